Source: an optimization exercise on an open RTL-to-GDS flow (aim: small area, a short achievable clock period and few clock cycles per item). Production flows keep margins and buffers that such runs may drop. RTL that was checked went through simulation tests only; none was proved equivalent to the original. Runs are listed by start time; runs that overlapped did not see each other's results, and the first one shown may already differ from the original design. The series may have gaps, and a smaller design here may also do less where the tests do not look. Only the layout flow was run in runs 3 to 8, 10 to 17 and 19; the RTL was not checked for function there.

$ cat design.v
module m3p_rle (
    input  wire        clk,
    input  wire        rst,         
    input  wire        start,       
    input  wire [1:0]  op,          
    input  wire [15:0] width,       
    input  wire [15:0] src_len,     
    output reg  [1:0]  status,      
    output reg  [1:0]  errcode,     
    output reg  [15:0] dst_len,
    output reg         src_re,
    output reg  [15:0] src_addr,
    input  wire [7:0]  src_rdata,
    output reg         dst_we,
    output reg  [15:0] dst_waddr,
    output reg  [7:0]  dst_wdata,
    output reg         dst_re,
    output reg  [15:0] dst_raddr,
    input  wire [7:0]  dst_rdata
);
    localparam ST_IDLE = 2'd0, ST_BUSY = 2'd1, ST_DONE = 2'd2, ST_ERROR = 2'd3;
    localparam OP_PREDICT = 2'd0, OP_UNPREDICT = 2'd1, OP_ENCODE = 2'd2, OP_DECODE = 2'd3;
    localparam ERR_NONE = 2'd0, ERR_INVARG = 2'd1, ERR_MALFORMED = 2'd2;
    localparam S_IDLE    = 5'd0,
               S_F_X     = 5'd1,    
               S_F_W     = 5'd2,    
               S_F_N     = 5'd3,    
               S_F_NW    = 5'd4,    
               S_F_NWC   = 5'd5,    
               S_F_WR    = 5'd23,   
               S_EZ_RD   = 5'd6,    
               S_EZ_CHK  = 5'd7,    
               S_EZ_EMIT = 5'd8,    
               S_EL_RD   = 5'd9,    
               S_EL_CHK  = 5'd10,   
               S_EL_CHK2 = 5'd11,   
               S_EL_EMIT = 5'd12,   
               S_EL_CRD  = 5'd13,   
               S_EL_CWR  = 5'd14,   
               S_DZ_RD   = 5'd15,   
               S_DZ_GET  = 5'd16,   
               S_DZ_FILL = 5'd17,   
               S_DL_RD   = 5'd18,   
               S_DL_GET  = 5'd19,   
               S_DL_CHK  = 5'd20,   
               S_DL_CRD  = 5'd21,   
               S_DL_CWR  = 5'd22;   
    reg [4:0]  state;
    reg [1:0]  cmd_op;
    reg [15:0] pos;
    reg [7:0]  k;
    reg [7:0]  x_q, w_q, n_q, nw_q;
    reg        ctx_ok;              
    wire is_predict = (cmd_op == OP_PREDICT);
    wire [16:0] pos17     = {1'b0, pos};
    wire [16:0] width17   = {1'b0, width};
    wire        w_ok      = (pos != 16'd0);
    wire        n_ok      = (pos17 >= width17);
    wire        nw_ok     = (pos17 >= width17 + 17'd1);
    wire [15:0] w_addr    = pos - 16'd1;
    wire [15:0] n_addr    = pos - width;
    wire [15:0] nw_addr   = pos - width - 16'd1;
    wire [7:0]  ctx_raw   = is_predict ? src_rdata : dst_rdata;
    wire [7:0]  ctx_byte  = ctx_ok ? ctx_raw : 8'd0;
    function [7:0] pred;
        input [7:0] w, n, nw;
        reg signed [10:0] lin;
        reg [7:0] lo, hi;
        begin
            lin = $signed({3'b000, n}) + $signed({3'b000, w}) - $signed({3'b000, nw});
            lo  = (w < n) ? w : n;
            if (nw < lo) lo = nw;
            hi  = (w > n) ? w : n;
            if (nw > hi) hi = nw;
            if (lin < $signed({3'b000, lo}))
                pred = lo;
            else if (lin > $signed({3'b000, hi}))
                pred = hi;
            else
                pred = lin[7:0];
        end
    endfunction
    wire [7:0] p_val    = pred(w_q, n_q, nw_q);
    wire [7:0] filt_out = is_predict ? (x_q - p_val) : (x_q + p_val);
    wire [16:0] len17     = {1'b0, src_len};
    wire [16:0] pos_k     = pos17 + {9'd0, k};
    wire [16:0] pos_k1    = pos_k + 17'd1;
    wire        pk_in     = (pos_k < len17);       
    wire        pk1_in    = (pos_k1 < len17);      
    always @(*) begin
        src_re    = 1'b0;
        src_addr  = pos;
        dst_re    = 1'b0;
        dst_raddr = w_addr;
        dst_we    = 1'b0;
        dst_waddr = dst_len;
        dst_wdata = 8'd0;
        case (state)
            S_F_X: begin
                src_re   = (pos != src_len);
                src_addr = pos;
            end
            S_F_W: begin
                src_re    = is_predict && w_ok;
                src_addr  = w_addr;
                dst_re    = !is_predict && w_ok;
                dst_raddr = w_addr;
            end
            S_F_N: begin
                src_re    = is_predict && n_ok;
                src_addr  = n_addr;
                dst_re    = !is_predict && n_ok;
                dst_raddr = n_addr;
            end
            S_F_NW: begin
                src_re    = is_predict && nw_ok;
                src_addr  = nw_addr;
                dst_re    = !is_predict && nw_ok;
                dst_raddr = nw_addr;
            end
            S_F_WR: begin
                dst_we    = 1'b1;
                dst_waddr = pos;
                dst_wdata = filt_out;
            end
            S_EZ_RD, S_EL_RD: begin
                src_re   = pk_in && !(state == S_EZ_RD && k == 8'd255);
                src_addr = pos_k[15:0];
            end
            S_EL_CHK: begin
                src_re   = pk1_in;
                src_addr = pos_k1[15:0];
            end
            S_EZ_EMIT, S_EL_EMIT: begin
                dst_we    = 1'b1;
                dst_wdata = k;
            end
            S_EL_CRD, S_DL_CRD: begin
                src_re   = (k != 8'd0);
                src_addr = pos;
            end
            S_EL_CWR, S_DL_CWR: begin
                dst_we    = 1'b1;
                dst_wdata = src_rdata;
            end
            S_DZ_RD: begin
                src_re   = (pos17 < len17);
                src_addr = pos;
            end
            S_DL_RD: begin
                src_re   = 1'b1;
                src_addr = pos;
            end
            S_DZ_FILL: begin
                dst_we    = (k != 8'd0);
                dst_wdata = 8'd0;
            end
            default: ;
        endcase
    end
    always @(posedge clk) begin
        if (rst) begin
            state   <= S_IDLE;
            status  <= ST_IDLE;
            errcode <= ERR_NONE;
            dst_len <= 16'd0;
            cmd_op  <= OP_PREDICT;
            pos     <= 16'd0;
            k       <= 8'd0;
            x_q     <= 8'd0;
            w_q     <= 8'd0;
            n_q     <= 8'd0;
            nw_q    <= 8'd0;
            ctx_ok  <= 1'b0;
        end else begin
            case (state)
                S_IDLE: begin
                    if (start) begin
                        cmd_op  <= op;
                        errcode <= ERR_NONE;
                        dst_len <= 16'd0;
                        pos     <= 16'd0;
                        k       <= 8'd0;
                        if ((op == OP_PREDICT || op == OP_UNPREDICT) && width == 16'd0) begin
                            status  <= ST_ERROR;
                            errcode <= ERR_INVARG;
                        end else begin
                            status <= ST_BUSY;
                            case (op)
                                OP_PREDICT, OP_UNPREDICT: state <= S_F_X;
                                OP_ENCODE:                state <= S_EZ_RD;
                                default:                  state <= S_DZ_RD;
                            endcase
                        end
                    end
                end
                S_F_X: begin
                    if (pos == src_len) begin
                        status <= ST_DONE;
                        state  <= S_IDLE;
                    end else begin
                        state <= S_F_W;
                    end
                end
                S_F_W: begin
                    x_q    <= src_rdata;
                    ctx_ok <= w_ok;
                    state  <= S_F_N;
                end
                S_F_N: begin
                    w_q    <= ctx_byte;
                    ctx_ok <= n_ok;
                    state  <= S_F_NW;
                end
                S_F_NW: begin
                    n_q    <= ctx_byte;
                    ctx_ok <= nw_ok;
                    state  <= S_F_NWC;
                end
                S_F_NWC: begin
                    nw_q  <= ctx_byte;
                    state <= S_F_WR;
                end
                S_F_WR: begin
                    dst_len <= dst_len + 16'd1;
                    pos     <= pos + 16'd1;
                    state   <= S_F_X;
                end
                S_EZ_RD: begin
                    if (pk_in && k != 8'd255)
                        state <= S_EZ_CHK;
                    else
                        state <= S_EZ_EMIT;
                end
                S_EZ_CHK: begin
                    if (src_rdata == 8'd0) begin
                        k     <= k + 8'd1;
                        state <= S_EZ_RD;
                    end else begin
                        state <= S_EZ_EMIT;
                    end
                end
                S_EZ_EMIT: begin
                    dst_len <= dst_len + 16'd1;
                    pos     <= pos_k[15:0];
                    k       <= 8'd0;
                    if (pos_k == len17) begin
                        status <= ST_DONE;
                        state  <= S_IDLE;
                    end else begin
                        state <= S_EL_RD;
                    end
                end
                S_EL_RD: begin
                    if (pk_in)
                        state <= S_EL_CHK;
                    else
                        state <= S_EL_EMIT;
                end
                S_EL_CHK: begin
                    if (src_rdata != 8'd0 && k != 8'd255) begin
                        k     <= k + 8'd1;
                        state <= S_EL_RD;
                    end else if (k < 8'd254) begin
                        if (pk1_in) begin
                            state <= S_EL_CHK2;
                        end else begin
                            k     <= k + 8'd1;
                            state <= S_EL_RD;
                        end
                    end else begin
                        state <= S_EL_EMIT;
                    end
                end
                S_EL_CHK2: begin
                    if (src_rdata != 8'd0) begin
                        k     <= k + 8'd1;
                        state <= S_EL_RD;
                    end else begin
                        state <= S_EL_EMIT;
                    end
                end
                S_EL_EMIT: begin
                    dst_len <= dst_len + 16'd1;
                    state   <= S_EL_CRD;
                end
                S_EL_CRD: begin
                    if (k != 8'd0) begin
                        state <= S_EL_CWR;
                    end else if (pos == src_len) begin
                        status <= ST_DONE;
                        state  <= S_IDLE;
                    end else begin
                        state <= S_EZ_RD;
                    end
                end
                S_EL_CWR: begin
                    dst_len <= dst_len + 16'd1;
                    pos     <= pos + 16'd1;
                    k       <= k - 8'd1;
                    state   <= S_EL_CRD;
                end
                S_DZ_RD: begin
                    if (pos17 < len17) begin
                        state <= S_DZ_GET;
                    end else begin
                        status  <= ST_ERROR;
                        errcode <= ERR_MALFORMED;
                        dst_len <= 16'd0;
                        state   <= S_IDLE;
                    end
                end
                S_DZ_GET: begin
                    k     <= src_rdata;
                    pos   <= pos + 16'd1;
                    state <= S_DZ_FILL;
                end
                S_DZ_FILL: begin
                    if (k != 8'd0) begin
                        dst_len <= dst_len + 16'd1;
                        k       <= k - 8'd1;
                    end else if (pos == src_len) begin
                        status <= ST_DONE;
                        state  <= S_IDLE;
                    end else begin
                        state <= S_DL_RD;
                    end
                end
                S_DL_RD: begin
                    state <= S_DL_GET;
                end
                S_DL_GET: begin
                    k     <= src_rdata;
                    pos   <= pos + 16'd1;
                    state <= S_DL_CHK;
                end
                S_DL_CHK: begin
                    if (pos_k > len17) begin
                        status  <= ST_ERROR;
                        errcode <= ERR_MALFORMED;
                        dst_len <= 16'd0;
                        state   <= S_IDLE;
                    end else begin
                        state <= S_DL_CRD;
                    end
                end
                S_DL_CRD: begin
                    if (k != 8'd0) begin
                        state <= S_DL_CWR;
                    end else if (pos == src_len) begin
                        status <= ST_DONE;
                        state  <= S_IDLE;
                    end else begin
                        state <= S_DZ_RD;
                    end
                end
                S_DL_CWR: begin
                    dst_len <= dst_len + 16'd1;
                    pos     <= pos + 16'd1;
                    k       <= k - 8'd1;
                    state   <= S_DL_CRD;
                end
                default: state <= S_IDLE;
            endcase
        end
    end
endmodule
$ cat run.sh
#!/bin/bash
# synth_recipe.tcl (not shown) runs the flow's synth.tcl, then flattens the netlist and writes it again
# the make line also repeats each setting of config.mk as NAME=value (left out here)
make -C /OpenROAD-flow-scripts/flow DESIGN_CONFIG=/design/flow/config.mk WORK_HOME=/design/flow/orfs CLKGATE_MAP_FILE= SYNTH_SCRIPT=/design/flow/synth_recipe.tcl finish
$ cat constraint.sdc
create_clock -name core_clock -period 12.0 [get_ports {clk}]
set_input_delay 2.4000 -clock core_clock [delete_from_list [all_inputs] [get_ports {clk}]]
set_output_delay 2.4000 -clock core_clock [all_outputs]
set_load 0.01 [all_outputs]
$ cat config.mk
export PLATFORM = sky130hd
export DESIGN_NAME = m3p_rle
export DESIGN_NICKNAME = m3p_rle
export VERILOG_FILES = /design/flow/design.v
export SDC_FILE = /design/flow/constraint.sdc
export NUM_CORES = 4
export LEC_CHECK = 0
export CAP_MARGIN = 20
export CORE_MARGIN = 2
export CORE_UTILIZATION = 40
export SLEW_MARGIN = 20
==> impl_metrics.ini, run 1 <==
[timing]
setup_violations = 0
hold_violations = 0
relSlewSlack_pct = 30.2
finClkSkew_ns = 0.0130
worst_slew_pin_slew_ns = 1.04
period_share_pct = 94.5
fin_setup_tns_ns = 0
fin_crit_ns = 11.34
max_freq_mhz = 88.2
slew_violations = 0
rsz0062_at_grt = no

[final_layout]
drive_above_1_share_pct = 5.11
fin_area_um2 = 14200
nNetsFinal = 2030
antennaDiodeCount = 0
layout-area-overhead-vs-synth_pct = 17.3
fill_cells = 3042

[synthesis]
yosysMostFrequentCell = nand2_1
synth_edf_count = 0
syn-cell-area_um2 = 12100
ys.flop_type = dfxtp_1
synthesis.nets = 1929
ys.warnings.count = 1
yosysSeqAreaShare_pct = 13.9
async_flop_share_pct = 0
synth_top_area_share_pct = 15.5
synth_area_leaders = ha_1 15%, dfxtp_1 14%, nand2_1 6.4%, xnor2_1 5.7%, a21oi_1 5.5%
ys_types = 87
avgSynthCellArea_um2 = 7.08
ys_ff_latch = 84
syn_inst = 1714
synth_common_cells = 207 x nand2_1, 151 x nor2_1, 150 x ha_1, 134 x a21oi_1, 125 x inv_1
yosys.area.top_type = ha_1

[setup_path]
arrival_ns = 8.94
cpPeakStageDelay_ns = 0.55
cp_max_fo = 13
crit_path_top_delay_cell = clkdlybuf4s50_1
critPathLaunchType = register
r2r_start = pos[2]
rr_endpoint = k[1]
endpoint_kind = primary output
r2r_cells = 22
crit_top_cell = ha_1
required_ns = 9.60
crit_type = register to primary output
r2r_setup_slack_ns = 5.71

[clock_tree]
cts-root-buf = clkbuf_16
clock_path_buffers = 2
numCtsBuffers = 9
worstSkewPairLatency_ns = 0.36
cts.sinks = 84
cts_hold_buf = 0
htreeDepth = 3
clk_pin_slew_ns = 0.07
cts_tree = done

[floorplanning]
coreArea_um2 = 29800
die_y_um = 178
die_w_um = 178
fp-row-count = 63
pin_count = 132
die_area_um2 = 31800
start_util_pct = 40.7

[route]
drt_iter0_drc = 1331
postRouteAntennaNets = 0
vias_per_cell = 5.98
num_vias = 13200
drtPass1Iterations = 6
drcViolationCount = 0
routed_wl_um = 44700
wl_per_cell_um = 20.2

[worst_hold_path]
hold_end = status[0]
worstHoldPathCells = 2
hp-start = status[0]
hold_class = register to register

[global_route]
grt_pass1_wl_um = 69100
grt_pass1_vias = 12400
overflow = 0
grt_usage_pct = 27.8
grt_antenna_before_repair = 0
grt_max_degree = 68

[placement]
io_buffers = 131
hpwl_um = 35000
placed_area_um2 = 13900
gp_congestion = 0.923

[status]
status = no timing/DRC/antenna violations

[job]
cap_viol_max_count = 0
## cell families after synthesis
kind of cell	synth area share (%)
simple gates	24.6
compound gates	26.8
buf+inv	6.23
fa+ha+maj	17.4
xor+xnor	8.19
flops	13.9
mux	2.90
## repair_timing
item                       in CTS  in global routing
setup endpoints to repair       0                  3
setup buffers                   0                  3
resized for setup               0                  4
## placed cells by master, fill, tap and decap left out, types with 26 or more instances in the layout
cell and instances:
nand2_1 207, nor2_1 151, ha_1 150, a21oi_1 134, clkdlybuf4s50_1 130, inv_1 125
o21ai_0 109, dfxtp_1 84, xnor2_1 79, nand3_1 52, o21a_1 35, nor2b_1 33
nor3_1 33, xor2_1 32, buf_4 32, nand4_1 26
## registers in the layout, indices dropped and copies added (netlist names)
name	cells
cmd_op	2
pos	16
w_q	8
k	8
nw_q	8
state	5
errcode	2
x_q	8
n_q	8
status	2
dst_len	16
ctx_ok	1
## final cells by class
type / count / area, µm² / area share, %
clock buffers: 11 / 243 / 1.70
clock inverters: 5 / 58.8 / 0.413
inverters: 125 / 469 / 3.30
multi-input cells: 1431 / 9730 / 68.3
flip-flops and latches: 84 / 1680 / 11.8
well taps: 390 / 488 / 3.43
repair buffers: 164 / 1570 / 11.0
## layer usage
| metal | global-route usage, % | vias up | part of all wire, % |
|---|---|---|---|
| li1 | - | 6368 | - |
| met1 | 37.3 | 6198 | 44 |
| met2 | 47.5 | 553 | 47 |
| met3 | 2.69 | 93 | 6.5 |
| met4 | 7.55 | 0 | 2.7 |
| met5 | 0 | - | 0 |
## worst max path at each step
| stage | start | end | slack [ns] | depth (start not counted) |
|---|---|---|---|---|
| 6_report | n_q[5] | dst_wdata[7] | 0.66 | 40 |
| 5_1_grt | n_q[5] | dst_wdata[7] | 0.007 | 41 |
| 4_1_cts | n_q[5] | dst_wdata[7] | 0.31 | 36 |
| 3_5_place_dp | n_q[5] | dst_wdata[7] | 0.75 | 36 |
| 3_3_place_gp | n_q[7] | dst_wdata[7] | 0.93 | 37 |
| 2_1_floorplan | n_q[7] | dst_wdata[7] | 2.01 | 38 |
## critical path: cells and delay by family (launching register included)
| kind | cells | cell delay (ns) |
|---|---|---|
| xor gates and xnor gates | 2 | 0.43 |
| buffers and inverters | 5 | 0.96 |
| muxes | 3 | 0.87 |
| DFF | 1 | 0.38 |
| adders and majority gates | 4 | 1.06 |
| AOI/OAI and AO/OA | 9 | 1.99 |
| and+or+nand+nor | 17 | 2.87 |
## stage by stage
stage | utilization (%) | setup WS [ns] | std cells | hold slack [ns]
floorplan | - | 2.01 | 1714 | 0.441
finish | 47.8 | 0.662 | 2210 | 0.462
global placement | 46.6 | 0.934 | 2191 | 0.450
detailed placement | 46.6 | 0.750 | 2191 | 0.449
CTS | 47.6 | 0.311 | 2207 | 0.463
global route | 47.8 | 0.00740 | 2210 | 0.482
Testbench counts, summed over its fixed seeds: cycles 544,180, items 31,322.
Power of run 1 is not shown: the default activity estimate is doubtful for this run.
==> run 2: changes to the inputs <==
==> design.v (replaced) <==
module m3p_rle (
    input  wire        clk,
    input  wire        rst,         
    input  wire        start,       
    input  wire [1:0]  op,          
    input  wire [15:0] width,       
    input  wire [15:0] src_len,     
    output reg  [1:0]  status,      
    output reg  [1:0]  errcode,     
    output reg  [15:0] dst_len,
    output reg         src_re,
    output reg  [15:0] src_addr,
    input  wire [7:0]  src_rdata,
    output reg         dst_we,
    output reg  [15:0] dst_waddr,
    output reg  [7:0]  dst_wdata,
    output reg         dst_re,
    output reg  [15:0] dst_raddr,
    input  wire [7:0]  dst_rdata
);
    localparam ST_IDLE = 2'd0, ST_BUSY = 2'd1, ST_DONE = 2'd2, ST_ERROR = 2'd3;
    localparam OP_PREDICT = 2'd0, OP_UNPREDICT = 2'd1, OP_ENCODE = 2'd2, OP_DECODE = 2'd3;
    localparam ERR_NONE = 2'd0, ERR_INVARG = 2'd1, ERR_MALFORMED = 2'd2;
    localparam M_ZC = 2'd0,    
               M_ZF = 2'd1,    
               M_LC = 2'd2,    
               M_LD = 2'd3;    
    wire busy = (status == ST_BUSY);
    reg [1:0]  opq;
    reg [15:0] ip;         
    reg        imore;      
    reg [16:0] na;         
    reg [7:0]  xq, nq;     
    reg [7:0]  wv, nwv;    
    reg [7:0]  kw;         
    reg        ph;         
    reg        wide;       
    reg        cap_x, cap_n, nok1, v2, v3;    
    reg        cv, nv, rv;                    
    reg [1:0]  prime;      
    reg [1:0]  md;
    reg        zw;         
    wire is_pred = (opq == OP_PREDICT);
    wire is_unp  = (opq == OP_UNPREDICT);
    wire is_enc  = (opq == OP_ENCODE);
    wire is_filt = ~opq[1];
    function [7:0] med;
        input [7:0] a, b, c;      
        reg ge_ab, ge_ac, ge_bc;
        begin
            ge_ab = (a >= b);
            ge_ac = (a >= c);
            ge_bc = (b >= c);
            if (!ge_ac && !ge_bc)
                med = ge_ab ? b : a;          
            else if (ge_ac && ge_bc)
                med = ge_ab ? a : b;          
            else
                med = a + b - c;
        end
    endfunction
    wire [7:0] pv   = med(wv, nq, nwv);
    wire [7:0] fres = is_pred ? (xq - pv) : (xq + pv);
    wire iss_x = busy && is_filt &&
                 (is_pred ? (!ph && imore) : (imore && (wide || !(cap_n || v2 || v3))));
    wire iss_n = busy && is_filt && (is_pred ? ph : iss_x);
    wire f_done = !imore && !ph && !cap_n && !cap_x && !v2;
    wire       cz      = (xq == 8'd0);
    wire       nx_nz   = !nv || (nq != 8'd0);
    wire       k_max   = (kw == 8'd255);
    wire       k_lt254 = (kw[7:1] != 7'h7f);
    wire       k_one   = (kw == 8'd1);
    wire       cur_lt_rem = (na[15:8] != 8'd0) || (xq < na[7:0]);
    reg        p_adv, p_we, p_wslot, p_fin, p_err;
    reg [7:0]  p_wd;
    always @(*) begin
        p_adv = 1'b0; p_we = 1'b0; p_wslot = 1'b0; p_fin = 1'b0; p_err = 1'b0;
        p_wd  = xq;
        if (prime != 2'd0) begin
            p_adv = 1'b1;
        end else if (is_enc) begin
            if (!md[0]) begin
                if (cv && cz && !k_max) begin
                    p_adv = 1'b1; p_we = 1'b1; p_wslot = 1'b1; p_wd = kw + 8'd1;
                end else if (!zw) begin
                    p_we = 1'b1; p_wslot = 1'b1; p_wd = kw;
                end else if (!cv) begin
                    p_fin = 1'b1;
                end else if (!cz || nx_nz) begin
                    p_adv = 1'b1; p_we = 1'b1;
                end
            end else begin
                if (cv && ((!cz && !k_max) || (nx_nz && k_lt254))) begin
                    p_adv = 1'b1; p_we = 1'b1;
                end else begin
                    p_we = 1'b1; p_wslot = 1'b1; p_wd = kw;
                    if (!cv) p_fin = 1'b1;
                    else if (cz) p_adv = 1'b1;
                end
            end
        end else begin
            case (md)
                M_ZC: begin
                    if (!cv) begin
                        p_err = 1'b1;
                    end else begin
                        p_adv = 1'b1;
                        if (!cz) begin
                            p_we = 1'b1; p_wd = 8'd0;
                        end
                        if ((cz || xq == 8'd1) && !nv) p_fin = 1'b1;
                    end
                end
                M_ZF: begin
                    p_we = 1'b1; p_wd = 8'd0;
                    if (k_one && !cv) p_fin = 1'b1;
                end
                M_LC: begin
                    if (!cur_lt_rem) begin
                        p_err = 1'b1;
                    end else begin
                        p_adv = 1'b1;
                        if (cz && !nv) p_fin = 1'b1;
                    end
                end
                default: begin  
                    p_adv = 1'b1; p_we = 1'b1;
                    if (k_one && !nv) p_fin = 1'b1;
                end
            endcase
        end
    end
    wire [15:0] ip_inc = ip + 16'd1;
    always @(*) begin
        src_re    = 1'b0;
        src_addr  = ip;
        dst_re    = 1'b0;
        dst_raddr = na[15:0];
        dst_we    = 1'b0;
        dst_waddr = dst_len;
        dst_wdata = kw;
        if (busy) begin
            if (is_filt) begin
                src_re    = iss_x || iss_n;
                src_addr  = (is_pred && ph) ? na[15:0] : ip;
                dst_re    = is_unp && iss_x && !na[16];
                dst_we    = v3;
            end else begin
                src_re    = p_adv && imore;
                dst_we    = p_we;
                dst_waddr = p_wslot ? na[15:0] : dst_len;
                dst_wdata = p_wd;
            end
        end
    end
    always @(posedge clk) begin
        if (rst) begin
            status  <= ST_IDLE;
            errcode <= ERR_NONE;
            dst_len <= 16'd0;
            opq     <= OP_PREDICT;
            ip      <= 16'd0;
            imore   <= 1'b0;
            na      <= 17'd0;
            xq      <= 8'd0;
            nq      <= 8'd0;
            wv      <= 8'd0;
            nwv     <= 8'd0;
            kw      <= 8'd0;
            ph      <= 1'b0;
            wide    <= 1'b0;
            cap_x   <= 1'b0;
            cap_n   <= 1'b0;
            nok1    <= 1'b0;
            v2      <= 1'b0;
            v3      <= 1'b0;
            cv      <= 1'b0;
            nv      <= 1'b0;
            rv      <= 1'b0;
            prime   <= 2'd0;
            md      <= 2'd0;
            zw      <= 1'b0;
        end else if (!busy) begin
            if (start) begin
                opq     <= op;
                errcode <= ERR_NONE;
                dst_len <= (op == OP_ENCODE) ? 16'd2 : 16'd0;
                ip      <= 16'd0;
                imore   <= (src_len != 16'd0);
                ph      <= 1'b0;
                wide    <= (width[15:2] != 14'd0);
                cap_x   <= 1'b0;
                cap_n   <= 1'b0;
                v2      <= 1'b0;
                v3      <= 1'b0;
                wv      <= 8'd0;
                nwv     <= 8'd0;
                kw      <= 8'd0;
                cv      <= 1'b0;
                nv      <= 1'b0;
                rv      <= 1'b0;
                prime   <= 2'd3;
                md      <= 2'd0;
                zw      <= 1'b0;
                case (op)
                    OP_ENCODE: na <= 17'd0;
                    OP_DECODE: na <= {1'b0, src_len};
                    default:   na <= 17'd0 - {1'b0, width};
                endcase
                if (!op[1] && width == 16'd0) begin
                    status  <= ST_ERROR;
                    errcode <= ERR_INVARG;
                end else begin
                    status  <= ST_BUSY;
                end
            end
        end else if (is_filt) begin
            cap_x <= iss_x;
            cap_n <= iss_n;
            if (is_pred) ph <= iss_x;
            if (iss_n) begin
                nok1  <= !na[16];
                ip    <= ip_inc;
                imore <= (ip_inc != src_len);
                na    <= na + 17'd1;
            end
            if (cap_x) xq <= src_rdata;
            if (cap_n) nq <= nok1 ? (is_pred ? src_rdata : dst_rdata) : 8'd0;
            v2 <= cap_n;
            if (v2) begin
                kw  <= fres;
                wv  <= is_pred ? xq : fres;
                nwv <= nq;
            end
            v3 <= v2;
            if (v3) dst_len <= dst_len + 16'd1;
            if (f_done) status <= ST_DONE;
        end else begin
            if (p_adv) begin
                xq <= nq;
                cv <= nv;
                nq <= src_rdata;
                nv <= rv;
                rv <= imore;
                if (imore) begin
                    ip    <= ip_inc;
                    imore <= (ip_inc != src_len);
                end
            end
            if (prime != 2'd0) begin
                prime <= prime - 2'd1;
            end else if (is_enc) begin
                if (!md[0]) begin
                    if (cv && cz && !k_max) begin
                        kw <= kw + 8'd1;
                        zw <= 1'b1;
                    end else if (!zw) begin
                        zw <= 1'b1;
                    end else if (!cv) begin
                        dst_len <= na[15:0] + 16'd1;
                    end else begin
                        md <= 2'd1;
                        na <= na + 17'd1;
                        if (!cz || nx_nz) begin
                            dst_len <= dst_len + 16'd1;
                            kw      <= 8'd1;
                        end else begin
                            kw      <= 8'd0;
                        end
                    end
                end else begin
                    if (cv && ((!cz && !k_max) || (nx_nz && k_lt254))) begin
                        dst_len <= dst_len + 16'd1;
                        kw      <= kw + 8'd1;
                    end else if (cv) begin
                        md      <= 2'd0;
                        na      <= {1'b0, dst_len};
                        dst_len <= dst_len + 16'd2;
                        zw      <= 1'b0;
                        kw      <= cz ? 8'd1 : 8'd0;
                    end
                end
            end else begin
                if (p_adv) na <= na - 17'd1;
                if (p_we) dst_len <= dst_len + 16'd1;
                case (md)
                    M_ZC: begin
                        kw <= xq - 8'd1;
                        if (cz || xq == 8'd1) md <= M_LC;
                        else md <= M_ZF;
                    end
                    M_ZF: begin
                        kw <= kw - 8'd1;
                        if (k_one) md <= M_LC;
                    end
                    M_LC: begin
                        kw <= xq;
                        md <= cz ? M_ZC : M_LD;
                    end
                    default: begin
                        kw <= kw - 8'd1;
                        if (k_one) md <= M_ZC;
                    end
                endcase
            end
            if (p_fin) status <= ST_DONE;
            if (p_err) begin
                status  <= ST_ERROR;
                errcode <= ERR_MALFORMED;
                dst_len <= 16'd0;
            end
        end
    end
endmodule
==> impl_metrics.ini, run 2 <==
[status]
status = no timing/DRC/antenna violations

[timing]
fin_crit_ns = 6.76
slew_violations = 0
finClkSkew_ns = 0.0190
fin_setup_tns_ns = 0
relSlewSlack_pct = 24.9
max_freq_mhz = 148
period_share_pct = 56.4
rsz0062_at_grt = no
setup_violations = 0
hold_violations = 0
worst_slew_pin_slew_ns = 1.12

[final_layout]
largest_register_ffs = 17
multiInputGateArea_um2 = 8540
seq_area_um2 = 2220
layout-area-overhead-vs-synth_pct = 14.2
fin_util_pct = 46.5
mostFrequentLayoutCells = 183 x nand2_1, 148 x nor2_1, 130 x clkdlybuf4s50_1, 113 x a21oi_1, 110 x dfxtp_1
drive_above_1_share_pct = 5.64
regMostFlops = na
fill_cells = 2972
nNetsFinal = 1798
final_cells = 2068
reg.largest.list = na: 17 flops, dst_len: 16 flops, ip: 16 flops
final_common_cell = nand2_1
antennaDiodeCount = 0

[setup_path]
endpoint_kind = primary output
crit_type = register to primary output
r2r_start = nq[6]
required_ns = 9.60
crit_path_start = xq[3]
critPathLaunchType = register
r2r_cells = 23
cp.depth = 7
crit_path_top_delay_cell = clkdlybuf4s50_1
rr_endpoint = wv[7]
critPathTopFamily = compound AO/OA/AOI/OAI gates
cpPeakStageDelay_ns = 0.62
arrival_ns = 4.36
critPathBufInv = 1
path_cells = nor4_2 > nand3_1 > a22o_1 > nand3_1 > o2111ai_2 > o21ai_0 > clkdlybuf4s50_1
cp_max_fo = 25
r2r_setup_slack_ns = 6.76
crit_top_cell = nand3_1

[floorplanning]
fp-row-count = 62
start_util_pct = 40.7
coreArea_um2 = 28700
die_area_um2 = 30600
die_w_um = 175
pin_count = 132
die_y_um = 175

[global_route]
overflow = 0
grt_pass1_vias = 12200
grt_antenna_before_repair = 0
grt_usage_pct = 29.5
grt_max_degree = 80
grt_pass1_wl_um = 71400

[clock_tree]
clk_pin_slew_ns = 0.08
cts_setup_buffers = 0
cts_tree = done
cts.sinks = 111
cts-root-buf = clkbuf_16
numCtsBuffers = 9
cts_resized = 0
htreeDepth = 3
cts_hold_buf = 0
clock_path_buffers = 2
worstSkewPairLatency_ns = 0.38

[route]
drtPass1Iterations = 7
vias_per_cell = 6.31
postRouteAntennaNets = 0
drcViolationCount = 0
wl_per_cell_um = 22.4
wl_met1_um = 19700
drt_iter0_drc = 1741
top_layer_used = met4
routed_wl_um = 46400
num_vias = 13100
wl_met3_um = 3290
wl_met2_um = 21300

[worst_hold_path]
hold_end = wide
hp-start = wide
worstHoldPathCells = 2
hold_class = register to register

[synthesis]
syn_inst = 1663
async_flop_share_pct = 0
ys_types = 82
yosysMostFrequentCell = nand2_1
yosys.area.top_type = dfxtp_1
synth_edf_count = 0
synth_top_area_share_pct = 19.0
ys_ff_latch = 111
avgSynthCellArea_um2 = 7.03
ys.flop_type = dfxtp_1
ys.warnings.count = 1
yosysSeqAreaShare_pct = 19.0
synthesis.nets = 1782
synth_common_cells = 183 x nand2_1, 148 x nor2_1, 113 x a21oi_1, 111 x clkbuf_1, 111 x dfxtp_1
syn-cell-area_um2 = 11700
synth_area_leaders = dfxtp_1 19%, ha_1 6.2%, nand2_1 5.9%, xnor2_1 5.5%, a21oi_1 4.8%

[placement]
hpwl_um = 33700
placedCellCount = 2051
gp_congestion = 0.937
io_buffers = 131

[job]
cap_viol_max_count = 0
[run 2: changes by cell type after synthesis, sizes merged, moves of 19 or more]
cell	change
xor2	+21
a21oi	-20
buf	+32
nor2b	-22
clkbuf	+45
dfxtp	+27
nand3	+41
nand2	-24
a211oi	+19
inv	-49
o21a	-23
ha	-92
[run 2: logic make-up (layout without fill, tap and decap cells)]
logic type	Yosys count	after routing	synth area share [%]
compound gates	484	484	28.0
mux	32	32	2.91
flops	111	111	19.0
xor+xnor	126	126	9.51
fa+ha+maj	66	66	7.58
simple gates	615	615	25.0
buf+inv	229	250	8.02
[run 2: how the worst max path moves through the flow]
stage                   end  slack (ns)
3_3_place_gp   dst_waddr[0]        5.90
5_1_grt        dst_waddr[0]        5.06
6_report       dst_waddr[0]        5.24
3_5_place_dp   dst_waddr[0]        5.74
2_1_floorplan  dst_wdata[5]        7.07
4_1_cts        dst_waddr[0]        5.34
[run 2: layer usage]
layer	track usage, %	vias up
met5	0	-
met4	13.8	0
met3	2.72	115
met2	48.4	699
met1	39.2	6166
li1	-	6071
[run 2: through the flow]
step | area [µm²] | hold slack, ns | setup WS (ns)
6_report | 13300 | 0.465 | 5.24
5_1_grt | 13300 | 0.486 | 5.06
4_1_cts | 13300 | 0.464 | 5.34
3_5_place_dp | 13000 | 0.450 | 5.74
3_3_place_gp | 13000 | 0.441 | 5.90
2_1_floorplan | 11700 | 0.429 | 7.07
[run 2: tightest hold or removal path: stages, from the launching register on]
cell and delay (ns):
dfxtp_1 0.32, nand2_1 0.05, a21oi_1 0.05
[run 2: area by class of cell]
class	count	share of cell area, %
multi-input cells	1323	64.0
clock inverters	5	0.431
clock buffers	11	1.89
repair buffers	156	11.2
flip-flops and latches	111	16.7
well taps	384	3.60
inverters	78	2.19
Testbench counts for the RTL of run 2, summed over its fixed seeds: cycles 158,584, items 31,322.
Power of run 2 is not shown: the default activity estimate is doubtful for this run.
==> run 3: changes to the inputs <==
==> design.v (replaced) <==
module m3p_rle (
    input  wire        clk,
    input  wire        rst,         
    input  wire        start,       
    input  wire [1:0]  op,          
    input  wire [15:0] width,       
    input  wire [15:0] src_len,     
    output reg  [1:0]  status,      
    output reg  [1:0]  errcode,     
    output reg  [15:0] dst_len,
    output reg         src_re,
    output reg  [15:0] src_addr,
    input  wire [7:0]  src_rdata,
    output reg         dst_we,
    output reg  [15:0] dst_waddr,
    output reg  [7:0]  dst_wdata,
    output reg         dst_re,
    output reg  [15:0] dst_raddr,
    input  wire [7:0]  dst_rdata
);
    localparam ST_IDLE = 2'd0, ST_BUSY = 2'd1, ST_DONE = 2'd2, ST_ERROR = 2'd3;
    localparam OP_PREDICT = 2'd0, OP_UNPREDICT = 2'd1, OP_ENCODE = 2'd2, OP_DECODE = 2'd3;
    localparam ERR_NONE = 2'd0, ERR_INVARG = 2'd1, ERR_MALFORMED = 2'd2;
    localparam M_ZC = 2'd0,    
               M_ZF = 2'd1,    
               M_LC = 2'd2,    
               M_LD = 2'd3;    
    wire busy = (status == ST_BUSY);
    reg [1:0]  opq;
    reg [15:0] ip;         
    reg        imore;      
    reg [16:0] na;         
    reg [7:0]  xq, nq;     
    reg        xz, nz;     
    reg [7:0]  kw;         
    reg        ph;         
    reg        wide;       
    reg        cap_x, cap_n, nok1, v2, v3;
    reg [7:0]  aq, dq;     
    reg [7:0]  x2, n2, nw2, wv;
    reg        cn;         
    reg        cv, nv, rv;                    
    reg [1:0]  prime;      
    reg [1:0]  md;
    reg        zw;         
    reg        fin_q;      
    wire is_pred = (opq == OP_PREDICT);
    wire is_unp  = (opq == OP_UNPREDICT);
    wire is_enc  = (opq == OP_ENCODE);
    wire is_filt = ~opq[1];
    wire [15:0] ip_inc = ip + 16'd1;
    wire iss_x = busy && is_filt &&
                 (is_pred ? (!ph && imore)
                          : (imore && (wide || !(cap_n || v2 || v3 || dst_we))));
    wire iss_n = busy && is_filt && (is_pred ? ph : iss_x);
    wire f_done = !imore && !ph && !cap_x && !cap_n && !v2 && !v3;
    wire       c1   = (wv >= n2);        
    wire       c2   = (wv >= nw2);       
    wire       selw = (c1 && c2 && cn) || (!c1 && !c2 && !cn);
    wire       seln = (!c1 && c2 && cn) || (c1 && !c2 && !cn);
    wire [7:0] xw   = is_pred ? (x2 - wv) : (x2 + wv);
    wire [7:0] dw   = is_pred ? (dq - wv) : (dq + wv);
    wire [7:0] fres = selw ? xw : (seln ? aq : dw);
    wire       nx_nz   = !nv || !nz;
    wire       k_max   = (kw == 8'd255);
    wire       k_lt254 = (kw[7:1] != 7'h7f);
    wire       k_one   = (kw == 8'd1);
    wire       x_one   = (xq == 8'd1);
    wire [7:0] kw_inc  = kw + 8'd1;
    reg        p_adv, p_we, p_wslot, p_fin, p_err;
    reg [7:0]  p_wd;
    always @(*) begin
        p_adv = 1'b0; p_we = 1'b0; p_wslot = 1'b0; p_fin = 1'b0; p_err = 1'b0;
        p_wd  = xq;
        if (!busy || is_filt || fin_q) begin
        end else if (prime != 2'd0) begin
            p_adv = 1'b1;
        end else if (is_enc) begin
            if (!md[0]) begin
                if (cv && xz && !k_max) begin
                    p_adv = 1'b1; p_we = 1'b1; p_wslot = 1'b1; p_wd = kw_inc;
                end else if (!zw) begin
                    p_we = 1'b1; p_wslot = 1'b1; p_wd = kw;
                end else if (!cv) begin
                    p_fin = 1'b1;
                end else if (!xz || nx_nz) begin
                    p_adv = 1'b1; p_we = 1'b1;
                end
            end else begin
                if (cv && ((!xz && !k_max) || (nx_nz && k_lt254))) begin
                    p_adv = 1'b1; p_we = 1'b1;
                end else begin
                    p_we = 1'b1; p_wslot = 1'b1; p_wd = kw;
                    if (!cv) p_fin = 1'b1;
                    else if (xz) p_adv = 1'b1;
                end
            end
        end else begin
            case (md)
                M_ZC: begin
                    if (!cv) begin
                        p_err = 1'b1;
                    end else begin
                        p_adv = 1'b1;
                        if (!xz) begin
                            p_we = 1'b1; p_wd = 8'd0;
                        end
                        if ((xz || x_one) && !nv) p_fin = 1'b1;
                    end
                end
                M_ZF: begin
                    p_we = 1'b1; p_wd = 8'd0;
                    if (k_one && !cv) p_fin = 1'b1;
                end
                M_LC: begin
                    p_adv = 1'b1;
                    if (xz && !nv) p_fin = 1'b1;
                end
                default: begin  
                    if (!cv) begin
                        p_err = 1'b1;
                    end else begin
                        p_adv = 1'b1; p_we = 1'b1;
                        if (k_one && !nv) p_fin = 1'b1;
                    end
                end
            endcase
        end
    end
    always @(*) begin
        dst_raddr = na[15:0];
        if (is_filt) begin
            src_re   = iss_x || iss_n;
            src_addr = ph ? na[15:0] : ip;
            dst_re   = is_unp && iss_x && !na[16];
        end else begin
            src_re   = p_adv;
            src_addr = ip;
            dst_re   = 1'b0;
        end
    end
    always @(posedge clk) begin
        if (rst) begin
            status    <= ST_IDLE;
            errcode   <= ERR_NONE;
            dst_len   <= 16'd0;
            dst_we    <= 1'b0;
            dst_waddr <= 16'd0;
            dst_wdata <= 8'd0;
            opq     <= OP_PREDICT;
            ip      <= 16'd0;
            imore   <= 1'b0;
            na      <= 17'd0;
            xq      <= 8'd0;
            nq      <= 8'd0;
            xz      <= 1'b0;
            nz      <= 1'b0;
            kw      <= 8'd0;
            ph      <= 1'b0;
            wide    <= 1'b0;
            cap_x   <= 1'b0;
            cap_n   <= 1'b0;
            nok1    <= 1'b0;
            v2      <= 1'b0;
            v3      <= 1'b0;
            aq      <= 8'd0;
            dq      <= 8'd0;
            x2      <= 8'd0;
            n2      <= 8'd0;
            nw2     <= 8'd0;
            wv      <= 8'd0;
            cn      <= 1'b0;
            cv      <= 1'b0;
            nv      <= 1'b0;
            rv      <= 1'b0;
            prime   <= 2'd0;
            md      <= 2'd0;
            zw      <= 1'b0;
            fin_q   <= 1'b0;
        end else if (!busy) begin
            dst_we <= 1'b0;
            if (start) begin
                opq     <= op;
                errcode <= ERR_NONE;
                dst_len <= (op == OP_ENCODE) ? 16'd2 : 16'd0;
                ip      <= 16'd0;
                imore   <= (src_len != 16'd0);
                ph      <= 1'b0;
                wide    <= (width > 16'd4);
                cap_x   <= 1'b0;
                cap_n   <= 1'b0;
                v2      <= 1'b0;
                v3      <= 1'b0;
                n2      <= 8'd0;
                wv      <= 8'd0;
                kw      <= 8'd0;
                cv      <= 1'b0;
                nv      <= 1'b0;
                rv      <= 1'b0;
                prime   <= 2'd3;
                md      <= 2'd0;
                zw      <= 1'b0;
                fin_q   <= 1'b0;
                na      <= op[1] ? 17'd0 : (17'd0 - {1'b0, width});
                if (!op[1] && width == 16'd0) begin
                    status  <= ST_ERROR;
                    errcode <= ERR_INVARG;
                end else begin
                    status  <= ST_BUSY;
                end
            end
        end else if (is_filt) begin
            cap_x <= iss_x;
            cap_n <= iss_n;
            if (is_pred) ph <= iss_x;
            if (iss_n) begin
                nok1  <= !na[16];
                ip    <= ip_inc;
                imore <= (ip_inc != src_len);
                na    <= na + 17'd1;
            end
            if (cap_x) xq <= src_rdata;
            if (cap_n) nq <= nok1 ? (is_pred ? src_rdata : dst_rdata) : 8'd0;
            v2 <= cap_n;
            if (v2) begin
                aq  <= is_pred ? (xq - nq) : (xq + nq);
                dq  <= is_pred ? (xq - nq + n2) : (xq + nq - n2);
                cn  <= (nq >= n2);
                x2  <= xq;
                n2  <= nq;
                nw2 <= n2;
            end
            v3 <= v2;
            dst_we <= v3;
            if (v3) begin
                dst_wdata <= fres;
                dst_waddr <= dst_len;
                dst_len   <= dst_len + 16'd1;
                wv        <= is_pred ? x2 : fres;
            end
            if (f_done) status <= ST_DONE;
        end else begin
            if (p_adv) begin
                xq <= nq;
                xz <= nz;
                cv <= nv;
                nq <= src_rdata;
                nz <= (src_rdata == 8'd0);
                nv <= rv;
                rv <= imore;
                if (imore) begin
                    ip    <= ip_inc;
                    imore <= (ip_inc != src_len);
                end
            end
            dst_we    <= p_we;
            dst_wdata <= p_wd;
            dst_waddr <= p_wslot ? na[15:0] : dst_len;
            if (prime != 2'd0) begin
                prime <= prime - 2'd1;
            end else if (fin_q) begin
                status <= ST_DONE;
            end else if (is_enc) begin
                if (!md[0]) begin
                    if (cv && xz && !k_max) begin
                        kw <= kw_inc;
                        zw <= 1'b1;
                    end else if (!zw) begin
                        zw <= 1'b1;
                    end else if (!cv) begin
                        dst_len <= na[15:0] + 16'd1;
                    end else begin
                        md <= 2'd1;
                        na <= na + 17'd1;
                        if (!xz || nx_nz) begin
                            dst_len <= dst_len + 16'd1;
                            kw      <= 8'd1;
                        end else begin
                            kw      <= 8'd0;
                        end
                    end
                end else begin
                    if (cv && ((!xz && !k_max) || (nx_nz && k_lt254))) begin
                        dst_len <= dst_len + 16'd1;
                        kw      <= kw_inc;
                    end else if (cv) begin
                        md      <= 2'd0;
                        na      <= {1'b0, dst_len};
                        dst_len <= dst_len + 16'd2;
                        zw      <= 1'b0;
                        kw      <= xz ? 8'd1 : 8'd0;
                    end
                end
            end else begin
                if (p_we) dst_len <= dst_len + 16'd1;
                case (md)
                    M_ZC: begin
                        kw <= xq - 8'd1;
                        if (xz || x_one) md <= M_LC;
                        else md <= M_ZF;
                    end
                    M_ZF: begin
                        kw <= kw - 8'd1;
                        if (k_one) md <= M_LC;
                    end
                    M_LC: begin
                        kw <= xq;
                        md <= xz ? M_ZC : M_LD;
                    end
                    default: begin
                        kw <= kw - 8'd1;
                        if (k_one) md <= M_ZC;
                    end
                endcase
            end
            if (p_fin) fin_q <= 1'b1;
            if (p_err) begin
                status  <= ST_ERROR;
                errcode <= ERR_MALFORMED;
                dst_len <= 16'd0;
            end
        end
    end
endmodule
==> impl_metrics.ini, run 3 <==
[setup_path]
cp_max_fo = 49
required_ns = 9.60
critPathLaunchType = register
crit_type = register to primary output
arrival_ns = 4.12
endpoint_kind = primary output

[global_route]
grt_pass1_wl_um = 81000
grt_max_degree = 89
grt_antenna_before_repair = 0
grt_usage_pct = 27.1
grt_pass1_vias = 13900
overflow = 0

[route]
drcViolationCount = 0
postRouteAntennaNets = 0
num_vias = 14500
wl_per_cell_um = 21.7
vias_per_cell = 6.11
routed_wl_um = 51500
drtPass1Iterations = 6
drt_iter0_drc = 1618

[timing]
fin_crit_ns = 6.52
finClkSkew_ns = 0.0170
relSlewSlack_pct = 36.0
worst_slew_pin_slew_ns = 0.958
setup_violations = 0
period_share_pct = 54.4
hold_violations = 0
fin_setup_tns_ns = 0
rsz0062_at_grt = no
slew_violations = 0
max_freq_mhz = 153

[floorplanning]
coreArea_um2 = 35500
die_area_um2 = 37400
die_y_um = 193
pin_count = 132
start_util_pct = 40.4
die_w_um = 193
fp-row-count = 69

[synthesis]
synth_area_leaders = dfxtp_1 24%, ha_1 6.9%, a21oi_1 5.8%, nor2_1 4.9%, nand2_1 4.7%
async_flop_share_pct = 0
synthesis.nets = 2034
avgSynthCellArea_um2 = 7.57
synth_edf_count = 0
yosysMostFrequentCell = nor2_1
synth_top_area_share_pct = 24.0
synth_common_cells = 187 x nor2_1, 180 x nand2_1, 172 x dfxtp_1, 166 x a21oi_1, 98 x clkbuf_1
yosys.area.top_type = dfxtp_1
ys_types = 108
yosysSeqAreaShare_pct = 24.0
syn_inst = 1896
ys.warnings.count = 1
ys.flop_type = dfxtp_1
ys_ff_latch = 172
syn-cell-area_um2 = 14300

[placement]
gp_congestion = 0.927
hpwl_um = 37600
io_buffers = 131

[clock_tree]
clock_path_buffers = 2
cts-root-buf = clkbuf_16
cts_resized = 0
htreeDepth = 4
worstSkewPairLatency_ns = 0.46
cts.sinks = 172
cts_hold_buf = 0
cts_setup_buffers = 0
numCtsBuffers = 17
clk_pin_slew_ns = 0.08
cts_tree = done

[final_layout]
fin_util_pct = 45.7
largest_register_ffs = 17
layout-area-overhead-vs-synth_pct = 13.2
nNetsFinal = 2041
drive_above_1_share_pct = 7.10
final_common_cell = nor2_1
mostFrequentLayoutCells = 186 x nor2_1, 180 x nand2_1, 171 x dfxtp_1, 166 x a21oi_1, 130 x clkdlybuf4s50_1
antennaDiodeCount = 0
fill_cells = 3609
regMostFlops = na

[job]
cap_viol_max_count = 0

[worst_hold_path]
hold_class = register to register

[status]
status = no timing/DRC/antenna violations
run 3: cells by family after synthesis:
kind of cell | share of synthesized area [%]
AOI/OAI and AO/OA | 27.7
xor gates and xnor gates | 7.11
adders and majority gates | 8.10
buffers and inverters | 7.29
DFF | 24.0
muxes | 4.64
and+or+nand+nor | 21.2
run 3: final timing paths:
check / from / endpoint / slack (ns) / depth (start not counted)
setup / recovery: opq[1] / src_re / 5.48 / 8
hold / removal: nw2[4] / nw2[4] / 0.46 / 2
setup reg to reg: opq[1] / wv[5] / 7.62 / 13
hold reg to reg: nw2[4] / nw2[4] / 0.46 / 2
run 3: layout make-up:
type	count	area [µm²]	area share, %
flip-flops and latches	172	3440	21.2
repair buffers	149	1450	8.92
clock inverters	14	170	1.05
clock buffers	18	439	2.71
multi-input cells	1485	9860	60.7
inverters	78	293	1.80
well taps	461	577	3.55
run 3: through the flow:
step	hold slack [ns]	cells	cell area, µm²	worst slack [ns]
floorplan	0.432	1896	14300	7.58
global placement	0.443	2345	15600	6.18
detailed placement	0.448	2345	15600	6.10
CTS	0.459	2377	16200	5.57
global route	0.483	2377	16200	5.29
finish	0.459	2377	16200	5.48
run 3: worst max-delay path, stage by stage, from the launching register on:
cell	delay, ns
dfxtp_2	0.32
buf_4	0.46
nand2b_1	0.57
nor2_2	0.79
a32oi_1	0.27
o21ai_2	0.18
a211oi_4	0.16
a311o_1	0.37
clkdlybuf4s50_1	0.52
run 3: layer usage:
layer	GRT usage [%]	vias up	part of all wire [%]
li1	-	6875	-
met1	38.6	6964	46
met2	42.4	596	45
met3	3.50	80	6.5
met4	8.82	0	2.2
met5	0	-	0
Power of run 3 is not shown: the default activity estimate is doubtful for this run.
==> run 4: changes to the inputs <==
==> design.v (replaced) <==
module m3p_rle (
    input  wire        clk,
    input  wire        rst,         
    input  wire        start,       
    input  wire [1:0]  op,          
    input  wire [15:0] width,       
    input  wire [15:0] src_len,     
    output reg  [1:0]  status,      
    output reg  [1:0]  errcode,     
    output reg  [15:0] dst_len,
    output reg         src_re,
    output reg  [15:0] src_addr,
    input  wire [7:0]  src_rdata,
    output reg         dst_we,
    output reg  [15:0] dst_waddr,
    output reg  [7:0]  dst_wdata,
    output reg         dst_re,
    output reg  [15:0] dst_raddr,
    input  wire [7:0]  dst_rdata
);
    localparam ST_IDLE = 2'd0, ST_BUSY = 2'd1, ST_DONE = 2'd2, ST_ERROR = 2'd3;
    localparam OP_PREDICT = 2'd0, OP_UNPREDICT = 2'd1, OP_ENCODE = 2'd2, OP_DECODE = 2'd3;
    localparam ERR_NONE = 2'd0, ERR_INVARG = 2'd1, ERR_MALFORMED = 2'd2;
    localparam M_ZC = 2'd0,    
               M_ZF = 2'd1,    
               M_LC = 2'd2,    
               M_LD = 2'd3;    
    wire busy = (status == ST_BUSY);
    wire acc  = !busy && start;           
    reg [1:0]  opq;
    reg [15:0] ip;         
    reg        imore;      
    reg [16:0] na;         
    reg [7:0]  xq, nq;     
    reg        xz, nz;     
    reg        cv, nv;     
    reg        rv;         
    reg [1:0]  prime;      
    reg [7:0]  kw;         
    reg [1:0]  md;
    reg        zw;         
    reg        fin_q;      
    reg        ph;         
    reg        wide;       
    reg        isx, isn, nok_i;    
    reg        cap_x, cap_n, nok_c;    
    reg        v2, v3;
    reg [7:0]  aq, dq;     
    reg [7:0]  x2, n2, nw2, wv;
    reg        cn;         
    wire is_pred = (opq == OP_PREDICT);
    wire is_unp  = (opq == OP_UNPREDICT);
    wire is_enc  = (opq == OP_ENCODE);
    wire filt    = !opq[1];
    wire fb      = busy && filt;
    wire cb      = busy && !filt;
    wire [15:0] ip_inc = ip + 16'd1;
    wire [16:0] na_inc = na + 17'd1;
    wire f_empty = !src_re && !cap_n && !v2 && !v3;
    wire dx = fb && imore && (is_pred ? !ph : (wide || f_empty));   
    wire dn = fb && (is_pred ? ph : dx);                             
    wire f_done = fb && !imore && !ph && !src_re && !cap_x && !cap_n && !v2 && !v3;
    wire       c1   = (wv >= n2);        
    wire       c2   = (wv >= nw2);       
    wire       selw = (c1 && c2 && cn) || (!c1 && !c2 && !cn);
    wire       seln = (!c1 && c2 && cn) || (c1 && !c2 && !cn);
    wire [7:0] xw   = is_pred ? (x2 - wv) : (x2 + wv);
    wire [7:0] dw   = is_pred ? (dq - wv) : (dq + wv);
    wire [7:0] fres = selw ? xw : (seln ? aq : dw);
    wire       nx_nz   = !nv || !nz;
    wire       k_max   = (kw == 8'd255);
    wire       k_lt254 = (kw[7:1] != 7'h7f);
    wire       k_one   = (kw == 8'd1);
    wire       k_two   = (kw == 8'd2);
    wire       x_one   = (xq == 8'd1);
    wire       z_cont  = cv && xz && !k_max;
    wire       l_cont  = cv && ((!xz && !k_max) || (nx_nz && k_lt254));
    wire       lit1    = !xz || nx_nz;
    reg        p_adv, p_we, p_wslot, p_fin, p_err;
    reg [1:0]  p_wd;       
    always @(*) begin
        p_adv = 1'b0; p_we = 1'b0; p_wslot = 1'b0; p_fin = 1'b0; p_err = 1'b0;
        p_wd  = 2'd0;
        if (is_enc) begin
            if (!md[0]) begin
                if (z_cont) begin
                    p_adv = 1'b1; p_we = 1'b1; p_wslot = 1'b1; p_wd = 2'd2;
                end else if (!zw) begin
                    p_we = 1'b1; p_wslot = 1'b1; p_wd = 2'd1;
                end else if (!cv) begin
                    p_fin = 1'b1;
                end else if (lit1) begin
                    p_adv = 1'b1; p_we = 1'b1;
                end
            end else begin
                if (l_cont) begin
                    p_adv = 1'b1; p_we = 1'b1;
                end else begin
                    p_we = 1'b1; p_wslot = 1'b1; p_wd = 2'd1;
                    if (!cv) p_fin = 1'b1;
                    else if (xz) p_adv = 1'b1;
                end
            end
        end else begin
            case (md)
                M_ZC: begin
                    if (!cv) begin
                        p_err = 1'b1;
                    end else begin
                        p_adv = 1'b1;
                        p_we  = !xz; p_wd = 2'd3;
                        if ((xz || x_one) && !nv) p_fin = 1'b1;
                    end
                end
                M_ZF: begin
                    p_we = 1'b1; p_wd = 2'd3;
                    if (k_two && !cv) p_fin = 1'b1;
                end
                M_LC: begin
                    p_adv = 1'b1;
                    if (xz && !nv) p_fin = 1'b1;
                end
                default: begin  
                    if (!cv) begin
                        p_err = 1'b1;
                    end else begin
                        p_adv = 1'b1; p_we = 1'b1;
                        if (k_one && !nv) p_fin = 1'b1;
                    end
                end
            endcase
        end
    end
    wire go   = cb && !fin_q && (prime == 2'd0);
    wire act  = go && (!p_adv || rv);
    wire adv  = cb && ((prime != 2'd0) ? rv : (act && p_adv));
    wire lost = rv && !adv;               
    always @(posedge clk) begin
        if (rst) begin
            status  <= ST_IDLE;
            errcode <= ERR_NONE;
        end else if (acc) begin
            if (!op[1] && width == 16'd0) begin
                status  <= ST_ERROR;
                errcode <= ERR_INVARG;
            end else begin
                status  <= ST_BUSY;
                errcode <= ERR_NONE;
            end
        end else if (f_done || (cb && fin_q)) begin
            status  <= ST_DONE;
        end else if (act && p_err) begin
            status  <= ST_ERROR;
            errcode <= ERR_MALFORMED;
        end
    end
    wire dl_ldna = act && is_enc && !md[0] && !z_cont && zw && !cv;
    wire dl_inc2 = act && is_enc && md[0] && !l_cont && cv;
    wire dl_inc1 = (fb && v3) ||
                   (act && ((is_enc && !md[0] && !z_cont && zw && cv && lit1) ||
                            (is_enc && md[0] && l_cont) ||
                            (!is_enc && p_we)));
    always @(posedge clk) begin
        if (rst || (act && p_err))
            dst_len <= 16'd0;
        else if (acc)
            dst_len <= {14'd0, op == OP_ENCODE, 1'b0};
        else if (dl_ldna)
            dst_len <= na_inc[15:0];
        else if (dl_inc1 || dl_inc2)
            dst_len <= dst_len + {14'd0, dl_inc2, dl_inc1};
    end
    wire na_ldlen = act && is_enc && md[0] && !l_cont && cv;
    wire na_inc_e = dn || (act && is_enc && !md[0] && !z_cont && zw && cv);
    always @(posedge clk) begin
        if (acc)
            na <= op[1] ? 17'd0 : {1'b1, ~width};
        else if (na_ldlen)
            na <= {1'b0, dst_len};
        else if (na_inc_e)
            na <= na_inc;
    end
    wire ip_en = dx || (adv && imore);
    always @(posedge clk) begin
        if (acc) begin
            ip    <= 16'd0;
            imore <= (src_len != 16'd0);
        end else if (ip_en) begin
            ip    <= ip_inc;
            imore <= (ip_inc != src_len);
        end
    end
    always @(posedge clk) begin
        if (rst) begin
            src_re <= 1'b0;
        end else if (acc) begin
            src_re <= op[1];
        end else if (fb) begin
            src_re <= dx || dn;
        end else begin
            src_re <= cb && !fin_q;
        end
    end
    always @(posedge clk) begin
        if (acc)
            src_addr <= 16'd0;
        else if (fb) begin
            if (dx)
                src_addr <= ip;
            else if (dn)
                src_addr <= na_inc[15:0];
        end else
            src_addr <= lost ? ip : src_addr + 16'd1;
    end
    always @(posedge clk) begin
        if (rst)
            dst_re <= 1'b0;
        else
            dst_re <= is_unp && dx && !na_inc[16];
    end
    always @(*) dst_raddr = na[15:0];
    always @(posedge clk) begin
        if (rst)
            dst_we <= 1'b0;
        else
            dst_we <= (fb && v3) || (act && p_we);
    end
    always @(posedge clk) begin
        if (fb) begin
            dst_waddr <= dst_len;
            dst_wdata <= fres;
        end else begin
            dst_waddr <= p_wslot ? na[15:0] : dst_len;
            case (p_wd)
                2'd0: dst_wdata <= xq;
                2'd1: dst_wdata <= kw;
                2'd2: dst_wdata <= kw + 8'd1;
                default: dst_wdata <= 8'd0;
            endcase
        end
    end
    always @(posedge clk) begin
        if (acc) begin
            opq   <= op;
            wide  <= (width > 16'd4);
            ph    <= 1'b0;
            isx   <= 1'b0;
            isn   <= 1'b0;
            cap_x <= 1'b0;
            cap_n <= 1'b0;
            v2    <= 1'b0;
            v3    <= 1'b0;
        end else begin
            if (is_pred && fb) ph <= dx;
            isx   <= dx;
            isn   <= dn;
            cap_x <= isx;
            cap_n <= isn;
            v2    <= cap_n;
            v3    <= v2;
        end
        if (dn) nok_i <= !na_inc[16];
        nok_c <= nok_i;
    end
    always @(posedge clk) begin
        aq  <= is_pred ? (xq - nq) : (xq + nq);
        dq  <= is_pred ? (xq - nq + n2) : (xq + nq - n2);
        cn  <= (nq >= n2);
        x2  <= xq;
        n2  <= nq;
        nw2 <= n2;
    end
    always @(posedge clk) begin
        if (acc)
            wv <= 8'd0;
        else if (fb && v3)
            wv <= is_pred ? x2 : fres;
    end
    always @(posedge clk) begin
        if (acc) begin
            nq    <= 8'd0;
            cv    <= 1'b0;
            nv    <= 1'b0;
            rv    <= 1'b0;
            prime <= 2'd2;
        end else if (fb) begin
            if (cap_x) xq <= src_rdata;
            if (cap_n) nq <= nok_c ? (is_pred ? src_rdata : dst_rdata) : 8'd0;
        end else begin
            rv <= !lost;
            if (adv) begin
                xq <= nq;
                xz <= nz;
                cv <= nv;
                nq <= src_rdata;
                nz <= (src_rdata == 8'd0);
                nv <= imore;
                if (prime != 2'd0) prime <= prime - 2'd1;
            end
        end
    end
    always @(posedge clk) begin
        if (acc) begin
            kw    <= 8'd0;
            md    <= 2'd0;
            zw    <= 1'b0;
            fin_q <= 1'b0;
        end else if (act) begin
            if (p_fin) fin_q <= 1'b1;
            if (is_enc) begin
                if (!md[0]) begin
                    if (z_cont) begin
                        kw <= kw + 8'd1;
                        zw <= 1'b1;
                    end else if (!zw) begin
                        zw <= 1'b1;
                    end else if (cv) begin
                        md <= 2'd1;
                        kw <= {7'd0, lit1};
                    end
                end else begin
                    if (l_cont) begin
                        kw <= kw + 8'd1;
                    end else if (cv) begin
                        md <= 2'd0;
                        zw <= 1'b0;
                        kw <= {7'd0, xz};
                    end
                end
            end else begin
                case (md)
                    M_ZC: begin
                        kw <= xq;
                        md <= (xz || x_one) ? M_LC : M_ZF;
                    end
                    M_ZF: begin
                        kw <= kw - 8'd1;
                        if (k_two) md <= M_LC;
                    end
                    M_LC: begin
                        kw <= xq;
                        md <= xz ? M_ZC : M_LD;
                    end
                    default: begin
                        kw <= kw - 8'd1;
                        if (k_one) md <= M_ZC;
                    end
                endcase
            end
        end
    end
endmodule
==> impl_metrics.ini, run 4 <==
[status]
status = no timing/DRC/antenna violations

[global_route]
grt_usage_pct = 23.0
busiest_layer = met2
gr-usage-met2_pct = 36.5
grt_max_degree = 55
use_met1_pct = 31.0
overflow = 0
grt_antenna_before_repair = 0
use_met3_pct = 5.22
grt_pass1_wl_um = 60000
grt_pass1_vias = 10700

[route]
vias_per_cell = 5.74
drt_iter0_drc = 948
routed_wl_um = 37900
num_vias = 11200
drtPass1Iterations = 7
drcViolationCount = 0
wl_per_cell_um = 19.4
postRouteAntennaNets = 0

[synthesis]
avgSynthCellArea_um2 = 8.50
syn-cell-area_um2 = 12600
synthesis.nets = 1619
synth_area_leaders = dfxtp_1 26%, ha_1 8.1%, edfxtp_1 7.6%, xnor2_1 4.5%, o21ai_0 4.1%
ys.flop_type = dfxtp_1
syn_inst = 1478
yosys.area.top_type = dfxtp_1
synth_common_cells = 161 x dfxtp_1, 130 x nand2_1, 106 x nor2_1, 104 x o21ai_0, 101 x a21oi_1
synth_edf_count = 32
synth_top_area_share_pct = 25.7
yosysSeqAreaShare_pct = 33.3
async_flop_share_pct = 0
yosysMostFrequentCell = dfxtp_1
ys.warnings.count = 1
ys_types = 83
ys_ff_latch = 193

[floorplanning]
pin_count = 132
start_util_pct = 40.9
fp-row-count = 64
die_y_um = 181
die_w_um = 181
coreArea_um2 = 30700
die_area_um2 = 32800

[timing]
fin_crit_ns = 4.92
fin_setup_tns_ns = 0
period_share_pct = 41.0
finClkSkew_ns = 0.0170
rsz0062_at_grt = no
setup_slack_ns = 7.08
worst_slew_pin_slew_ns = 1.03
hold_violations = 0
relSlewSlack_pct = 31.0
max_freq_mhz = 203
slew_violations = 0
setup_violations = 0

[setup_path]
r2r_setup_slack_ns = 7.45
path_cells = clkdlybuf4s50_1 > nand2_2 > buf_4 > inv_2 > a2111oi_0 > nand4_1 > nor3_1 > nand4_1 > a2111oi_0 > a31oi_1
cp_max_fo = 54
arrival_ns = 5.11
crit_path_top_delay_cell = buf_4
crit_path_start = start
r2r_start = kw[0]
critPathLaunchType = primary input
cpPeakStageDelay_ns = 0.48
required_ns = 12.18
endpoint_kind = register
crit_type = primary input to register

[clock_tree]
clock_path_buffers = 2
htreeDepth = 4
cts_hold_buf = 0
cts.sinks = 193
worstSkewPairLatency_ns = 0.46
cts_tree = done
numCtsBuffers = 17
cts-root-buf = clkbuf_16
cts_setup_buffers = 0
clk_pin_slew_ns = 0.07
cts_resized = 0

[final_layout]
fill_cells = 3113
largest_register_ffs = 17
fin_util_pct = 47.5
layout-area-overhead-vs-synth_pct = 16.3
regMostFlops = na
final_cells = 1958
final_common_cell = dfxtp_1
nNetsFinal = 1689
mostFrequentLayoutCells = 161 x dfxtp_1, 131 x clkdlybuf4s50_1, 129 x nand2_1, 104 x nor2_1, 104 x o21ai_0
drive_above_1_share_pct = 6.73

[placement]
hpwl_um = 28100
placedCellCount = 1924
dp_slack_ns = 6.64
gp_congestion = 0.917
io_buffers = 131

[job]
cap_viol_max_count = 0

[worst_hold_path]
hp-start = n2[6]
hold_class = register to register
-- run 4: cell types whose count changed after synthesis, sizes merged, moves of 13 or more --
cell	previous run	this run
o21a	14	0
nor3	53	34
a221oi	6	21
o31ai	6	19
nor2	194	106
a211oi	84	34
nand2	183	130
edfxtp	0	32
a311oi	28	1
xor2	41	58
mux2i	44	18
a21oi	168	106
clkbuf	101	44
-- run 4: layout make-up --
cell class	instances	area [µm²]	area share [%]
Antenna cell	1	2.50	0.0171
Clock buffer	18	439	3.01
Clock inverter	14	155	1.06
Inverter	82	308	2.11
Multi-Input combinational cell	1108	7610	52.0
Sequential cell	193	4180	28.6
Tap cell	396	495	3.39
Timing Repair Buffer	146	1420	9.74
-- run 4: path summary, 6_finish.rpt --
path / endpoint / cells after the start
setup reg to reg: dst_len[10] / 14
hold reg to reg: nw2[6] / 0
hold / removal: nw2[6] / 0
setup / recovery: imore / 10
-- run 4: cells by family (layout without fill, tap and decap cells) --
group	count (synthesis)	count (layout)	share of synthesized area (%)
and+or+nand+nor	438	438	16.8
AOI/OAI and AO/OA	421	421	22.7
DFF	193	193	33.3
buffers and inverters	177	260	6.26
xor gates and xnor gates	123	123	8.57
adders and majority gates	88	88	9.18
muxes	38	38	3.23
other	0	1	0
-- run 4: through the flow --
step                      area, µm²  hold slack [ns]
after floorplan               12600            0.323
after global placement        14000            0.366
after detailed placement      14000            0.365
after CTS                     14600            0.378
after global routing          14600            0.390
final                         14600            0.378
-- run 4: metal layers --
| layer | vias up | share of wire [%] |
|---|---|---|
| met5 | - | 0 |
| met4 | 0 | 2.5 |
| met3 | 48 | 6.3 |
| met2 | 365 | 45 |
| met1 | 5352 | 46 |
| li1 | 5479 | - |
-- run 4: worst max-delay path: cells and delay by family --
kind	cells	cell delay, ns
buffers and inverters	3	1.23
and+or+nand+nor	4	0.45
AOI/OAI and AO/OA	3	0.98
Power of run 4 is not shown: the default activity estimate is doubtful for this run.
==> run 5: changes to the inputs <==
--- a/design.v
+++ b/design.v
@@ -27,6 +27,8 @@
                M_LD = 2'd3;    
     wire busy = (status == ST_BUSY);
     wire acc  = !busy && start;           
+    reg  init;                            
+    wire bad_w = !op[1] && (width == 16'd0);
     reg [1:0]  opq;
     reg [15:0] ip;         
     reg        imore;      
@@ -52,8 +54,8 @@
     wire is_unp  = (opq == OP_UNPREDICT);
     wire is_enc  = (opq == OP_ENCODE);
     wire filt    = !opq[1];
-    wire fb      = busy && filt;
-    wire cb      = busy && !filt;
+    wire fb      = busy && filt && !init;
+    wire cb      = busy && !filt && !init;
     wire [15:0] ip_inc = ip + 16'd1;
     wire [16:0] na_inc = na + 17'd1;
     wire f_empty = !src_re && !cap_n && !v2 && !v3;
@@ -136,17 +138,21 @@
     wire adv  = cb && ((prime != 2'd0) ? rv : (act && p_adv));
     wire lost = rv && !adv;               
     always @(posedge clk) begin
+        if (rst)
+            init <= 1'b0;
+        else
+            init <= acc;
+    end
+    always @(posedge clk) begin
         if (rst) begin
             status  <= ST_IDLE;
             errcode <= ERR_NONE;
         end else if (acc) begin
-            if (!op[1] && width == 16'd0) begin
-                status  <= ST_ERROR;
-                errcode <= ERR_INVARG;
-            end else begin
-                status  <= ST_BUSY;
-                errcode <= ERR_NONE;
-            end
+            status  <= ST_BUSY;
+            errcode <= ERR_NONE;
+        end else if (init && bad_w) begin
+            status  <= ST_ERROR;
+            errcode <= ERR_INVARG;
         end else if (f_done || (cb && fin_q)) begin
             status  <= ST_DONE;
         end else if (act && p_err) begin
@@ -161,19 +167,21 @@
                             (is_enc && md[0] && l_cont) ||
                             (!is_enc && p_we)));
     always @(posedge clk) begin
-        if (rst || (act && p_err))
+        if (rst || (act && p_err) || (init && bad_w))
             dst_len <= 16'd0;
-        else if (acc)
+        else if (init)
             dst_len <= {14'd0, op == OP_ENCODE, 1'b0};
         else if (dl_ldna)
             dst_len <= na_inc[15:0];
-        else if (dl_inc1 || dl_inc2)
-            dst_len <= dst_len + {14'd0, dl_inc2, dl_inc1};
+        else if (dl_inc2)
+            dst_len <= {dst_len[15:1] + 15'd1, dst_len[0]};
+        else if (dl_inc1)
+            dst_len <= dst_len + 16'd1;
     end
     wire na_ldlen = act && is_enc && md[0] && !l_cont && cv;
     wire na_inc_e = dn || (act && is_enc && !md[0] && !z_cont && zw && cv);
     always @(posedge clk) begin
-        if (acc)
+        if (init)
             na <= op[1] ? 17'd0 : {1'b1, ~width};
         else if (na_ldlen)
             na <= {1'b0, dst_len};
@@ -182,7 +190,7 @@
     end
     wire ip_en = dx || (adv && imore);
     always @(posedge clk) begin
-        if (acc) begin
+        if (init) begin
             ip    <= 16'd0;
             imore <= (src_len != 16'd0);
         end else if (ip_en) begin
@@ -193,7 +201,7 @@
     always @(posedge clk) begin
         if (rst) begin
             src_re <= 1'b0;
-        end else if (acc) begin
+        end else if (init) begin
             src_re <= op[1];
         end else if (fb) begin
             src_re <= dx || dn;
@@ -202,7 +210,7 @@
         end
     end
     always @(posedge clk) begin
-        if (acc)
+        if (init)
             src_addr <= 16'd0;
         else if (fb) begin
             if (dx)
@@ -240,7 +248,7 @@
         end
     end
     always @(posedge clk) begin
-        if (acc) begin
+        if (init) begin
             opq   <= op;
             wide  <= (width > 16'd4);
             ph    <= 1'b0;
@@ -271,13 +279,13 @@
         nw2 <= n2;
     end
     always @(posedge clk) begin
-        if (acc)
+        if (init)
             wv <= 8'd0;
         else if (fb && v3)
             wv <= is_pred ? x2 : fres;
     end
     always @(posedge clk) begin
-        if (acc) begin
+        if (init) begin
             nq    <= 8'd0;
             cv    <= 1'b0;
             nv    <= 1'b0;
@@ -300,7 +308,7 @@
         end
     end
     always @(posedge clk) begin
-        if (acc) begin
+        if (init) begin
             kw    <= 8'd0;
             md    <= 2'd0;
             zw    <= 1'b0;
==> impl_metrics.ini, run 5 <==
[status]
status = no timing/DRC/antenna violations

[final_layout]
final_common_cell = dfxtp_1
regMostFlops = na
antennaDiodeCount = 0
drive_above_1_share_pct = 5.99
final_cells = 1964
mostFrequentLayoutCells = 161 x dfxtp_1, 143 x nor2_1, 131 x clkdlybuf4s50_1, 119 x nand2_1, 108 x o21ai_0
largest_register_ffs = 17
fill_cells = 3038
fin_util_pct = 47.2
layout-area-overhead-vs-synth_pct = 15.5
nNetsFinal = 1695

[clock_tree]
cts_hold_buf = 0
cts_resized = 0
cts_setup_buffers = 0
clock_path_buffers = 2
cts-root-buf = clkbuf_16
clk_pin_slew_ns = 0.07
numCtsBuffers = 17
cts.sinks = 194
htreeDepth = 4
worstSkewPairLatency_ns = 0.44
cts_tree = done

[synthesis]
syn_inst = 1497
yosysSeqAreaShare_pct = 33.5
synth_top_area_share_pct = 25.8
synth_edf_count = 32
yosysMostFrequentCell = dfxtp_1
avgSynthCellArea_um2 = 8.38
async_flop_share_pct = 0
synthesis.nets = 1637
yosys.area.top_type = dfxtp_1
ys.flop_type = dfxtp_1
synth_common_cells = 162 x dfxtp_1, 144 x nor2_1, 119 x nand2_1, 109 x o21ai_0, 100 x a21oi_1
synth_area_leaders = dfxtp_1 26%, ha_1 8.1%, edfxtp_1 7.7%, xnor2_1 4.7%, o21ai_0 4.3%
ys_types = 82
syn-cell-area_um2 = 12600
ys.warnings.count = 1
ys_ff_latch = 194

[placement]
io_buffers = 131
hpwl_um = 27600
gp_congestion = 0.874
dp_slack_ns = 7.22
placedCellCount = 1932

[route]
wl_per_cell_um = 19.0
drtPass1Iterations = 5
drt_iter0_drc = 955
routed_wl_um = 37400
drcViolationCount = 0
postRouteAntennaNets = 0
num_vias = 11300
vias_per_cell = 5.74

[timing]
fin_setup_tns_ns = 0
worst_slew_pin_slew_ns = 1.03
period_share_pct = 36.4
fin_crit_ns = 4.37
relSlewSlack_pct = 29.1
slew_violations = 0
hold_violations = 0
setup_slack_ns = 7.63
finClkSkew_ns = 0.0109
rsz0062_at_grt = no
max_freq_mhz = 229
setup_violations = 0

[global_route]
grt_max_degree = 64
grt_usage_pct = 22.9
grt_pass1_wl_um = 60100
grt_antenna_before_repair = 0
overflow = 0
grt_pass1_vias = 10700

[setup_path]
arrival_ns = 4.70
cp_max_fo = 4
endpoint_kind = register
cpPeakStageDelay_ns = 0.75
path_cells = clkdlybuf4s50_1 > nor4_1 > nand4_1 > nor4_1 > nor2_1 > nand2_1 > a31oi_1
r2r_cells = 8
crit_path_top_delay_cell = nor4_1
required_ns = 12.33
crit_type = primary input to register
critPathTopFamily = simple AND/OR/NAND/NOR gates
crit_top_cell = nor4_1
r2r_start = md[0]
critPathBufInv = 1
r2r_setup_slack_ns = 7.84
critPathLaunchType = primary input
rr_endpoint = na[15]

[worst_hold_path]
hold_end = nw2[4]
hold_class = register to register
hp-start = n2[4]
worstHoldPathCells = 0

[floorplanning]
die_w_um = 181
start_util_pct = 40.8
fp-row-count = 64
die_area_um2 = 32800
coreArea_um2 = 30700
pin_count = 132
die_y_um = 181

[job]
cap_viol_max_count = 0
-- run 5: kinds of logic after synthesis --
kind of cell,count (synthesis),synth area share [%]
compound gates,405,21.1
xor+xnor,115,8.02
fa+ha+maj,87,9.03
buf+inv,166,6.02
flops,194,33.5
mux,32,2.75
simple gates,498,19.6
-- run 5: layer usage --
metal	vias to the layer above	GRT usage (%)	wire length [µm]
met2	344	36.7	16800
met1	5399	32.1	17900
met3	43	3.83	2090
met4	0	5.27	541
met5	-	0	0
li1	5484	-	-
-- run 5: through the flow --
step           hold slack [ns]  instance area (µm²)
5_1_grt                  0.390                14500
6_report                 0.376                14500
4_1_cts                  0.377                14500
3_5_place_dp             0.367                13900
2_1_floorplan            0.323                12600
3_3_place_gp             0.366                13900
-- run 5: worst max path at each step --
stage / startpoint / endpoint / slack, ns / cells after the start
final: width[15] / dst_len[1] / 7.63 / 7
after global routing: width[15] / dst_len[1] / 7.59 / 7
after CTS: width[15] / dst_len[1] / 7.70 / 7
after detailed placement: width[15] / dst_len[1] / 7.22 / 7
after global placement: width[15] / dst_len[1] / 7.30 / 7
after floorplan: src_len[5] / imore / 8.11 / 6
-- run 5: layout make-up --
class	instances	area [µm²]	area share [%]
clock buffer	20	478	3.30
clock inverter	12	115	0.794
inverter	69	259	1.79
multi-input combinational	1137	7600	52.4
sequential	194	4210	29.0
tap	396	495	3.42
timing repair buffer	136	1350	9.30
Power of run 5 is not shown: the default activity estimate is doubtful for this run.
==> run 6: changes to the inputs <==
==> flow/run.sh (new file) <==
#!/bin/bash
# The standard layout, with timing repair aimed at a shorter period than the
# clock's: repair_timing works until the setup slack is at least SETUP_SLACK_MARGIN.
# The SDC (clock period, I/O delays) is unchanged.
set -euo pipefail
bash standard.sh SETUP_SLACK_MARGIN=8 finish > standard_flow.log 2>&1
==> standard.sh (new file) <==
#!/bin/bash
# synth_recipe.tcl (not shown) runs the flow's synth.tcl, then flattens the netlist and writes it again
# the make line also repeats each setting of config.mk as NAME=value (left out here)
make -C /OpenROAD-flow-scripts/flow DESIGN_CONFIG=/design/flow/config.mk WORK_HOME=/design/flow/orfs CLKGATE_MAP_FILE= SYNTH_SCRIPT=/design/flow/synth_recipe.tcl "${@:-finish}"
removed: run.sh
==> impl_metrics.ini, run 6 <==
[setup_path]
crit_path_start = src_len[5]
cpPeakStageDelay_ns = 0.53
r2r_start = opq[0]
path_cells = clkdlybuf4s50_1 > xor2_1 > xnor2_1 > nand4_1 > or4_1 > nor4_1 > a21oi_1
cp_max_fo = 2
endpoint_kind = register
required_ns = 12.19
arrival_ns = 4.14
crit_path_top_delay_cell = or4_1
crit_type = primary input to register
critPathBufInv = 1
critPathLaunchType = primary input
critPathTopFamily = simple AND/OR/NAND/NOR gates

[synthesis]
syn-cell-area_um2 = 12600
yosysSeqAreaShare_pct = 33.5
synthesis.nets = 1637
avgSynthCellArea_um2 = 8.38
ys_ff_latch = 194
ys.flop_type = dfxtp_1
async_flop_share_pct = 0
ys_types = 82
synth_area_leaders = dfxtp_1 26%, ha_1 8.1%, edfxtp_1 7.7%, xnor2_1 4.7%, o21ai_0 4.3%
ys.warnings.count = 1
synth_top_area_share_pct = 25.8
syn_inst = 1497
yosysMostFrequentCell = dfxtp_1
synth_edf_count = 32
yosys.area.top_type = dfxtp_1
synth_common_cells = 162 x dfxtp_1, 144 x nor2_1, 119 x nand2_1, 109 x o21ai_0, 100 x a21oi_1

[route]
num_vias = 11200
routed_wl_um = 37600
drt_iter0_drc = 924
vias_per_cell = 5.71
drcViolationCount = 0
drtPass1Iterations = 5
wl_per_cell_um = 19.1
postRouteAntennaNets = 0

[global_route]
grt_pass1_vias = 10700
grt_antenna_before_repair = 0
overflow = 0
grt_usage_pct = 22.9
grt_max_degree = 64
grt_pass1_wl_um = 60000

[timing]
hold_violations = 0
slew_violations = 0
rsz0062_at_grt = no
fin_setup_tns_ns = 0
max_freq_mhz = 253
setup_violations = 0
fin_crit_ns = 3.95
finClkSkew_ns = 0.0118
period_share_pct = 32.9
relSlewSlack_pct = 35.6
worst_slew_pin_slew_ns = 0.966

[clock_tree]
cts_tree = done
numCtsBuffers = 17
clock_path_buffers = 2
htreeDepth = 4
worstSkewPairLatency_ns = 0.45
cts.sinks = 194
cts-root-buf = clkbuf_16
cts_hold_buf = 0
clk_pin_slew_ns = 0.07

[final_layout]
regMostFlops = na
largest_register_ffs = 17
mostFrequentLayoutCells = 155 x dfxtp_1, 143 x nor2_1, 131 x clkdlybuf4s50_1, 119 x nand2_1, 108 x o21ai_0
layout-area-overhead-vs-synth_pct = 16.2
final_common_cell = dfxtp_1
drive_above_1_share_pct = 7.00
antennaDiodeCount = 0
nNetsFinal = 1699

[floorplanning]
die_area_um2 = 32800
die_y_um = 181
coreArea_um2 = 30700
fp-row-count = 64
start_util_pct = 40.8
die_w_um = 181
pin_count = 132

[worst_hold_path]
hp-start = n2[4]
hold_class = register to register

[placement]
io_buffers = 131
gp_congestion = 0.874
hpwl_um = 27600

[job]
cap_viol_max_count = 0

[status]
status = no timing/DRC/antenna violations
[run 6: cell count changes in the layout (fill, tap and decap cells not counted), moves of 2 or more]
cell	change
nor4_1	-2
dfxtp_2	+6
buf_4	+3
dfxtp_1	-6
[run 6: what timing repair did]
item	in CTS	in global routing
setup endpoints to repair	27	23
resized for setup	6	9
pin swaps	1	1
setup buffers	1	2
cloned	0	1
[run 6: area by class of cell]
type,instances,area [µm²]
timing repair buffer,139,1370
sequential,194,4220
clock buffer,20,478
multi-input combinational,1138,7650
inverter,69,259
tap,396,495
clock inverter,12,115
fill,3028,16200
[run 6: kinds of logic after synthesis]
kind of cell,share of synthesized area [%]
mux,2.75
simple gates,19.6
compound gates,21.1
fa+ha+maj,9.03
buf+inv,6.02
xor+xnor,8.02
flops,33.5
[run 6: final timing paths]
check	to	slack (ns)	cells after the start
min reg2reg	nw2[4]	0.38	0
min	nw2[4]	0.38	0
max	imore	8.05	7
max reg2reg	dst_len[4]	8.33	8
[run 6: metal layers]
metal	GRT usage (%)	part of all wire, %
met5	0	0
met1	32.1	48
met4	5.37	1.5
met3	3.85	5.3
met2	36.7	45
[run 6: metrics by stage]
step	util, %	std cells	setup slack [ns]	instance area, µm²	hold WS, ns
after floorplan	-	1497	8.11	12600	0.323
after global placement	45.2	1932	7.30	13900	0.366
after detailed placement	45.2	1932	7.22	13900	0.367
after CTS	47.3	1965	8.00	14500	0.377
after global routing	47.4	1968	8.01	14600	0.390
final	47.4	1968	8.05	14600	0.376
Power of run 6 is not shown: the default activity estimate is doubtful for this run.
==> run 7: changes to the inputs <==
--- a/design.v
+++ b/design.v
@@ -29,6 +29,8 @@
     wire acc  = !busy && start;           
     reg  init;                            
     wire bad_w = !op[1] && (width == 16'd0);
+    wire fpm_i = !op[1] && !op[0] && width[15:1] != 15'd0 &&
+                 (!src_len[15] || src_len[14:0] == 15'd0);
     reg [1:0]  opq;
     reg [15:0] ip;         
     reg        imore;      
@@ -43,6 +45,9 @@
     reg        zw;         
     reg        fin_q;      
     reg        ph;         
+    reg        fpm;        
+    reg [1:0]  fp;         
+    reg        isd, capd;  
     reg        wide;       
     reg        isx, isn, nok_i;    
     reg        cap_x, cap_n, nok_c;    
@@ -59,9 +64,17 @@
     wire [15:0] ip_inc = ip + 16'd1;
     wire [16:0] na_inc = na + 17'd1;
     wire f_empty = !src_re && !cap_n && !v2 && !v3;
-    wire dx = fb && imore && (is_pred ? !ph : (wide || f_empty));   
-    wire dn = fb && (is_pred ? ph : dx);                             
-    wire f_done = fb && !imore && !ph && !src_re && !cap_x && !cap_n && !v2 && !v3;
+    wire dx = fb && imore &&                                         
+              (is_pred ? (fpm ? (fp != 2'd2) : !ph) : (wide || f_empty));
+    wire dn_s = fb && is_pred && (fpm ? (fp == 2'd2) : ph);           
+    wire dn_d = is_unp ? dx : (dx && fpm && fp == 2'd0);             
+    wire dn   = dn_s || dn_d;
+    wire f_done = fb && !imore && !ph && !(fpm && fp == 2'd2) &&
+                  !src_re && !cap_x && !cap_n && !v2 && !v3;
+    wire nok_n = !na_inc[16] && (na_inc[15] || !fpm);
+    wire cpy   = fb && fpm && (fp == 2'd2);
+    wire [15:0] cpy_addr = {1'b1, width[0] ? dst_len[14:0] : {src_addr[14:1], 1'b0}};
+    wire [7:0]  cpy_data = width[0] ? xq : src_rdata;
     wire       c1   = (wv >= n2);        
     wire       c2   = (wv >= nw2);       
     wire       selw = (c1 && c2 && cn) || (!c1 && !c2 && !cn);
@@ -182,7 +195,7 @@
     wire na_inc_e = dn || (act && is_enc && !md[0] && !z_cont && zw && cv);
     always @(posedge clk) begin
         if (init)
-            na <= op[1] ? 17'd0 : {1'b1, ~width};
+            na <= op[1] ? 17'd0 : fpm_i ? {width[15], width[15], ~width[14:0]} : {1'b1, ~width};
         else if (na_ldlen)
             na <= {1'b0, dst_len};
         else if (na_inc_e)
@@ -204,7 +217,7 @@
         end else if (init) begin
             src_re <= op[1];
         end else if (fb) begin
-            src_re <= dx || dn;
+            src_re <= dx || dn_s;
         end else begin
             src_re <= cb && !fin_q;
         end
@@ -215,8 +228,8 @@
         else if (fb) begin
             if (dx)
                 src_addr <= ip;
-            else if (dn)
-                src_addr <= na_inc[15:0];
+            else if (dn_s)
+                src_addr <= {na_inc[15] && !fpm, na_inc[14:0]};
         end else
             src_addr <= lost ? ip : src_addr + 16'd1;
     end
@@ -224,17 +237,20 @@
         if (rst)
             dst_re <= 1'b0;
         else
-            dst_re <= is_unp && dx && !na_inc[16];
+            dst_re <= dn_d && nok_n;
     end
     always @(*) dst_raddr = na[15:0];
     always @(posedge clk) begin
         if (rst)
             dst_we <= 1'b0;
         else
-            dst_we <= (fb && v3) || (act && p_we);
+            dst_we <= (fb && (v3 || cpy)) || (act && p_we);
     end
     always @(posedge clk) begin
-        if (fb) begin
+        if (cpy) begin
+            dst_waddr <= cpy_addr;
+            dst_wdata <= cpy_data;
+        end else if (fb) begin
             dst_waddr <= dst_len;
             dst_wdata <= fres;
         end else begin
@@ -252,6 +268,8 @@
             opq   <= op;
             wide  <= (width > 16'd4);
             ph    <= 1'b0;
+            fp    <= 2'd0;
+            fpm   <= fpm_i;
             isx   <= 1'b0;
             isn   <= 1'b0;
             cap_x <= 1'b0;
@@ -259,7 +277,8 @@
             v2    <= 1'b0;
             v3    <= 1'b0;
         end else begin
-            if (is_pred && fb) ph <= dx;
+            if (is_pred && fb && !fpm) ph <= dx;
+            if (fpm && fb && (dx || dn_s)) fp <= (fp == 2'd2) ? 2'd0 : fp + 2'd1;
             isx   <= dx;
             isn   <= dn;
             cap_x <= isx;
@@ -267,8 +286,12 @@
             v2    <= cap_n;
             v3    <= v2;
         end
-        if (dn) nok_i <= !na_inc[16];
+        if (dn) begin
+            nok_i <= nok_n;
+            isd   <= dn_d;
+        end
         nok_c <= nok_i;
+        capd  <= isd;
     end
     always @(posedge clk) begin
         aq  <= is_pred ? (xq - nq) : (xq + nq);
@@ -293,7 +316,7 @@
             prime <= 2'd2;
         end else if (fb) begin
             if (cap_x) xq <= src_rdata;
-            if (cap_n) nq <= nok_c ? (is_pred ? src_rdata : dst_rdata) : 8'd0;
+            if (cap_n) nq <= nok_c ? (capd ? dst_rdata : src_rdata) : 8'd0;
         end else begin
             rv <= !lost;
             if (adv) begin
==> flow/run.sh (replaced) <==
#!/bin/bash
# The standard layout, with timing repair aimed at a shorter period than the
# clock's: repair_timing works until the setup slack is at least SETUP_SLACK_MARGIN.
# The SDC (clock period, I/O delays) is unchanged.
set -euo pipefail
bash standard.sh SETUP_SLACK_MARGIN=8.5 finish > standard_flow.log 2>&1
==> impl_metrics.ini, run 7 <==
[synthesis]
synth_top_area_share_pct = 24.8
synth_edf_count = 34
ys.warnings.count = 1
ys.flop_type = dfxtp_1
synth_common_cells = 171 x nand2_1, 165 x dfxtp_1, 145 x nor2_1, 107 x a21oi_1, 105 x o21ai_0
async_flop_share_pct = 0
yosysMostFrequentCell = nand2_1
synth_area_leaders = dfxtp_1 25%, ha_1 7.7%, edfxtp_1 7.7%, nand2_1 4.8%, xnor2_1 4.6%
synthesis.nets = 1776
yosysSeqAreaShare_pct = 32.5
avgSynthCellArea_um2 = 8.14
ys_ff_latch = 199
ys_types = 86
yosys.area.top_type = dfxtp_1
syn_inst = 1635
syn-cell-area_um2 = 13300

[final_layout]
fill_cells = 3157
nNetsFinal = 1896
drive_above_1_share_pct = 17.4
largest_register_ffs = 17
antennaDiodeCount = 0
layout-area-overhead-vs-synth_pct = 21.6
seq_area_um2 = 4460
multiInputGateArea_um2 = 8530
mostFrequentLayoutCells = 168 x nand2_1, 139 x nor2_1, 124 x dfxtp_1, 104 x a21oi_1, 101 x o21ai_0
final_common_cell = nand2_1
regMostFlops = na

[clock_tree]
clock_path_buffers = 2
numCtsBuffers = 17
htreeDepth = 4
worstSkewPairLatency_ns = 0.46
clk_pin_slew_ns = 0.08
cts-root-buf = clkbuf_16
cts_tree = done
cts_hold_buf = 0
cts.sinks = 199

[floorplanning]
die_w_um = 186
die_y_um = 186
die_area_um2 = 34800
start_util_pct = 40.8
pin_count = 132
fp-row-count = 66
coreArea_um2 = 32600

[route]
vias_per_cell = 5.86
wl_per_cell_um = 20.9
drtPass1Iterations = 5
num_vias = 12900
drt_iter0_drc = 1289
drcViolationCount = 0
postRouteAntennaNets = 0
routed_wl_um = 46200

[setup_path]
r2r_setup_slack_ns = 8.66
critPathLaunchType = primary input
crit_path_start = src_len[14]
required_ns = 12.19
crit_end = na[15]
cp_max_fo = 2
rr_endpoint = dst_len[8]
arrival_ns = 3.86
crit_type = primary input to register
endpoint_kind = register
r2r_start = md[0]
r2r_cells = 11

[timing]
fin_crit_ns = 3.66
max_freq_mhz = 273
setup_violations = 0
rsz0062_at_grt = yes
period_share_pct = 30.5
hold_violations = 0
slew_violations = 0
finClkSkew_ns = 0.0139
worst_slew_pin_slew_ns = 1.04
fin_setup_tns_ns = 0
relSlewSlack_pct = 29.9

[global_route]
grt_antenna_before_repair = 1
grt_max_degree = 54
grt_pass1_vias = 11900
overflow = 0
grt_usage_pct = 26.0
grt_pass1_wl_um = 70600

[placement]
hpwl_um = 33500
gp_congestion = 0.902
io_buffers = 131

[status]
status = no timing/DRC/antenna violations

[job]
cap_viol_max_count = 0

[worst_hold_path]
hold_class = register to register
==> run 7: cell types whose count changed in the layout (fill, tap and decap cells not counted), sizes merged, moves of 11 or more <==
| cell | delta |
|---|---|
| a22oi | +17 |
| a31oi | +13 |
| buf | +105 |
| clkdlybuf4s15 | +35 |
| clkdlybuf4s50 | -107 |
| dlygate4sd2 | +29 |
| mux2i | +19 |
| nand2 | +53 |
| nand3 | +14 |
| o211ai | +18 |
| o22ai | +11 |
==> run 7: final cells by class <==
class                   instances  area share [%]
well taps                     442            3.42
inverters                      78            1.82
multi-input cells            1249            52.7
clock buffers                  19            2.81
repair buffers                210            10.9
flip-flops and latches        199            27.5
clock inverters                13           0.827
==> run 7: stage by stage <==
stage                     hold WS, ns  instance area, µm²  utilization (%)  setup slack (ns)  cells
after floorplan                 0.323               13300                -              8.18   1635
after global placement          0.374               14900             45.5              7.44   2114
after detailed placement        0.373               14900             45.5              7.40   2114
after CTS                       0.385               15900             48.7              8.24   2183
after global routing            0.392               16200             49.6              8.27   2210
final                           0.381               16200             49.6              8.34   2210
==> run 7: per-layer routing <==
layer	part of all wire (%)	track usage [%]	routed length [µm]
met1	46	36.5	21200
met2	44	40.0	20400
met3	7.6	5.44	3520
met4	2.5	7.60	1150
met5	0.026	0	12
==> run 7: logic make-up (layout without fill, tap and decap cells) <==
logic type / count (synthesis) / in the layout / synth area share, %
XOR/XNOR: 118 / 118 / 7.76
adder cells (fa/ha/maj): 88 / 88 / 8.61
flip-flops: 199 / 199 / 32.5
buffers and inverters: 188 / 320 / 5.99
multiplexers: 43 / 43 / 3.43
AO/OA/AOI/OAI: 442 / 442 / 21.6
AND/OR/NAND/NOR: 557 / 558 / 20.1
==> run 7: how the worst min path moves through the flow <==
stage / cells past startpoint / startpoint / end / slack (ns)
after global placement: 0 / n2[3] / nw2[3] / 0.37
after floorplan: 0 / isd / capd / 0.32
after CTS: 0 / n2[3] / nw2[3] / 0.39
final: 0 / nok_i / nok_c / 0.38
after global routing: 0 / n2[3] / nw2[3] / 0.39
after detailed placement: 0 / n2[3] / nw2[3] / 0.37
==> run 7: what timing repair did <==
action,CTS,global route
resized for setup,370,69
pin swaps,29,26
endpoints found under the setup margin,155,92
gates cloned,1,0
setup buffers,36,27
==> run 7: worst max-delay path: stages <==
cell           delay (ns)
dlygate4sd2_1        0.26
nor4_1               0.27
nand4_1              0.19
nand2_2              0.16
nand2_4              0.06
nor3_4               0.16
ha_4                 0.23
nand2_1              0.05
o22ai_1              0.07
Power of run 7 is not shown: the default activity estimate is doubtful for this run.
==> run 8: changes to the inputs <==
==> flow/run.sh (replaced) <==
#!/bin/bash
# The standard layout, with timing repair aimed at a shorter period than the
# clock's: repair_timing works until the setup slack is at least SETUP_SLACK_MARGIN.
# The SDC (clock period, I/O delays) is unchanged.
set -euo pipefail
bash standard.sh SETUP_SLACK_MARGIN=9.5 finish > standard_flow.log 2>&1
==> impl_metrics.ini, run 8 <==
[global_route]
overflow = 0
grt_pass1_vias = 13100
grt_pass1_wl_um = 75900
grt_usage_pct = 27.5
grt_antenna_before_repair = 0
grt_max_degree = 72

[clock_tree]
htreeDepth = 4
cts.sinks = 199
worstSkewPairLatency_ns = 0.45
cts_tree = done
clk_pin_slew_ns = 0.08
cts-root-buf = clkbuf_16
clock_path_buffers = 2
cts_hold_buf = 0
numCtsBuffers = 17

[worst_hold_path]
hold_end = nok_c
hold_class = register to register
worstHoldPathCells = 0
hp-start = nok_i

[final_layout]
mostFrequentLayoutCells = 175 x buf_4, 134 x buf_6, 129 x nand2_1, 126 x nor2_1, 79 x dfxtp_1
largest_register_ffs = 17
fin_area_um2 = 20300
final_common_cell = buf_4
drive_above_1_share_pct = 43.7
nNetsFinal = 2077
regMostFlops = na
fin_util_pct = 62.2
antennaDiodeCount = 0
layout-area-overhead-vs-synth_pct = 52.4

[timing]
rsz0062_at_grt = yes
relSlewSlack_pct = 37.1
hold_violations = 0
worst_slew_pin_slew_ns = 0.943
finClkSkew_ns = 0.0176
period_share_pct = 31.3
max_freq_mhz = 266
setup_violations = 0
fin_setup_tns_ns = 0
slew_violations = 0
fin_crit_ns = 3.75

[setup_path]
critPathTopFamily = simple AND/OR/NAND/NOR gates
cpPeakStageDelay_ns = 0.43
r2r_setup_slack_ns = 8.93
r2r_start = xq[0]
arrival_ns = 3.92
endpoint_kind = register
crit_type = primary input to register
required_ns = 12.16
critPathBufInv = 1
rr_endpoint = dq[7]
crit_path_top_delay_cell = or3_4
r2r_cells = 16
critPathLaunchType = primary input
path_cells = clkdlybuf4s15_2 > nor3_2 > nand4_1 > or3_4 > nand2_4 > nor3_4 > ha_4 > nand2_2 > o22ai_2
cp_max_fo = 2

[synthesis]
ys_ff_latch = 199
syn_inst = 1635
synth_area_leaders = dfxtp_1 25%, ha_1 7.7%, edfxtp_1 7.7%, nand2_1 4.8%, xnor2_1 4.6%
ys_types = 86
synth_common_cells = 171 x nand2_1, 165 x dfxtp_1, 145 x nor2_1, 107 x a21oi_1, 105 x o21ai_0
async_flop_share_pct = 0
syn-cell-area_um2 = 13300
yosysMostFrequentCell = nand2_1
synthesis.nets = 1776
avgSynthCellArea_um2 = 8.14
yosys.area.top_type = dfxtp_1
ys.warnings.count = 1
ys.flop_type = dfxtp_1
yosysSeqAreaShare_pct = 32.5
synth_edf_count = 34
synth_top_area_share_pct = 24.8

[floorplanning]
die_y_um = 186
die_w_um = 186
start_util_pct = 40.8
pin_count = 132
coreArea_um2 = 32600
fp-row-count = 66
die_area_um2 = 34800

[route]
postRouteAntennaNets = 0
drcViolationCount = 0
vias_per_cell = 5.93
drt_iter0_drc = 1494
num_vias = 14200
drtPass1Iterations = 6
wl_per_cell_um = 22.0
routed_wl_um = 52600

[placement]
hpwl_um = 32700
io_buffers = 131
gp_congestion = 0.922
placed_area_um2 = 15400

[status]
status = no timing/DRC/antenna violations

[job]
cap_viol_max_count = 0
[run 8: cell counts after synthesis]
No cell type changed its count.
[run 8: cell type report]
type                            count  area, µm²
Fill cell                        2667      12300
Multi-Input combinational cell   1253      10500
Sequential cell                   199       4550
Timing Repair Buffer              387       3770
Tap cell                          442        553
Clock buffer                       18        450
Inverter                           78        337
Clock inverter                     14        125
[run 8: worst max-delay path by stage]
stage	end	cells after the start	from	slack [ns]
finish	na[15]	9	width[13]	8.25
global route	na[15]	9	width[15]	8.23
CTS	na[15]	9	width[14]	8.25
detailed placement	na[15]	9	src_len[9]	7.34
global placement	na[15]	9	src_len[9]	7.32
floorplan	imore	7	src_len[3]	8.18
[run 8: per-layer routing]
metal,global-route usage (%),part of all wire [%]
met1,39.0,43
met2,43.1,46
met4,7.97,3.2
met5,0,0
met3,4.31,7.5
[run 8: logic make-up (layout without fill, tap and decap cells)]
kind of cell	after synthesis	count (layout)	share of synthesized area, %
buf+inv	188	497	5.99
mux	43	43	3.43
compound gates	442	443	21.6
flops	199	199	32.5
fa+ha+maj	88	88	8.61
simple gates	557	561	20.1
xor+xnor	118	118	7.76
[run 8: what timing repair did]
item                       in CTS  in global routing
resized for setup             841                280
hold endpoints to repair        0                  0
pin swaps                     136                120
setup buffers                 164                 68
cloned                         11                  3
setup endpoints to repair     259                232
[run 8: through the flow]
| stage | std cells | setup WS, ns | hold slack (ns) |
|---|---|---|---|
| 6_report | 2391 | 8.25 | 0.364 |
| 2_1_floorplan | 1635 | 8.18 | 0.323 |
| 4_1_cts | 2320 | 8.25 | 0.367 |
| 3_5_place_dp | 2113 | 7.34 | 0.341 |
| 3_3_place_gp | 2113 | 7.32 | 0.341 |
| 5_1_grt | 2391 | 8.23 | 0.378 |
Power of run 8 is not shown: the default activity estimate is doubtful for this run.
==> run 9: changes to the inputs <==
--- a/design.v
+++ b/design.v
@@ -79,8 +79,18 @@
     wire       c2   = (wv >= nw2);       
     wire       selw = (c1 && c2 && cn) || (!c1 && !c2 && !cn);
     wire       seln = (!c1 && c2 && cn) || (c1 && !c2 && !cn);
-    wire [7:0] xw   = is_pred ? (x2 - wv) : (x2 + wv);
-    wire [7:0] dw   = is_pred ? (dq - wv) : (dq + wv);
+    function [7:0] addsub;
+        input [7:0] a, b;
+        input       s;
+        reg   [8:0] t;
+        begin
+            t = {a, 1'b1} + {b ^ {8{s}}, s};
+            addsub = t[8:1];
+        end
+    endfunction
+    wire [8:0] nmnw = {1'b0, nq} - {1'b0, n2};    
+    wire [7:0] xw   = addsub(x2, wv, is_pred);
+    wire [7:0] dw   = addsub(dq, wv, is_pred);
     wire [7:0] fres = selw ? xw : (seln ? aq : dw);
     wire       nx_nz   = !nv || !nz;
     wire       k_max   = (kw == 8'd255);
@@ -91,6 +101,7 @@
     wire       z_cont  = cv && xz && !k_max;
     wire       l_cont  = cv && ((!xz && !k_max) || (nx_nz && k_lt254));
     wire       lit1    = !xz || nx_nz;
+    wire [7:0] kw_pm   = kw + {{7{!is_enc}}, 1'b1};    
     reg        p_adv, p_we, p_wslot, p_fin, p_err;
     reg [1:0]  p_wd;       
     always @(*) begin
@@ -174,20 +185,18 @@
         end
     end
     wire dl_ldna = act && is_enc && !md[0] && !z_cont && zw && !cv;
-    wire dl_inc2 = act && is_enc && md[0] && !l_cont && cv;
     wire dl_inc1 = (fb && v3) ||
-                   (act && ((is_enc && !md[0] && !z_cont && zw && cv && lit1) ||
-                            (is_enc && md[0] && l_cont) ||
+                   (act && ((is_enc && !md[0] && !zw) ||
+                            (is_enc && !md[0] && !z_cont && cv && lit1) ||
+                            (is_enc && md[0] && (l_cont || cv)) ||
                             (!is_enc && p_we)));
     always @(posedge clk) begin
         if (rst || (act && p_err) || (init && bad_w))
             dst_len <= 16'd0;
         else if (init)
-            dst_len <= {14'd0, op == OP_ENCODE, 1'b0};
+            dst_len <= {15'd0, op == OP_ENCODE};
         else if (dl_ldna)
             dst_len <= na_inc[15:0];
-        else if (dl_inc2)
-            dst_len <= {dst_len[15:1] + 15'd1, dst_len[0]};
         else if (dl_inc1)
             dst_len <= dst_len + 16'd1;
     end
@@ -258,7 +267,7 @@
             case (p_wd)
                 2'd0: dst_wdata <= xq;
                 2'd1: dst_wdata <= kw;
-                2'd2: dst_wdata <= kw + 8'd1;
+                2'd2: dst_wdata <= kw_pm;
                 default: dst_wdata <= 8'd0;
             endcase
         end
@@ -266,7 +275,7 @@
     always @(posedge clk) begin
         if (init) begin
             opq   <= op;
-            wide  <= (width > 16'd4);
+            wide  <= (width[15:3] != 13'd0) || (width[2] && width[1:0] != 2'd0);
             ph    <= 1'b0;
             fp    <= 2'd0;
             fpm   <= fpm_i;
@@ -294,9 +303,9 @@
         capd  <= isd;
     end
     always @(posedge clk) begin
-        aq  <= is_pred ? (xq - nq) : (xq + nq);
-        dq  <= is_pred ? (xq - nq + n2) : (xq + nq - n2);
-        cn  <= (nq >= n2);
+        aq  <= addsub(xq, nq, is_pred);
+        dq  <= addsub(xq, nmnw[7:0], is_pred);
+        cn  <= !nmnw[8];
         x2  <= xq;
         n2  <= nq;
         nw2 <= n2;
@@ -341,7 +350,7 @@
             if (is_enc) begin
                 if (!md[0]) begin
                     if (z_cont) begin
-                        kw <= kw + 8'd1;
+                        kw <= kw_pm;
                         zw <= 1'b1;
                     end else if (!zw) begin
                         zw <= 1'b1;
@@ -351,7 +360,7 @@
                     end
                 end else begin
                     if (l_cont) begin
-                        kw <= kw + 8'd1;
+                        kw <= kw_pm;
                     end else if (cv) begin
                         md <= 2'd0;
                         zw <= 1'b0;
@@ -365,7 +374,7 @@
                         md <= (xz || x_one) ? M_LC : M_ZF;
                     end
                     M_ZF: begin
-                        kw <= kw - 8'd1;
+                        kw <= kw_pm;
                         if (k_two) md <= M_LC;
                     end
                     M_LC: begin
@@ -373,7 +382,7 @@
                         md <= xz ? M_ZC : M_LD;
                     end
                     default: begin
-                        kw <= kw - 8'd1;
+                        kw <= kw_pm;
                         if (k_one) md <= M_ZC;
                     end
                 endcase
==> flow/run.sh (replaced) <==
#!/bin/bash
# The standard layout, with timing repair aimed at a shorter period than the
# clock's: repair_timing works until the setup slack is at least SETUP_SLACK_MARGIN.
# The SDC (clock period, I/O delays) is unchanged.
set -euo pipefail
bash standard.sh SETUP_SLACK_MARGIN=8.5 finish > standard_flow.log 2>&1
==> impl_metrics.ini, run 9 <==
[clock_tree]
cts.sinks = 199
htreeDepth = 4
cts_tree = done
clock_path_buffers = 2
cts_hold_buf = 0
worstSkewPairLatency_ns = 0.45
numCtsBuffers = 17
clk_pin_slew_ns = 0.08
cts-root-buf = clkbuf_16

[setup_path]
cp.depth = 8
cpPeakStageDelay_ns = 0.31
r2r_cells = 10
cp_max_fo = 2
crit_path_top_delay_cell = a2111oi_4
endpoint_kind = register
r2r_start = md[0]
rr_endpoint = dst_len[7]
r2r_setup_slack_ns = 8.71
critPathBufInv = 2
required_ns = 12.16
crit_end = na[15]
critPathTopFamily = simple AND/OR/NAND/NOR gates
arrival_ns = 3.83
crit_path_start = src_len[10]
path_cells = buf_8 > nor4_4 > nand4_1 > buf_6 > a2111oi_4 > ha_1 > nand2_1 > o22ai_1
critPathLaunchType = primary input
crit_type = primary input to register

[timing]
worst_slew_pin_slew_ns = 0.903
setup_violations = 0
period_share_pct = 30.6
relSlewSlack_pct = 39.8
finClkSkew_ns = 0.0158
max_freq_mhz = 272
slew_violations = 0
rsz0062_at_grt = yes
fin_setup_tns_ns = 0
setup_slack_ns = 8.33
hold_ws_ns = 0.353
fin_crit_ns = 3.67
hold_violations = 0

[synthesis]
ys_types = 84
async_flop_share_pct = 0
synth_edf_count = 34
avgSynthCellArea_um2 = 8.27
syn_inst = 1499
ys.flop_type = dfxtp_1
synthesis.nets = 1622
yosysMostFrequentCell = nand2_1
ys.warnings.count = 1
syn-cell-area_um2 = 12400
synth_area_leaders = dfxtp_1 27%, edfxtp_1 8.2%, ha_1 6.9%, nand2_1 5.8%, xnor2_1 5.7%
synth_common_cells = 193 x nand2_1, 165 x dfxtp_1, 140 x nor2_1, 100 x a21oi_1, 81 x xnor2_1
yosys.area.top_type = dfxtp_1
synth_top_area_share_pct = 26.6
yosysSeqAreaShare_pct = 34.9
ys_ff_latch = 199

[global_route]
grt_usage_pct = 24.5
overflow = 0
grt_pass1_vias = 11200
grt_max_degree = 81
grt_pass1_wl_um = 63200
grt_antenna_before_repair = 0

[route]
drtPass1Iterations = 7
wl_per_cell_um = 19.8
routed_wl_um = 40300
num_vias = 11800
drt_iter0_drc = 1069
postRouteAntennaNets = 0
vias_per_cell = 5.78
drcViolationCount = 0

[status]
status = no timing/DRC/antenna violations

[final_layout]
final_common_cell = nand2_1
final_cells = 2033
fill_cells = 2953
nNetsFinal = 1747
mostFrequentLayoutCells = 190 x nand2_1, 137 x nor2_1, 126 x dfxtp_1, 99 x a21oi_1, 77 x xnor2_1
drive_above_1_share_pct = 16.7
layout-area-overhead-vs-synth_pct = 21.1
antennaDiodeCount = 0
regMostFlops = na
largest_register_ffs = 17

[floorplanning]
coreArea_um2 = 30600
die_y_um = 180
fp-row-count = 64
pin_count = 132
die_area_um2 = 32400
start_util_pct = 40.5
die_w_um = 180

[placement]
hpwl_um = 28800
gp_congestion = 0.911
io_buffers = 131
placedCellCount = 1945
dp_slack_ns = 7.05

[worst_hold_path]
hp-start = isd
hold_class = register to register

[job]
cap_viol_max_count = 0
## run 9: through the flow
stage               utilization (%)  area, µm²
finish                         49.1      15000
global route                   49.1      15000
CTS                            48.6      14900
detailed placement             45.5      13900
global placement               45.5      13900
floorplan                         -      12500
## run 9: how the worst min path moves through the flow
stage | to | slack (ns) | cells past startpoint
3_3_place_gp | nw2[5] | 0.33 | 0
6_report | capd | 0.35 | 0
3_5_place_dp | nw2[4] | 0.34 | 0
2_1_floorplan | capd | 0.32 | 0
5_1_grt | nw2[4] | 0.36 | 0
4_1_cts | nw2[4] | 0.35 | 0
## run 9: cell type report
cell class / count / area, µm² / area share, %
Timing Repair Buffer: 196 / 1610 / 10.7
Tap cell: 396 / 495 / 3.30
Sequential cell: 199 / 4450 / 29.6
Clock inverter: 14 / 116 / 0.775
Multi-Input combinational cell: 1165 / 7740 / 51.5
Clock buffer: 18 / 429 / 2.86
Inverter: 45 / 173 / 1.15
## run 9: per-layer routing
metal  track usage [%]  routed length (µm)  up-vias  share of wire [%]
met5                 0                   0        -                  0
met4              8.29                1220        0                3.0
met3              3.64                2660       71                6.6
met2              41.0               18900      467                 47
met1              32.3               17500     5541                 44
li1                  -                   -     5672                  -
## run 9: what timing repair did
action / CTS / global route
cloned: 1 / 1
setup buffers: 31 / 23
resized for setup: 392 / 45
endpoints found under the setup margin: 168 / 119
pin swaps: 20 / 8
## run 9: logic make-up after synthesis
group | after synthesis | synth area share, %
AOI/OAI and AO/OA | 401 | 21.3
xor gates and xnor gates | 114 | 8.05
adders and majority gates | 70 | 7.18
buffers and inverters | 137 | 5.11
DFF | 199 | 34.9
muxes | 26 | 2.13
and+or+nand+nor | 552 | 21.4
Testbench counts for the RTL of run 9, summed over its fixed seeds: cycles 144,103, items 31,322.
Power of run 9 is not shown: the default activity estimate is doubtful for this run.
==> run 10: changes to the inputs <==
--- a/design.v
+++ b/design.v
@@ -28,7 +28,7 @@
     wire busy = (status == ST_BUSY);
     wire acc  = !busy && start;           
     reg  init;                            
-    wire bad_w = !op[1] && (width == 16'd0);
+    reg  bad_w;                           
     wire fpm_i = !op[1] && !op[0] && width[15:1] != 15'd0 &&
                  (!src_len[15] || src_len[14:0] == 15'd0);
     reg [1:0]  opq;
@@ -191,10 +191,12 @@
                             (is_enc && md[0] && (l_cont || cv)) ||
                             (!is_enc && p_we)));
     always @(posedge clk) begin
-        if (rst || (act && p_err) || (init && bad_w))
+        if (rst)
+            dst_len <= 16'd0;
+        else if ((act && p_err) || (init && bad_w))
             dst_len <= 16'd0;
         else if (init)
-            dst_len <= {15'd0, op == OP_ENCODE};
+            dst_len <= {15'd0, is_enc};
         else if (dl_ldna)
             dst_len <= na_inc[15:0];
         else if (dl_inc1)
@@ -204,7 +206,7 @@
     wire na_inc_e = dn || (act && is_enc && !md[0] && !z_cont && zw && cv);
     always @(posedge clk) begin
         if (init)
-            na <= op[1] ? 17'd0 : fpm_i ? {width[15], width[15], ~width[14:0]} : {1'b1, ~width};
+            na <= opq[1] ? 17'd0 : fpm ? {width[15], width[15], ~width[14:0]} : {1'b1, ~width};
         else if (na_ldlen)
             na <= {1'b0, dst_len};
         else if (na_inc_e)
@@ -224,7 +226,7 @@
         if (rst) begin
             src_re <= 1'b0;
         end else if (init) begin
-            src_re <= op[1];
+            src_re <= opq[1];
         end else if (fb) begin
             src_re <= dx || dn_s;
         end else begin
@@ -273,12 +275,17 @@
         end
     end
     always @(posedge clk) begin
-        if (init) begin
+        if (!busy) begin
             opq   <= op;
+            bad_w <= !op[1] && (width == 16'd0);
             wide  <= (width[15:3] != 13'd0) || (width[2] && width[1:0] != 2'd0);
+            fpm   <= fpm_i;
+        end
+    end
+    always @(posedge clk) begin
+        if (init) begin
             ph    <= 1'b0;
             fp    <= 2'd0;
-            fpm   <= fpm_i;
             isx   <= 1'b0;
             isn   <= 1'b0;
             cap_x <= 1'b0;
==> impl_metrics.ini, run 10 <==
[synthesis]
synthesis.nets = 1620
yosysSeqAreaShare_pct = 34.2
yosysMostFrequentCell = dfxtp_1
synth_common_cells = 165 x dfxtp_1, 162 x nand2_1, 123 x nor2_1, 90 x o21ai_0, 85 x a21oi_1
ys.warnings.count = 1
synth_comb_area_leader = compound AO/OA/AOI/OAI gates
syn_inst = 1497
synth_top_area_share_pct = 25.9
muxShareOfSynthArea_pct = 2.65
synth_edf_count = 35
synth_xor_xnor_area_share_pct = 7.83
yosys.area.top_type = dfxtp_1
avgSynthCellArea_um2 = 8.52
syn-cell-area_um2 = 12700
ys_types = 104
yosys.area_share.simple_pct = 20.7
ys.flop_type = dfxtp_1
ys_ff_latch = 200
synth_area_leaders = dfxtp_1 26%, edfxtp_1 8.2%, ha_1 6.7%, xnor2_1 5.5%, nand2_1 4.8%
synth_fa_ha_area_share_pct = 6.99
synth-compound-area-share_pct = 22.6
async_flop_share_pct = 0

[timing]
setup_slack_ns = 8.32
fin_crit_ns = 3.68
max_freq_mhz = 272
fin_setup_tns_ns = 0
finClkSkew_ns = 0.0110
slew_violations = 0
setup_violations = 0
period_share_pct = 30.7
worst_slew_pin_slew_ns = 0.950
rsz0062_at_grt = yes
relSlewSlack_pct = 36.7
hold_violations = 0

[global_route]
grt_max_degree = 65
grt_usage_pct = 24.6
grt_pass1_vias = 11300
grt_antenna_before_repair = 1
grt_pass1_wl_um = 63900
overflow = 0

[floorplanning]
die_area_um2 = 33300
die_y_um = 183
coreArea_um2 = 31500
start_util_pct = 40.5
pin_count = 132
fp-row-count = 65
die_w_um = 183

[final_layout]
fill_cells = 3056
mostFrequentLayoutCells = 161 x nand2_1, 125 x dfxtp_1, 120 x nor2_1, 90 x o21ai_0, 84 x a21oi_1
layout-area-overhead-vs-synth_pct = 20.0
drive_above_1_share_pct = 17.4
regMostFlops = na
antennaDiodeCount = 0
largest_register_ffs = 17
final_common_cell = nand2_1
final_cells = 2030
nNetsFinal = 1738

[route]
vias_per_cell = 5.90
num_vias = 12000
drtPass1Iterations = 6
drt_iter0_drc = 1140
routed_wl_um = 41900
wl_per_cell_um = 20.6
drcViolationCount = 0
postRouteAntennaNets = 0

[job]
cap_viol_max_count = 0

[placement]
io_buffers = 131
gp_congestion = 0.891
hpwl_um = 29800
placedCellCount = 1941
dp_slack_ns = 7.16

[clock_tree]
cts_tree = done
clock_path_buffers = 2
cts-root-buf = clkbuf_16
clk_pin_slew_ns = 0.08
cts_hold_buf = 0
cts.sinks = 200
worstSkewPairLatency_ns = 0.45
numCtsBuffers = 17
htreeDepth = 4

[setup_path]
arrival_ns = 3.89
critPathLaunchType = primary input
endpoint_kind = register
cp_max_fo = 2
required_ns = 12.21
crit_type = primary input to register

[status]
status = no timing/DRC/antenna violations

[worst_hold_path]
hold_class = register to register
run 10: cell types whose count changed in the layout (fill, tap and decap cells not counted), sizes merged, moves of 6 or more:
cell / change
nand2: -31
nand3: +8
a22oi: +7
o211ai: +7
clkdlybuf4s15: +9
nor3: -10
o31a: +6
nor2: -14
buf: -23
clkdlybuf4s50: +13
a32o: -9
o21ai: +17
a21oi: -16
run 10: worst paths after layout:
check / slack (ns) / start / cells after the start / to
min reg2reg: 0.35 / isd / 0 / capd
min: 0.35 / isd / 0 / capd
max reg2reg: 8.68 / opq[0] / 13 / dst_wdata[6]
max: 8.32 / src_len[0] / 7 / imore
run 10: metal layers:
metal | track usage, % | up-vias | part of all wire (%)
li1 | - | 5681 | -
met1 | 31.4 | 5752 | 43
met2 | 42.5 | 466 | 49
met3 | 3.69 | 75 | 5.7
met4 | 8.45 | 2 | 2.9
met5 | 0 | - | 0.026
run 10: cell type report:
| type | instances | area [µm²] | share of cell area [%] |
|---|---|---|---|
| multi-input combinational | 1161 | 7920 | 51.8 |
| tap | 402 | 503 | 3.29 |
| sequential | 200 | 4480 | 29.3 |
| clock buffer | 17 | 425 | 2.78 |
| clock inverter | 15 | 139 | 0.908 |
| inverter | 40 | 154 | 1.01 |
| timing repair buffer | 195 | 1670 | 10.9 |
run 10: cells by family after synthesis:
kind of cell	after synthesis
buffers and inverters	137
AOI/OAI and AO/OA	418
DFF	200
and+or+nand+nor	525
adders and majority gates	70
xor gates and xnor gates	114
muxes	33
run 10: what timing repair did:
action                     4_1_cts  5_1_grt
cloned                           0        1
setup buffers                   33       23
gates resized for setup        313       29
setup endpoints to repair      177       82
pin swaps                       17       11
run 10: critical path, stage by stage:
cell and delay, ns:
clkdlybuf4s15_2 0.19, xnor2_1 0.12, or4_1 0.54, nor4_2 0.27
o2111ai_2 0.19, a21oi_2 0.13, nor2_1 0.05
run 10: through the flow:
stage / area, µm² / util (%) / hold slack (ns)
2_1_floorplan: 12800 / - / 0.323
3_3_place_gp: 14200 / 45.0 / 0.334
3_5_place_dp: 14200 / 45.0 / 0.334
4_1_cts: 15100 / 48.1 / 0.348
5_1_grt: 15300 / 48.6 / 0.356
6_report: 15300 / 48.6 / 0.351
Power of run 10 is not shown: the default activity estimate is doubtful for this run.
==> run 11: changes to the inputs <==
==> flow/run.sh (replaced) <==
#!/bin/bash
# The standard layout with two changes of method, none of the constraints:
#  - every port still gets its own buffer, but a plain buf_1 (repair may size it)
#    instead of the delay-cell buffer buffer_ports picks by default;
#  - timing repair works until the setup slack is at least SETUP_SLACK_MARGIN,
#    i.e. it aims at a shorter period than the clock's (the SDC is unchanged).
set -euo pipefail
export BUFFER_PORTS_ARGS="-buffer_cell sky130_fd_sc_hd__buf_1"
bash standard.sh SETUP_SLACK_MARGIN=8.5 finish > standard_flow.log 2>&1
==> impl_metrics.ini, run 11 <==
[synthesis]
synth_top_area_share_pct = 25.9
synth_area_leaders = dfxtp_1 26%, edfxtp_1 8.2%, ha_1 6.7%, xnor2_1 5.5%, nand2_1 4.8%
ys_types = 104
yosys.area.top_type = dfxtp_1
yosysMostFrequentCell = dfxtp_1
syn-cell-area_um2 = 12700
ys_ff_latch = 200
synthesis.nets = 1620
syn_inst = 1497
ys.warnings.count = 1
async_flop_share_pct = 0
yosysSeqAreaShare_pct = 34.2
avgSynthCellArea_um2 = 8.52
synth_common_cells = 165 x dfxtp_1, 162 x nand2_1, 123 x nor2_1, 90 x o21ai_0, 85 x a21oi_1
synth_edf_count = 35
ys.flop_type = dfxtp_1

[route]
drtPass1Iterations = 6
vias_per_cell = 5.88
num_vias = 11700
postRouteAntennaNets = 0
drcViolationCount = 0
wl_per_cell_um = 20.0
routed_wl_um = 39800
drt_iter0_drc = 1092

[clock_tree]
cts-root-buf = clkbuf_16
cts_hold_buf = 0
clock_path_buffers = 2
cts_tree = done
cts.sinks = 200
worstSkewPairLatency_ns = 0.45
htreeDepth = 4
numCtsBuffers = 17
clk_pin_slew_ns = 0.08

[global_route]
grt_antenna_before_repair = 0
gr-usage-met2_pct = 40.5
use_met3_pct = 3.23
grt_pass1_vias = 11000
grt_pass1_wl_um = 62200
grt_usage_pct = 23.8
use_met1_pct = 31.1
busiest_layer = met2
grt_max_degree = 61
overflow = 0

[final_layout]
mostFrequentLayoutCells = 161 x nand2_1, 131 x dfxtp_1, 130 x buf_1, 120 x nor2_1, 90 x o21ai_0
final_common_cell = nand2_1
nNetsFinal = 1704
fill_cells = 3150
drive_above_1_share_pct = 10.7
largest_register_ffs = 17
seq_area_um2 = 4410
multiInputGateArea_um2 = 7830
regMostFlops = na
antennaDiodeCount = 0
layout-area-overhead-vs-synth_pct = 11.4

[timing]
rsz0062_at_grt = yes
max_freq_mhz = 276
fin_crit_ns = 3.63
slew_violations = 0
relSlewSlack_pct = 31.2
period_share_pct = 30.2
hold_violations = 0
worst_slew_pin_slew_ns = 1.03
setup_violations = 0
fin_setup_tns_ns = 0
finClkSkew_ns = 0.0116

[floorplanning]
die_y_um = 183
die_area_um2 = 33300
die_w_um = 183
pin_count = 132
fp-row-count = 65
coreArea_um2 = 31500
start_util_pct = 40.5

[setup_path]
crit_type = primary input to register
rr_endpoint = dst_wdata[6]
cp_max_fo = 2
r2r_start = opq[1]
endpoint_kind = register
crit_end = imore
critPathLaunchType = primary input
required_ns = 12.21
crit_path_start = src_len[5]
r2r_cells = 11
arrival_ns = 3.84
r2r_setup_slack_ns = 8.66

[job]
cap_viol_max_count = 0

[status]
status = no timing/DRC/antenna violations

[worst_hold_path]
hold_class = register to register

[placement]
gp_congestion = 0.900
hpwl_um = 29100
io_buffers = 131
==> run 11: critical path, cell delays in order <==
cell and delay, ns:
buf_1 0.11, xor2_1 0.20, xnor2_1 0.09, or4_1 0.40, nor4_1 0.24, o2111ai_1 0.18, a21oi_1 0.15, nor2_1 0.06
==> run 11: logic make-up (layout without fill, tap and decap cells) <==
family	count (synthesis)	after routing	share of synthesized area, %
AOI/OAI and AO/OA	418	418	22.6
xor gates and xnor gates	114	114	7.83
adders and majority gates	70	70	6.99
buffers and inverters	137	234	5.02
DFF	200	200	34.2
muxes	33	33	2.65
and+or+nand+nor	525	525	20.7
==> run 11: stage by stage <==
step                      instances  hold WS (ns)  utilization [%]  area (µm²)  setup WS [ns]
after floorplan                1497         0.323                -       12800           8.18
after global placement         1942         0.331             42.4       13300           7.44
after detailed placement       1942         0.329             42.4       13400           7.49
after CTS                      1993         0.346             44.9       14100           8.42
after global routing           1996         0.361             45.1       14200           8.27
final                          1996         0.344             45.1       14200           8.37
==> run 11: layout make-up <==
type	count	area share [%]
multi-input combinational	1160	55.1
sequential	200	31.0
timing repair buffer	162	5.20
tap	402	3.54
clock buffer	20	3.22
inverter	40	1.06
clock inverter	12	0.811
==> run 11: timing repair <==
action | 4_1_cts | 5_1_grt
pin swaps | 2 | 0
setup buffers | 19 | 3
endpoints found under the setup margin | 82 | 78
resized for setup | 32 | 16
==> run 11: metal layers <==
| metal | share of wire (%) | wire, µm | vias to the layer above |
|---|---|---|---|
| li1 | - | - | 5617 |
| met1 | 43 | 17200 | 5635 |
| met2 | 48 | 19300 | 415 |
| met3 | 5.5 | 2200 | 68 |
| met4 | 2.9 | 1150 | 0 |
| met5 | 0 | 0 | - |
==> run 11: how the worst min path moves through the flow <==
| stage | start | endpoint | cells after the start |
|---|---|---|---|
| 2_1_floorplan | isd | capd | 0 |
| 3_3_place_gp | nok_i | nok_c | 0 |
| 3_5_place_dp | nok_i | nok_c | 0 |
| 4_1_cts | nok_i | nok_c | 0 |
| 5_1_grt | n2[4] | nw2[4] | 0 |
| 6_report | nok_i | nok_c | 0 |
Power of run 11 is not shown: the default activity estimate is doubtful for this run.
==> run 12: changes to the inputs <==
--- a/design.v
+++ b/design.v
@@ -34,6 +34,7 @@
     reg [1:0]  opq;
     reg [15:0] ip;         
     reg        imore;      
+    reg [15:0] slen;       
     reg [16:0] na;         
     reg [7:0]  xq, nq;     
     reg        xz, nz;     
@@ -216,10 +217,10 @@
     always @(posedge clk) begin
         if (init) begin
             ip    <= 16'd0;
-            imore <= (src_len != 16'd0);
+            imore <= (slen != 16'd0);
         end else if (ip_en) begin
             ip    <= ip_inc;
-            imore <= (ip_inc != src_len);
+            imore <= (ip_inc != slen);
         end
     end
     always @(posedge clk) begin
@@ -274,6 +275,7 @@
             endcase
         end
     end
+    always @(posedge clk) slen <= src_len;
     always @(posedge clk) begin
         if (!busy) begin
             opq   <= op;
==> impl_metrics.ini, run 12 <==
[global_route]
overflow = 0
grt_max_degree = 54
grt_usage_pct = 24.7
grt_pass1_wl_um = 64800
grt_pass1_vias = 11400
grt_antenna_before_repair = 1

[route]
vias_per_cell = 5.82
routed_wl_um = 42700
postRouteAntennaNets = 0
drt_iter0_drc = 970
num_vias = 12200
drcViolationCount = 0
drtPass1Iterations = 5
wl_per_cell_um = 20.4

[synthesis]
ys_types = 83
async_flop_share_pct = 0
synth_edf_count = 35
syn-cell-area_um2 = 12800
synthesis.nets = 1657
syn_inst = 1534
ys.warnings.count = 1
yosysSeqAreaShare_pct = 36.4
yosys.area.top_type = dfxtp_1
ys.flop_type = dfxtp_1
synth_top_area_share_pct = 28.2
synth_area_leaders = dfxtp_1 28%, edfxtp_1 8.2%, ha_1 6.6%, xnor2_1 5.3%, nand2_1 5.3%
ys_ff_latch = 216
synth_common_cells = 181 x dfxtp_1, 181 x nand2_1, 131 x nor2_1, 97 x o21ai_0, 92 x a21oi_1
avgSynthCellArea_um2 = 8.37

[worst_hold_path]
worstHoldPathCells = 0
hold_class = register to register

[floorplanning]
die_y_um = 183
pin_count = 132
start_util_pct = 40.7
fp-row-count = 65
die_area_um2 = 33600
die_w_um = 183
coreArea_um2 = 31600

[final_layout]
layout-area-overhead-vs-synth_pct = 17.6
drive_above_1_share_pct = 13.7
multiInputGateArea_um2 = 7640
mostFrequentLayoutCells = 180 x nand2_1, 146 x dfxtp_1, 127 x nor2_1, 97 x o21ai_0, 92 x a21oi_1
nNetsFinal = 1798
largest_register_ffs = 17
final_common_cell = nand2_1
fill_cells = 3144
seq_area_um2 = 4800
antennaDiodeCount = 0
regMostFlops = na

[clock_tree]
cts-root-buf = clkbuf_16
clk_pin_slew_ns = 0.06
worstSkewPairLatency_ns = 0.53
numCtsBuffers = 24
cts.sinks = 216
cts_hold_buf = 0
clock_path_buffers = 3
htreeDepth = 1
cts_tree = done

[timing]
finClkSkew_ns = 0.0114
fin_crit_ns = 3.57
period_share_pct = 29.7
relSlewSlack_pct = 37.1
setup_violations = 0
worst_slew_pin_slew_ns = 0.940
hold_violations = 0
fin_setup_tns_ns = 0
rsz0062_at_grt = yes
slew_violations = 0
max_freq_mhz = 280

[setup_path]
endpoint_kind = register
critPathTopFamily = simple AND/OR/NAND/NOR gates
crit_type = primary input to register
cp_max_fo = 2
critPathBufInv = 1
crit_path_top_delay_cell = nor3_1
path_cells = buf_1 > nor3_1 > nand4_1 > nor3_1 > a2111oi_2
required_ns = 12.24
cp.depth = 5
r2r_setup_slack_ns = 8.64
arrival_ns = 3.81
cpPeakStageDelay_ns = 0.55
r2r_cells = 10
crit_top_cell = nor3_1
critPathLaunchType = primary input

[placement]
io_buffers = 131
gp_congestion = 0.912
hpwl_um = 30600

[job]
cap_viol_max_count = 0

[status]
status = no timing/DRC/antenna violations
run 12: changes by cell type in the layout (fill, tap and decap cells not counted), sizes merged, moves of 8 or more:
cell	delta
clkbuf	+39
dfxtp	+16
nand2b	-9
o22ai	+10
buf	+22
nand2	+19
a22oi	-8
nor3	+18
run 12: repair_timing:
action                     4_1_cts  5_1_grt
setup buffers                   26       34
pin swaps                        3        3
gates cloned                     0        1
resized for setup               99       38
setup endpoints to repair      151       86
run 12: metal layers:
metal  vias to the layer above  wire [µm]  global-route usage (%)
met3                       116       2210                    3.46
met5                         -         11                       0
met4                         2       2040                    12.0
li1                       5850          -                       -
met2                       454      20300                    42.1
met1                      5772      18200                    30.8
run 12: final cells by class:
cell class                 count  share of cell area [%]
multi-input combinational   1176                    50.6
sequential                   216                    31.7
timing repair buffer         203                    7.59
clock buffer                  40                    4.91
tap                          402                    3.33
inverter                      54                    1.37
clock inverter                 4                   0.489
run 12: metrics by stage:
step / setup slack [ns] / std cells / instance area (µm²) / hold WS [ns] / util [%]
floorplan: 8.51 / 1534 / 12800 / 0.323 / -
global placement: 7.64 / 1990 / 13500 / 0.334 / 42.9
detailed placement: 7.49 / 1990 / 13500 / 0.340 / 42.9
CTS: 8.43 / 2060 / 14800 / 0.353 / 46.8
global route: 8.44 / 2095 / 15100 / 0.356 / 47.9
finish: 8.43 / 2095 / 15100 / 0.346 / 47.9
run 12: final timing paths:
check | to | startpoint
worst max-delay path | fpm | width[6]
worst min-delay path | nok_c | nok_i
worst max register to register | dst_len[3] | md[0]
worst min register to register | nok_c | nok_i
run 12: logic make-up (layout without fill, tap and decap cells):
logic type / Yosys count / count (layout) / synth area share (%)
simple gates: 543 / 544 / 20.5
compound gates: 420 / 420 / 21.4
flops: 216 / 216 / 36.4
buf+inv: 143 / 301 / 4.86
xor+xnor: 113 / 113 / 7.71
fa+ha+maj: 70 / 70 / 6.94
mux: 29 / 29 / 2.27
Power of run 12 is not shown: the default activity estimate is doubtful for this run.
==> run 13: changes to the inputs <==
--- a/flow/run.sh
+++ b/flow/run.sh
@@ -6,4 +6,4 @@
 #    i.e. it aims at a shorter period than the clock's (the SDC is unchanged).
 set -euo pipefail
 export BUFFER_PORTS_ARGS="-buffer_cell sky130_fd_sc_hd__buf_1"
-bash standard.sh SETUP_SLACK_MARGIN=8.5 finish > standard_flow.log 2>&1
+bash standard.sh SETUP_SLACK_MARGIN=9 finish > standard_flow.log 2>&1
==> impl_metrics.ini, run 13 <==
[status]
status = no timing/DRC/antenna violations

[clock_tree]
numCtsBuffers = 25
worstSkewPairLatency_ns = 0.54
cts_tree = done
clock_path_buffers = 3
cts.sinks = 216
htreeDepth = 1
cts-root-buf = clkbuf_16
clk_pin_slew_ns = 0.06

[worst_hold_path]
hold_class = register to register

[setup_path]
crit_end = dst_raddr[15]
rr_endpoint = wv[6]
critPathLaunchType = register
crit_path_start = na[15]
cp_max_fo = 2
r2r_cells = 13
arrival_ns = 1.14
cpPeakStageDelay_ns = 0.44
path_cells = clkbuf_2
crit_path_top_delay_cell = edfxtp_1
critPathTopFamily = flip-flops
required_ns = 9.60
r2r_setup_slack_ns = 8.76
critPathBufInv = 1
cp.depth = 1
crit_type = register to primary output
r2r_start = opq[1]
endpoint_kind = primary output

[placement]
gp_congestion = 0.891
hpwl_um = 30400
io_buffers = 131

[route]
routed_wl_um = 47400
num_vias = 13100
drcViolationCount = 0
postRouteAntennaNets = 0
drt_iter0_drc = 1168
vias_per_cell = 6.00
drtPass1Iterations = 7
wl_per_cell_um = 21.7

[synthesis]
ys.flop_type = dfxtp_1
ys_ff_latch = 216
synthesis.nets = 1657
syn-cell-area_um2 = 12800
synth_edf_count = 35
synth_area_leaders = dfxtp_1 28%, edfxtp_1 8.2%, ha_1 6.6%, xnor2_1 5.3%, nand2_1 5.3%
async_flop_share_pct = 0
yosysSeqAreaShare_pct = 36.4
ys_types = 83
yosys.area.top_type = dfxtp_1
synth_common_cells = 181 x dfxtp_1, 181 x nand2_1, 131 x nor2_1, 97 x o21ai_0, 92 x a21oi_1
ys.warnings.count = 1
avgSynthCellArea_um2 = 8.37
syn_inst = 1534
synth_top_area_share_pct = 28.2

[global_route]
busiest_layer = met2
use_met1_pct = 32.9
grt_usage_pct = 26.6
gr-usage-met2_pct = 46.8
grt_max_degree = 73
grt_pass1_vias = 12200
overflow = 0
grt_pass1_wl_um = 70200
grt_antenna_before_repair = 0
use_met3_pct = 3.53

[timing]
slew_violations = 0
hold_violations = 0
fin_crit_ns = 3.54
relSlewSlack_pct = 34.2
worst_slew_pin_slew_ns = 0.987
period_share_pct = 29.5
finClkSkew_ns = 0.0138
setup_violations = 0
max_freq_mhz = 282
rsz0062_at_grt = yes
fin_setup_tns_ns = 0

[final_layout]
final_common_cell = nand2_1
drive_above_1_share_pct = 27.6
regMostFlops = na
nNetsFinal = 1886
largest_register_ffs = 17
layout-area-overhead-vs-synth_pct = 34.1
mostFrequentLayoutCells = 173 x nand2_1, 130 x buf_4, 123 x nor2_1, 111 x dfxtp_1, 85 x o21ai_0
antennaDiodeCount = 0

[floorplanning]
start_util_pct = 40.7
die_y_um = 183
die_w_um = 183
coreArea_um2 = 31600
fp-row-count = 65
pin_count = 132
die_area_um2 = 33600

[job]
cap_viol_max_count = 0
[run 13: cell counts after synthesis]
No cell type changed its count.
[run 13: per-stage QoR]
| stage | instances | utilization (%) | area (µm²) | hold WS [ns] | worst slack (ns) |
|---|---|---|---|---|---|
| 3_5_place_dp | 1988 | 43.4 | 13700 | 0.339 | 8.02 |
| 5_1_grt | 2184 | 54.6 | 17200 | 0.362 | 8.45 |
| 6_report | 2184 | 54.6 | 17200 | 0.351 | 8.46 |
| 3_3_place_gp | 1988 | 43.4 | 13700 | 0.335 | 8.07 |
| 2_1_floorplan | 1534 | - | 13100 | 0.323 | 8.67 |
| 4_1_cts | 2123 | 51.1 | 16100 | 0.353 | 8.46 |
[run 13: timing repair]
action / in CTS / in global routing
endpoints found under the setup margin: 223 / 194
pin swaps: 29 / 49
setup buffers: 85 / 58
hold buffers: 0 / 0
gates resized for setup: 268 / 156
cloned: 4 / 3
[run 13: how the worst min path moves through the flow]
| stage | from | end | depth (start not counted) |
|---|---|---|---|
| 6_report | n2[3] | nw2[3] | 0 |
| 4_1_cts | n2[4] | nw2[4] | 0 |
| 3_3_place_gp | n2[2] | nw2[2] | 0 |
| 5_1_grt | n2[4] | nw2[4] | 0 |
| 3_5_place_dp | n2[4] | nw2[4] | 0 |
| 2_1_floorplan | isd | capd | 0 |
[run 13: cell type report]
cell class | instances | area (µm²)
clock buffer | 33 | 739
clock inverter | 13 | 155
inverter | 54 | 218
tap | 402 | 503
multi-input combinational | 1180 | 8420
timing repair buffer | 286 | 2320
sequential | 216 | 4860
fill | 2839 | 14300
[run 13: routing by layer]
metal / up-vias / part of all wire [%]
met5: - / 0
met4: 0 / 5.0
met1: 6242 / 39
met2: 647 / 49
li1: 6057 / -
met3: 156 / 7.1
[run 13: cells by family (layout without fill, tap and decap cells)]
logic type                 after synthesis  after routing  synth area share, %
AOI/OAI and AO/OA                      420            421                 21.4
xor gates and xnor gates               113            113                 7.71
adders and majority gates               70             70                 6.94
buffers and inverters                  143            386                 4.86
DFF                                    216            216                 36.4
muxes                                   29             29                 2.27
and+or+nand+nor                        543            547                 20.5
Power of run 13 is not shown: the default activity estimate is doubtful for this run.
==> run 14: changes to the inputs <==
--- a/design.v
+++ b/design.v
@@ -34,7 +34,6 @@
     reg [1:0]  opq;
     reg [15:0] ip;         
     reg        imore;      
-    reg [15:0] slen;       
     reg [16:0] na;         
     reg [7:0]  xq, nq;     
     reg        xz, nz;     
@@ -217,10 +216,10 @@
     always @(posedge clk) begin
         if (init) begin
             ip    <= 16'd0;
-            imore <= (slen != 16'd0);
+            imore <= (src_len != 16'd0);
         end else if (ip_en) begin
             ip    <= ip_inc;
-            imore <= (ip_inc != slen);
+            imore <= (ip_inc != src_len);
         end
     end
     always @(posedge clk) begin
@@ -275,7 +274,6 @@
             endcase
         end
     end
-    always @(posedge clk) slen <= src_len;
     always @(posedge clk) begin
         if (!busy) begin
             opq   <= op;
--- a/flow/run.sh
+++ b/flow/run.sh
@@ -6,4 +6,4 @@
 #    i.e. it aims at a shorter period than the clock's (the SDC is unchanged).
 set -euo pipefail
 export BUFFER_PORTS_ARGS="-buffer_cell sky130_fd_sc_hd__buf_1"
-bash standard.sh SETUP_SLACK_MARGIN=9 finish > standard_flow.log 2>&1
+bash standard.sh SETUP_SLACK_MARGIN=8.3 finish > standard_flow.log 2>&1
==> impl_metrics.ini, run 14 <==
[status]
status = no timing/DRC/antenna violations

[clock_tree]
cts_hold_buf = 0
clk_pin_slew_ns = 0.08
cts-root-buf = clkbuf_16
htreeDepth = 4
cts_tree = done
cts.sinks = 200
numCtsBuffers = 17
worstSkewPairLatency_ns = 0.45
clock_path_buffers = 2

[synthesis]
avgSynthCellArea_um2 = 8.52
synth_top_area_share_pct = 25.9
yosysSeqAreaShare_pct = 34.2
ys.flop_type = dfxtp_1
synth_area_leaders = dfxtp_1 26%, edfxtp_1 8.2%, ha_1 6.7%, xnor2_1 5.5%, nand2_1 4.8%
yosys.area.top_type = dfxtp_1
ys_ff_latch = 200
async_flop_share_pct = 0
ys.warnings.count = 1
synth_common_cells = 165 x dfxtp_1, 162 x nand2_1, 123 x nor2_1, 90 x o21ai_0, 85 x a21oi_1
syn_inst = 1497
yosysMostFrequentCell = dfxtp_1
ys_types = 104
synthesis.nets = 1620
syn-cell-area_um2 = 12700
synth_edf_count = 35

[timing]
hold_violations = 0
relSlewSlack_pct = 31.1
fin_crit_ns = 3.66
fin_setup_tns_ns = 0
worst_slew_pin_slew_ns = 1.03
slew_violations = 0
setup_violations = 0
hold_ws_ns = 0.344
max_freq_mhz = 274
period_share_pct = 30.5
rsz0062_at_grt = yes
finClkSkew_ns = 0.0128

[setup_path]
cp_max_fo = 8
arrival_ns = 1.26
required_ns = 9.60
path_cells = buf_1
critPathTopFamily = flip-flops
critPathBufInv = 1
critPathLaunchType = register
crit_path_top_delay_cell = edfxtp_1
crit_type = register to primary output
endpoint_kind = primary output
cpPeakStageDelay_ns = 0.61

[route]
vias_per_cell = 5.87
drcViolationCount = 0
drtPass1Iterations = 5
num_vias = 11600
wl_per_cell_um = 19.9
drt_iter0_drc = 1120
routed_wl_um = 39300
postRouteAntennaNets = 0

[placement]
io_buffers = 131
hpwl_um = 29100
gp_congestion = 0.900

[floorplanning]
die_y_um = 183
fp-row-count = 65
die_area_um2 = 33300
coreArea_um2 = 31500
die_w_um = 183
pin_count = 132
start_util_pct = 40.5

[final_layout]
regMostFlops = na
fin_util_pct = 44.5
nNetsFinal = 1686
mostFrequentLayoutCells = 164 x dfxtp_1, 161 x nand2_1, 131 x buf_1, 120 x nor2_1, 89 x o21ai_0
antennaDiodeCount = 0
drive_above_1_share_pct = 7.30
largest_register_ffs = 17
layout-area-overhead-vs-synth_pct = 9.80
final_common_cell = dfxtp_1

[global_route]
grt_pass1_wl_um = 61500
grt_max_degree = 61
grt_pass1_vias = 11000
grt_usage_pct = 23.5
grt_antenna_before_repair = 0
overflow = 0

[job]
cap_viol_max_count = 0

[worst_hold_path]
hold_class = register to register
==> run 14: changes by cell type in the layout (fill, tap and decap cells not counted), moves of 11 or more <==
| cell | change |
|---|---|
| buf_4 | -118 |
| clkbuf_2 | -17 |
| dfxtp_4 | -39 |
| buf_1 | +86 |
| dfxtp_2 | -30 |
| nand2_1 | -12 |
| dfxtp_1 | +53 |
| buf_6 | -72 |
| inv_1 | -12 |
| clkbuf_16 | -12 |
| a21oi_2 | -11 |
==> run 14: area by class of cell <==
type                            count  area, µm²
Clock inverter                     12        115
Timing Repair Buffer              144        602
Tap cell                          402        503
Fill cell                        3138      17500
Inverter                           40        150
Multi-Input combinational cell   1160       7820
Sequential cell                   200       4360
Clock buffer                       20        457
==> run 14: stage by stage <==
stage | cells | setup WS (ns) | instance area [µm²]
2_1_floorplan | 1497 | 8.18 | 12800
3_3_place_gp | 1942 | 7.44 | 13300
3_5_place_dp | 1942 | 7.49 | 13400
5_1_grt | 1978 | 8.26 | 14000
4_1_cts | 1976 | 8.33 | 14000
6_report | 1978 | 8.34 | 14000
==> run 14: final timing paths <==
| check | end | cells after the start | start | slack, ns |
|---|---|---|---|---|
| worst min register to register | nok_c | 0 | nok_i | 0.34 |
| worst max-delay path | dst_raddr[0] | 1 | na[0] | 8.34 |
| worst min-delay path | nok_c | 0 | nok_i | 0.34 |
| worst max register to register | na[5] | 10 | opq[0] | 8.43 |
==> run 14: logic make-up after synthesis <==
| group | Yosys count | share of synthesized area (%) |
|---|---|---|
| xor gates and xnor gates | 114 | 7.83 |
| and+or+nand+nor | 525 | 20.7 |
| AOI/OAI and AO/OA | 418 | 22.6 |
| DFF | 200 | 34.2 |
| muxes | 33 | 2.65 |
| buffers and inverters | 137 | 5.02 |
| adders and majority gates | 70 | 6.99 |
==> run 14: worst reg2reg max path, delay by kind of cell (launching register included) <==
| family | cells | cell delay, ns |
|---|---|---|
| AO/OA/AOI/OAI | 3 | 1.12 |
| buffers and inverters | 3 | 0.83 |
| flip-flops | 1 | 0.57 |
| AND/OR/NAND/NOR | 4 | 0.81 |
==> run 14: what timing repair did <==
| item | CTS | global route |
|---|---|---|
| resized for setup | 3 | 5 |
| setup endpoints to repair | 38 | 33 |
| pin swaps | 0 | 2 |
| setup buffers | 2 | 2 |
==> run 14: layer usage <==
layer | wire length, µm | track usage [%] | share of wire [%] | vias to the layer above
met5 | 0 | 0 | 0 | -
met4 | 942 | 7.39 | 2.4 | 0
met3 | 2190 | 3.11 | 5.6 | 58
met2 | 19100 | 40.2 | 49 | 411
met1 | 17100 | 30.7 | 43 | 5561
li1 | - | - | - | 5590
Power of run 14 is not shown: the default activity estimate is doubtful for this run.
==> run 15: changes to the inputs <==
--- a/flow/run.sh
+++ b/flow/run.sh
@@ -6,4 +6,4 @@
 #    i.e. it aims at a shorter period than the clock's (the SDC is unchanged).
 set -euo pipefail
 export BUFFER_PORTS_ARGS="-buffer_cell sky130_fd_sc_hd__buf_1"
-bash standard.sh SETUP_SLACK_MARGIN=8.3 finish > standard_flow.log 2>&1
+bash standard.sh SETUP_SLACK_MARGIN=8.0 finish > standard_flow.log 2>&1
==> impl_metrics.ini, run 15 <==
[synthesis]
async_flop_share_pct = 0
synth_common_cells = 165 x dfxtp_1, 162 x nand2_1, 123 x nor2_1, 90 x o21ai_0, 85 x a21oi_1
synth_xor_xnor_area_share_pct = 7.83
synth_top_area_share_pct = 25.9
avgSynthCellArea_um2 = 8.52
synth_area_leaders = dfxtp_1 26%, edfxtp_1 8.2%, ha_1 6.7%, xnor2_1 5.5%, nand2_1 4.8%
yosysMostFrequentCell = dfxtp_1
ys_ff_latch = 200
yosys.area_share.simple_pct = 20.7
ys_types = 104
yosysSeqAreaShare_pct = 34.2
ys.warnings.count = 1
ys.flop_type = dfxtp_1
synthesis.nets = 1620
synth-compound-area-share_pct = 22.6
synth_fa_ha_area_share_pct = 6.99
syn_inst = 1497
muxShareOfSynthArea_pct = 2.65
syn-cell-area_um2 = 12700
yosys.area.top_type = dfxtp_1
synth_comb_area_leader = compound AO/OA/AOI/OAI gates
synth_edf_count = 35

[placement]
hpwl_um = 29100
gp_congestion = 0.911
dp_slack_ns = 7.58
io_buffers = 131

[setup_path]
arrival_ns = 3.93
critPathLaunchType = primary input
critPathTopFamily = simple AND/OR/NAND/NOR gates
r2r_cells = 8
rr_endpoint = na[14]
crit_path_top_delay_cell = or4b_2
required_ns = 12.20
r2r_start = md[0]
endpoint_kind = register
critPathBufInv = 1
path_cells = buf_1 > xnor2_1 > or4b_2 > a211oi_1 > o2111ai_1 > a21oi_1 > nor2_1
cpPeakStageDelay_ns = 0.61
crit_type = primary input to register
r2r_setup_slack_ns = 8.39
cp_max_fo = 2

[timing]
setup_violations = 0
relSlewSlack_pct = 30.2
max_freq_mhz = 268
finClkSkew_ns = 0.0192
fin_setup_tns_ns = 0
rsz0062_at_grt = no
setup_slack_ns = 8.27
hold_violations = 0
worst_slew_pin_slew_ns = 1.04
period_share_pct = 31.1
slew_violations = 0
fin_crit_ns = 3.73

[worst_hold_path]
hold_class = register to register
hp-start = nok_i
worstHoldPathCells = 0
hold_end = nok_c

[route]
postRouteAntennaNets = 0
vias_per_cell = 5.90
num_vias = 11700
wl_met2_um = 18800
top_layer_used = met5
routed_wl_um = 39700
wl_met3_um = 2470
drcViolationCount = 0
wl_per_cell_um = 20.1
wl_met1_um = 17200
drt_iter0_drc = 942
drtPass1Iterations = 5

[global_route]
grt_usage_pct = 23.8
grt_antenna_before_repair = 2
overflow = 0
grt_pass1_vias = 11100
grt_max_degree = 70
grt_pass1_wl_um = 62600

[status]
status = no timing/DRC/antenna violations

[clock_tree]
htreeDepth = 4
cts-root-buf = clkbuf_16
numCtsBuffers = 17
cts.sinks = 200
clk_pin_slew_ns = 0.08
clock_path_buffers = 2
worstSkewPairLatency_ns = 0.45
cts_tree = done
cts_hold_buf = 0

[final_layout]
final_common_cell = dfxtp_1
drive_above_1_share_pct = 6.74
nNetsFinal = 1682
largest_register_ffs = 17
regMostFlops = na
layout-area-overhead-vs-synth_pct = 9.41
mostFrequentLayoutCells = 164 x dfxtp_1, 161 x nand2_1, 131 x buf_1, 122 x nor2_1, 90 x o21ai_0

[job]
cap_viol_max_count = 0

[floorplanning]
fp-row-count = 65
start_util_pct = 40.5
die_area_um2 = 33300
pin_count = 132
coreArea_um2 = 31500
die_w_um = 183
die_y_um = 183
run 15: through the flow:
stage / instance area (µm²) / std cells / utilization (%) / hold WS (ns)
final: 13900 / 1975 / 44.3 / 0.346
after global routing: 13900 / 1974 / 44.3 / 0.351
after CTS: 13900 / 1973 / 44.2 / 0.346
after detailed placement: 13300 / 1941 / 42.4 / 0.328
after global placement: 13300 / 1941 / 42.3 / 0.331
after floorplan: 12700 / 1497 / - / 0.323
run 15: how the worst max path moves through the flow:
stage	end	slack, ns	start	cells after the start
after CTS	dst_wdata[6]	8.03	opq[1]	11
after detailed placement	dst_waddr[14]	7.58	width[0]	6
after global routing	na[14]	8.11	md[0]	8
after floorplan	imore	8.11	src_len[6]	6
final	imore	8.27	src_len[6]	7
after global placement	na[8]	7.31	opq[1]	6
run 15: cell families after synthesis:
kind of cell               after synthesis
muxes                                   33
and+or+nand+nor                        525
xor gates and xnor gates               114
adders and majority gates               70
DFF                                    200
buffers and inverters                  137
AOI/OAI and AO/OA                      418
run 15: layer usage:
layer | vias up | GRT usage, %
met4 | 2 | 8.55
met5 | - | 0
met2 | 455 | 40.2
met3 | 80 | 3.67
li1 | 5570 | -
met1 | 5544 | 30.9
run 15: cell type report:
cell class	instances	area (µm²)
clock inverter	14	161
clock buffer	18	429
inverter	40	150
timing repair buffer	140	559
tap	402	503
sequential	200	4360
multi-input combinational	1160	7790
fill	3137	17500
antenna	1	2.50
run 15: repair_timing:
item	CTS	global route
gates resized for setup	2	3
endpoints found under the setup margin	17	39
setup buffers	0	1
run 15: worst reg2reg max path, delay by kind of cell, from the launching register on:
| family | cells | cell delay (ns) |
|---|---|---|
| AO/OA/AOI/OAI | 4 | 1.16 |
| flip-flops | 1 | 0.66 |
| AND/OR/NAND/NOR | 1 | 0.56 |
| adder cells (fa/ha/maj) | 1 | 0.48 |
| buffers and inverters | 1 | 0.25 |
| multiplexers | 1 | 0.22 |
Power of run 15 is not shown: the default activity estimate is doubtful for this run.
==> run 16: changes to the inputs <==
--- a/flow/run.sh
+++ b/flow/run.sh
@@ -6,4 +6,4 @@
 #    i.e. it aims at a shorter period than the clock's (the SDC is unchanged).
 set -euo pipefail
 export BUFFER_PORTS_ARGS="-buffer_cell sky130_fd_sc_hd__buf_1"
-bash standard.sh SETUP_SLACK_MARGIN=8.0 finish > standard_flow.log 2>&1
+bash standard.sh SETUP_SLACK_MARGIN=8.3 finish > standard_flow.log 2>&1
--- a/config.mk
+++ b/config.mk
@@ -7,5 +7,7 @@
 export LEC_CHECK = 0
 export CAP_MARGIN = 20
 export CORE_MARGIN = 2
-export CORE_UTILIZATION = 40
+export CORE_UTILIZATION = 65
+export CTS_BUF_LIST = sky130_fd_sc_hd__clkbuf_8
+export CTS_CLUSTER_SIZE = 30
 export SLEW_MARGIN = 20
==> impl_metrics.ini, run 16 <==
[clock_tree]
htreeDepth = 4
cts-root-buf = clkbuf_8
worstSkewPairLatency_ns = 0.50
cts.sinks = 200
cts_hold_buf = 0
cts_tree = done
numCtsBuffers = 17
clk_pin_slew_ns = 0.11
clock_path_buffers = 2

[placement]
gp_congestion = 0.919
placedCellCount = 1805
hpwl_um = 27300
io_buffers = 131

[synthesis]
avgSynthCellArea_um2 = 8.52
async_flop_share_pct = 0
synthesis.nets = 1620
ys_types = 104
ys.warnings.count = 1
synth_xor_xnor_area_share_pct = 7.83
muxShareOfSynthArea_pct = 2.65
yosysSeqAreaShare_pct = 34.2
ys_ff_latch = 200
ys.flop_type = dfxtp_1
yosys.area_share.simple_pct = 20.7
synth_area_leaders = dfxtp_1 26%, edfxtp_1 8.2%, ha_1 6.7%, xnor2_1 5.5%, nand2_1 4.8%
synth_edf_count = 35
syn_inst = 1497
synth_common_cells = 165 x dfxtp_1, 162 x nand2_1, 123 x nor2_1, 90 x o21ai_0, 85 x a21oi_1
synth_top_area_share_pct = 25.9
synth_comb_area_leader = compound AO/OA/AOI/OAI gates
syn-cell-area_um2 = 12700
synth_fa_ha_area_share_pct = 6.99
synth-compound-area-share_pct = 22.6
yosys.area.top_type = dfxtp_1
yosysMostFrequentCell = dfxtp_1

[route]
vias_per_cell = 6.44
drtPass1Iterations = 6
num_vias = 11900
wl_per_cell_um = 20.3
routed_wl_um = 37400
postRouteAntennaNets = 0
drcViolationCount = 0
drt_iter0_drc = 1038

[worst_hold_path]
hold_class = register to register
hold_end = nok_c
worstHoldPathCells = 0
hp-start = nok_i

[floorplanning]
pin_count = 132
coreArea_um2 = 19300
die_w_um = 144
die_y_um = 144
fp-row-count = 51
die_area_um2 = 20800
start_util_pct = 65.9

[timing]
fin_setup_tns_ns = 0
max_freq_mhz = 274
period_share_pct = 30.4
slew_violations = 0
finClkSkew_ns = 0.0175
hold_violations = 0
relSlewSlack_pct = 29.6
setup_violations = 0
fin_crit_ns = 3.65
worst_slew_pin_slew_ns = 1.05
rsz0062_at_grt = no

[final_layout]
antennaDiodeCount = 0
largest_register_ffs = 17
mostFrequentLayoutCells = 163 x dfxtp_1, 161 x nand2_1, 131 x buf_1, 122 x nor2_1, 90 x o21ai_0
nNetsFinal = 1690
layout-area-overhead-vs-synth_pct = 7.09
regMostFlops = na
final_cells = 1845
final_common_cell = dfxtp_1
drive_above_1_share_pct = 7.59

[global_route]
overflow = 0
grt_pass1_vias = 10800
grt_antenna_before_repair = 0
grt_usage_pct = 36.1
grt_pass1_wl_um = 57700
grt_max_degree = 78

[setup_path]
arrival_ns = 1.25
critPathLaunchType = register
r2r_start = opq[0]
endpoint_kind = primary output
crit_path_top_delay_cell = dfxtp_1
cpPeakStageDelay_ns = 0.57
crit_type = register to primary output
cp.depth = 1
critPathBufInv = 1
critPathTopFamily = flip-flops
r2r_cells = 11
path_cells = buf_1
r2r_setup_slack_ns = 8.40
cp_max_fo = 7
rr_endpoint = dst_wdata[7]
required_ns = 9.60

[job]
cap_viol_max_count = 0

[status]
status = no timing/DRC/antenna violations
## run 16: changes by cell type in the layout (fill, tap and decap cells not counted), moves of 2 or more
cell and change:
buf_4 +6, clkbuf_8 +17, clkbuf_16 -17, inv_8 -2
## run 16: how the worst max path moves through the flow
| stage | startpoint | to | slack [ns] |
|---|---|---|---|
| finish | src_addr[3] | src_addr[3] | 8.35 |
| global placement | opq[1] | na[8] | 7.40 |
| global route | dst_len[0] | dst_len[0] | 8.31 |
| detailed placement | width[0] | dst_waddr[3] | 7.57 |
| CTS | na[0] | dst_raddr[0] | 8.30 |
| floorplan | src_len[5] | imore | 8.18 |
## run 16: final cells by class
class                   count  area (µm²)
flip-flops and latches    200        4360
inverters                  40         150
clock inverters            15         141
clock buffers              17         234
repair buffers            148         639
multi-input cells        1160        7800
well taps                 265         332
fillers                  1644        5680
## run 16: logic make-up after synthesis
family | after synthesis
multiplexers | 33
adder cells (fa/ha/maj) | 70
AND/OR/NAND/NOR | 525
AO/OA/AOI/OAI | 418
buffers and inverters | 137
XOR/XNOR | 114
flip-flops | 200
## run 16: routing by layer
layer  vias up  global-route usage [%]  share of wire, %
li1       5594                       -                 -
met1      5583                    47.1                41
met2       603                    57.5                46
met3        99                    7.52               8.4
met4         0                    16.9               4.5
met5         -                       0                 0
## run 16: stage by stage
stage / worst slack (ns) / hold slack [ns] / instance area (µm²) / utilization, %
6_report: 8.35 / 0.351 / 13700 / 70.6
5_1_grt: 8.31 / 0.365 / 13700 / 70.6
4_1_cts: 8.30 / 0.350 / 13600 / 70.3
3_5_place_dp: 7.57 / 0.327 / 13200 / 68.2
3_3_place_gp: 7.40 / 0.332 / 13200 / 68.1
2_1_floorplan: 8.18 / 0.323 / 12800 / -
## run 16: repair_timing
item,in CTS,in global routing
setup buffers,2,6
resized for setup,4,4
gates cloned,0,0
setup endpoints to repair,53,27
Power of run 16 is not shown: the default activity estimate is doubtful for this run.
==> run 17: changes to the inputs <==
--- a/config.mk
+++ b/config.mk
@@ -8,6 +8,4 @@
 export CAP_MARGIN = 20
 export CORE_MARGIN = 2
 export CORE_UTILIZATION = 65
-export CTS_BUF_LIST = sky130_fd_sc_hd__clkbuf_8
-export CTS_CLUSTER_SIZE = 30
 export SLEW_MARGIN = 20
==> impl_metrics.ini, run 17 <==
[setup_path]
rr_endpoint = dst_wdata[7]
r2r_start = opq[1]
r2r_cells = 11
critPathTopFamily = flip-flops
cp.depth = 1
arrival_ns = 1.26
path_cells = buf_1
r2r_setup_slack_ns = 8.45
crit_path_start = na[0]
endpoint_kind = primary output
crit_path_top_delay_cell = edfxtp_1
cp_max_fo = 8
critPathLaunchType = register
crit_end = dst_raddr[0]
cpPeakStageDelay_ns = 0.61
required_ns = 9.60
critPathBufInv = 1
crit_type = register to primary output

[global_route]
grt_pass1_vias = 10800
grt_pass1_wl_um = 58200
grt_max_degree = 78
grt_usage_pct = 36.4
grt_antenna_before_repair = 0
overflow = 0

[synthesis]
synthesis.nets = 1620
ys_ff_latch = 200
ys.flop_type = dfxtp_1
synth_area_leaders = dfxtp_1 26%, edfxtp_1 8.2%, ha_1 6.7%, xnor2_1 5.5%, nand2_1 4.8%
yosys.area.top_type = dfxtp_1
yosysSeqAreaShare_pct = 34.2
synth_common_cells = 165 x dfxtp_1, 162 x nand2_1, 123 x nor2_1, 90 x o21ai_0, 85 x a21oi_1
async_flop_share_pct = 0
synth_top_area_share_pct = 25.9
synth_edf_count = 35
syn-cell-area_um2 = 12700
ys_types = 104
avgSynthCellArea_um2 = 8.52
yosysMostFrequentCell = dfxtp_1
syn_inst = 1497
ys.warnings.count = 1

[placement]
hpwl_um = 27300
io_buffers = 131
gp_congestion = 0.919

[worst_hold_path]
hold_class = register to register

[final_layout]
drive_above_1_share_pct = 7.74
multiInputGateArea_um2 = 7830
mostFrequentLayoutCells = 164 x dfxtp_1, 161 x nand2_1, 130 x buf_1, 121 x nor2_1, 90 x o21ai_0
layout-area-overhead-vs-synth_pct = 8.65
regMostFlops = na
final_common_cell = dfxtp_1
seq_area_um2 = 4360
fill_cells = 1608
nNetsFinal = 1687
fin_util_pct = 71.6
antennaDiodeCount = 0
largest_register_ffs = 17

[timing]
setup_violations = 0
hold_ws_ns = 0.344
fin_crit_ns = 3.66
finClkSkew_ns = 0.0115
rsz0062_at_grt = no
max_freq_mhz = 273
hold_violations = 0
period_share_pct = 30.5
relSlewSlack_pct = 32.9
slew_violations = 0
fin_setup_tns_ns = 0
worst_slew_pin_slew_ns = 1.00

[floorplanning]
die_area_um2 = 20800
die_w_um = 144
coreArea_um2 = 19300
pin_count = 132
fp-row-count = 51
die_y_um = 144
start_util_pct = 65.9

[clock_tree]
cts-root-buf = clkbuf_16
worstSkewPairLatency_ns = 0.46
htreeDepth = 4
cts.sinks = 200
clk_pin_slew_ns = 0.07
numCtsBuffers = 17
cts_tree = done
clock_path_buffers = 2
cts_hold_buf = 0

[status]
status = no timing/DRC/antenna violations

[route]
wl_per_cell_um = 20.4
drcViolationCount = 0
drtPass1Iterations = 6
postRouteAntennaNets = 0
vias_per_cell = 6.48
drt_iter0_drc = 1170
num_vias = 11900
routed_wl_um = 37500

[job]
cap_viol_max_count = 0
[run 17: changes by cell type in the layout (fill, tap and decap cells not counted), sizes merged]
cell	delta
clkbuf	+2
bufinv	-1
buf	-4
[run 17: repair_timing]
item,CTS,global route
hold endpoints to repair,0,0
cloned,0,0
resized for setup,4,10
endpoints found under the setup margin,53,39
pin swaps,0,4
setup buffers,2,3
[run 17: area by class of cell]
cell class	count	share of cell area [%]
well taps	265	2.39
clock inverters	14	0.804
flip-flops and latches	200	31.5
clock buffers	18	3.25
multi-input cells	1160	56.5
repair buffers	145	4.46
inverters	40	1.08
[run 17: worst min-delay path by stage]
stage,to,slack (ns),start,depth (start not counted)
finish,nok_c,0.34,nok_i,0
global route,nw2[2],0.36,n2[2],0
CTS,nok_c,0.34,nok_i,0
detailed placement,nok_c,0.33,nok_i,0
global placement,nok_c,0.33,nok_i,0
floorplan,capd,0.32,isd,0
[run 17: metal layers]
layer / global-route usage (%) / vias up / wire length (µm)
li1: - / 5590 / -
met4: 17.3 / 0 / 1820
met5: 0 / - / 0
met3: 6.52 / 127 / 3100
met2: 58.4 / 647 / 17300
met1: 47.6 / 5574 / 15300
[run 17: cell families (layout without fill, tap and decap cells)]
family | count (synthesis) | after routing | synth area share (%)
AO/OA/AOI/OAI | 418 | 418 | 22.6
buffers and inverters | 137 | 217 | 5.02
adder cells (fa/ha/maj) | 70 | 70 | 6.99
XOR/XNOR | 114 | 114 | 7.83
AND/OR/NAND/NOR | 525 | 525 | 20.7
flip-flops | 200 | 200 | 34.2
multiplexers | 33 | 33 | 2.65
[run 17: metrics by stage]
stage	worst slack (ns)	std cells	cell area, µm²
global placement	7.40	1804	13200
CTS	8.35	1839	13800
floorplan	8.18	1497	12800
finish	8.34	1842	13900
global route	8.30	1842	13900
detailed placement	7.57	1805	13200
Power of run 17 is not shown: the default activity estimate is doubtful for this run.
==> run 18: changes to the inputs <==
--- a/design.v
+++ b/design.v
@@ -140,7 +140,13 @@
                 end
                 M_ZF: begin
                     p_we = 1'b1; p_wd = 2'd3;
-                    if (k_two && !cv) p_fin = 1'b1;
+                    if (k_two) begin
+                        if (!cv) p_fin = 1'b1;
+                        else if (rv) begin
+                            p_adv = 1'b1;
+                            if (xz && !nv) p_fin = 1'b1;
+                        end
+                    end
                 end
                 M_LC: begin
                     p_adv = 1'b1;
@@ -382,7 +388,14 @@
                     end
                     M_ZF: begin
                         kw <= kw_pm;
-                        if (k_two) md <= M_LC;
+                        if (k_two) begin
+                            if (cv && rv) begin
+                                kw <= xq;
+                                md <= xz ? M_ZC : M_LD;
+                            end else begin
+                                md <= M_LC;
+                            end
+                        end
                     end
                     M_LC: begin
                         kw <= xq;
--- a/config.mk
+++ b/config.mk
@@ -7,5 +7,5 @@
 export LEC_CHECK = 0
 export CAP_MARGIN = 20
 export CORE_MARGIN = 2
-export CORE_UTILIZATION = 65
+export CORE_UTILIZATION = 40
 export SLEW_MARGIN = 20
==> impl_metrics.ini, run 18 <==
[global_route]
overflow = 0
grt_max_degree = 55
grt_pass1_vias = 11200
grt_antenna_before_repair = 0
grt_pass1_wl_um = 63800
grt_usage_pct = 24.9

[synthesis]
yosysMostFrequentCell = dfxtp_1
ys_types = 96
synth_area_leaders = dfxtp_1 26%, edfxtp_1 8.3%, ha_1 6.7%, xnor2_1 4.9%, nand2_1 4.8%
ys.flop_type = dfxtp_1
ys_ff_latch = 200
syn_inst = 1494
yosysSeqAreaShare_pct = 34.4
synth_edf_count = 35
yosys.area.top_type = dfxtp_1
syn-cell-area_um2 = 12700
synth_common_cells = 165 x dfxtp_1, 162 x nand2_1, 128 x nor2_1, 87 x a21oi_1, 75 x o21ai_0
async_flop_share_pct = 0
avgSynthCellArea_um2 = 8.47
synthesis.nets = 1617
ys.warnings.count = 1
synth_top_area_share_pct = 26.1

[timing]
max_freq_mhz = 274
relSlewSlack_pct = 32.4
fin_setup_tns_ns = 0
worst_slew_pin_slew_ns = 1.01
period_share_pct = 30.5
slew_violations = 0
setup_violations = 0
fin_crit_ns = 3.65
hold_violations = 0
finClkSkew_ns = 0.0100
rsz0062_at_grt = yes

[clock_tree]
numCtsBuffers = 17
worstSkewPairLatency_ns = 0.45
clk_pin_slew_ns = 0.07
cts.sinks = 200
clock_path_buffers = 2
cts_tree = done
cts_hold_buf = 0
cts-root-buf = clkbuf_16
htreeDepth = 4

[floorplanning]
fp-row-count = 65
die_w_um = 182
die_y_um = 182
pin_count = 132
coreArea_um2 = 31400
start_util_pct = 40.3
die_area_um2 = 33100

[worst_hold_path]
hp-start = nok_i
worstHoldPathCells = 0
hold_end = nok_c
hold_class = register to register

[final_layout]
fill_cells = 3190
multiInputGateArea_um2 = 7660
antennaDiodeCount = 0
final_common_cell = dfxtp_1
drive_above_1_share_pct = 5.69
largest_register_ffs = 17
regMostFlops = na
layout-area-overhead-vs-synth_pct = 10.0
nNetsFinal = 1692
mostFrequentLayoutCells = 163 x dfxtp_1, 162 x nand2_1, 129 x buf_1, 127 x nor2_1, 87 x a21oi_1
fin_area_um2 = 13900
seq_area_um2 = 4360

[route]
wl_per_cell_um = 20.6
vias_per_cell = 5.90
num_vias = 11700
routed_wl_um = 41000
drtPass1Iterations = 6
drcViolationCount = 0
drt_iter0_drc = 1011
postRouteAntennaNets = 0

[placement]
placed_area_um2 = 13300
gp_congestion = 0.922
io_buffers = 131
hpwl_um = 30500

[setup_path]
r2r_setup_slack_ns = 8.51
critPathLaunchType = register
rr_endpoint = wv[6]
crit_path_start = dst_len[2]
cpPeakStageDelay_ns = 0.61
critPathBufInv = 1
required_ns = 9.60
critPathTopFamily = flip-flops
endpoint_kind = primary output
r2r_start = opq[1]
arrival_ns = 1.25
r2r_cells = 10
crit_path_top_delay_cell = dfxtp_1
crit_type = register to primary output
path_cells = buf_1
cp_max_fo = 11

[job]
cap_viol_max_count = 0

[status]
status = no timing/DRC/antenna violations
-- run 18: stage by stage --
step	hold WS (ns)	worst slack, ns	cells	utilization, %
finish	0.346	8.35	1984	44.4
global route	0.351	8.24	1984	44.4
CTS	0.347	8.34	1981	44.2
detailed placement	0.330	7.88	1947	42.4
global placement	0.328	7.87	1947	42.4
floorplan	0.323	8.22	1494	-
-- run 18: kinds of logic after synthesis --
group	Yosys count	synth area share (%)
multiplexers	40	3.18
flip-flops	200	34.4
XOR/XNOR	114	7.89
buffers and inverters	148	5.46
AO/OA/AOI/OAI	390	21.3
adder cells (fa/ha/maj)	70	7.04
AND/OR/NAND/NOR	532	20.8
-- run 18: repair_timing --
item	4_1_cts	5_1_grt
pin swaps	0	3
endpoints found under the hold margin	0	0
gates resized for setup	1	6
endpoints found under the setup margin	8	26
setup buffers	2	3
-- run 18: worst max path at each step --
stage / to / slack [ns] / cells past startpoint
6_report: dst_len[2] / 8.35 / 1
5_1_grt: dst_wdata[6] / 8.24 / 12
4_1_cts: imore / 8.34 / 9
3_5_place_dp: imore / 7.88 / 9
3_3_place_gp: imore / 7.87 / 9
2_1_floorplan: imore / 8.22 / 8
-- run 18: per-layer routing --
| metal | routed length [µm] | global-route usage (%) | part of all wire [%] |
|---|---|---|---|
| met1 | 17600 | 31.7 | 43 |
| met3 | 2520 | 4.17 | 6.1 |
| met4 | 1280 | 9.32 | 3.1 |
| met2 | 19500 | 42.3 | 48 |
| met5 | 0 | 0 | 0 |
-- run 18: cell type report --
cell class,count,area share [%]
inverters,55,1.49
clock buffers,18,3.08
well taps,402,3.61
flip-flops and latches,200,31.3
clock inverters,14,1.01
repair buffers,149,4.52
multi-input cells,1146,55.0
Testbench counts for the RTL of run 18, summed over its fixed seeds: cycles 142,815, items 31,322.
Power of run 18 is not shown: the default activity estimate is doubtful for this run.
==> run 19: changes to the inputs <==
--- a/design.v
+++ b/design.v
@@ -28,6 +28,8 @@
     wire busy = (status == ST_BUSY);
     wire acc  = !busy && start;           
     reg  init;                            
+    reg  err_q;                           
+    reg  neg2, neg3;                      
     reg  bad_w;                           
     wire fpm_i = !op[1] && !op[0] && width[15:1] != 15'd0 &&
                  (!src_len[15] || src_len[14:0] == 15'd0);
@@ -59,8 +61,8 @@
     wire is_unp  = (opq == OP_UNPREDICT);
     wire is_enc  = (opq == OP_ENCODE);
     wire filt    = !opq[1];
-    wire fb      = busy && filt && !init;
-    wire cb      = busy && !filt && !init;
+    wire fb      = busy && filt && !init && !err_q;
+    wire cb      = busy && !filt && !init && !err_q;
     wire [15:0] ip_inc = ip + 16'd1;
     wire [16:0] na_inc = na + 17'd1;
     wire f_empty = !src_re && !cap_n && !v2 && !v3;
@@ -89,8 +91,8 @@
         end
     endfunction
     wire [8:0] nmnw = {1'b0, nq} - {1'b0, n2};    
-    wire [7:0] xw   = addsub(x2, wv, is_pred);
-    wire [7:0] dw   = addsub(dq, wv, is_pred);
+    wire [7:0] xw   = addsub(x2, wv, neg3);
+    wire [7:0] dw   = addsub(dq, wv, neg3);
     wire [7:0] fres = selw ? xw : (seln ? aq : dw);
     wire       nx_nz   = !nv || !nz;
     wire       k_max   = (kw == 8'd255);
@@ -174,6 +176,12 @@
             init <= acc;
     end
     always @(posedge clk) begin
+        if (rst || !busy)
+            err_q <= 1'b0;
+        else if ((init && bad_w) || (act && p_err))
+            err_q <= 1'b1;
+    end
+    always @(posedge clk) begin
         if (rst) begin
             status  <= ST_IDLE;
             errcode <= ERR_NONE;
@@ -181,12 +189,12 @@
             status  <= ST_BUSY;
             errcode <= ERR_NONE;
         end else if (init && bad_w) begin
-            status  <= ST_ERROR;
             errcode <= ERR_INVARG;
+        end else if (err_q) begin
+            status  <= ST_ERROR;
         end else if (f_done || (cb && fin_q)) begin
             status  <= ST_DONE;
         end else if (act && p_err) begin
-            status  <= ST_ERROR;
             errcode <= ERR_MALFORMED;
         end
     end
@@ -199,7 +207,7 @@
     always @(posedge clk) begin
         if (rst)
             dst_len <= 16'd0;
-        else if ((act && p_err) || (init && bad_w))
+        else if (err_q)
             dst_len <= 16'd0;
         else if (init)
             dst_len <= {15'd0, is_enc};
@@ -284,6 +292,8 @@
         if (!busy) begin
             opq   <= op;
             bad_w <= !op[1] && (width == 16'd0);
+            neg2  <= (op == OP_PREDICT);
+            neg3  <= (op == OP_PREDICT);
             wide  <= (width[15:3] != 13'd0) || (width[2] && width[1:0] != 2'd0);
             fpm   <= fpm_i;
         end
@@ -316,8 +326,8 @@
         capd  <= isd;
     end
     always @(posedge clk) begin
-        aq  <= addsub(xq, nq, is_pred);
-        dq  <= addsub(xq, nmnw[7:0], is_pred);
+        aq  <= addsub(xq, nq, neg2);
+        dq  <= addsub(xq, nmnw[7:0], neg2);
         cn  <= !nmnw[8];
         x2  <= xq;
         n2  <= nq;
==> impl_metrics.ini, run 19 <==
[status]
status = no timing/DRC/antenna violations

[synthesis]
ys_types = 89
yosysSeqAreaShare_pct = 34.3
yosys.area.top_type = dfxtp_1
async_flop_share_pct = 0
syn_inst = 1490
synthesis.nets = 1613
yosysMostFrequentCell = dfxtp_1
syn-cell-area_um2 = 12800
ys.flop_type = dfxtp_1
avgSynthCellArea_um2 = 8.61
synth_edf_count = 36
synth_area_leaders = dfxtp_1 26%, edfxtp_1 8.4%, ha_1 6.6%, xnor2_1 5.8%, nand2_1 4.6%
ys_ff_latch = 202
synth_top_area_share_pct = 25.9
synth_common_cells = 166 x dfxtp_1, 157 x nand2_1, 110 x nor2_1, 95 x a21oi_1, 85 x xnor2_1
ys.warnings.count = 1

[route]
drt_iter0_drc = 1124
routed_wl_um = 40800
vias_per_cell = 5.86
postRouteAntennaNets = 0
drtPass1Iterations = 8
drcViolationCount = 0
num_vias = 11700
wl_per_cell_um = 20.4

[worst_hold_path]
worstHoldPathCells = 0
hp-start = nok_i
hold_class = register to register
hold_end = nok_c

[global_route]
grt_pass1_vias = 11000
grt_antenna_before_repair = 1
busiest_layer = met2
grt_usage_pct = 23.6
grt_pass1_wl_um = 62200
gr-usage-met2_pct = 39.4
use_met1_pct = 30.6
overflow = 0
use_met3_pct = 3.77
grt_max_degree = 57

[final_layout]
fin_util_pct = 45.5
nNetsFinal = 1696
drive_above_1_share_pct = 7.47
mostFrequentLayoutCells = 160 x dfxtp_1, 157 x nand2_1, 130 x buf_1, 108 x nor2_1, 94 x a21oi_1
regMostFlops = na
final_cells = 1997
final_common_cell = dfxtp_1
fin_area_um2 = 14400
largest_register_ffs = 17
layout-area-overhead-vs-synth_pct = 11.9
fill_cells = 3138

[clock_tree]
cts.sinks = 202
htreeDepth = 1
cts_tree = done
cts-root-buf = clkbuf_16
cts_hold_buf = 0
worstSkewPairLatency_ns = 0.54
clk_pin_slew_ns = 0.06
numCtsBuffers = 25
clock_path_buffers = 3

[setup_path]
required_ns = 9.60
cpPeakStageDelay_ns = 0.56
crit_type = register to primary output
r2r_cells = 9
path_cells = buf_1
cp_max_fo = 6
critPathBufInv = 1
r2r_setup_slack_ns = 8.59
cp.depth = 1
crit_path_top_delay_cell = dfxtp_1
r2r_start = init
rr_endpoint = src_addr[15]
endpoint_kind = primary output
critPathLaunchType = register
arrival_ns = 1.30
critPathTopFamily = flip-flops

[floorplanning]
pin_count = 132
fp-row-count = 65
die_w_um = 183
coreArea_um2 = 31600
start_util_pct = 40.7
die_area_um2 = 33500
die_y_um = 183

[timing]
fin_setup_tns_ns = 0
hold_violations = 0
fin_crit_ns = 3.70
max_freq_mhz = 271
period_share_pct = 30.8
rsz0062_at_grt = no
slew_violations = 0
worst_slew_pin_slew_ns = 1.07
relSlewSlack_pct = 28.3
finClkSkew_ns = 0.0276
setup_violations = 0

[job]
cap_viol_max_count = 0

[placement]
gp_congestion = 0.909
hpwl_um = 30400
placedCellCount = 1947
placed_area_um2 = 13500
io_buffers = 131
[run 19: cell types whose count changed in the layout (fill, tap and decap cells not counted), sizes merged, moves of 9 or more]
cell	before	now
a221oi	8	18
nor2	130	110
a211oi	28	44
o21bai	1	10
clkbuf	20	32
a21oi	88	99
xnor2	71	85
[run 19: layer usage]
| layer | share of wire (%) | vias up | wire length [µm] |
|---|---|---|---|
| met3 | 7.1 | 82 | 2920 |
| met2 | 47 | 490 | 19100 |
| met1 | 42 | 5515 | 17300 |
| met4 | 3.5 | 0 | 1440 |
| li1 | - | 5623 | - |
| met5 | 0 | - | 0 |
[run 19: worst max-delay path by stage]
stage,start,endpoint,slack (ns)
floorplan,src_len[4],imore,8.34
global placement,width[0],dst_waddr[13],7.58
detailed placement,width[0],dst_waddr[10],7.58
CTS,src_addr[1],src_addr[1],8.31
global route,src_addr[1],src_addr[1],8.30
finish,src_addr[6],src_addr[6],8.30
[run 19: stage by stage]
stage                     worst slack [ns]  hold slack, ns
final                                 8.30           0.350
after CTS                             8.31           0.349
after global placement                7.58           0.325
after floorplan                       8.34           0.323
after global routing                  8.30           0.354
after detailed placement              7.58           0.335
[run 19: layout make-up]
| cell class | count | area [µm²] | area share (%) |
|---|---|---|---|
| multi-input cells | 1140 | 7810 | 54.4 |
| flip-flops and latches | 202 | 4410 | 30.7 |
| clock buffers | 31 | 689 | 4.80 |
| repair buffers | 142 | 576 | 4.01 |
| well taps | 402 | 503 | 3.50 |
| inverters | 62 | 233 | 1.62 |
| clock inverters | 15 | 124 | 0.863 |
| diodes | 3 | 7.51 | 0.0523 |
[run 19: logic make-up after synthesis]
family                   Yosys count  share of synthesized area (%)
AO/OA/AOI/OAI                    401                           21.9
XOR/XNOR                         136                           9.28
adder cells (fa/ha/maj)           70                           6.94
buffers and inverters            148                           5.17
flip-flops                       202                           34.3
multiplexers                      43                           3.42
AND/OR/NAND/NOR                  490                           19.0
[run 19: repair_timing]
item,in CTS,in global routing
setup buffers,1,0
resized for setup,8,5
pin swaps,0,0
endpoints found under the setup margin,52,50
Power of run 19 is not shown: the default activity estimate is doubtful for this run.
==> run 20: changes to the inputs <==
==> design.v: back to that of run 18 <==
--- a/config.mk
+++ b/config.mk
@@ -8,4 +8,5 @@
 export CAP_MARGIN = 20
 export CORE_MARGIN = 2
 export CORE_UTILIZATION = 40
+export CTS_BUF_LIST = sky130_fd_sc_hd__clkbuf_8
 export SLEW_MARGIN = 20
==> impl_metrics.ini, run 20 <==
[status]
status = no timing/DRC/antenna violations

[synthesis]
synth_comb_area_leader = compound AO/OA/AOI/OAI gates
syn-cell-area_um2 = 12700
synth_area_leaders = dfxtp_1 26%, edfxtp_1 8.3%, ha_1 6.7%, xnor2_1 4.9%, nand2_1 4.8%
async_flop_share_pct = 0
synth_common_cells = 165 x dfxtp_1, 162 x nand2_1, 128 x nor2_1, 87 x a21oi_1, 75 x o21ai_0
synth-compound-area-share_pct = 21.3
muxShareOfSynthArea_pct = 3.18
yosysMostFrequentCell = dfxtp_1
avgSynthCellArea_um2 = 8.47
yosys.area_share.simple_pct = 20.8
synth_xor_xnor_area_share_pct = 7.89
ys.warnings.count = 1
ys.flop_type = dfxtp_1
yosysSeqAreaShare_pct = 34.4
synth_edf_count = 35
yosys.area.top_type = dfxtp_1
synth_fa_ha_area_share_pct = 7.04
ys_types = 96
syn_inst = 1494
ys_ff_latch = 200
synth_top_area_share_pct = 26.1
synthesis.nets = 1617

[clock_tree]
htreeDepth = 4
cts.sinks = 200
numCtsBuffers = 17
clk_pin_slew_ns = 0.10
clock_path_buffers = 2
cts_hold_buf = 0
cts-root-buf = clkbuf_8
worstSkewPairLatency_ns = 0.50
cts_tree = done

[setup_path]
arrival_ns = 1.25
crit_path_top_delay_cell = dfxtp_1
crit_type = register to primary output
critPathBufInv = 1
endpoint_kind = primary output
critPathTopFamily = flip-flops
critPathLaunchType = register
cp.depth = 1
path_cells = buf_1
cp_max_fo = 6
r2r_cells = 10
cpPeakStageDelay_ns = 0.56
required_ns = 9.60

[final_layout]
largest_register_ffs = 17
mostFrequentLayoutCells = 162 x nand2_1, 159 x dfxtp_1, 131 x buf_1, 127 x nor2_1, 87 x a21oi_1
drive_above_1_share_pct = 5.81
fill_cells = 3215
nNetsFinal = 1693
antennaDiodeCount = 0
layout-area-overhead-vs-synth_pct = 8.53
regMostFlops = na
fin_util_pct = 43.8
fin_area_um2 = 13700
final_common_cell = nand2_1

[timing]
relSlewSlack_pct = 32.5
hold_violations = 0
period_share_pct = 30.4
fin_crit_ns = 3.65
worst_slew_pin_slew_ns = 1.01
fin_setup_tns_ns = 0
max_freq_mhz = 274
finClkSkew_ns = 0.0211
hold_ws_ns = 0.353
setup_violations = 0
slew_violations = 0
rsz0062_at_grt = yes

[placement]
placed_area_um2 = 13300
hpwl_um = 30500
gp_congestion = 0.922
io_buffers = 131

[floorplanning]
die_y_um = 182
start_util_pct = 40.3
die_area_um2 = 33100
fp-row-count = 65
coreArea_um2 = 31400
die_w_um = 182
pin_count = 132

[route]
vias_per_cell = 5.83
drtPass1Iterations = 6
drt_iter0_drc = 1014
postRouteAntennaNets = 0
num_vias = 11600
routed_wl_um = 40900
drcViolationCount = 0
top_layer_used = met4
wl_met3_um = 2110
wl_per_cell_um = 20.6
wl_met2_um = 19700
wl_met1_um = 17900

[global_route]
grt_usage_pct = 24.8
grt_pass1_vias = 11100
overflow = 0
grt_pass1_wl_um = 63700
grt_antenna_before_repair = 0
grt_max_degree = 55

[worst_hold_path]
hold_class = register to register
worstHoldPathCells = 0

[job]
cap_viol_max_count = 0
[run 20: final cells by class]
class                           instances  area (µm²)  area share [%]
Tap cell                              402         503            3.66
Sequential cell                       200        4360            31.8
Inverter                               55         208            1.51
Clock buffer                           17         234            1.70
Multi-Input combinational cell       1146        7650            55.7
Timing Repair Buffer                  150         634            4.62
Clock inverter                         15         144            1.05
[run 20: logic make-up (layout without fill, tap and decap cells)]
logic type                 count (synthesis)  after routing
AOI/OAI and AO/OA                        390            390
xor gates and xnor gates                 114            114
adders and majority gates                 70             70
buffers and inverters                    148            237
DFF                                      200            200
muxes                                     40             40
and+or+nand+nor                          532            532
[run 20: stage by stage]
step                      instances  setup WS (ns)
final                          1985           8.35
after global routing           1985           8.23
after CTS                      1981           8.32
after detailed placement       1947           7.88
after global placement         1947           7.87
after floorplan                1494           8.22
[run 20: worst paths after layout]
kind / from / endpoint / slack [ns]
max: dst_len[4] / dst_len[4] / 8.35
min: nok_i / nok_c / 0.35
max reg2reg: opq[1] / wv[6] / 8.50
min reg2reg: nok_i / nok_c / 0.35
[run 20: routing by layer]
layer | GRT usage, % | vias to the layer above
li1 | - | 5571
met1 | 31.6 | 5571
met2 | 42.3 | 364
met3 | 3.69 | 70
met4 | 9.39 | 0
met5 | 0 | -
[run 20: timing repair]
action	in CTS	in global routing
setup buffers	2	4
cloned	0	0
setup endpoints to repair	11	23
pin swaps	0	1
gates resized for setup	4	4
Testbench counts for the RTL of run 20, summed over its fixed seeds: cycles 142,815, items 31,322.
Power of run 20 is not shown: the default activity estimate is doubtful for this run.
==> run 21: changes to the inputs <==
--- a/config.mk
+++ b/config.mk
@@ -9,4 +9,5 @@
 export CORE_MARGIN = 2
 export CORE_UTILIZATION = 40
 export CTS_BUF_LIST = sky130_fd_sc_hd__clkbuf_8
+export CTS_CLUSTER_SIZE = 12
 export SLEW_MARGIN = 20
==> impl_metrics.ini, run 21 <==
[timing]
max_freq_mhz = 274
relSlewSlack_pct = 32.5
rsz0062_at_grt = yes
worst_slew_pin_slew_ns = 1.01
period_share_pct = 30.4
finClkSkew_ns = 0.0211
hold_violations = 0
fin_setup_tns_ns = 0
fin_crit_ns = 3.65
setup_violations = 0
slew_violations = 0

[global_route]
grt_usage_pct = 24.8
grt_pass1_wl_um = 63700
overflow = 0
grt_pass1_vias = 11100
grt_antenna_before_repair = 0
grt_max_degree = 55

[setup_path]
critPathBufInv = 1
path_cells = buf_1
critPathTopFamily = flip-flops
endpoint_kind = primary output
arrival_ns = 1.25
cp.depth = 1
r2r_start = opq[1]
cpPeakStageDelay_ns = 0.56
critPathLaunchType = register
rr_endpoint = wv[6]
crit_type = register to primary output
r2r_cells = 10
required_ns = 9.60
crit_path_top_delay_cell = dfxtp_1
cp_max_fo = 6
r2r_setup_slack_ns = 8.50

[clock_tree]
clk_pin_slew_ns = 0.10
cts.sinks = 200
htreeDepth = 4
cts_hold_buf = 0
numCtsBuffers = 17
worstSkewPairLatency_ns = 0.50
cts_tree = done
clock_path_buffers = 2
cts-root-buf = clkbuf_8

[route]
vias_per_cell = 5.83
drt_iter0_drc = 1014
postRouteAntennaNets = 0
num_vias = 11600
drcViolationCount = 0
drtPass1Iterations = 6
wl_per_cell_um = 20.6
routed_wl_um = 40900

[synthesis]
yosysMostFrequentCell = dfxtp_1
synth_edf_count = 35
ys.flop_type = dfxtp_1
syn_inst = 1494
synth_common_cells = 165 x dfxtp_1, 162 x nand2_1, 128 x nor2_1, 87 x a21oi_1, 75 x o21ai_0
ys_types = 96
synth_area_leaders = dfxtp_1 26%, edfxtp_1 8.3%, ha_1 6.7%, xnor2_1 4.9%, nand2_1 4.8%
ys.warnings.count = 1
yosysSeqAreaShare_pct = 34.4
synthesis.nets = 1617
yosys.area.top_type = dfxtp_1
syn-cell-area_um2 = 12700
ys_ff_latch = 200
avgSynthCellArea_um2 = 8.47
synth_top_area_share_pct = 26.1
async_flop_share_pct = 0

[final_layout]
fill_cells = 3215
antennaDiodeCount = 0
final_cells = 1985
drive_above_1_share_pct = 5.81
mostFrequentLayoutCells = 162 x nand2_1, 159 x dfxtp_1, 131 x buf_1, 127 x nor2_1, 87 x a21oi_1
regMostFlops = na
nNetsFinal = 1693
largest_register_ffs = 17
final_common_cell = nand2_1
layout-area-overhead-vs-synth_pct = 8.53

[placement]
io_buffers = 131
placedCellCount = 1947
gp_congestion = 0.922
hpwl_um = 30500

[status]
status = no timing/DRC/antenna violations

[floorplanning]
die_y_um = 182
pin_count = 132
fp-row-count = 65
die_w_um = 182
die_area_um2 = 33100
start_util_pct = 40.3
coreArea_um2 = 31400

[worst_hold_path]
hold_end = nok_c
worstHoldPathCells = 0
hp-start = nok_i
hold_class = register to register

[job]
cap_viol_max_count = 0
## run 21: cell type report
cell class	instances	area [µm²]	area share [%]
Clock buffer	17	234	1.70
Tap cell	402	503	3.66
Sequential cell	200	4360	31.8
Clock inverter	15	144	1.05
Timing Repair Buffer	150	634	4.62
Inverter	55	208	1.51
Multi-Input combinational cell	1146	7650	55.7
## run 21: per-stage QoR
stage	hold WS (ns)	area, µm²	util (%)	worst slack [ns]
2_1_floorplan	0.323	12700	-	8.22
3_3_place_gp	0.328	13300	42.4	7.87
3_5_place_dp	0.330	13300	42.4	7.88
4_1_cts	0.355	13700	43.6	8.32
5_1_grt	0.360	13700	43.8	8.23
6_report	0.353	13700	43.8	8.35
## run 21: cells by family (layout without fill, tap and decap cells)
| group | Yosys count | after routing | synth area share [%] |
|---|---|---|---|
| XOR/XNOR | 114 | 114 | 7.89 |
| adder cells (fa/ha/maj) | 70 | 70 | 7.04 |
| AND/OR/NAND/NOR | 532 | 532 | 20.8 |
| AO/OA/AOI/OAI | 390 | 390 | 21.3 |
| multiplexers | 40 | 40 | 3.18 |
| buffers and inverters | 148 | 237 | 5.46 |
| flip-flops | 200 | 200 | 34.4 |
## run 21: timing repair
| action | 4_1_cts | 5_1_grt |
|---|---|---|
| resized for setup | 4 | 4 |
| setup buffers | 2 | 4 |
| pin swaps | 0 | 1 |
| setup endpoints to repair | 11 | 23 |
| gates cloned | 0 | 0 |
## run 21: worst max path at each step
stage,slack (ns),start,end
6_report,8.35,dst_len[4],dst_len[4]
5_1_grt,8.23,opq[1],dst_wdata[6]
4_1_cts,8.32,dst_len[6],dst_len[6]
3_5_place_dp,7.88,src_len[3],imore
3_3_place_gp,7.87,src_len[3],imore
2_1_floorplan,8.22,src_len[3],imore
## run 21: layer usage
| metal | wire (µm) | global-route usage, % |
|---|---|---|
| met5 | 0 | 0 |
| met2 | 19700 | 42.3 |
| met3 | 2110 | 3.69 |
| met4 | 1140 | 9.39 |
| met1 | 17900 | 31.6 |
Power of run 21 is not shown: the default activity estimate is doubtful for this run.
==> run 22: changes to the inputs <==
--- a/config.mk
+++ b/config.mk
@@ -8,6 +8,5 @@
 export CAP_MARGIN = 20
 export CORE_MARGIN = 2
 export CORE_UTILIZATION = 40
-export CTS_BUF_LIST = sky130_fd_sc_hd__clkbuf_8
-export CTS_CLUSTER_SIZE = 12
+export CTS_BUF_LIST = sky130_fd_sc_hd__clkbuf_4 sky130_fd_sc_hd__clkbuf_8
 export SLEW_MARGIN = 20
==> impl_metrics.ini, run 22 <==
[timing]
setup_slack_ns = 8.34
period_share_pct = 30.5
fin_crit_ns = 3.66
finClkSkew_ns = 0.0166
hold_violations = 0
max_freq_mhz = 273
fin_setup_tns_ns = 0
worst_slew_pin_slew_ns = 0.993
slew_violations = 0
relSlewSlack_pct = 33.6
rsz0062_at_grt = yes
setup_violations = 0

[setup_path]
r2r_cells = 10
cp.depth = 1
r2r_setup_slack_ns = 8.50
crit_type = register to primary output
required_ns = 9.60
arrival_ns = 1.26
r2r_start = opq[1]
cpPeakStageDelay_ns = 0.57
crit_path_top_delay_cell = dfxtp_1
rr_endpoint = wv[6]
cp_max_fo = 6
path_cells = buf_1
critPathTopFamily = flip-flops
endpoint_kind = primary output
critPathLaunchType = register
crit_end = dst_len[4]
crit_path_start = dst_len[4]
critPathBufInv = 1

[final_layout]
layout-area-overhead-vs-synth_pct = 8.56
nNetsFinal = 1693
final_common_cell = nand2_1
final_cells = 1985
mostFrequentLayoutCells = 162 x nand2_1, 159 x dfxtp_1, 131 x buf_1, 127 x nor2_1, 87 x a21oi_1
antennaDiodeCount = 0
largest_register_ffs = 17
drive_above_1_share_pct = 5.87
fill_cells = 3215
regMostFlops = na

[route]
wl_met1_um = 17800
drcViolationCount = 0
drtPass1Iterations = 8
wl_met3_um = 2250
postRouteAntennaNets = 0
num_vias = 11600
top_layer_used = met4
wl_met2_um = 19700
vias_per_cell = 5.87
wl_per_cell_um = 20.6
routed_wl_um = 40900
drt_iter0_drc = 1096

[synthesis]
synth_common_cells = 165 x dfxtp_1, 162 x nand2_1, 128 x nor2_1, 87 x a21oi_1, 75 x o21ai_0
avgSynthCellArea_um2 = 8.47
ys_ff_latch = 200
yosys.area.top_type = dfxtp_1
ys.flop_type = dfxtp_1
synth_top_area_share_pct = 26.1
syn-cell-area_um2 = 12700
synth_edf_count = 35
ys.warnings.count = 1
syn_inst = 1494
synthesis.nets = 1617
yosysMostFrequentCell = dfxtp_1
ys_types = 96
yosysSeqAreaShare_pct = 34.4
async_flop_share_pct = 0
synth_area_leaders = dfxtp_1 26%, edfxtp_1 8.3%, ha_1 6.7%, xnor2_1 4.9%, nand2_1 4.8%

[floorplanning]
die_area_um2 = 33100
die_w_um = 182
fp-row-count = 65
start_util_pct = 40.3
die_y_um = 182
coreArea_um2 = 31400
pin_count = 132

[clock_tree]
numCtsBuffers = 17
cts.sinks = 200
clk_pin_slew_ns = 0.10
cts_tree = done
worstSkewPairLatency_ns = 0.50
clock_path_buffers = 2
cts-root-buf = clkbuf_8
htreeDepth = 4
cts_hold_buf = 0

[global_route]
grt_pass1_vias = 11100
grt_pass1_wl_um = 63700
grt_antenna_before_repair = 0
grt_usage_pct = 24.8
overflow = 0
grt_max_degree = 55

[worst_hold_path]
hold_class = register to register
worstHoldPathCells = 0

[status]
status = no timing/DRC/antenna violations

[job]
cap_viol_max_count = 0

[placement]
io_buffers = 131
hpwl_um = 30500
placedCellCount = 1947
gp_congestion = 0.922
dp_slack_ns = 7.88
## run 22: cell count changes in the layout (fill, tap and decap cells not counted)
cell | previous run | this run
clkbuf_4 | 0 | 1
inv_1 | 53 | 52
## run 22: cell families (layout without fill, tap and decap cells)
family,count (synthesis),in the layout,share of synthesized area [%]
flops,200,200,34.4
xor+xnor,114,114,7.89
fa+ha+maj,70,70,7.04
simple gates,532,532,20.8
buf+inv,148,237,5.46
mux,40,40,3.18
compound gates,390,390,21.3
## run 22: what timing repair did
action / 4_1_cts / 5_1_grt
setup buffers: 2 / 4
endpoints found under the hold margin: 0 / 0
setup endpoints to repair: 11 / 23
resized for setup: 4 / 4
pin swaps: 0 / 1
## run 22: per-stage QoR
stage	utilization (%)	area [µm²]	hold slack, ns
6_report	43.8	13700	0.353
5_1_grt	43.8	13700	0.360
4_1_cts	43.6	13700	0.355
3_5_place_dp	42.4	13300	0.330
3_3_place_gp	42.4	13300	0.328
2_1_floorplan	-	12700	0.323
## run 22: routing by layer
layer  global-route usage (%)  up-vias
met5                        0        -
met4                     9.39        0
met3                     3.69       60
met2                     42.3      392
met1                     31.6     5624
li1                         -     5572
## run 22: cell type report
cell class / count / area, µm² / share of cell area (%)
flip-flops and latches: 200 / 4360 / 31.8
multi-input cells: 1146 / 7650 / 55.7
well taps: 402 / 503 / 3.66
inverters: 55 / 208 / 1.51
clock buffers: 18 / 241 / 1.76
clock inverters: 14 / 140 / 1.02
repair buffers: 150 / 634 / 4.62
## run 22: worst min-delay path by stage
stage	start	to	slack, ns
4_1_cts	nok_i	nok_c	0.35
6_report	nok_i	nok_c	0.35
3_5_place_dp	nok_i	nok_c	0.33
5_1_grt	nok_i	nok_c	0.36
3_3_place_gp	isd	capd	0.33
2_1_floorplan	isd	capd	0.32
Power of run 22 is not shown: the default activity estimate is doubtful for this run.
==> run 23: changes to the inputs <==
--- a/flow/run.sh
+++ b/flow/run.sh
@@ -6,4 +6,4 @@
 #    i.e. it aims at a shorter period than the clock's (the SDC is unchanged).
 set -euo pipefail
 export BUFFER_PORTS_ARGS="-buffer_cell sky130_fd_sc_hd__buf_1"
-bash standard.sh SETUP_SLACK_MARGIN=8.3 finish > standard_flow.log 2>&1
+bash standard.sh SETUP_SLACK_MARGIN=8.45 finish > standard_flow.log 2>&1
==> impl_metrics.ini, run 23 <==
[setup_path]
path_cells = clkbuf_2
crit_path_top_delay_cell = edfxtp_1
cp_max_fo = 2
r2r_start = opq[1]
cpPeakStageDelay_ns = 0.47
r2r_setup_slack_ns = 8.56
critPathLaunchType = register
arrival_ns = 1.13
critPathTopFamily = flip-flops
rr_endpoint = na[13]
crit_type = register to primary output
endpoint_kind = primary output
r2r_cells = 11
required_ns = 9.60
critPathBufInv = 1

[synthesis]
ys.flop_type = dfxtp_1
synth_area_leaders = dfxtp_1 26%, edfxtp_1 8.3%, ha_1 6.7%, xnor2_1 4.9%, nand2_1 4.8%
muxShareOfSynthArea_pct = 3.18
ys_ff_latch = 200
synth_common_cells = 165 x dfxtp_1, 162 x nand2_1, 128 x nor2_1, 87 x a21oi_1, 75 x o21ai_0
ys.warnings.count = 1
syn_inst = 1494
synthesis.nets = 1617
synth_xor_xnor_area_share_pct = 7.89
synth-compound-area-share_pct = 21.3
yosysMostFrequentCell = dfxtp_1
yosys.area_share.simple_pct = 20.8
synth_comb_area_leader = compound AO/OA/AOI/OAI gates
async_flop_share_pct = 0
yosys.area.top_type = dfxtp_1
synth_edf_count = 35
syn-cell-area_um2 = 12700
avgSynthCellArea_um2 = 8.47
synth_top_area_share_pct = 26.1
yosysSeqAreaShare_pct = 34.4
synth_fa_ha_area_share_pct = 7.04
ys_types = 96

[worst_hold_path]
hold_end = capd
worstHoldPathCells = 0
hp-start = isd
hold_class = register to register

[global_route]
grt_max_degree = 64
grt_antenna_before_repair = 1
grt_pass1_vias = 10900
grt_usage_pct = 24.5
grt_pass1_wl_um = 63100
overflow = 0

[timing]
rsz0062_at_grt = yes
fin_crit_ns = 3.53
fin_setup_tns_ns = 0
period_share_pct = 29.4
setup_violations = 0
worst_slew_pin_slew_ns = 0.920
finClkSkew_ns = 0.0221
max_freq_mhz = 283
relSlewSlack_pct = 37.9
slew_violations = 0
setup_slack_ns = 8.47
hold_violations = 0

[final_layout]
drive_above_1_share_pct = 10.1
multiInputGateArea_um2 = 7710
largest_register_ffs = 17
nNetsFinal = 1723
layout-area-overhead-vs-synth_pct = 11.5
final_common_cell = nand2_1
mostFrequentLayoutCells = 162 x nand2_1, 132 x dfxtp_1, 127 x nor2_1, 124 x buf_1, 86 x a21oi_1
fill_cells = 3154
regMostFlops = na
seq_area_um2 = 4440
fin_area_um2 = 14100

[route]
vias_per_cell = 5.93
routed_wl_um = 41800
wl_per_cell_um = 20.7
num_vias = 12000
drtPass1Iterations = 8
drt_iter0_drc = 1110
drcViolationCount = 0
postRouteAntennaNets = 0

[floorplanning]
die_w_um = 182
pin_count = 132
fp-row-count = 65
start_util_pct = 40.3
die_area_um2 = 33100
coreArea_um2 = 31400
die_y_um = 182

[placement]
placed_area_um2 = 13300
gp_congestion = 0.907
dp_slack_ns = 7.96
io_buffers = 131
hpwl_um = 30400

[clock_tree]
numCtsBuffers = 17
cts_hold_buf = 0
cts_tree = done
worstSkewPairLatency_ns = 0.49
clk_pin_slew_ns = 0.12
cts.sinks = 200
htreeDepth = 4
cts-root-buf = clkbuf_8
clock_path_buffers = 2

[status]
status = no timing/DRC/antenna violations

[job]
cap_viol_max_count = 0
[run 23: cell counts after synthesis]
Identical to the previous run, type by type.
[run 23: metal layers]
layer	wire (µm)	track usage, %	vias to the layer above	part of all wire (%)
li1	-	-	5671	-
met1	17800	32.3	5693	43
met2	19700	40.3	503	47
met3	2760	3.65	87	6.6
met4	1480	9.97	0	3.5
met5	0	0	-	0
[run 23: cells by family (layout without fill, tap and decap cells)]
logic type,count (synthesis),count (layout)
muxes,40,40
buffers and inverters,148,265
other,0,1
and+or+nand+nor,532,534
DFF,200,200
xor gates and xnor gates,114,114
AOI/OAI and AO/OA,390,390
adders and majority gates,70,70
[run 23: area by class of cell]
cell class / count / share of cell area [%]
multi-input combinational: 1148 / 54.6
sequential: 200 / 31.4
timing repair buffer: 178 / 6.22
tap: 402 / 3.56
clock buffer: 18 / 1.71
inverter: 55 / 1.47
clock inverter: 14 / 0.958
antenna: 1 / 0.0177
[run 23: worst reg2reg max path, stage by stage (launching register included)]
cell and delay, ns:
edfxtp_1 0.48, buf_4 0.23, nor2_2 0.41, buf_4 0.35, nor2_1 0.07, a22oi_1 0.16
nand3_1 0.34, a21oi_1 0.38, nand2b_1 0.22, nor3_1 0.09, o21ai_1 0.12, buf_4 0.29
[run 23: worst max path at each step]
stage	end	slack [ns]	from	cells after the start
after CTS	dst_raddr[0]	8.43	na[0]	1
after detailed placement	imore	7.96	src_len[3]	9
after floorplan	imore	8.22	src_len[3]	8
final	dst_raddr[0]	8.47	na[0]	1
after global placement	imore	7.93	src_len[3]	9
after global routing	dst_raddr[0]	8.39	na[0]	1
[run 23: repair_timing]
item,CTS,global route
setup buffers,21,16
pin swaps,1,6
gates cloned,1,1
endpoints found under the setup margin,89,76
gates resized for setup,37,27
[run 23: through the flow]
stage	std cells	util, %	hold WS [ns]
6_report	2016	45.0	0.353
2_1_floorplan	1494	-	0.323
3_3_place_gp	1944	42.3	0.330
5_1_grt	2015	44.9	0.359
4_1_cts	1998	44.3	0.344
3_5_place_dp	1944	42.3	0.329
Power of run 23 is not shown: the default activity estimate is doubtful for this run.

==> afterwards: timing with drivers on the ports <==
In the flow no input, the clock included, has a driving cell. The finished layouts below were timed again as built, in two steps.
Step 1 (the two cells are an assumption about what drives the block):
set clk [get_ports {clk}]
set_driving_cell -lib_cell sky130_fd_sc_hd__clkbuf_16 $clk
set_driving_cell -lib_cell sky130_fd_sc_hd__buf_2 [delete_from_list [all_inputs] $clk]
Step 2, shift: input delay + t, output delay - t, t = (earliest + latest rising clock arrival at the registers) / 2. This alone moves slack from input paths to output paths.
Three values: ideal, step 1, step 2; two values: the first two.
| run | t (ns) | setup WS [ns] | hold WS [ns] | slew at the worst register clock pin (ns) | cell pins on the clock port's net |
|---|---|---|---|---|---|
| run 1 | 0.398 | 0.662 / 0.615 / 1.012 | 0.462 / 0.462 / 0.462 | 0.07 / 0.07 | 1 |
| run 2 | 0.424 | 5.236 / 5.180 / 5.604 | 0.465 / 0.465 / 0.465 | 0.10 / 0.10 | 1 |
| run 3 | 0.503 | 5.475 / 5.421 / 5.924 | 0.459 / 0.459 / 0.459 | 0.08 / 0.08 | 1 |
| run 4 | 0.504 | 7.078 / 7.108 / 6.604 | 0.378 / 0.378 / 0.378 | 0.09 / 0.09 | 1 |
| run 5 | 0.491 | 7.629 / 7.656 / 7.164 | 0.376 / 0.376 / 0.376 | 0.08 / 0.08 | 1 |
| run 6 | 0.494 | 8.048 / 8.018 / 7.581 | 0.376 / 0.376 / 0.376 | 0.08 / 0.08 | 1 |
| run 7 | 0.506 | 8.336 / 8.372 / 7.866 | 0.381 / 0.381 / 0.381 | 0.08 / 0.08 | 1 |
| run 8 | 0.488 | 8.245 / 8.261 / 7.773 | 0.364 / 0.364 / 0.364 | 0.09 / 0.09 | 1 |
| run 9 | 0.489 | 8.327 / 8.338 / 7.849 | 0.353 / 0.353 / 0.353 | 0.08 / 0.08 | 1 |
| run 10 | 0.495 | 8.318 / 8.346 / 7.851 | 0.351 / 0.351 / 0.351 | 0.08 / 0.08 | 1 |
| run 11 | 0.493 | 8.373 / 8.402 / 7.909 | 0.344 / 0.344 / 0.344 | 0.08 / 0.08 | 1 |
| run 12 | 0.583 | 8.430 / 8.400 / 7.878 | 0.346 / 0.346 / 0.346 | 0.06 / 0.06 | 1 |
| run 13 | 0.581 | 8.459 / 8.408 / 8.260 | 0.351 / 0.351 / 0.351 | 0.06 / 0.06 | 1 |
| run 14 | 0.490 | 8.345 / 8.296 / 7.924 | 0.344 / 0.344 / 0.344 | 0.08 / 0.08 | 1 |
| run 15 | 0.497 | 8.267 / 8.293 / 7.803 | 0.346 / 0.346 / 0.346 | 0.09 / 0.09 | 1 |
| run 16 | 0.532 | 8.348 / 8.302 / 7.862 | 0.351 / 0.351 / 0.351 | 0.12 / 0.12 | 1 |
| run 17 | 0.502 | 8.340 / 8.289 / 7.877 | 0.344 / 0.344 / 0.344 | 0.08 / 0.08 | 1 |
| run 18 | 0.499 | 8.346 / 8.291 / 7.994 | 0.346 / 0.346 / 0.346 | 0.08 / 0.08 | 1 |
| run 19 | 0.577 | 8.305 / 8.254 / 7.775 | 0.350 / 0.350 / 0.350 | 0.07 / 0.07 | 1 |
| run 20 | 0.543 | 8.352 / 8.301 / 7.939 | 0.353 / 0.353 / 0.353 | 0.12 / 0.12 | 1 |
| run 21 | 0.543 | 8.352 / 8.301 / 7.939 | 0.353 / 0.353 / 0.353 | 0.12 / 0.12 | 1 |
| run 22 | 0.544 | 8.335 / 8.285 / 7.945 | 0.353 / 0.353 / 0.353 | 0.11 / 0.11 | 1 |
| run 23 | 0.530 | 8.467 / 8.420 / 7.968 | 0.353 / 0.353 / 0.353 | 0.12 / 0.12 | 1 |
After both steps every run listed still meets setup and hold. The setup slack of run 12, which loses most, moves by -0.030 ns with the drivers and by -0.552 ns with both steps.
